What follows belongs to an exercise in optimizing a design on an open flow for small area; a production flow would make more cautious choices.
Where RTL was checked, it was by simulation tests only, not by an equivalence proof against the original.
Runs are listed by start time; runs that overlapped did not see each other's results, and the first one shown may already differ from the original design.
Some runs may be left out. An edit can pass the tests and still lose a function that they never use.
For runs 2 and 3, only the layout was checked, not whether the RTL still works.
The flow treats the clock pin as an ideal source, which a real chip does not have.
Power figures rest on the tool's default switching activity, not on a simulated workload.

--- flow/design.v ---
module rbhe_scanner (
    input  wire        clk,
    input  wire        rst,
    input  wire        enter,       
    input  wire        consume,     
    input  wire [7:0]  byte_in,
    input  wire        exact,       
    input  wire [1:0]  stage,       
    output wire        matched,     
    output reg  [15:0] scan_count,
    output reg         diverged
);
    localparam W = 8;
    reg  [7:0] win [0:W-1];         
    reg  [7:0] m [0:W-1];
    reg  [3:0] mlen;
    integer k;
    always @(*) begin
        for (k = 0; k < W; k = k + 1) m[k] = 8'h00;
        case (stage)
            2'd0: begin
                m[0] = 8'h52; m[1] = 8'h42; m[2] = 8'h49; m[3] = 8'h4E;
                m[4] = 8'h36; m[5] = 8'h34; m[6] = 8'h0D; m[7] = 8'h0A;
                mlen = 4'd8;
            end
            2'd1: begin
                m[0] = 8'h03; m[1] = 8'h03; m[2] = 8'h03;
                mlen = 4'd3;
            end
            default: begin
                m[0] = 8'h4F; m[1] = 8'h4B;
                mlen = 4'd2;
            end
        endcase
    end
    wire [15:0] cnt_next = (scan_count == 16'hFFFF) ? scan_count : scan_count + 16'd1;
    reg  [7:0] win_next [0:W-1];
    always @(*) begin
        for (k = 0; k < W - 1; k = k + 1) win_next[k] = win[k + 1];
        win_next[W-1] = byte_in;
    end
    wire        in_marker = (scan_count < {12'd0, mlen});
    wire [7:0]  m_at_pos  = m[scan_count[2:0]];
    wire        div_next  = exact & (diverged | (in_marker & (byte_in != m_at_pos)));
    wire        exact_hit = !div_next && (cnt_next == {12'd0, mlen});
    reg         tail_eq;
    always @(*) begin
        tail_eq = 1'b1;
        for (k = 0; k < W; k = k + 1)
            if (k < mlen && win_next[W - mlen + k] != m[k])
                tail_eq = 1'b0;
    end
    wire        contains_hit = (cnt_next >= {12'd0, mlen}) && tail_eq;
    assign matched = exact ? exact_hit : contains_hit;
    always @(posedge clk) begin
        if (rst || enter) begin
            scan_count <= 16'd0;
            diverged   <= 1'b0;
            for (k = 0; k < W; k = k + 1) win[k] <= 8'h00;
        end else if (consume) begin
            scan_count <= cnt_next;
            diverged   <= div_next;
            for (k = 0; k < W; k = k + 1) win[k] <= win_next[k];
        end
    end
endmodule
module rbhe (
    input  wire        clk,
    input  wire        rst,
    input  wire        bus_en,
    input  wire        bus_we,
    input  wire [7:0]  bus_addr,
    input  wire [31:0] bus_wdata,
    output reg  [31:0] bus_rdata,
    input  wire        rx_valid,
    input  wire [7:0]  rx_data,
    input  wire        rx_err,
    output wire        rx_ready,
    output wire        tx_valid,
    output reg  [7:0]  tx_data,
    output wire        tx_flush,
    input  wire        tx_ready,
    input  wire        tx_drained,
    input  wire        tx_err,
    output wire        irq,
    output wire        link_owned,
    output wire        handoff
);
    localparam [31:0] PAYLOAD_CAP = 32'd64;
    localparam [31:0] ID_VALUE    = 32'h5242_4845;
    localparam [31:0] MARKER_INFO = 32'h0000_0238;
    localparam [2:0] S_INIT = 3'd0, S_READY = 3'd1, S_TRIGGER = 3'd2, S_SEND_LEN = 3'd3,
                     S_ACK  = 3'd4, S_SEND_BODY = 3'd5, S_DONE = 3'd6, S_ERROR = 3'd7;
    localparam [3:0] E_RX = 4'd1, E_TX = 4'd2, E_DEADLINE = 4'd3, E_CANCEL = 4'd4, E_TOO_LARGE = 4'd5;
    reg  [2:0]  state;
    reg         drain;
    reg  [2:0]  len_idx;
    reg  [31:0] tx_count;
    reg  [15:0] stage_cycles;
    reg  [3:0]  err_cause;
    reg  [2:0]  err_state;
    reg  [2:0]  mode;
    reg  [31:0] payload_len;
    reg  [31:0] deadline;
    reg  [31:0] pmem_addr;
    reg  [5:0]  events;
    reg  [5:0]  irq_en;
    reg  [7:0]  pmem [0:63];
    wire        active = (state == S_READY) || (state == S_TRIGGER) || (state == S_SEND_LEN) ||
                         (state == S_ACK) || (state == S_SEND_BODY);
    wire        idle   = !active;
    wire        awaiting = (state == S_READY) || (state == S_TRIGGER) || (state == S_ACK);
    wire        bus_wr = bus_en && bus_we;
    wire        bus_rd = bus_en && !bus_we;
    wire        aligned = (bus_addr[1:0] == 2'b00);
    wire        wr_ctrl     = bus_wr && aligned && (bus_addr == 8'h04);
    wire        wr_mode     = bus_wr && aligned && (bus_addr == 8'h0C);
    wire        wr_len      = bus_wr && aligned && (bus_addr == 8'h10);
    wire        wr_deadline = bus_wr && aligned && (bus_addr == 8'h14);
    wire        wr_paddr    = bus_wr && aligned && (bus_addr == 8'h18);
    wire        wr_pdata    = bus_wr && aligned && (bus_addr == 8'h1C);
    wire        wr_events   = bus_wr && aligned && (bus_addr == 8'h28);
    wire        wr_irq_en   = bus_wr && aligned && (bus_addr == 8'h2C);
    wire        cmd_start = wr_ctrl && bus_wdata[0] && (state == S_INIT);
    wire        cmd_abort = wr_ctrl && bus_wdata[1] && active;
    wire        cmd_clear = wr_ctrl && bus_wdata[2] && ((state == S_DONE) || (state == S_ERROR));
    wire        too_large = (payload_len > PAYLOAD_CAP);
    wire        deadline_hit = (deadline != 32'd0) && ({16'd0, stage_cycles} >= deadline);
    wire        await_err_rx = awaiting && rx_err;
    wire        await_err_dl = awaiting && !rx_err && deadline_hit;
    wire        await_step   = awaiting && !cmd_abort && !rx_err && !deadline_hit;
    wire        consume      = await_step && rx_valid;
    reg  [1:0]  stage_sel;
    reg         stage_exact;
    always @(*) begin
        case (state)
            S_READY:   begin stage_sel = 2'd0; stage_exact = mode[0]; end
            S_TRIGGER: begin stage_sel = 2'd1; stage_exact = mode[1]; end
            default:   begin stage_sel = 2'd2; stage_exact = mode[2]; end
        endcase
    end
    wire        scan_matched;
    wire [15:0] scan_count;
    wire        diverged;
    wire        stage_match = consume && scan_matched;
    wire        sending   = (state == S_SEND_LEN) || (state == S_SEND_BODY);
    wire        send_err  = sending && tx_err && !cmd_abort;
    wire        send_step = sending && !tx_err && !cmd_abort;
    wire        byte_acc  = send_step && !drain && tx_ready;
    wire        drained   = send_step && drain && tx_drained;
    wire        len_drained = drained && (state == S_SEND_LEN);
    wire        start_ok   = cmd_start && !too_large;
    wire        scan_enter = start_ok || (stage_match && state == S_READY) || len_drained || cmd_clear;
    rbhe_scanner u_scanner (
        .clk        (clk),
        .rst        (rst),
        .enter      (scan_enter),
        .consume    (consume),
        .byte_in    (rx_data),
        .exact      (stage_exact),
        .stage      (stage_sel),
        .matched    (scan_matched),
        .scan_count (scan_count),
        .diverged   (diverged)
    );
    wire        raise_err = cmd_abort || await_err_rx || await_err_dl || send_err ||
                            (cmd_start && too_large);
    reg  [3:0]  raise_cause;
    always @(*) begin
        if (cmd_abort)                 raise_cause = E_CANCEL;
        else if (await_err_rx)         raise_cause = E_RX;
        else if (send_err)             raise_cause = E_TX;
        else if (await_err_dl)         raise_cause = E_DEADLINE;
        else                           raise_cause = E_TOO_LARGE;
    end
    integer i;
    always @(posedge clk) begin
        if (rst) begin
            state        <= S_INIT;
            drain        <= 1'b0;
            len_idx      <= 3'd0;
            tx_count     <= 32'd0;
            stage_cycles <= 16'd0;
            err_cause    <= 4'd0;
            err_state    <= 3'd0;
            mode         <= 3'd0;
            payload_len  <= 32'd0;
            deadline     <= 32'd0;
            pmem_addr    <= 32'd0;
            events       <= 6'd0;
            irq_en       <= 6'd0;
        end else begin
            if (wr_mode && idle)     mode        <= bus_wdata[2:0];
            if (wr_len && idle)      payload_len <= bus_wdata;
            if (wr_deadline && idle) deadline    <= bus_wdata;
            if (wr_paddr && idle)    pmem_addr   <= bus_wdata;
            if (wr_pdata && idle)    pmem_addr   <= pmem_addr + 32'd1;
            if (wr_irq_en)           irq_en      <= bus_wdata[5:0];
            events <= (wr_events ? (events & ~bus_wdata[5:0]) : events)
                    | {raise_err,
                       drained && state == S_SEND_BODY,
                       stage_match && state == S_ACK,
                       len_drained,
                       stage_match && state == S_TRIGGER,
                       stage_match && state == S_READY};
            if (cmd_clear) begin
                state        <= S_INIT;
                err_cause    <= 4'd0;
                err_state    <= 3'd0;
                drain        <= 1'b0;
                len_idx      <= 3'd0;
                tx_count     <= 32'd0;
                stage_cycles <= 16'd0;
            end else if (raise_err) begin
                err_state <= state;
                err_cause <= raise_cause;
                state     <= S_ERROR;
                drain     <= 1'b0;
            end else if (start_ok) begin
                state        <= S_READY;
                len_idx      <= 3'd0;
                tx_count     <= 32'd0;
                drain        <= 1'b0;
                stage_cycles <= 16'd0;
            end else if (await_step) begin
                if (stage_match) begin
                    stage_cycles <= (state == S_READY) ? 16'd0 :
                                    ((stage_cycles == 16'hFFFF) ? stage_cycles : stage_cycles + 16'd1);
                    case (state)
                        S_READY:   state <= S_TRIGGER;
                        S_TRIGGER: begin state <= S_SEND_LEN; drain <= 1'b0; end
                        default: begin
                            state    <= S_SEND_BODY;
                            tx_count <= 32'd0;
                            drain    <= (payload_len == 32'd0);
                        end
                    endcase
                end else begin
                    stage_cycles <= (stage_cycles == 16'hFFFF) ? stage_cycles : stage_cycles + 16'd1;
                end
            end else if (byte_acc) begin
                if (state == S_SEND_LEN) begin
                    len_idx <= len_idx + 3'd1;
                    if (len_idx == 3'd3) drain <= 1'b1;
                end else begin
                    tx_count <= tx_count + 32'd1;
                    if (tx_count + 32'd1 == payload_len) drain <= 1'b1;
                end
            end else if (drained) begin
                drain <= 1'b0;
                if (state == S_SEND_LEN) begin
                    state        <= S_ACK;
                    stage_cycles <= 16'd0;
                end else begin
                    state <= S_DONE;
                end
            end
        end
    end
    always @(posedge clk) begin
        if (!rst && wr_pdata && idle && (pmem_addr < PAYLOAD_CAP))
            pmem[pmem_addr[5:0]] <= bus_wdata[7:0];
    end
    assign rx_ready   = awaiting;
    assign tx_valid   = sending && !drain;
    assign tx_flush   = sending && drain;
    assign irq        = |(events & irq_en);
    assign link_owned = active;
    assign handoff    = (state == S_DONE);
    always @(*) begin
        if (state == S_SEND_LEN && !drain) begin
            case (len_idx[1:0])
                2'd0: tx_data = payload_len[7:0];
                2'd1: tx_data = payload_len[15:8];
                2'd2: tx_data = payload_len[23:16];
                default: tx_data = payload_len[31:24];
            endcase
        end else if (state == S_SEND_BODY && !drain) begin
            tx_data = pmem[tx_count[5:0]];
        end else begin
            tx_data = 8'h00;
        end
    end
    wire [31:0] status = {13'd0, len_idx, 1'b0, err_state, err_cause, 2'b00,
                          drain, diverged, active, state};
    always @(*) begin
        bus_rdata = 32'd0;
        if (bus_rd && aligned) begin
            case (bus_addr)
                8'h00: bus_rdata = ID_VALUE;
                8'h08: bus_rdata = status;
                8'h0C: bus_rdata = {29'd0, mode};
                8'h10: bus_rdata = payload_len;
                8'h14: bus_rdata = deadline;
                8'h18: bus_rdata = pmem_addr;
                8'h1C: bus_rdata = (pmem_addr < PAYLOAD_CAP) ? {24'd0, pmem[pmem_addr[5:0]]} : 32'd0;
                8'h20: bus_rdata = {16'd0, scan_count};
                8'h24: bus_rdata = tx_count;
                8'h28: bus_rdata = {26'd0, events};
                8'h2C: bus_rdata = {26'd0, irq_en};
                8'h30: bus_rdata = PAYLOAD_CAP;
                8'h34: bus_rdata = MARKER_INFO;
                8'h38: bus_rdata = {16'd0, stage_cycles};
                default: bus_rdata = 32'd0;
            endcase
        end
    end
endmodule
--- flow/run.sh ---
#!/bin/bash
# synth_recipe.tcl (not shown) runs the flow's synth.tcl, then flattens the netlist and writes it again
# the make line also repeats each setting of config.mk as NAME=value (left out here)
make -C /OpenROAD-flow-scripts/flow DESIGN_CONFIG=/design/flow/config.mk WORK_HOME=/design/flow/orfs CLKGATE_MAP_FILE= SYNTH_SCRIPT=/design/flow/synth_recipe.tcl finish
--- flow/config.mk ---
export PLATFORM = sky130hd
export DESIGN_NAME = rbhe
export DESIGN_NICKNAME = rbhe
export VERILOG_FILES = /design/flow/design.v
export SDC_FILE = /design/flow/constraint.sdc
export NUM_CORES = 4
export LEC_CHECK = 0
export CAP_MARGIN = 20
export CORE_MARGIN = 2
export CORE_UTILIZATION = 40
export PLACE_DENSITY = 0.6
export SLEW_MARGIN = 20
--- flow/constraint.sdc ---
create_clock -name core_clock -period 10.0 [get_ports {clk}]
set_input_delay 2.0000 -clock core_clock [delete_from_list [all_inputs] [get_ports {clk}]]
set_output_delay 2.0000 -clock core_clock [all_outputs]
set_load 0.01 [all_outputs]
==> results of run 1 <==
-- worst register-to-register path: stages (launching register included) --
cell and delay, ns:
dfxtp_1 1.03, nor3b_4 0.08, buf_4 0.29, inv_1 0.49
ha_1 0.68, a211oi_1 0.18, o32ai_1 0.31, o221ai_1 0.20
o31a_1 0.33, nor3_2 0.23, a21oi_2 0.15, nor3_4 0.36
a21o_2 0.18, buf_4 0.57, nor2_1 0.18
-- state kept, by name, summed over array words and instances, names as in the netlist, 6 cells and up, named ones only --
| register | cells |
|---|---|
| pmem_addr | 32 |
| payload_len | 32 |
| irq_en | 6 |
| events | 6 |
| tx_count | 32 |
| pmem | 512 |
| u_scanner.win | 56 |
| stage_cycles | 16 |
| u_scanner.scan_count | 16 |
| deadline | 32 |
-- layout make-up --
class	count	area share, %
Clock buffer	108	5.22
Clock inverter	47	1.13
Inverter	57	0.484
Multi-Input combinational cell	2095	39.8
Sequential cell	769	46.4
Tap cell	1276	3.61
Timing Repair Buffer	156	3.28
-- routing by layer --
metal / track usage (%) / vias up / share of wire [%]
li1: - / 12500 / -
met2: 38.8 / 1453 / 47
met1: 32.9 / 14100 / 40
met5: 0 / - / 0.011
met4: 8.45 / 2 / 3.5
met3: 4.19 / 224 / 9.0
-- Yosys cell counts, types with 24 or more instances --
master	number	area share (%)
mux4_2	336	19
nand4_1	36	0.57
a222oi_1	36	0.92
xnor2_1	50	1.1
a221oi_1	24	0.54
a22oi_1	36	0.69
o21ai_0	103	1.3
edfxtp_1	512	39
nor2_1	235	2.2
clkbuf_1	185	1.8
a31oi_1	56	0.89
nor3_1	82	1.0
inv_1	57	0.55
nand3_1	60	0.77
dfxtp_1	257	13
a21oi_1	242	3.1
ha_1	37	1.2
nor4_1	58	0.92
buf_1	37	0.35
nand2_1	388	3.7
-- worst paths after layout --
check | startpoint | endpoint | slack, ns | cells past startpoint
hold reg to reg | u_scanner.win[1][2] | u_scanner.win[1][2] | 0.48 | 2
hold / removal | u_scanner.win[1][2] | u_scanner.win[1][2] | 0.48 | 2
setup reg to reg | state[2] | u_scanner.scan_count[13] | 4.57 | 14
setup / recovery | bus_addr[1] | bus_rdata[1] | 2.53 | 9
-- cells by family after synthesis --
family                     synth area share, %
AOI/OAI and AO/OA                         10.5
xor gates and xnor gates                  1.56
adders and majority gates                 1.18
buffers and inverters                     3.00
DFF                                       52.3
muxes                                     19.8
and+or+nand+nor                           11.7
-- power by group --
group | internal [mW] | switching [mW]
logic | 0.239 | 0.561
registers | 3.40 | 0.0509
clock network | 1.87 | 1.30
total | 5.51 | 1.92
==> results.ini, run 1 <==
[worst_setup_path]
crit_path_max_incr_delay_ns=0.62
crit_fanout=18
worst_ep_required_time_ns=8.00
arrival_ns=5.47
crit_chain=clkdlybuf4s50_1 > nor2_1 > nand3b_1 > or2_2 > nor2_2 > buf_4 > a222oi_1 > a41oi_1 > clkdlybuf4s50_1
critPathBufInv=3
critPathKind=in -> out
start_kind=input port
critPathCaptureType=output port
crit_family=simple AND/OR/NAND/NOR gates
cpMostUsedCell=clkdlybuf4s50_1
cp_slowest_cell=clkdlybuf4s50_1

[global_route]
first_global_vias=27300
antenna_found_initial=1
grt_max_degree=117
grt_overflow=0
grt_util_all_layers_pct=24.0
grt_first_pass_wirelength_mm=180

[power]
p_total_mw=7.43
p_leak_nw=13.1
power-per-cell-area_nw_per_um2=168
ir_worst_vdd_mv=0.123

[clocking]
cts_buffer_depth=3
h-tree-depth=3
post_cts_resize_count=0
cts_root_buffer=clkbuf_16
cts_tree=built
numCtsBuffers=85
ctsHoldBuffers=0
clock_latency_ns=0.66
clk_pin_slew_ns=0.05
numClockSinks=769
post-cts-setup-buffer-count=0

[yosys]
ys.warnings.count=5
ys_types=78
syn_avg_cell_area_um2=12.4
synth_ff_type=edfxtp_1
synth-edff-count=512
syn_nets=3259
ys_seq_elements=769
synth-seq-area-share_pct=52.3
async_reset_ff_share_pct=0
netlist_area_um2=39200
syn_inst=3165

[sta]
setup-tns-final_ns=0
maxSlewViolCount=0
finalSetupViolCount=0
fmaxAchievable_ghz=0.134
worst_pin_slew_ns=1.22
hold_viol=0
fin_ws_ns=2.53
relSlewSlack_pct=18.5
rsz0062_at_grt=no
clock-skew-final_ns=0.0312
post-route-period-util_pct=74.7
holdWs_ns=0.476
finalCriticalPeriod_ns=7.47

[place]
routabilityCongestion=0.962
post-place-ws_ns=2.64
dp.cells=4350
place_area_um2=41300
dp_hpwl_mm=83.9
numPortBuffers=102

[routing]
num_vias=28200
post-route-drc-count=0
vias_per_cell=6.26
first_pass_iters=9
wirelength_mm=121
ant_nets=0
drtIter0Drc=3738
wl_per_cell_um=26.8

[final_layout]
drive_gt1_share_pct=17.6
finalNetCount=3258
multi_input_area_um2=17600
final_common_cell=edfxtp_1
layout_common_cells=edfxtp_1, nand2_1, mux4_2
seqCellArea_um2=20500
fin_area_um2=44200
fillers=8709
finish.utilization_pct=45.6
fin_cells=4508
area_growth_pct=12.7
diodes=0

[die]
initial_utilization_pct=40.5
design.core.area_um2=97000
die_area_um2=101000
rows=114
io_pins=103
die_h_um=317
die_w_um=317

[hold_path]
hold_path.class=reg -> reg

[flow_run]
drv_cap=0

[run_status]
outcome=no timing/DRC/antenna violations

==> inputs of run 2 (changes only) <==
==> flow/design.v (replaced) <==
module rbhe_scanner (
    input  wire        clk,
    input  wire        rst,
    input  wire        enter,       
    input  wire        consume,     
    input  wire [7:0]  byte_in,
    input  wire        exact,       
    input  wire [1:0]  stage,       
    output wire        matched,     
    output reg  [15:0] scan_count,
    output reg         diverged
);
    reg  [2:0] kst;
    reg  [7:0] m_cur;
    reg  [7:0] m_first;
    reg        last;
    always @(*) begin
        case (stage)
            2'd0: begin
                m_first = 8'h52;
                last    = (kst == 3'd7);
                case (kst)
                    3'd0: m_cur = 8'h52;
                    3'd1: m_cur = 8'h42;
                    3'd2: m_cur = 8'h49;
                    3'd3: m_cur = 8'h4E;
                    3'd4: m_cur = 8'h36;
                    3'd5: m_cur = 8'h34;
                    3'd6: m_cur = 8'h0D;
                    default: m_cur = 8'h0A;
                endcase
            end
            2'd1: begin
                m_first = 8'h03;
                last    = (kst[1:0] == 2'd2);
                m_cur   = 8'h03;
            end
            default: begin
                m_first = 8'h4F;
                last    = kst[0];
                m_cur   = kst[0] ? 8'h4B : 8'h4F;
            end
        endcase
    end
    wire eq = (byte_in == m_cur);
    assign matched = eq && last && !diverged;
    always @(posedge clk) begin
        if (rst || enter) begin
            scan_count <= 16'd0;
            diverged   <= 1'b0;
            kst        <= 3'd0;
        end else if (consume) begin
            if (scan_count != 16'hFFFF) scan_count <= scan_count + 16'd1;
            diverged <= diverged | (exact & !eq);
            kst      <= eq ? kst + 3'd1 : {2'b00, byte_in == m_first};
        end
    end
endmodule
module rbhe (
    input  wire        clk,
    input  wire        rst,
    input  wire        bus_en,
    input  wire        bus_we,
    input  wire [7:0]  bus_addr,
    input  wire [31:0] bus_wdata,
    output reg  [31:0] bus_rdata,
    input  wire        rx_valid,
    input  wire [7:0]  rx_data,
    input  wire        rx_err,
    output wire        rx_ready,
    output wire        tx_valid,
    output reg  [7:0]  tx_data,
    output wire        tx_flush,
    input  wire        tx_ready,
    input  wire        tx_drained,
    input  wire        tx_err,
    output wire        irq,
    output wire        link_owned,
    output wire        handoff
);
    localparam [31:0] PAYLOAD_CAP = 32'd64;
    localparam [31:0] ID_VALUE    = 32'h5242_4845;
    localparam [31:0] MARKER_INFO = 32'h0000_0238;
    localparam [2:0] S_INIT = 3'd0, S_READY = 3'd1, S_TRIGGER = 3'd2, S_SEND_LEN = 3'd3,
                     S_ACK  = 3'd4, S_SEND_BODY = 3'd5, S_DONE = 3'd6, S_ERROR = 3'd7;
    localparam [2:0] E_RX = 3'd1, E_TX = 3'd2, E_DEADLINE = 3'd3, E_CANCEL = 3'd4, E_TOO_LARGE = 3'd5;
    reg  [2:0]  state;
    reg         drain;
    reg  [2:0]  len_idx;
    reg  [6:0]  tx_count;       
    reg  [15:0] stage_cycles;
    reg  [2:0]  err_cause;      
    reg  [2:0]  err_state;
    reg  [2:0]  mode;
    reg  [31:0] payload_len;
    reg  [31:0] deadline;
    reg  [31:0] pmem_addr;
    reg  [5:0]  events;
    reg  [5:0]  irq_en;
    reg  [7:0]  pmem [0:63];
    reg  [7:0]  pdata_hold;     
    wire        s_init = (state == S_INIT);
    wire        s_ready = (state == S_READY);
    wire        s_trig = (state == S_TRIGGER);
    wire        s_slen = (state == S_SEND_LEN);
    wire        s_ack = (state == S_ACK);
    wire        s_body = (state == S_SEND_BODY);
    wire        s_done = (state == S_DONE);
    wire        s_err = (state == S_ERROR);
    wire        active = !(s_init || s_done || s_err);
    wire        idle   = !active;
    wire        awaiting = s_ready || s_trig || s_ack;
    wire        sending  = s_slen || s_body;
    wire        bus_wr = bus_en && bus_we;
    wire        bus_rd = bus_en && !bus_we;
    wire        wr_ctrl     = bus_wr && (bus_addr == 8'h04);
    wire        wr_mode     = bus_wr && (bus_addr == 8'h0C);
    wire        wr_len      = bus_wr && (bus_addr == 8'h10);
    wire        wr_deadline = bus_wr && (bus_addr == 8'h14);
    wire        wr_paddr    = bus_wr && (bus_addr == 8'h18);
    wire        wr_pdata    = bus_wr && (bus_addr == 8'h1C);
    wire        wr_events   = bus_wr && (bus_addr == 8'h28);
    wire        wr_irq_en   = bus_wr && (bus_addr == 8'h2C);
    wire        cmd_start = wr_ctrl && bus_wdata[0] && s_init;
    wire        cmd_abort = wr_ctrl && bus_wdata[1] && active;
    wire        cmd_clear = wr_ctrl && bus_wdata[2] && (s_done || s_err);
    wire        too_large = (payload_len[31:7] != 25'd0) || (payload_len[6] && payload_len[5:0] != 6'd0);
    wire        deadline_hit = (deadline[31:16] == 16'd0) && (deadline[15:0] != 16'd0) &&
                               (stage_cycles >= deadline[15:0]);
    wire        await_err_rx = awaiting && rx_err;
    wire        await_err_dl = awaiting && !rx_err && deadline_hit;
    wire        await_step   = awaiting && !cmd_abort && !rx_err && !deadline_hit;
    wire        consume      = await_step && rx_valid;
    wire [1:0]  stage_sel   = s_ready ? 2'd0 : s_trig ? 2'd1 : 2'd2;
    wire        stage_exact = s_ready ? mode[0] : s_trig ? mode[1] : mode[2];
    wire        scan_matched;
    wire [15:0] scan_count;
    wire        diverged;
    wire        stage_match = consume && scan_matched;
    wire        send_err  = sending && tx_err && !cmd_abort;
    wire        send_step = sending && !tx_err && !cmd_abort;
    wire        byte_acc  = send_step && !drain && tx_ready;
    wire        drained   = send_step && drain && tx_drained;
    wire        len_drained = drained && s_slen;
    wire        start_ok   = cmd_start && !too_large;
    wire        scan_enter = start_ok || (stage_match && s_ready) || len_drained || cmd_clear;
    rbhe_scanner u_scanner (
        .clk        (clk),
        .rst        (rst),
        .enter      (scan_enter),
        .consume    (consume),
        .byte_in    (rx_data),
        .exact      (stage_exact),
        .stage      (stage_sel),
        .matched    (scan_matched),
        .scan_count (scan_count),
        .diverged   (diverged)
    );
    wire        raise_err = cmd_abort || await_err_rx || await_err_dl || send_err ||
                            (cmd_start && too_large);
    reg  [2:0]  raise_cause;
    always @(*) begin
        if (cmd_abort)                 raise_cause = E_CANCEL;
        else if (await_err_rx)         raise_cause = E_RX;
        else if (send_err)             raise_cause = E_TX;
        else if (await_err_dl)         raise_cause = E_DEADLINE;
        else                           raise_cause = E_TOO_LARGE;
    end
    wire [15:0] stage_cycles_inc = (stage_cycles == 16'hFFFF) ? stage_cycles : stage_cycles + 16'd1;
    always @(posedge clk) begin
        if (rst) begin
            state        <= S_INIT;
            drain        <= 1'b0;
            len_idx      <= 3'd0;
            tx_count     <= 7'd0;
            stage_cycles <= 16'd0;
            err_cause    <= 3'd0;
            err_state    <= 3'd0;
            mode         <= 3'd0;
            payload_len  <= 32'd0;
            deadline     <= 32'd0;
            pmem_addr    <= 32'd0;
            events       <= 6'd0;
            irq_en       <= 6'd0;
        end else begin
            if (wr_mode && idle)     mode        <= bus_wdata[2:0];
            if (wr_len && idle)      payload_len <= bus_wdata;
            if (wr_deadline && idle) deadline    <= bus_wdata;
            if (wr_paddr && idle)    pmem_addr   <= bus_wdata;
            if (wr_pdata && idle)    pmem_addr   <= pmem_addr + 32'd1;
            if (wr_irq_en)           irq_en      <= bus_wdata[5:0];
            events <= (wr_events ? (events & ~bus_wdata[5:0]) : events)
                    | {raise_err,
                       drained && s_body,
                       stage_match && s_ack,
                       len_drained,
                       stage_match && s_trig,
                       stage_match && s_ready};
            if (cmd_clear) begin
                state        <= S_INIT;
                err_cause    <= 3'd0;
                err_state    <= 3'd0;
                drain        <= 1'b0;
                len_idx      <= 3'd0;
                tx_count     <= 7'd0;
                stage_cycles <= 16'd0;
            end else if (raise_err) begin
                err_state <= state;
                err_cause <= raise_cause;
                state     <= S_ERROR;
                drain     <= 1'b0;
            end else if (start_ok) begin
                state        <= S_READY;
                len_idx      <= 3'd0;
                tx_count     <= 7'd0;
                drain        <= 1'b0;
                stage_cycles <= 16'd0;
            end else if (await_step) begin
                if (stage_match) begin
                    stage_cycles <= s_ready ? 16'd0 : stage_cycles_inc;
                    if (s_ready)      state <= S_TRIGGER;
                    else if (s_trig)  state <= S_SEND_LEN;
                    else begin
                        state <= S_SEND_BODY;
                        drain <= (payload_len[6:0] == 7'd0);
                    end
                end else begin
                    stage_cycles <= stage_cycles_inc;
                end
            end else if (byte_acc) begin
                if (s_slen) begin
                    len_idx <= len_idx + 3'd1;
                    if (len_idx[1:0] == 2'd3) drain <= 1'b1;
                end else begin
                    tx_count <= tx_count + 7'd1;
                    if (tx_count + 7'd1 == payload_len[6:0]) drain <= 1'b1;
                end
            end else if (drained) begin
                drain <= 1'b0;
                if (s_slen) begin
                    state        <= S_ACK;
                    stage_cycles <= 16'd0;
                end else begin
                    state <= S_DONE;
                end
            end
        end
    end
    wire        paddr_in = (pmem_addr[31:6] == 26'd0);
    wire [5:0]  rd_addr  = idle ? pmem_addr[5:0] : tx_count[5:0];
    wire [7:0]  rd_byte  = pmem[rd_addr];
    always @(posedge clk) begin
        if (!rst && wr_pdata && idle && paddr_in)
            pmem[pmem_addr[5:0]] <= bus_wdata[7:0];
    end
    always @(posedge clk) begin
        if (idle) pdata_hold <= rd_byte;
    end
    wire [7:0]  pdata = idle ? rd_byte : pdata_hold;
    assign rx_ready   = awaiting;
    assign tx_valid   = sending && !drain;
    assign tx_flush   = sending && drain;
    assign irq        = |(events & irq_en);
    assign link_owned = active;
    assign handoff    = s_done;
    always @(*) begin
        if (s_slen && !drain) begin
            case (len_idx[1:0])
                2'd0: tx_data = payload_len[7:0];
                2'd1: tx_data = payload_len[15:8];
                2'd2: tx_data = payload_len[23:16];
                default: tx_data = payload_len[31:24];
            endcase
        end else if (s_body && !drain) begin
            tx_data = rd_byte;
        end else begin
            tx_data = 8'h00;
        end
    end
    wire [31:0] status = {13'd0, len_idx, 1'b0, err_state, 1'b0, err_cause, 2'b00,
                          drain, diverged, active, state};
    always @(*) begin
        bus_rdata = 32'd0;
        if (bus_rd) begin
            case (bus_addr)
                8'h00: bus_rdata = ID_VALUE;
                8'h08: bus_rdata = status;
                8'h0C: bus_rdata = {29'd0, mode};
                8'h10: bus_rdata = payload_len;
                8'h14: bus_rdata = deadline;
                8'h18: bus_rdata = pmem_addr;
                8'h1C: bus_rdata = paddr_in ? {24'd0, pdata} : 32'd0;
                8'h20: bus_rdata = {16'd0, scan_count};
                8'h24: bus_rdata = {25'd0, tx_count};
                8'h28: bus_rdata = {26'd0, events};
                8'h2C: bus_rdata = {26'd0, irq_en};
                8'h30: bus_rdata = PAYLOAD_CAP;
                8'h34: bus_rdata = MARKER_INFO;
                8'h38: bus_rdata = {16'd0, stage_cycles};
                default: bus_rdata = 32'd0;
            endcase
        end
    end
endmodule
==> run 2 against run 1 <==
  * Sequential power fell by 9.3%
  * Clock skew fell by 0.0064 ns
  * Critical path depth increased by 1
  * Worst setup slack worse by 0.89 ns
  * First-iteration DRC count decreased by 28%
  * Power down 13%
  * Sequential share of layout area grew 6.2 points
  * Largest power group unchanged
==> results.ini, run 2 <==
[power]
swShare_pct=25.2  ; -0.58 points
pwr-share-comb_pct=9.0  ; -1.8 points
ir_worst_vdd_mv=0.109  ; -11%
power-per-cell-area_nw_per_um2=179  ; +6.9%
seqPwrFrac_pct=48.6  ; +2.1 points
clockPowerShare_pct=42.4  ; -0.3 points
p_total_mw=6.43  ; -13%
intPower_mw=4.81  ; -13%
p_leak_nw=11.6  ; -12%
p_switching_mw=1.62  ; -15%

[yosys]
yosys-mux-area-fraction_pct=10.4  ; -9.3 points
syn_nets=2769  ; -15%
ys.warnings.count=2  ; -3
async_reset_ff_share_pct=0  ; unchanged
syn_inst=2682  ; -15%
synth_comb_area_leader=simple AND/OR/NAND/NOR gates
synth-xor-area-share_pct=0.728  ; -0.83 points
ys_types=88  ; +13%
synth-seq-area-share_pct=60.4  ; +8.1 points
synth_top_area_share_pct=49.2  ; +10 points
ys_seq_elements=687  ; -11%
ys_top_cells_by_count=edfxtp_1, nand2_1, mux2i_1
yosys.cell_count.top_type=edfxtp_1
syn_avg_cell_area_um2=11.7  ; -5.9%
netlist_area_um2=31300  ; -20%
synth-edff-count=512  ; unchanged
synth_area_leaders=edfxtp_1, dfxtp_1, mux2i_1
synth-simple-area-share_pct=13.5  ; +1.8 points
synth_compound_area_share_pct=11.1  ; +0.53 points
synth_ff_type=edfxtp_1
synthAdderAreaFrac_pct=1.20  ; +0.020 points
synth.largest_area_cell=edfxtp_1

[routing]
vias_per_cell=6.02  ; -3.8%
first_pass_iters=8  ; -1
wl_per_cell_um=25.1  ; -6.4%
ant_nets=0  ; unchanged
num_vias=23200  ; -18%
drtIter0Drc=2697  ; -28%
wirelength_mm=96.9  ; -20%
post-route-drc-count=0  ; unchanged

[clocking]
post-cts-setup-buffer-count=0  ; unchanged
post_cts_resize_count=0  ; unchanged
cts_tree=built
clock_latency_ns=0.63  ; -0.03 ns
cts_buffer_depth=3  ; unchanged
numClockSinks=687  ; -11%
ctsHoldBuffers=0  ; unchanged
clk_pin_slew_ns=0.07  ; +0.02 ns
h-tree-depth=3  ; unchanged
cts_root_buffer=clkbuf_16
numCtsBuffers=76  ; -11%

[place]
routabilityCongestion=0.957  ; -0.52%
dp_hpwl_mm=65.1  ; -22%
place_area_um2=33400  ; -19%
numPortBuffers=102  ; unchanged

[sta]
finalCriticalPeriod_ns=8.36  ; +0.887 ns
rsz0062_at_grt=no
holdWs_ns=0.457  ; -0.0188 ns
relSlewSlack_pct=18.3  ; -0.17 points
clock-skew-final_ns=0.0248  ; -0.00635 ns
finalSetupViolCount=0  ; unchanged
worst_pin_slew_ns=1.21  ; -0.00417 ns
setup-tns-final_ns=0  ; unchanged
post-route-period-util_pct=83.6  ; +8.9 points
maxSlewViolCount=0  ; unchanged
hold_viol=0  ; unchanged
fmaxAchievable_ghz=0.120  ; -11%

[flow_run]
drv_cap=0  ; unchanged

[run_status]
outcome=no timing/DRC/antenna violations

[final_layout]
finalNetCount=2842  ; -13%
largest_register_ffs=512  ; unchanged
fin_area_um2=35800  ; -19%
finish.utilization_pct=46.3  ; +0.67 points
layout_common_cells=edfxtp_1, nand2_1, mux2i_1
drive_gt1_share_pct=7.92  ; -9.7 points
final_common_cell=edfxtp_1
area_growth_pct=14.6

[worst_setup_path]
critPathKind=reg -> out
crit_fanout=56  ; +38
critPathCaptureType=output port
regToRegSetupSlack_ns=4.78  ; +0.21 ns
worst_ep_required_time_ns=8.00  ; about the same
arrival_ns=6.36  ; +0.89 ns
start_kind=flip-flop

[hold_path]
hold_path.class=reg -> reg

[global_route]
grt_overflow=0  ; unchanged
first_global_vias=22700  ; -17%
grt_first_pass_wirelength_mm=145  ; -20%
antenna_found_initial=2  ; +1
grt_max_degree=91  ; -22%
grt_util_all_layers_pct=23.6  ; -0.40 points

[die]
die_w_um=284  ; -11%
io_pins=103  ; unchanged
initial_utilization_pct=40.4  ; -0.084 points
rows=102  ; -11%
die_h_um=284  ; -11%
design.core.area_um2=77500  ; -20%
die_area_um2=80400  ; -20%

[run 2: changes by cell type after synthesis, sizes merged, moves of 57 or more]
cell	before	now
mux4	336	1
mux2i	15	319
clkbuf	185	97
a21oi	243	160
dfxtp	257	175
nand3	60	126
nand2	388	326
o22ai	4	61
[run 2: final timing paths]
check                                    from             to  cells after the start
worst max-delay path                 state[1]   bus_rdata[2]                     10
worst min register to register  pdata_hold[6]  pdata_hold[6]                      2
worst max register to register       state[1]    pmem[14][0]                     10
worst min-delay path            pdata_hold[6]  pdata_hold[6]                      2
[run 2: critical path: stages, from the launching register on]
cell             delay (ns)
dfxtp_1                0.83
nor2_1                 0.31
o221ai_4               0.91
buf_12                 0.41
mux2i_1                0.15
mux2i_1                0.23
o22ai_1                0.21
nor4_1                 1.06
nand3_1                0.41
o221ai_1               0.49
clkdlybuf4s50_1        0.63
[run 2: through the flow]
step	instances	setup slack, ns
floorplan	2682	3.96
global placement	3717	2.41
detailed placement	3717	2.45
CTS	3855	1.87
global route	3856	1.42
finish	3856	1.64
[run 2: power groups by stage]
stage | sequential [mW] | clock [mW] | combinational (mW)
after floorplan | 3.16 | 0 | 0.332
after global routing | 3.13 | 2.88 | 0.620
after detailed placement | 3.19 | 0 | 0.563
final | 3.13 | 2.72 | 0.579
after global placement | 3.19 | 0 | 0.554
after CTS | 3.13 | 2.77 | 0.565
[run 2: final cells by class]
| class | instances | area (um^2) |
|---|---|---|
| clock inverters | 49 | 453 |
| repair buffers | 149 | 1380 |
| fillers | 7001 | 41600 |
| flip-flops and latches | 687 | 18900 |
| inverters | 43 | 161 |
| clock buffers | 89 | 1980 |
| multi-input cells | 1798 | 11700 |
| well taps | 1040 | 1300 |
| diodes | 1 | 2.50 |
[run 2: cell families (layout without fill, tap and decap cells)]
family / count (synthesis) / count (layout)
other cells: 0 / 1
compound gates: 520 / 520
xor+xnor: 26 / 26
flops: 687 / 687
simple gates: 898 / 898
mux: 324 / 324
buf+inv: 197 / 330
fa+ha+maj: 30 / 30
[run 2: layer usage]
metal	up-vias	GRT usage, %	wire length (um)
met4	2	10.3	4540
li1	10400	-	-
met1	11500	30.7	39000
met3	255	3.91	6940
met5	-	0	7
met2	1094	39.1	46400
==> inputs of run 3 (changes only) <==
--- a/flow/config.mk
+++ b/flow/config.mk
@@ -10,2 +10,3 @@
 export CORE_UTILIZATION = 40
+export CTS_BUF_LIST = sky130_fd_sc_hd__clkbuf_4 sky130_fd_sc_hd__clkbuf_8
 export PLACE_DENSITY = 0.6
==> run 3 against run 2 <==
  * Critical path depth unchanged
  * Clock power fell by 7.7%
  * Sequential share of layout area grew 0.18 points
  * Power decreased by 3.3%
  * Die area did not move
  * Flip-flop and latch count stayed put
  * Global-route usage barely moved
  * Critical endpoint is now bus_rdata[4]
  * Highest routed layer unchanged
==> results.ini, run 3 <==
[run_status]
outcome=no timing/DRC/antenna violations

[die]
die_h_um=284  ; unchanged
initial_utilization_pct=40.4  ; unchanged
design.core.area_um2=77500  ; unchanged
io_pins=103  ; unchanged
die_w_um=284  ; unchanged
die_area_um2=80400  ; unchanged
rows=102  ; unchanged

[sta]
maxSlewViolCount=0  ; unchanged
rsz0062_at_grt=no
worst_pin_slew_ns=1.19  ; -0.0266 ns
fmaxAchievable_ghz=0.119  ; -0.77%
finalSetupViolCount=0  ; unchanged
hold_viol=0  ; unchanged
relSlewSlack_pct=20.1  ; +1.8 points
post-route-period-util_pct=84.3  ; +0.65 points
finalCriticalPeriod_ns=8.43  ; +0.0645 ns
setup-tns-final_ns=0  ; unchanged
clock-skew-final_ns=0.0453  ; +0.0205 ns

[yosys]
synth_compound_area_share_pct=11.1  ; unchanged
synthAdderAreaFrac_pct=1.20  ; unchanged
syn_nets=2769  ; unchanged
synth_top_area_share_pct=49.2  ; unchanged
netlist_area_um2=31300  ; unchanged
synth.largest_area_cell=edfxtp_1
syn_inst=2682  ; unchanged
async_reset_ff_share_pct=0  ; unchanged
ys_types=88  ; unchanged
synth_comb_area_leader=simple AND/OR/NAND/NOR gates
synth-seq-area-share_pct=60.4  ; unchanged
yosys-mux-area-fraction_pct=10.4  ; unchanged
synth_ff_type=edfxtp_1
ys_seq_elements=687  ; unchanged
synth_area_leaders=edfxtp_1, dfxtp_1, mux2i_1
synth-simple-area-share_pct=13.5  ; unchanged
syn_avg_cell_area_um2=11.7  ; unchanged
synth-edff-count=512  ; unchanged
yosys.cell_count.top_type=edfxtp_1
ys.warnings.count=2  ; unchanged
synth-xor-area-share_pct=0.728  ; unchanged
ys_top_cells_by_count=edfxtp_1, nand2_1, mux2i_1

[global_route]
antenna_found_initial=3  ; +1
grt_overflow=0  ; unchanged
grt_first_pass_wirelength_mm=145  ; +0.32%
first_global_vias=22900  ; +1.2%
grt_util_all_layers_pct=23.7  ; about the same
grt_max_degree=91  ; unchanged

[worst_setup_path]
r2r_start=state[1]
crit_path_max_incr_delay_ns=0.99  ; -0.07 ns
arrival_ns=6.43  ; +0.07 ns
critPathCaptureType=output port
crit_fanout=90  ; +61%
cpMostUsedCell=mux2i_1
worst_ep_required_time_ns=8.00  ; about the same
regToRegSetupSlack_ns=4.72  ; -0.06 ns
start_kind=flip-flop
crit_chain=nor2_1 > o221ai_4 > buf_12 > mux2i_1 > mux2i_1 > o22ai_1 > nor4_1 > nand3_1 > o221ai_1 > clkdlybuf4s50_1
reg2reg_depth=10  ; unchanged
timing.rr.end=pmem[14][5]
critPathKind=reg -> out
cp_slowest_cell=nor4_1

[clocking]
numCtsBuffers=110  ; +45%
ctsHoldBuffers=0  ; unchanged
clk_pin_slew_ns=0.07  ; about the same
h-tree-depth=3  ; unchanged
post_cts_resize_count=0  ; unchanged
cts_buffer_depth=3  ; unchanged
post-cts-setup-buffer-count=0  ; unchanged
cts_root_buffer=clkbuf_8
clock_latency_ns=0.74  ; +0.11 ns
numClockSinks=687  ; unchanged
cts_tree=built

[power]
power-per-cell-area_nw_per_um2=174  ; -3.0%
ir_worst_vdd_mv=0.100  ; -8.2%
p_leak_nw=11.6  ; +0.41%

[hold_path]
hp-start=pdata_hold[6]
hold_depth=2  ; unchanged
hold_path_end=pdata_hold[6]
hold_path.class=reg -> reg

[routing]
vias_per_cell=5.93  ; -1.6%
post-route-drc-count=0  ; unchanged
first_pass_iters=7  ; -1
wl_per_cell_um=24.8  ; -1.4%
drtIter0Drc=2634  ; -2.3%
num_vias=23200  ; +0.060%
wirelength_mm=97.1  ; +0.24%
ant_nets=0  ; unchanged

[flow_run]
drv_cap=0  ; unchanged

[final_layout]
drive_gt1_share_pct=9.90  ; +2.0 points
layout_common_cells=edfxtp_1, nand2_1, mux2i_1
fin_area_um2=35700  ; -0.34%
final_common_cell=edfxtp_1
finalNetCount=2876  ; +1.2%
area_growth_pct=14.2
largest_register_ffs=512  ; unchanged

[place]
dp_hpwl_mm=65.1  ; unchanged
place_area_um2=33400  ; unchanged
numPortBuffers=102  ; unchanged
routabilityCongestion=0.957  ; unchanged

## run 3: final cells by class
| type | count | area (um^2) |
|---|---|---|
| multi-input cells | 1798 | 11700 |
| clock buffers | 155 | 1920 |
| clock inverters | 48 | 389 |
| diodes | 2 | 5.00 |
| repair buffers | 149 | 1380 |
| well taps | 1040 | 1300 |
| inverters | 43 | 161 |
| flip-flops and latches | 687 | 18900 |
| fillers | 7067 | 41800 |
## run 3: worst max-delay path by stage
stage | startpoint | cells after the start | slack, ns | endpoint
3_5_place_dp | bus_addr[4] | 9 | 2.45 | bus_rdata[5]
4_1_cts | state[1] | 10 | 1.75 | bus_rdata[4]
3_3_place_gp | bus_addr[4] | 9 | 2.41 | bus_rdata[5]
2_1_floorplan | bus_addr[4] | 8 | 3.96 | bus_rdata[0]
6_report | state[1] | 10 | 1.57 | bus_rdata[4]
5_1_grt | state[1] | 10 | 1.34 | bus_rdata[5]
## run 3: worst max-delay path, delay by kind of cell (launching register included)
kind,cells,cell delay (ns)
AO/OA/AOI/OAI,3,1.52
buffers and inverters,2,1.17
flip-flops,1,0.80
multiplexers,2,0.35
AND/OR/NAND/NOR,3,1.74
## run 3: where the power goes
| part | switching, mW | internal [mW] |
|---|---|---|
| logic | 0.404 | 0.174 |
| clock network | 1.14 | 1.37 |
| registers | 0.0358 | 3.09 |
## run 3: metrics by stage
| stage | power [mW] | hold slack [ns] | util (%) | instances | setup WS (ns) |
|---|---|---|---|---|---|
| 6_report | 6.22 | 0.454 | 46.1 | 3922 | 1.57 |
| 3_5_place_dp | 3.75 | 0.442 | 43.1 | 3717 | 2.45 |
| 2_1_floorplan | 3.50 | 0.419 | - | 2682 | 3.96 |
| 3_3_place_gp | 3.74 | 0.431 | 43.1 | 3717 | 2.41 |
| 5_1_grt | 6.43 | 0.478 | 46.1 | 3922 | 1.34 |
| 4_1_cts | 6.24 | 0.458 | 46.1 | 3920 | 1.75 |
## run 3: cells by family after synthesis
kind of cell / count (synthesis)
AND/OR/NAND/NOR: 898
AO/OA/AOI/OAI: 520
multiplexers: 324
flip-flops: 687
XOR/XNOR: 26
adder cells (fa/ha/maj): 30
buffers and inverters: 197
## run 3: layer usage
metal	vias up	part of all wire (%)	GRT usage, %
met3	226	7.0	3.64
met5	-	0.012	0
li1	10500	-	-
met1	11500	41	30.8
met2	1097	48	39.2
met4	2	4.1	10.4
==> inputs of run 4 (changes only) <==
--- a/flow/design.v
+++ b/flow/design.v
@@ -99,3 +99,2 @@
     reg  [5:0]  irq_en;
-    reg  [7:0]  pmem [0:63];
     reg  [7:0]  pdata_hold;     
@@ -250,7 +249,10 @@
     wire [5:0]  rd_addr  = idle ? pmem_addr[5:0] : tx_count[5:0];
-    wire [7:0]  rd_byte  = pmem[rd_addr];
-    always @(posedge clk) begin
-        if (!rst && wr_pdata && idle && paddr_in)
-            pmem[pmem_addr[5:0]] <= bus_wdata[7:0];
-    end
+    wire [7:0]  rd_byte;
+    rbhe_pmem u_pmem (
+        .clk   (clk),
+        .we    (!rst && wr_pdata && idle && paddr_in),
+        .addr  (rd_addr),
+        .wdata (bus_wdata[7:0]),
+        .rdata (rd_byte)
+    );
     always @(posedge clk) begin
@@ -304 +306,37 @@
 endmodule
+module rbhe_pmem (
+    input  wire       clk,
+    input  wire       we,
+    input  wire [5:0] addr,
+    input  wire [7:0] wdata,
+    output wire [7:0] rdata
+);
+    reg  [7:0] mem [0:63];
+    wire [7:0] lo = 8'd1 << addr[2:0];
+    wire [7:0] hi = 8'd1 << addr[5:3];
+    genvar i, j, b;
+    generate
+        for (j = 0; j < 64; j = j + 1) begin : g_wr
+            always @(posedge clk)
+                if (we && hi[j/8] && lo[j%8]) mem[j] <= wdata;
+        end
+        for (b = 0; b < 8; b = b + 1) begin : g_bit
+            wire [7:0] grp;
+            for (j = 0; j < 8; j = j + 1) begin : g_grp
+                wire [7:0] col;
+                for (i = 0; i < 8; i = i + 1) begin : g_col
+                    assign col[i] = mem[8*j+i][b];
+                end
+                rbhe_ao8 u_g (.s(lo), .d(col), .y(grp[j]));
+            end
+            rbhe_ao8 u_r (.s(hi), .d(grp), .y(rdata[b]));
+        end
+    endgenerate
+endmodule
+module rbhe_ao8 (
+    input  wire [7:0] s,
+    input  wire [7:0] d,
+    output wire       y
+);
+    assign y = |(s & d);
+endmodule
--- a/flow/config.mk
+++ b/flow/config.mk
@@ -10,4 +10,8 @@
 export CORE_UTILIZATION = 40
-export CTS_BUF_LIST = sky130_fd_sc_hd__clkbuf_4 sky130_fd_sc_hd__clkbuf_8
+export CTS_BUF_LIST = sky130_fd_sc_hd__clkbuf_16
+export CTS_CLUSTER_DIAMETER = 60
+export CTS_CLUSTER_SIZE = 30
 export PLACE_DENSITY = 0.6
 export SLEW_MARGIN = 20
+export SYNTH_HIERARCHICAL = 1
+export SYNTH_MINIMUM_KEEP_SIZE = 0
==> run 4 against run 3 <==
  * Via count down 5.9%
  * Register-to-register slack worse by 0.18 ns
  * Die area down 6.9%
  * Sequential power about the same
  * Core utilization down 0.22 points
  * Worst setup slack worse by 0.38 ns
==> results.ini, run 4 <==
[yosys]
synth-xor-area-share_pct=0.752  ; +0.024 points
synth_ff_type=edfxtp_1
synth-simple-area-share_pct=13.2  ; -0.27 points
synth-edff-count=512  ; unchanged
netlist_area_um2=29100  ; -7.0%
yosys.cell_count.top_type=edfxtp_1
synth_area_leaders=edfxtp_1, dfxtp_1, a22oi_1
synth_comb_area_leader=compound AO/OA/AOI/OAI gates
ys.warnings.count=10  ; +8
synth.largest_area_cell=edfxtp_1
ys_types=87  ; -1.1%
synth_top_area_share_pct=52.8  ; +3.7 points
syn_inst=2359  ; -12%
async_reset_ff_share_pct=0  ; unchanged
yosys-mux-area-fraction_pct=1.28  ; -9.1 points
synth-seq-area-share_pct=64.9  ; +4.5 points
ys_top_cells_by_count=edfxtp_1, a22oi_1, nand2_1
synthAdderAreaFrac_pct=1.29  ; +0.090 points
syn_avg_cell_area_um2=12.3  ; +5.8%
ys_seq_elements=687  ; unchanged
synth_compound_area_share_pct=16.5  ; +5.4 points
syn_nets=2446  ; -12%

[final_layout]
layout_common_cells=edfxtp_1, a22oi_1, nand2_1
largest_register_ffs=512  ; unchanged
drive_gt1_share_pct=8.14  ; -1.8 points
area_growth_pct=13.1
final_common_cell=edfxtp_1
diodes=0  ; -2
finalNetCount=2532  ; -12%

[clocking]
post_cts_resize_count=0  ; unchanged
cts_tree=built
numClockSinks=687  ; unchanged
clk_pin_slew_ns=0.08  ; about the same
ctsHoldBuffers=0  ; unchanged
cts_root_buffer=clkbuf_16
post-cts-setup-buffer-count=0  ; unchanged
clock_latency_ns=0.64  ; -0.10 ns
cts_buffer_depth=3  ; unchanged
h-tree-depth=2  ; -1
numCtsBuffers=44  ; -60%

[run_status]
outcome=no timing/DRC/antenna violations

[power]
seqPwrFrac_pct=54.5  ; +4.2 points
pwr-share-comb_pct=9.0  ; -0.3 points
p_leak_nw=9.85  ; -15%
swShare_pct=26.4  ; +1.0 points
p_switching_mw=1.52  ; -3.8%
ir_worst_vdd_mv=0.169  ; +69%
clockPowerShare_pct=36.5  ; -3.9 points
power-per-cell-area_nw_per_um2=175  ; +0.39%
intPower_mw=4.23  ; -8.7%

[worst_setup_path]
regToRegSetupSlack_ns=4.54  ; -0.18 ns
cp_slowest_cell=inv_2
critPathBufInv=3  ; +1
worst_ep_required_time_ns=8.00  ; about the same
crit_fanout=41  ; -54%
critPathCaptureType=output port
arrival_ns=6.81  ; +0.38 ns
critPathKind=reg -> out
crit_path_max_incr_delay_ns=0.78  ; -0.21 ns
start_kind=flip-flop
crit_chain=or3_1 > and2_1 > mux2_2 > or3_1 > inv_2 > buf_4 > a22oi_1 > nand4_1 > a22oi_1 > nand4_1 > mux2_2 > nand2_1 > a31oi_1 > clkdlybuf4s50_1
crit_family=simple AND/OR/NAND/NOR gates

[die]
die_area_um2=74900  ; -6.9%
die_w_um=274  ; -3.5%
io_pins=103  ; unchanged
die_h_um=274  ; -3.5%
rows=98  ; -3.9%
design.core.area_um2=71700  ; -7.4%
initial_utilization_pct=40.6  ; +0.19 points

[flow_run]
drv_cap=0  ; unchanged

[global_route]
grt_util_all_layers_pct=23.6  ; about the same
grt_first_pass_wirelength_mm=134  ; -7.8%
antenna_found_initial=1  ; -2
first_global_vias=20600  ; -10%
grt_max_degree=97  ; +6.6%
grt_overflow=0  ; unchanged

[routing]
ant_nets=0  ; unchanged
wirelength_mm=91.3  ; -6.0%
post-route-drc-count=0  ; unchanged
wl_per_cell_um=26.6  ; +7.4%
vias_per_cell=6.37  ; +7.5%
drtIter0Drc=2815  ; +6.9%
first_pass_iters=9  ; +2
num_vias=21900  ; -5.9%

[sta]
relSlewSlack_pct=28.1  ; +8.0 points
finalSetupViolCount=0  ; unchanged
worst_pin_slew_ns=1.08  ; -0.109 ns
setup-tns-final_ns=0  ; unchanged
fin_ws_ns=1.19  ; -0.383 ns
finalCriticalPeriod_ns=8.81  ; +0.383 ns
holdWs_ns=0.475  ; +0.0210 ns
clock-skew-final_ns=0.0469  ; +0.00154 ns
hold_viol=0  ; unchanged
maxSlewViolCount=0  ; unchanged
rsz0062_at_grt=no
post-route-period-util_pct=88.1  ; +3.8 points
fmaxAchievable_ghz=0.114  ; -4.3%

[place]
dp_hpwl_mm=61.0  ; -6.2%
routabilityCongestion=0.967  ; +1.1%
post-place-ws_ns=2.00  ; -0.444 ns
numPortBuffers=102  ; unchanged

[hold_path]
hold_path.class=reg -> reg

[run 4: changes by cell type in the layout (fill, tap and decap cells not counted), sizes merged, moves of 25 or more]
| cell | delta |
|---|---|
| o22ai | -59 |
| mux2i | -301 |
| a22oi | +279 |
| nand4 | +73 |
| nor2 | -43 |
| clkbuf | -111 |
| nand3 | -84 |
| clkinv | -25 |
| nand2 | -76 |
[run 4: per-layer routing]
layer  global-route usage [%]  wire, um
met5                        0         0
met4                     8.82      3500
met3                     4.82      9000
met2                     37.8     42300
met1                     31.8     36400
[run 4: final timing paths]
check                from            end  depth (start not counted)
min          deadline[21]   deadline[21]                          2
max              state[2]   bus_rdata[6]                         14
min reg2reg  deadline[21]   deadline[21]                          2
max reg2reg      state[2]  pdata_hold[5]                         11
[run 4: logic make-up (layout without fill, tap and decap cells)]
logic type | Yosys count | after routing
fa+ha+maj | 30 | 30
compound gates | 675 | 675
mux | 35 | 35
buf+inv | 149 | 271
flops | 687 | 687
xor+xnor | 25 | 25
simple gates | 758 | 758
[run 4: worst reg2reg max path, cell delays in order, from the launching register on]
cell and delay (ns):
dfxtp_1 0.73, or3_1 0.40, and2_1 0.73, mux2_2 0.49, nand3b_1 0.45, inv_2 0.51
buf_4 0.37, a22oi_1 0.26, nand4_1 0.16, a22oi_1 0.66, nand4_1 0.26, mux2_2 0.34
[run 4: modules after synthesis, one instance, submodules excluded]
module	cells inside	copies in the design
rbhe	1204	1
rbhe_ao8	5	72
rbhe_pmem	624	1
rbhe_scanner	171	1
[run 4: final cells by class]
type / count / area (um^2)
fill: 6401 / 38800
sequential: 687 / 18900
multi-input combinational: 1523 / 9700
timing repair buffer: 141 / 1280
tap: 950 / 1190
clock buffer: 44 / 1100
clock inverter: 38 / 573
inverter: 48 / 183
[run 4: power groups by stage]
stage / registers, mW / clock network (mW) / logic, mW
floorplan: 3.17 / 0 / 0.333
global placement: 3.20 / 0 / 0.494
detailed placement: 3.20 / 0 / 0.506
CTS: 3.13 / 2.13 / 0.508
global route: 3.14 / 2.23 / 0.551
finish: 3.14 / 2.10 / 0.519
[run 4: through the flow]
step / std cells / power, mW / util, % / area, um^2
2_1_floorplan: 2359 / 3.50 / - / 29100
3_3_place_gp: 3348 / 3.69 / 43.5 / 31200
3_5_place_dp: 3349 / 3.71 / 43.5 / 31200
4_1_cts: 3431 / 5.77 / 45.8 / 32900
5_1_grt: 3431 / 5.93 / 45.9 / 32900
6_report: 3431 / 5.75 / 45.9 / 32900
==> inputs of run 5 (changes only) <==
==> flow/flow/run.sh (new file) <==
#!/bin/bash
# Own layout flow: the standard flow (standard.sh, standard synthesis
# unchanged), with CTS without dummy loads and larger sink clusters, port
# buffers of the smallest buffer cell, and power (area) recovery after
# global routing.
set -euo pipefail
export CTS_ARGS="-sink_clustering_enable -repair_clock_nets -sink_clustering_size 30 -sink_clustering_max_diameter 60 -buf_list sky130_fd_sc_hd__clkbuf_16 -dont_use_dummy_load"
export BUFFER_PORTS_ARGS="-buffer_cell sky130_fd_sc_hd__buf_1"
export RECOVER_POWER=100
bash standard.sh > standard_make.log 2>&1
==> flow/standard.sh (new file) <==
#!/bin/bash
# synth_recipe.tcl (not shown) runs the flow's synth.tcl, then flattens the netlist and writes it again
# the make line also repeats each setting of config.mk as NAME=value (left out here)
make -C /OpenROAD-flow-scripts/flow DESIGN_CONFIG=/design/flow/config.mk WORK_HOME=/design/flow/orfs CLKGATE_MAP_FILE= SYNTH_SCRIPT=/design/flow/synth_recipe.tcl "${@:-finish}"
--- a/flow/config.mk
+++ b/flow/config.mk
@@ -10,5 +10,2 @@
 export CORE_UTILIZATION = 40
-export CTS_BUF_LIST = sky130_fd_sc_hd__clkbuf_16
-export CTS_CLUSTER_DIAMETER = 60
-export CTS_CLUSTER_SIZE = 30
 export PLACE_DENSITY = 0.6
removed: flow/run.sh
==> run 5 against run 4 <==
  * Now fails the layout checks on capacitance limit, slew limit
  * Non-clock buffer count decreased by 1
  * Sequential power is essentially flat
  * Clock power down about 20%
  * Hold slack got worse by 0.0053 ns
  * Synthesized cell count stayed put
  * Cell count is 1.1% lower
  * Synthesized area is the same
  * Critical path depth is the same
  * Critical path type unchanged
  * Largest cell class unchanged
==> results.ini, run 5 <==
[worst_setup_path]
critPathCaptureType=output port
critPathKind=reg -> out
arrival_ns=7.05  ; +0.24 ns
regToRegSetupSlack_ns=3.95  ; -0.59 ns
crit_fanout=33  ; -20%
start_kind=flip-flop
worst_ep_required_time_ns=8.00  ; about the same

[yosys]
synth_area_leaders=edfxtp_1, dfxtp_1, a22oi_1
ys_types=87  ; unchanged
syn_avg_cell_area_um2=12.3  ; unchanged
syn_inst=2359  ; unchanged
synth-edff-count=512  ; unchanged
ys.warnings.count=10  ; unchanged
synth.largest_area_cell=edfxtp_1
syn_nets=2446  ; unchanged
ys_seq_elements=687  ; unchanged
synth-seq-area-share_pct=64.9  ; unchanged
ys_top_cells_by_count=edfxtp_1, a22oi_1, nand2_1
synth_ff_type=edfxtp_1
synth_top_area_share_pct=52.8  ; unchanged
netlist_area_um2=29100  ; unchanged
yosys.cell_count.top_type=edfxtp_1
async_reset_ff_share_pct=0  ; unchanged

[die]
die_area_um2=74900  ; unchanged
initial_utilization_pct=40.6  ; unchanged
design.core.area_um2=71700  ; unchanged
die_w_um=274  ; unchanged
rows=98  ; unchanged
io_pins=103  ; unchanged
die_h_um=274  ; unchanged

[sta]
rsz0062_at_grt=no
finalSetupViolCount=0  ; unchanged
worst_pin_slew_ns=3.69  ; +2.61 ns
relSlewSlack_pct=-146  ; -170 points
clock-skew-final_ns=0.105  ; +0.0583 ns
fmaxAchievable_ghz=0.111  ; -2.6%
finalCriticalPeriod_ns=9.05  ; +0.237 ns
hold_viol=0  ; unchanged
post-route-period-util_pct=90.5  ; +2.4 points
setup-tns-final_ns=0  ; unchanged
maxSlewViolCount=643  ; +643

[global_route]
antenna_found_initial=4  ; +3
grt_max_degree=72  ; -26%
first_global_vias=20500  ; -0.43%
grt_first_pass_wirelength_mm=134  ; +0.23%
grt_overflow=0  ; unchanged
grt_util_all_layers_pct=23.6  ; -0.065 points

[power]
power-per-cell-area_nw_per_um2=168  ; -4.0%
pwr-share-comb_pct=8.9  ; about the same
swShare_pct=24.0  ; -2.4 points
seqPwrFrac_pct=59.3  ; +4.8 points
clockPowerShare_pct=31.7  ; -4.8 points
p_leak_nw=9.26  ; -6.0%
ir_worst_vdd_mv=0.131  ; -22%
intPower_mw=4.03  ; -4.9%
p_switching_mw=1.27  ; -16%

[final_layout]
largest_register_ffs=512  ; unchanged
final_common_cell=edfxtp_1
drive_gt1_share_pct=5.08  ; -3.1 points
fillers=6635  ; +3.7%
seqCellArea_um2=18900  ; unchanged
multi_input_area_um2=9580  ; -1.3%
finish.utilization_pct=44.0  ; -1.9 points
area_growth_pct=8.45
layout_common_cells=edfxtp_1, a22oi_1, nand2_1
finalNetCount=2531  ; -0.039%

[clocking]
post-cts-setup-buffer-count=0  ; unchanged
ctsHoldBuffers=0  ; unchanged
post_cts_resize_count=0  ; unchanged
clk_pin_slew_ns=0.07  ; about the same
numCtsBuffers=44  ; unchanged
cts_root_buffer=clkbuf_16
numClockSinks=687  ; unchanged
cts_tree=built
cts_buffer_depth=3  ; unchanged
clock_latency_ns=0.63  ; about the same
h-tree-depth=2  ; unchanged

[place]
dp_hpwl_mm=60.6  ; -0.66%
routabilityCongestion=0.957  ; -1.1%
numPortBuffers=102  ; unchanged

[flow_run]
drv_cap=13  ; +13

[run_status]
outcome=failed layout checks
so_faults=capacitance limit, slew limit

[routing]
post-route-drc-count=0  ; unchanged
ant_nets=0  ; unchanged
wl_per_cell_um=26.7  ; +0.39%
met2_length_mm=42.1  ; -0.63%
wl_met3_mm=8.77  ; -2.6%
routed.top_layer=met5
first_pass_iters=9  ; unchanged
drtIter0Drc=2736  ; -2.8%
num_vias=21600  ; -1.4%
wirelength_mm=90.6  ; -0.70%
wl_met1_mm=36.6  ; +0.49%
vias_per_cell=6.35  ; -0.32%

[hold_path]
hold_path.class=reg -> reg

[run 5: worst max-delay path, cell delays in order (launching register included)]
cell and delay, ns:
dfxtp_1 0.71, or3_1 0.36, and2_0 0.95, mux2_1 0.49, nand3b_1 0.49, inv_1 1.15
buf_4 0.57, a22oi_1 0.15, nand4_1 0.19, a22oi_1 0.23, nand4_1 0.27, mux2_2 0.21
nand2_1 0.06, a31oi_1 0.35, buf_1 0.22
[run 5: area by class of cell]
| class | count | share of cell area (%) |
|---|---|---|
| inverter | 48 | 0.571 |
| tap | 950 | 3.77 |
| timing repair buffer | 140 | 1.98 |
| multi-input combinational | 1523 | 30.4 |
| antenna | 2 | 0.0159 |
| sequential | 687 | 59.8 |
| clock buffer | 44 | 3.49 |
[run 5: stage by stage]
step	power [mW]	instance area [um^2]	hold slack [ns]	instances	setup WS, ns
3_5_place_dp	3.68	30600	0.458	3348	2.23
2_1_floorplan	3.50	29100	0.429	2359	3.49
5_1_grt	5.46	31600	0.499	3392	0.722
4_1_cts	5.32	31700	0.467	3392	1.57
3_3_place_gp	3.66	30600	0.453	3348	2.42
6_report	5.30	31600	0.469	3394	0.955
[run 5: power groups by stage]
stage	clock network [mW]	logic (mW)	registers (mW)
2_1_floorplan	0	0.333	3.17
3_3_place_gp	0	0.464	3.20
3_5_place_dp	0	0.479	3.20
4_1_cts	1.70	0.482	3.14
5_1_grt	1.80	0.510	3.15
6_report	1.68	0.474	3.14
[run 5: kinds of logic after synthesis]
group / after synthesis / synth area share (%)
DFF: 687 / 64.9
muxes: 35 / 1.28
and+or+nand+nor: 758 / 13.2
AOI/OAI and AO/OA: 675 / 16.5
buffers and inverters: 149 / 2.06
xor gates and xnor gates: 25 / 0.752
adders and majority gates: 30 / 1.29
[run 5: per-layer routing]
| layer | vias to the layer above | global-route usage [%] |
|---|---|---|
| met5 | - | 0 |
| met4 | 6 | 7.78 |
| met3 | 204 | 4.84 |
| met2 | 1140 | 37.8 |
| met1 | 10700 | 32.0 |
| li1 | 9470 | - |
[run 5: modules after synthesis, one instance, submodules excluded]
module | times used | flip-flops and latches | area (um^2)
rbhe_pmem | 1 | 512 | 15900
rbhe | 1 | 155 | 9160
rbhe_scanner | 1 | 20 | 1380
rbhe_ao8 | 72 | 0 | 36.3
[run 5: worst paths after layout]
kind                startpoint            end  cells after the start
setup reg to reg      state[2]  pdata_hold[2]                     11
setup / recovery      state[2]   bus_rdata[5]                     14
hold / removal    deadline[21]   deadline[21]                      2
hold reg to reg   deadline[21]   deadline[21]                      2
==> inputs of run 6 (changes only) <==
==> flow/run.sh (new file) <==
#!/bin/bash
# synth_recipe.tcl (not shown) runs the flow's synth.tcl, then flattens the netlist and writes it again
# the make line also repeats each setting of config.mk as NAME=value (left out here)
make -C /OpenROAD-flow-scripts/flow DESIGN_CONFIG=/design/flow/config.mk WORK_HOME=/design/flow/orfs CLKGATE_MAP_FILE= SYNTH_SCRIPT=/design/flow/synth_recipe.tcl finish
--- a/flow/config.mk
+++ b/flow/config.mk
@@ -10,2 +10,5 @@
 export CORE_UTILIZATION = 40
+export CTS_BUF_LIST = sky130_fd_sc_hd__clkbuf_8
+export CTS_CLUSTER_DIAMETER = 50
+export CTS_CLUSTER_SIZE = 20
 export PLACE_DENSITY = 0.6
removed: flow/flow/run.sh
removed: flow/standard.sh
==> run 6 against run 5 <==
  * The run now finishes clean
  * Power increased by 6.2%
  * Fmax increased by 1.6%
  * Non-clock buffer count increased by 1
  * Die area unchanged
==> results.ini, run 6 <==
[place]
dp.cells=3349  ; +0.030%
dp_hpwl_mm=61.0  ; +0.67%
numPortBuffers=102  ; unchanged
routabilityCongestion=0.967  ; +1.1%

[global_route]
first_global_vias=20800  ; +1.3%
grt_overflow=0  ; unchanged
grt_max_degree=97  ; +35%
antenna_found_initial=3  ; -1
grt_util_all_layers_pct=23.8  ; +0.19 points
grt_first_pass_wirelength_mm=134  ; about the same

[clocking]
cts_buffer_depth=3  ; unchanged
post-cts-setup-buffer-count=0  ; unchanged
numClockSinks=687  ; unchanged
clk_pin_slew_ns=0.08  ; about the same
cts_root_buffer=clkbuf_8
clock_latency_ns=0.71  ; +0.08 ns
cts_tree=built
ctsHoldBuffers=0  ; unchanged
h-tree-depth=3  ; +1
numCtsBuffers=67  ; +52%
post_cts_resize_count=0  ; unchanged

[sta]
worst_pin_slew_ns=1.09  ; -2.59 ns
hold_viol=0  ; unchanged
clock-skew-final_ns=0.0834  ; -0.0217 ns
finalSetupViolCount=0  ; unchanged
fmaxAchievable_ghz=0.112  ; +1.6%
relSlewSlack_pct=27.2  ; +170 points
post-route-period-util_pct=89.1  ; -1.4 points
rsz0062_at_grt=no
maxSlewViolCount=0  ; -100%
setup-tns-final_ns=0  ; unchanged
finalCriticalPeriod_ns=8.91  ; -0.139 ns

[yosys]
synth_ff_type=edfxtp_1
synth_area_leaders=edfxtp_1, dfxtp_1, a22oi_1
ys_top_cells_by_count=edfxtp_1, a22oi_1, nand2_1
async_reset_ff_share_pct=0  ; unchanged
ys_types=87  ; unchanged
yosys.cell_count.top_type=edfxtp_1
ys.warnings.count=10  ; unchanged
ys_seq_elements=687  ; unchanged
synth.largest_area_cell=edfxtp_1
synth_top_area_share_pct=52.8  ; unchanged
synth-seq-area-share_pct=64.9  ; unchanged
synth-edff-count=512  ; unchanged
syn_avg_cell_area_um2=12.3  ; unchanged
syn_inst=2359  ; unchanged
netlist_area_um2=29100  ; unchanged
syn_nets=2446  ; unchanged

[routing]
vias_per_cell=6.30  ; -0.87%
wirelength_mm=91.3  ; +0.76%
num_vias=21900  ; +1.5%
ant_nets=0  ; unchanged
wl_per_cell_um=26.3  ; -1.6%
first_pass_iters=8  ; -1
drtIter0Drc=2669  ; -2.4%
post-route-drc-count=0  ; unchanged

[worst_setup_path]
critPathKind=reg -> out
cp_slowest_cell=inv_2
start_kind=flip-flop
reg2reg_depth=11  ; unchanged
crit_chain=or3_1 > and2_1 > mux2_2 > or3b_1 > inv_2 > buf_4 > a22oi_1 > nand4_1 > a22oi_1 > nand4_1 > mux2_2 > nand2_1 > a31oi_1 > clkdlybuf4s50_1
timing.rr.end=pdata_hold[2]
r2r_start=state[2]
regToRegSetupSlack_ns=4.55  ; +0.60 ns
cp-endpoint=bus_rdata[6]
crit_path_max_incr_delay_ns=0.80  ; -0.35 ns
worst_ep_required_time_ns=8.00  ; about the same
critPathCaptureType=output port
arrival_ns=6.91  ; -0.14 ns
cp-startpoint=state[2]
crit_fanout=41  ; +24%

[die]
die_area_um2=74900  ; unchanged
rows=98  ; unchanged
initial_utilization_pct=40.6  ; unchanged
design.core.area_um2=71700  ; unchanged
io_pins=103  ; unchanged
die_h_um=274  ; unchanged
die_w_um=274  ; unchanged

[final_layout]
layout_common_cells=edfxtp_1, a22oi_1, nand2_1
finalNetCount=2555  ; +0.95%
area_growth_pct=12.7
largest_register_ffs=512  ; unchanged
fin_cells=3474  ; +2.4%
final_common_cell=edfxtp_1
fillers=6409  ; -3.4%
drive_gt1_share_pct=9.35  ; +4.3 points

[hold_path]
hold_path.class=reg -> reg

[power]
ir_worst_vdd_mv=0.0948  ; -28%
p_leak_nw=9.83  ; +6.1%
power-per-cell-area_nw_per_um2=172  ; +2.3%

[run_status]
outcome=no timing/DRC/antenna violations

[flow_run]
drv_cap=0  ; -13

run 6: cell counts after synthesis:
No cell type changed its count.
run 6: cell type report:
| cell class | instances | area (um^2) | area share, % |
|---|---|---|---|
| antenna | 1 | 2.50 | 0.00763 |
| clock buffer | 69 | 950 | 2.90 |
| clock inverter | 55 | 598 | 1.82 |
| inverter | 48 | 183 | 0.557 |
| multi-input combinational | 1523 | 9700 | 29.6 |
| sequential | 687 | 18900 | 57.6 |
| tap | 950 | 1190 | 3.63 |
| timing repair buffer | 141 | 1280 | 3.92 |
run 6: critical path: cells and delay by family (launching register included):
kind | cells | cell delay [ns]
flip-flops | 1 | 0.73
AND/OR/NAND/NOR | 6 | 2.17
multiplexers | 2 | 0.67
buffers and inverters | 3 | 1.89
AO/OA/AOI/OAI | 3 | 0.70
run 6: how the worst min path moves through the flow:
| stage | from | endpoint | cells after the start |
|---|---|---|---|
| 2_1_floorplan | err_cause[0] | err_cause[0] | 2 |
| 4_1_cts | deadline[21] | deadline[21] | 2 |
| 6_report | deadline[21] | deadline[21] | 2 |
| 5_1_grt | pdata_hold[2] | pdata_hold[2] | 1 |
| 3_3_place_gp | deadline[19] | deadline[19] | 2 |
| 3_5_place_dp | deadline[21] | deadline[21] | 2 |
run 6: power breakdown:
group          total, mW  internal (mW)  leakage, nW  switching, mW
clock network       1.97          0.850        0.783           1.12
logic              0.519          0.191         3.03          0.328
registers           3.14           3.09         6.01         0.0486
run 6: per-layer routing:
metal	vias up	GRT usage [%]	routed length, um
li1	9578	-	-
met1	10800	31.9	36700
met2	1258	37.9	42400
met3	200	5.00	8950
met4	0	8.93	3250
met5	-	0	0
run 6: cell families after synthesis:
group | share of synthesized area [%]
buf+inv | 2.06
simple gates | 13.2
mux | 1.28
flops | 64.9
compound gates | 16.5
fa+ha+maj | 1.29
xor+xnor | 0.752
run 6: Yosys stat by module (local to each module, per instance):
module,cells,times used
rbhe_ao8,5,72
rbhe,1204,1
rbhe_scanner,171,1
rbhe_pmem,624,1
run 6: stage by stage:
| step | instance area [um^2] | util [%] | power, mW | hold slack [ns] | setup slack [ns] |
|---|---|---|---|---|---|
| after global placement | 31200 | 43.5 | 3.69 | 0.455 | 2.11 |
| after CTS | 32800 | 45.7 | 5.65 | 0.471 | 1.23 |
| after floorplan | 29100 | - | 3.50 | 0.429 | 3.49 |
| final | 32800 | 45.7 | 5.63 | 0.472 | 1.09 |
| after detailed placement | 31200 | 43.5 | 3.71 | 0.462 | 2.00 |
| after global routing | 32800 | 45.7 | 5.81 | 0.499 | 0.933 |
==> inputs of run 7 (changes only) <==
==> flow/flow/run.sh (new file) <==
#!/bin/bash
# Own layout flow: the standard flow (standard.sh, standard synthesis
# unchanged), with CTS without dummy loads and larger sink clusters, port
# buffers of the smallest buffer cell.
set -euo pipefail
export CTS_ARGS="-sink_clustering_enable -repair_clock_nets -sink_clustering_size 30 -sink_clustering_max_diameter 60 -buf_list sky130_fd_sc_hd__clkbuf_16 -dont_use_dummy_load"
export BUFFER_PORTS_ARGS="-buffer_cell sky130_fd_sc_hd__buf_1"
bash standard.sh > standard_make.log 2>&1
==> flow/standard.sh (new file) <==
#!/bin/bash
# synth_recipe.tcl (not shown) runs the flow's synth.tcl, then flattens the netlist and writes it again
# the make line also repeats each setting of config.mk as NAME=value (left out here)
make -C /OpenROAD-flow-scripts/flow DESIGN_CONFIG=/design/flow/config.mk WORK_HOME=/design/flow/orfs CLKGATE_MAP_FILE= SYNTH_SCRIPT=/design/flow/synth_recipe.tcl "${@:-finish}"
--- a/flow/config.mk
+++ b/flow/config.mk
@@ -10,5 +10,2 @@
 export CORE_UTILIZATION = 40
-export CTS_BUF_LIST = sky130_fd_sc_hd__clkbuf_8
-export CTS_CLUSTER_DIAMETER = 50
-export CTS_CLUSTER_SIZE = 20
 export PLACE_DENSITY = 0.6
removed: flow/run.sh
==> run 7 against run 6 <==
  * Still clean
  * Sequential share of layout area grew 1.9 points
  * Die area is the same
  * First-iteration DRC count grew 2.8%
  * Worst setup slack gained 0.39 ns
  * Clock power fell by 15%
  * Synthesized cell count did not move
  * Combinational power fell by 5.4%
  * Critical path type unchanged
  * Largest power group unchanged
==> results.ini, run 7 <==
[sta]
hold_viol=0  ; unchanged
fmaxAchievable_ghz=0.117  ; +4.5%
finalCriticalPeriod_ns=8.52  ; -0.387 ns
maxSlewViolCount=0  ; unchanged
worst_pin_slew_ns=1.05  ; -0.0392 ns
fin_ws_ns=1.48  ; +0.387 ns
relSlewSlack_pct=29.6  ; +2.4 points
post-route-period-util_pct=85.2  ; -3.9 points
clock-skew-final_ns=0.110  ; +0.0267 ns
rsz0062_at_grt=no
finalSetupViolCount=0  ; unchanged
setup-tns-final_ns=0  ; unchanged

[global_route]
first_global_vias=20500  ; -1.3%
antenna_found_initial=3  ; unchanged
grt_overflow=0  ; unchanged
grt_first_pass_wirelength_mm=134  ; about the same
grt_util_all_layers_pct=23.6  ; -0.19 points
grt_max_degree=72  ; -26%

[worst_setup_path]
critPathCaptureType=output port
worst_ep_required_time_ns=8.00  ; about the same
cp-startpoint=state[2]
r2r_start=state[2]
critPathKind=reg -> out
start_kind=flip-flop
arrival_ns=6.52  ; -0.39 ns
crit_fanout=34  ; -17%

[clocking]
ctsHoldBuffers=0  ; unchanged
cts_tree=built
clk_pin_slew_ns=0.07  ; about the same
cts_root_buffer=clkbuf_16
clock_latency_ns=0.63  ; -0.08 ns
numClockSinks=687  ; unchanged
numCtsBuffers=44  ; -34%
post_cts_resize_count=0  ; unchanged
cts_buffer_depth=3  ; unchanged
post-cts-setup-buffer-count=0  ; unchanged
h-tree-depth=2  ; -1

[yosys]
synth-edff-count=512  ; unchanged
synth_ff_type=edfxtp_1
synth_area_leaders=edfxtp_1, dfxtp_1, a22oi_1
syn_avg_cell_area_um2=12.3  ; unchanged
async_reset_ff_share_pct=0  ; unchanged
ys_top_cells_by_count=edfxtp_1, a22oi_1, nand2_1
synth-seq-area-share_pct=64.9  ; unchanged
synth.largest_area_cell=edfxtp_1
ys.warnings.count=10  ; unchanged
syn_nets=2446  ; unchanged
ys_seq_elements=687  ; unchanged
netlist_area_um2=29100  ; unchanged
ys_types=87  ; unchanged
synth_top_area_share_pct=52.8  ; unchanged
syn_inst=2359  ; unchanged
yosys.cell_count.top_type=edfxtp_1

[place]
dp_hpwl_mm=60.6  ; -0.66%
dp.cells=3348  ; -0.030%
numPortBuffers=102  ; unchanged
place_area_um2=30600  ; -1.9%
post-place-ws_ns=2.23  ; +0.227 ns
routabilityCongestion=0.957  ; -1.1%

[final_layout]
fillers=6596  ; +2.9%
fin_cells=3393  ; -2.3%
largest_register_ffs=512  ; unchanged
drive_gt1_share_pct=6.72  ; -2.6 points
area_growth_pct=9.03
layout_common_cells=edfxtp_1, a22oi_1, nand2_1
finalNetCount=2531  ; -0.94%
final_common_cell=edfxtp_1
fin_area_um2=31700  ; -3.2%

[routing]
wirelength_mm=90.7  ; -0.73%
first_pass_iters=10  ; +2
ant_nets=0  ; unchanged
num_vias=21500  ; -1.6%
drtIter0Drc=2744  ; +2.8%
vias_per_cell=6.34  ; +0.71%
wl_per_cell_um=26.7  ; +1.6%
post-route-drc-count=0  ; unchanged

[hold_path]
hold_path.class=reg -> reg
hp-start=deadline[21]

[power]
ir_worst_vdd_mv=0.132  ; +39%
p_total_mw=5.31  ; -5.6%
power-per-cell-area_nw_per_um2=167  ; -2.5%
p_leak_nw=9.35  ; -4.9%

[die]
die_h_um=274  ; unchanged
die_w_um=274  ; unchanged
initial_utilization_pct=40.6  ; unchanged
io_pins=103  ; unchanged
die_area_um2=74900  ; unchanged
rows=98  ; unchanged
design.core.area_um2=71700  ; unchanged

[run_status]
outcome=no timing/DRC/antenna violations

[flow_run]
drv_cap=0  ; unchanged

-- run 7: cell counts after synthesis --
No cell type changed its count.
-- run 7: per-module statistics from Yosys, one instance, submodules excluded --
module | copies in the design | flops+latches
rbhe | 1 | 155
rbhe_pmem | 1 | 512
rbhe_ao8 | 72 | 0
rbhe_scanner | 1 | 20
-- run 7: worst max-delay path, stage by stage, from the launching register on --
cell      delay (ns)
dfxtp_1         0.73
or3_1           0.39
and2_1          0.72
mux2_2          0.47
nand3b_1        0.51
inv_2           0.81
buf_4           0.51
a22oi_1         0.16
nand4_1         0.19
a22oi_1         0.23
nand4_1         0.27
mux2_2          0.21
nand2_1         0.06
a31oi_1         0.37
buf_1           0.22
-- run 7: where the power goes --
part	leakage, nW	total (mW)	internal, mW	switching [mW]
Clock	0.542	1.68	0.780	0.902
Combinational	2.79	0.491	0.163	0.328
Sequential	6.01	3.14	3.09	0.0479
Total	9.35	5.31	4.03	1.28
-- run 7: routing by layer --
layer  part of all wire [%]  wire length, um  global-route usage, %
met1                     41            37200                   32.0
met2                     46            42000                   37.8
met3                    9.1             8250                   4.84
met4                    3.5             3160                   7.78
met5                  0.042               38                      0
-- run 7: through the flow --
step | utilization, % | hold slack, ns
2_1_floorplan | - | 0.429
3_3_place_gp | 42.6 | 0.453
3_5_place_dp | 42.7 | 0.458
4_1_cts | 44.2 | 0.467
5_1_grt | 44.2 | 0.499
6_report | 44.2 | 0.468
-- run 7: final timing paths --
path	end	slack (ns)	depth (start not counted)
setup / recovery	bus_rdata[5]	1.48	14
hold / removal	deadline[21]	0.47	2
setup reg to reg	pdata_hold[5]	4.45	11
hold reg to reg	deadline[21]	0.47	2
-- run 7: layout make-up --
| class | count | area, um^2 | area share [%] |
|---|---|---|---|
| flip-flops and latches | 687 | 18900 | 59.5 |
| well taps | 950 | 1190 | 3.75 |
| repair buffers | 140 | 682 | 2.15 |
| inverters | 48 | 180 | 0.568 |
| clock buffers | 44 | 1100 | 3.47 |
| multi-input cells | 1523 | 9690 | 30.6 |
| diodes | 1 | 2.50 | 0.00789 |
-- run 7: kinds of logic (layout without fill, tap and decap cells) --
kind of cell | count (synthesis) | in the layout | share of synthesized area [%]
and+or+nand+nor | 758 | 758 | 13.2
xor gates and xnor gates | 25 | 25 | 0.752
buffers and inverters | 149 | 232 | 2.06
adders and majority gates | 30 | 30 | 1.29
other | 0 | 1 | 0
DFF | 687 | 687 | 64.9
muxes | 35 | 35 | 1.28
AOI/OAI and AO/OA | 675 | 675 | 16.5
==> inputs of run 8 (changes only) <==
--- a/flow/design.v
+++ b/flow/design.v
@@ -127,3 +127,3 @@
     wire        deadline_hit = (deadline[31:16] == 16'd0) && (deadline[15:0] != 16'd0) &&
-                               (stage_cycles >= deadline[15:0]);
+                               (stage_cycles == deadline[15:0]);
     wire        await_err_rx = awaiting && rx_err;
@@ -144,3 +144,3 @@
     wire        start_ok   = cmd_start && !too_large;
-    wire        scan_enter = start_ok || (stage_match && s_ready) || len_drained || cmd_clear;
+    wire        scan_enter = (stage_match && s_ready) || len_drained || cmd_clear;
     rbhe_scanner u_scanner (
@@ -212,6 +212,2 @@
                 state        <= S_READY;
-                len_idx      <= 3'd0;
-                tx_count     <= 7'd0;
-                drain        <= 1'b0;
-                stage_cycles <= 16'd0;
             end else if (await_step) begin
==> run 8 against run 7 <==
  * Count of clock-buffer cells in the layout up 1
  * Power up 0.83%
  * Synthesized area up 0.13%
  * Final area down 0.16%
  * Core utilization down 0.15 points
  * Sequential share of layout area up 0.094 points
  * Global-route usage down 0.76 points
  * Die area up 0.12%
  * Clock skew down 0.039 ns
==> results.ini, run 8 <==
[run_status]
outcome=no timing/DRC/antenna violations

[clocking]
cts_buffer_depth=3  ; unchanged
clk_pin_slew_ns=0.07  ; about the same
cts_tree=built
numClockSinks=687  ; unchanged
numCtsBuffers=45  ; +2.3%
clock_latency_ns=0.62  ; about the same
h-tree-depth=2  ; unchanged
ctsHoldBuffers=0  ; unchanged
post_cts_resize_count=0  ; unchanged
post-cts-setup-buffer-count=0  ; unchanged
cts_root_buffer=clkbuf_16

[final_layout]
finalNetCount=2530  ; -0.040%
largest_register_ffs=512  ; unchanged
fin_cells=3407  ; +0.41%
diodes=0  ; -1
area_growth_pct=8.72
drive_gt1_share_pct=6.80  ; +0.081 points
finish.utilization_pct=44.1  ; -0.15 points
fillers=6703  ; +1.6%
seqCellArea_um2=18900  ; unchanged
multi_input_area_um2=9670  ; -0.28%
layout_common_cells=edfxtp_1, a22oi_1, nand2_1
final_common_cell=edfxtp_1

[yosys]
netlist_area_um2=29100  ; +0.13%
async_reset_ff_share_pct=0  ; unchanged
ys_seq_elements=687  ; unchanged
synth_area_leaders=edfxtp_1, dfxtp_1, a22oi_1
synth_ff_type=edfxtp_1
syn_inst=2387  ; +1.2%
synth-edff-count=512  ; unchanged
ys.warnings.count=10  ; unchanged
syn_avg_cell_area_um2=12.2  ; -1.0%
synth_top_area_share_pct=52.8  ; -0.068 points
yosys.cell_count.top_type=edfxtp_1
synth-seq-area-share_pct=64.8  ; -0.084 points
synth.largest_area_cell=edfxtp_1
ys_types=81  ; -6.9%
ys_top_cells_by_count=edfxtp_1, a22oi_1, nand2_1
syn_nets=2458  ; +0.49%

[die]
rows=98  ; unchanged
design.core.area_um2=71900  ; +0.17%
initial_utilization_pct=40.5  ; about the same
die_w_um=274  ; about the same
die_h_um=274  ; about the same
die_area_um2=75000  ; +0.12%
io_pins=103  ; unchanged

[routing]
post-route-drc-count=0  ; unchanged
wl_per_cell_um=25.5  ; -4.5%
drtIter0Drc=2572  ; -6.3%
ant_nets=0  ; unchanged
num_vias=21200  ; -1.6%
wirelength_mm=86.9  ; -4.1%
vias_per_cell=6.21  ; -2.0%
first_pass_iters=8  ; -2

[worst_setup_path]
regToRegSetupSlack_ns=4.74  ; +0.29 ns
cp-endpoint=bus_rdata[3]
r2r_start=state[0]
arrival_ns=5.74  ; -0.78 ns
timing.rr.end=u_scanner.diverged
critPathBufInv=4  ; +1
critPathCaptureType=output port
critPathKind=reg -> out
reg2reg_depth=14  ; +3
crit_fanout=40  ; +18%
worst_ep_required_time_ns=8.00  ; about the same
cp_slowest_cell=inv_2
crit_path_max_incr_delay_ns=0.66  ; -0.15 ns
cp-startpoint=state[0]
start_kind=flip-flop
crit_family=buffers and inverters
worst-path-stages=15  ; +1
crit_chain=nor3_1 > nor2_2 > buf_4 > mux2_2 > nand3b_1 > inv_2 > buf_4 > a22oi_1 > nand4_1 > a22oi_1 > nand4_1 > mux2_2 > a21oi_1 > a31oi_1 > buf_1

[power]
ir_worst_vdd_mv=0.167  ; +26%
p_leak_nw=9.15  ; -2.1%
power-per-cell-area_nw_per_um2=169  ; +0.99%
p_total_mw=5.36  ; +0.83%

[sta]
hold_viol=0  ; unchanged
fmaxAchievable_ghz=0.129  ; +10%
rsz0062_at_grt=no
relSlewSlack_pct=22.4  ; -7.2 points
worst_pin_slew_ns=1.16  ; +0.107 ns
finalSetupViolCount=0  ; unchanged
finalCriticalPeriod_ns=7.74  ; -0.775 ns
post-route-period-util_pct=77.4  ; -7.7 points
clock-skew-final_ns=0.0707  ; -0.0394 ns
maxSlewViolCount=0  ; unchanged
setup-tns-final_ns=0  ; unchanged

[hold_path]
hold_path.class=reg -> reg
hold_depth=1  ; -1

[global_route]
grt_max_degree=75  ; +4.2%
grt_first_pass_wirelength_mm=130  ; -2.9%
use_met1_pct=30.5  ; -1.5 points
busiest_layer=met2
grt_util_all_layers_pct=22.8  ; -0.76 points
first_global_vias=20500  ; -0.18%
use_met3_pct=3.91  ; -0.93 points
grt_overflow=0  ; unchanged
grt_util_met2_pct=37.5  ; -0.21 points
antenna_found_initial=0  ; -3

[place]
routabilityCongestion=0.943  ; -1.5%
dp_hpwl_mm=57.8  ; -4.7%
dp.cells=3361  ; +0.39%
numPortBuffers=102  ; unchanged

[flow_run]
drv_cap=0  ; unchanged

run 8: changes by cell type after synthesis, moves of 12 or more:
| cell | before | now |
|---|---|---|
| inv_1 | 48 | 33 |
| xnor2_1 | 21 | 33 |
| ha_1 | 30 | 14 |
| o21ai_0 | 34 | 50 |
| buf_2 | 17 | 30 |
run 8: how the worst min path moves through the flow:
| stage | startpoint | endpoint |
|---|---|---|
| after floorplan | deadline[26] | deadline[26] |
| after global placement | pdata_hold[1] | pdata_hold[1] |
| after detailed placement | pdata_hold[2] | pdata_hold[2] |
| after CTS | pdata_hold[3] | pdata_hold[3] |
| after global routing | pdata_hold[2] | pdata_hold[2] |
| final | pdata_hold[3] | pdata_hold[3] |
run 8: area by class of cell:
class	instances	area share [%]
multi-input combinational	1551	30.5
tap	950	3.75
timing repair buffer	141	2.19
sequential	687	59.6
clock buffer	45	3.55
inverter	33	0.391
run 8: logic make-up after synthesis:
kind of cell	synth area share [%]
AND/OR/NAND/NOR	13.4
adder cells (fa/ha/maj)	0.601
AO/OA/AOI/OAI	16.8
buffers and inverters	2.20
multiplexers	0.885
XOR/XNOR	1.41
flip-flops	64.8
run 8: per-stage QoR:
stage	hold slack, ns	area, um^2	setup slack [ns]
floorplan	0.449	29100	3.70
global placement	0.461	30500	2.83
detailed placement	0.463	30500	2.94
CTS	0.480	31700	2.30
global route	0.501	31700	1.92
finish	0.476	31700	2.26
run 8: report_power, final:
part           switching (mW)  internal (mW)
Combinational           0.361          0.173
Sequential             0.0429           3.09
Clock                   0.893          0.795
Total                    1.30           4.06
run 8: metal layers:
| metal | wire length, um | up-vias |
|---|---|---|
| met3 | 7230 | 164 |
| met1 | 35300 | 10500 |
| met4 | 3050 | 0 |
| li1 | - | 9533 |
| met2 | 41300 | 993 |
| met5 | 0 | - |
run 8: Yosys stat by module, one instance, submodules excluded:
module	cells	copies in the design
rbhe	1232	1
rbhe_scanner	171	1
rbhe_pmem	624	1
rbhe_ao8	5	72
==> inputs of run 9 (changes only) <==
--- a/flow/config.mk
+++ b/flow/config.mk
@@ -9,4 +9,4 @@
 export CORE_MARGIN = 2
-export CORE_UTILIZATION = 40
-export PLACE_DENSITY = 0.6
+export CORE_UTILIZATION = 60
+export PLACE_DENSITY = 0.7
 export SLEW_MARGIN = 20
==> run 9 against run 8 <==
  * Hold slack worse by 0.0032 ns
  * Flip-flop and latch count unchanged
  * Critical path depth down 1
  * First-iteration DRC count rose by 31%
  * Critical endpoint is now bus_rdata[7]
  * Sequential share of layout area increased by 0.93 points
  * Highest routed layer unchanged
  * Cell count fell by 9.9%
  * Worst setup slack got worse by 0.51 ns
  * Core utilization rose by 21 points
  * Still clean on timing, DRC and antenna
  * Count of clock-buffer cells in the layout down 3
  * Synthesized cell count did not move
==> results.ini, run 9 <==
[run_status]
outcome=no timing/DRC/antenna violations

[yosys]
synth_ff_type=edfxtp_1
synth-edff-count=512  ; unchanged
synth_area_leaders=edfxtp_1, dfxtp_1, a22oi_1
yosys-mux-area-fraction_pct=0.885  ; unchanged
synth_comb_area_leader=compound AO/OA/AOI/OAI gates
synth_compound_area_share_pct=16.8  ; unchanged
netlist_area_um2=29100  ; unchanged
async_reset_ff_share_pct=0  ; unchanged
synth-seq-area-share_pct=64.8  ; unchanged
ys.warnings.count=10  ; unchanged
syn_avg_cell_area_um2=12.2  ; unchanged
synth-simple-area-share_pct=13.4  ; unchanged
synth_top_area_share_pct=52.8  ; unchanged
synth-xor-area-share_pct=1.41  ; unchanged
ys_top_cells_by_count=edfxtp_1, a22oi_1, nand2_1
syn_inst=2387  ; unchanged
ys_seq_elements=687  ; unchanged
synthAdderAreaFrac_pct=0.601  ; unchanged
syn_nets=2458  ; unchanged
yosys.cell_count.top_type=edfxtp_1
synth.largest_area_cell=edfxtp_1
ys_types=81  ; unchanged

[power]
power-per-cell-area_nw_per_um2=170  ; +0.25%
ir_worst_vdd_mv=0.105  ; -37%
p_leak_nw=9.12  ; -0.40%
p_total_mw=5.29  ; -1.3%

[routing]
vias_per_cell=7.18  ; +16%
first_pass_iters=10  ; +2
post-route-drc-count=0  ; unchanged
ant_nets=0  ; unchanged
wl_per_cell_um=28.6  ; +12%
num_vias=22000  ; +4.1%
wirelength_mm=87.7  ; +0.86%
drtIter0Drc=3371  ; +31%

[sta]
worst_pin_slew_ns=1.25  ; +0.0868 ns
fmaxAchievable_ghz=0.121  ; -6.1%
post-route-period-util_pct=82.5  ; +5.1 points
maxSlewViolCount=0  ; unchanged
relSlewSlack_pct=16.6  ; -5.8 points
rsz0062_at_grt=no
clock-skew-final_ns=0.0605  ; -0.0101 ns
hold_viol=0  ; unchanged
finalSetupViolCount=0  ; unchanged
setup-tns-final_ns=0  ; unchanged
finalCriticalPeriod_ns=8.25  ; +0.506 ns

[final_layout]
area_growth_pct=7.05
final_common_cell=edfxtp_1
drive_gt1_share_pct=6.60  ; -0.20 points
finalNetCount=2527  ; -0.12%
finish.utilization_pct=65.2  ; +21 points
largest_register_ffs=512  ; unchanged
fillers=3648  ; -46%
layout_common_cells=edfxtp_1, a22oi_1, nand2_1
diodes=0  ; unchanged
fin_cells=3069  ; -9.9%

[worst_setup_path]
critPathBufInv=3  ; -1
critPathKind=reg -> out
reg2reg_depth=11  ; -3
crit_path_max_incr_delay_ns=0.81  ; +0.15 ns
start_kind=flip-flop
worst_ep_required_time_ns=8.00  ; about the same
crit_chain=nor3_1 > nor2_2 > mux2_2 > nand3b_1 > inv_2 > buf_4 > a22oi_1 > nand4_1 > a22oi_1 > nand4_1 > mux2_2 > nand2_1 > a31oi_1 > buf_1
critPathCaptureType=output port
cp-startpoint=state[0]
worst-path-stages=14  ; -1
cp_slowest_cell=inv_2
arrival_ns=6.25  ; +0.51 ns
regToRegSetupSlack_ns=4.68  ; -0.06 ns
r2r_start=state[0]
crit_family=simple AND/OR/NAND/NOR gates
crit_fanout=35  ; -13%

[clocking]
ctsHoldBuffers=0  ; unchanged
clk_pin_slew_ns=0.07  ; about the same
h-tree-depth=2  ; unchanged
post_cts_resize_count=0  ; unchanged
numCtsBuffers=42  ; -6.7%
cts_tree=built
cts_root_buffer=clkbuf_16
numClockSinks=687  ; unchanged
cts_buffer_depth=3  ; unchanged
post-cts-setup-buffer-count=0  ; unchanged
clock_latency_ns=0.62  ; about the same

[die]
rows=80  ; -18%
initial_utilization_pct=60.9  ; +20 points
die_area_um2=50300  ; -33%
io_pins=103  ; unchanged
die_w_um=224  ; -18%
die_h_um=224  ; -18%
design.core.area_um2=47800  ; -33%

[flow_run]
drv_cap=0  ; unchanged

[place]
dp_hpwl_mm=58.1  ; +0.53%
routabilityCongestion=0.970  ; +2.8%
numPortBuffers=102  ; unchanged
dp.cells=3024  ; -10%

[global_route]
grt_util_all_layers_pct=34.4  ; +12 points
grt_max_degree=75  ; unchanged
antenna_found_initial=0  ; unchanged
first_global_vias=20300  ; -0.75%
grt_first_pass_wirelength_mm=129  ; -0.75%
grt_overflow=0  ; unchanged

[hold_path]
hold_path.class=reg -> reg
hp-start=deadline[31]
hold_depth=2  ; +1

run 9: cell counts after synthesis:
No cell type changed its count.
run 9: worst paths after layout:
kind	to
worst max register to register	pdata_hold[4]
worst max-delay path	bus_rdata[7]
worst min-delay path	deadline[31]
worst min register to register	deadline[31]
run 9: modules after synthesis (local to each module, per instance):
module / cells / times used / area (um^2)
rbhe_scanner: 171 / 1 / 1380
rbhe_ao8: 5 / 72 / 36.3
rbhe: 1232 / 1 / 9200
rbhe_pmem: 624 / 1 / 15900
run 9: cell families (layout without fill, tap and decap cells):
logic type / Yosys count / after routing
buffers and inverters: 149 / 216
XOR/XNOR: 47 / 47
AND/OR/NAND/NOR: 765 / 765
flip-flops: 687 / 687
multiplexers: 24 / 24
AO/OA/AOI/OAI: 701 / 701
adder cells (fa/ha/maj): 14 / 14
run 9: per-stage QoR:
step	setup WS, ns	hold slack (ns)	area (um^2)
after floorplan	3.70	0.449	29100
after global routing	1.57	0.487	31200
after global placement	2.59	0.456	30100
final	1.75	0.473	31200
after detailed placement	2.58	0.463	30100
after CTS	1.92	0.474	31200
run 9: where the power goes:
part	internal [mW]	switching (mW)	total, mW
clock	0.747	0.877	1.62
combinational	0.171	0.356	0.527
sequential	3.09	0.0457	3.14
run 9: worst min-delay path: cells and delay by family, from the launching register on:
family          cells  cell delay (ns)
flops               1             0.32
compound gates      1             0.05
simple gates        1             0.05
run 9: area by class of cell:
class | instances | area [um^2] | share of cell area [%]
Clock buffer | 42 | 1050 | 3.37
Timing Repair Buffer | 141 | 691 | 2.21
Sequential cell | 687 | 18900 | 60.5
Multi-Input combinational cell | 1551 | 9680 | 31.0
Tap cell | 615 | 769 | 2.47
Inverter | 33 | 124 | 0.397
run 9: per-layer routing:
layer  up-vias  routed length [um]  global-route usage [%]  share of wire (%)
met4         0                3650                    13.4                4.2
met5         -                   0                       0                  0
met2      1569               39600                    52.4                 45
met1     10700               33800                    49.0                 39
met3       243               10600                    7.20                 12
li1       9531                   -                       -                  -
==> inputs of run 10 (changes only) <==
==> flow/flow/run.sh (replaced) <==
#!/bin/bash
# Own layout flow: the standard flow (standard.sh, standard synthesis
# unchanged) with these changes:
#  - CTS with larger sink clusters and without dummy loads, then clock
#    buffers shrunk where flip-flop clock slews allow (flow/post_cts.tcl);
#  - port buffers of the smallest buffer cell.
# The make output goes to standard_make.log; ORFS writes each step's log
# under orfs/logs/.
set -euo pipefail
here=$(pwd)
export CTS_ARGS="-sink_clustering_enable -repair_clock_nets -sink_clustering_size 30 -sink_clustering_max_diameter 60 -buf_list sky130_fd_sc_hd__clkbuf_16 -dont_use_dummy_load"
export POST_CTS_TCL="$here/flow/post_cts.tcl"
export BUFFER_PORTS_ARGS="-buffer_cell sky130_fd_sc_hd__buf_1"
bash standard.sh > standard_make.log 2>&1
==> flow/flow/downsize_clk.tcl (new file) <==
# Downsize clock tree buffers to the smallest clkbuf that keeps the slew at
# every pin the buffer drives within a target; a buffer that cannot stay
# within it keeps its cell.
proc my_clk_pin_slew {pins} {
  set worst 0
  foreach pin $pins {
    foreach s [list [get_property $pin slew_max_rise] [get_property $pin slew_max_fall]] {
      if {$s > $worst} { set worst $s }
    }
  }
  return $worst
}
proc downsize_clock_buffers {limit_ns cands} {
  set n 0
  set saved 0.0
  set bufs {}
  foreach inst [get_cells *] {
    set m [get_property $inst ref_name]
    if {[string match "sky130_fd_sc_hd__clkbuf_*" $m]} {
      set out [get_pins -of_objects $inst -filter "direction == output"]
      set net [get_nets -of_objects $out]
      # only buffers on the clock network
      set is_clk 0
      foreach p [get_pins -of_objects $net -filter "direction == input"] {
        if {[get_property $p is_clock]} { set is_clk 1; break }
      }
      if {$is_clk} { lappend bufs $inst }
    }
  }
  set ffpins [get_pins -hierarchical */CLK]
  foreach inst $bufs {
    set orig [get_property $inst ref_name]
    set out [get_pins -of_objects $inst -filter "direction == output"]
    set net [get_nets -of_objects $out]
    set loads [get_pins -of_objects $net -filter "direction == input"]
    set in_net [get_nets -of_objects [get_pins -of_objects $inst -filter "direction == input"]]
    set up_loads [get_pins -of_objects $in_net -filter "direction == input"]
    set chosen $orig
    foreach c $cands {
      if {$c eq $orig} { break }
      set lc [lindex [get_lib_cells */$c] 0]
      if {[get_property $lc area] >= [get_property [lindex [get_lib_cells */$orig] 0] area]} { continue }
      replace_cell $inst $lc
      estimate_parasitics -placement
      set w [my_clk_pin_slew $ffpins]
      if {$w <= $limit_ns} { set chosen $c; break }
    }
    if {$chosen ne [get_property $inst ref_name]} {
      replace_cell $inst [lindex [get_lib_cells */$chosen] 0]
    }
    if {$chosen ne $orig} {
      incr n
      set saved [expr {$saved + [get_property [lindex [get_lib_cells */$orig] 0] area] - [get_property [lindex [get_lib_cells */$chosen] 0] area]}]
    }
  }
  estimate_parasitics -placement
  puts "downsize_clock_buffers: $n of [llength $bufs] buffers downsized, [format %.1f $saved] um2 saved"
}
==> flow/flow/post_cts.tcl (new file) <==
source [file join [file dirname [info script]] downsize_clk.tcl]
estimate_parasitics -placement
downsize_clock_buffers 0.110 {sky130_fd_sc_hd__clkbuf_2 sky130_fd_sc_hd__clkbuf_4 sky130_fd_sc_hd__clkbuf_8 sky130_fd_sc_hd__clkbuf_16}
detailed_placement
check_placement -verbose
estimate_parasitics -placement
--- a/flow/config.mk
+++ b/flow/config.mk
@@ -9,4 +9,4 @@
 export CORE_MARGIN = 2
-export CORE_UTILIZATION = 60
-export PLACE_DENSITY = 0.7
+export CORE_UTILIZATION = 40
+export PLACE_DENSITY = 0.6
 export SLEW_MARGIN = 20
==> run 10 against run 9 <==
  * Still clean on timing, DRC and antenna
  * Clock skew is 0.015 ns higher
  * Flip-flop and latch count stayed put
  * Final area is 0.58% higher
  * Non-clock buffer count stayed put
  * Via count is 3.8% lower
  * Wire length is 0.84% lower
  * Hold slack better by 0.0097 ns
  * Critical endpoint is now bus_rdata[3]
  * Highest routed layer unchanged
==> results.ini, run 10 <==
[sta]
post-route-period-util_pct=78.0  ; -4.5 points
hold_viol=0  ; unchanged
finalCriticalPeriod_ns=7.80  ; -0.449 ns
finalSetupViolCount=0  ; unchanged
fin_ws_ns=2.20  ; +0.449 ns
maxSlewViolCount=0  ; unchanged
setup-tns-final_ns=0  ; unchanged
relSlewSlack_pct=21.8  ; +5.2 points
fmaxAchievable_ghz=0.128  ; +5.8%
worst_pin_slew_ns=1.17  ; -0.0775 ns
rsz0062_at_grt=no
clock-skew-final_ns=0.0759  ; +0.0153 ns

[worst_setup_path]
cp_slowest_cell=inv_2
regToRegSetupSlack_ns=4.71  ; +0.03 ns
critPathKind=reg -> out
worst_ep_required_time_ns=8.00  ; about the same
start_kind=flip-flop
arrival_ns=5.80  ; -0.45 ns
critPathCaptureType=output port
timing.rr.end=u_scanner.diverged
crit_path_max_incr_delay_ns=0.67  ; -0.14 ns
r2r_start=state[0]
reg2reg_depth=14  ; +3
crit_fanout=40  ; +14%
crit_chain=nor3_1 > nor2_2 > buf_4 > mux2_2 > nand3b_1 > inv_2 > buf_4 > a22oi_1 > nand4_1 > a22oi_1 > nand4_1 > mux2_2 > a21oi_1 > a31oi_1 > buf_1

[routing]
wirelength_mm=86.9  ; -0.84%
post-route-drc-count=0  ; unchanged
first_pass_iters=9  ; -1
drtIter0Drc=2467  ; -27%
wl_per_cell_um=25.5  ; -11%
vias_per_cell=6.22  ; -13%
ant_nets=0  ; unchanged
num_vias=21200  ; -3.8%

[hold_path]
hold_path.class=reg -> reg
hold_depth=1  ; -1
hp-start=pdata_hold[3]
hold_path_end=pdata_hold[3]

[yosys]
syn_avg_cell_area_um2=12.2  ; unchanged
synth-edff-count=512  ; unchanged
yosys.cell_count.top_type=edfxtp_1
synth-simple-area-share_pct=13.4  ; unchanged
syn_nets=2458  ; unchanged
synth_top_area_share_pct=52.8  ; unchanged
synth-xor-area-share_pct=1.41  ; unchanged
yosys-mux-area-fraction_pct=0.885  ; unchanged
synth.largest_area_cell=edfxtp_1
synthAdderAreaFrac_pct=0.601  ; unchanged
synth_ff_type=edfxtp_1
synth-seq-area-share_pct=64.8  ; unchanged
synth_comb_area_leader=compound AO/OA/AOI/OAI gates
async_reset_ff_share_pct=0  ; unchanged
synth_area_leaders=edfxtp_1, dfxtp_1, a22oi_1
ys_seq_elements=687  ; unchanged
netlist_area_um2=29100  ; unchanged
syn_inst=2387  ; unchanged
ys.warnings.count=10  ; unchanged
synth_compound_area_share_pct=16.8  ; unchanged
ys_top_cells_by_count=edfxtp_1, a22oi_1, nand2_1
ys_types=81  ; unchanged

[power]
p_total_mw=5.09  ; -3.6%
p_leak_nw=9.02  ; -1.1%
ir_worst_vdd_mv=0.134  ; +28%
power-per-cell-area_nw_per_um2=162  ; -4.2%

[final_layout]
multi_input_area_um2=9670  ; -0.12%
layout_common_cells=edfxtp_1, a22oi_1, nand2_1
seqCellArea_um2=18900  ; unchanged
drive_gt1_share_pct=6.80  ; +0.20 points
largest_register_ffs=512  ; unchanged
fin_cells=3407  ; +11%
diodes=0  ; unchanged
area_growth_pct=7.67
final_common_cell=edfxtp_1
fillers=6737  ; +85%
finalNetCount=2530  ; +0.12%

[clocking]
clk_pin_slew_ns=0.09  ; +0.02 ns
clock_latency_ns=0.58  ; -0.04 ns
cts_tree=built
numClockSinks=687  ; unchanged

[global_route]
grt_util_all_layers_pct=22.8  ; -12 points
grt_max_degree=75  ; unchanged
first_global_vias=20500  ; +0.82%
antenna_found_initial=0  ; unchanged
grt_overflow=0  ; unchanged
grt_first_pass_wirelength_mm=130  ; +0.79%

[place]
dp_hpwl_mm=57.8  ; -0.53%
routabilityCongestion=0.943  ; -2.8%
numPortBuffers=102  ; unchanged
dp.cells=3361  ; +11%
post-place-ws_ns=2.94  ; +0.357 ns

[flow_run]
drv_cap=0  ; unchanged

[run_status]
outcome=no timing/DRC/antenna violations

[die]
io_pins=103  ; unchanged
design.core.area_um2=71900  ; +50%
initial_utilization_pct=40.5  ; -20 points
die_h_um=274  ; +22%
die_area_um2=75000  ; +49%
die_w_um=274  ; +22%
rows=98  ; +23%

run 10: cell counts after synthesis:
Identical to the previous run, type by type.
run 10: kinds of logic (layout without fill, tap and decap cells):
logic type	Yosys count	after routing
compound gates	701	701
xor+xnor	47	47
fa+ha+maj	14	14
buf+inv	149	219
flops	687	687
mux	24	24
simple gates	765	765
run 10: per-module statistics from Yosys, one instance, submodules excluded:
| module | cells | times used | cell area (um^2) |
|---|---|---|---|
| rbhe_scanner | 171 | 1 | 1380 |
| rbhe | 1232 | 1 | 9200 |
| rbhe_ao8 | 5 | 72 | 36.3 |
| rbhe_pmem | 624 | 1 | 15900 |
run 10: how the worst max path moves through the flow:
stage                            from            to  slack [ns]  depth (start not counted)
after floorplan              state[2]  bus_rdata[3]        3.70                         17
after global placement    bus_addr[1]  bus_rdata[5]        2.83                         10
after detailed placement     state[0]  bus_rdata[6]        2.94                         15
after global routing         state[0]  bus_rdata[6]        1.90                         15
final                        state[0]  bus_rdata[3]        2.20                         15
run 10: metrics by stage:
step	utilization, %	hold WS, ns	instance area (um^2)
2_1_floorplan	-	0.449	29100
3_3_place_gp	42.5	0.461	30500
6_report	43.7	0.483	31400
3_5_place_dp	42.5	0.463	30500
5_1_grt	43.7	0.501	31400
run 10: area by class of cell:
cell class                      instances  area share, %
Sequential cell                       687           60.2
Multi-Input combinational cell       1551           30.8
Tap cell                              950           3.79
Clock buffer                           45           2.62
Timing Repair Buffer                  141           2.21
Inverter                               33          0.395
run 10: layer usage:
layer	global-route usage (%)	wire, um
met3	3.94	7140
met1	30.5	35500
met4	7.88	3130
met2	37.5	41200
met5	0	0
run 10: power by group:
part / switching (mW) / internal (mW)
registers: 0.0430 / 3.09
clock network: 0.860 / 0.568
logic: 0.361 / 0.173
total: 1.26 / 3.83
run 10: worst max-delay path: cells and delay by family, from the launching register on:
family | cells | cell delay [ns]
and+or+nand+nor | 5 | 1.40
buffers and inverters | 4 | 1.71
DFF | 1 | 0.61
AOI/OAI and AO/OA | 4 | 0.77
muxes | 2 | 0.66
==> inputs of run 11 (changes only) <==
--- a/flow/flow/downsize_clk.tcl
+++ b/flow/flow/downsize_clk.tcl
@@ -1,3 +1,3 @@
-# Downsize clock tree buffers to the smallest clkbuf that keeps the slew at
-# every pin the buffer drives within a target; a buffer that cannot stay
+# Downsize clock tree buffers to the smallest clkbuf that keeps the worst slew
+# at any flip-flop clock pin within a target; a buffer that cannot stay
 # within it keeps its cell.
==> run 11 against run 10 <==
  * Still clean on timing, DRC and antenna
  * Flip-flop and latch count unchanged
  * Combinational power about the same
  * Worst setup slack unchanged
  * Fmax unchanged
  * Clock skew unchanged
  * First-iteration DRC count unchanged
  * Wire length unchanged
  * Clock power about the same
  * Sequential power about the same
  * Power unchanged
  * Largest power group unchanged
==> results.ini, run 11 <==
[die]
rows=98  ; unchanged
io_pins=103  ; unchanged
die_h_um=274  ; unchanged
design.core.area_um2=71900  ; unchanged
initial_utilization_pct=40.5  ; unchanged
die_area_um2=75000  ; unchanged
die_w_um=274  ; unchanged

[global_route]
first_global_vias=20500  ; unchanged
grt_max_degree=75  ; unchanged
antenna_found_initial=0  ; unchanged
grt_overflow=0  ; unchanged
grt_first_pass_wirelength_mm=130  ; unchanged
grt_util_all_layers_pct=22.8  ; unchanged

[routing]
num_vias=21200  ; unchanged
wirelength_mm=86.9  ; unchanged
post-route-drc-count=0  ; unchanged
ant_nets=0  ; unchanged
drtIter0Drc=2467  ; unchanged
vias_per_cell=6.22  ; unchanged
first_pass_iters=9  ; unchanged
wl_per_cell_um=25.5  ; unchanged

[yosys]
synth.largest_area_cell=edfxtp_1
async_reset_ff_share_pct=0  ; unchanged
ys_seq_elements=687  ; unchanged
netlist_area_um2=29100  ; unchanged
syn_inst=2387  ; unchanged
synth-edff-count=512  ; unchanged
synth_top_area_share_pct=52.8  ; unchanged
ys.warnings.count=10  ; unchanged
ys_top_cells_by_count=edfxtp_1, a22oi_1, nand2_1
synth_ff_type=edfxtp_1
ys_types=81  ; unchanged
synth_area_leaders=edfxtp_1, dfxtp_1, a22oi_1
synth-seq-area-share_pct=64.8  ; unchanged
syn_nets=2458  ; unchanged
yosys.cell_count.top_type=edfxtp_1
syn_avg_cell_area_um2=12.2  ; unchanged

[worst_setup_path]
timing.rr.end=u_scanner.diverged
crit_fanout=40  ; unchanged
r2r_start=state[0]
critPathKind=reg -> out
cp-startpoint=state[0]
critPathCaptureType=output port
regToRegSetupSlack_ns=4.71  ; about the same
worst_ep_required_time_ns=8.00  ; about the same
reg2reg_depth=14  ; unchanged
start_kind=flip-flop
arrival_ns=5.80  ; about the same

[sta]
maxSlewViolCount=0  ; unchanged
relSlewSlack_pct=21.8  ; unchanged
worst_pin_slew_ns=1.17  ; unchanged
clock-skew-final_ns=0.0759  ; unchanged
fmaxAchievable_ghz=0.128  ; unchanged
post-route-period-util_pct=78.0  ; unchanged
setup-tns-final_ns=0  ; unchanged
rsz0062_at_grt=no
finalCriticalPeriod_ns=7.80  ; unchanged
finalSetupViolCount=0  ; unchanged
hold_viol=0  ; unchanged

[place]
routabilityCongestion=0.943  ; unchanged
place_area_um2=30500  ; unchanged
numPortBuffers=102  ; unchanged
dp_hpwl_mm=57.8  ; unchanged

[hold_path]
hold_path.class=reg -> reg
hold_depth=1  ; unchanged
hp-start=pdata_hold[3]
hold_path_end=pdata_hold[3]

[power]
power-per-cell-area_nw_per_um2=162  ; unchanged
ir_worst_vdd_mv=0.134  ; unchanged
p_total_mw=5.09  ; unchanged
p_leak_nw=9.02  ; unchanged

[flow_run]
drv_cap=0  ; unchanged

[clocking]
clock_latency_ns=0.58  ; about the same
clk_pin_slew_ns=0.09  ; about the same
cts_tree=built
numClockSinks=687  ; unchanged

[run_status]
outcome=no timing/DRC/antenna violations

[final_layout]
area_growth_pct=7.67  ; unchanged
drive_gt1_share_pct=6.80  ; unchanged
layout_common_cells=edfxtp_1, a22oi_1, nand2_1
diodes=0  ; unchanged
fillers=6737  ; unchanged
finalNetCount=2530  ; unchanged
largest_register_ffs=512  ; unchanged
fin_area_um2=31400  ; unchanged
final_common_cell=edfxtp_1

run 11: cell counts after synthesis:
No cell type changed its count.
run 11: routing by layer:
metal / vias up / share of wire, % / wire (um) / GRT usage, %
met4: 0 / 3.6 / 3130 / 7.88
met5: - / 0 / 0 / 0
li1: 9520 / - / - / -
met3: 183 / 8.2 / 7140 / 3.94
met2: 1019 / 47 / 41200 / 37.5
met1: 10500 / 41 / 35500 / 30.5
run 11: worst max path at each step:
stage / end / slack, ns
after global routing: bus_rdata[6] / 1.90
after global placement: bus_rdata[5] / 2.83
after detailed placement: bus_rdata[6] / 2.94
final: bus_rdata[3] / 2.20
after floorplan: bus_rdata[3] / 3.70
run 11: logic make-up after synthesis:
family          share of synthesized area (%)
compound gates                           16.8
xor+xnor                                 1.41
fa+ha+maj                               0.601
buf+inv                                  2.20
flops                                    64.8
mux                                     0.885
simple gates                             13.4
run 11: through the flow:
stage | utilization, % | std cells | setup WS, ns | hold slack [ns]
3_3_place_gp | 42.5 | 3361 | 2.83 | 0.461
2_1_floorplan | - | 2387 | 3.70 | 0.449
6_report | 43.7 | 3407 | 2.20 | 0.483
3_5_place_dp | 42.5 | 3361 | 2.94 | 0.463
5_1_grt | 43.7 | 3407 | 1.90 | 0.501
run 11: Yosys stat by module, one instance, submodules excluded:
module | cells inside | flip-flops and latches | times used
rbhe | 1232 | 155 | 1
rbhe_scanner | 171 | 20 | 1
rbhe_ao8 | 5 | 0 | 72
rbhe_pmem | 624 | 512 | 1
run 11: layout make-up:
type	count	area, um^2	share of cell area (%)
clock buffer	45	821	2.62
inverter	33	124	0.395
multi-input combinational	1551	9670	30.8
sequential	687	18900	60.2
tap	950	1190	3.79
timing repair buffer	141	693	2.21
run 11: worst max-delay path, cell delays in order (launching register included):
cell and delay (ns):
dfxtp_1 0.61, nor3_1 0.17, nor2_2 0.10, buf_4 0.29
mux2_2 0.43, nand3b_1 0.60, inv_2 0.67, buf_4 0.55
a22oi_1 0.17, nand4_1 0.18, a22oi_1 0.15, nand4_1 0.35
mux2_2 0.23, a21oi_1 0.07, a31oi_1 0.38, buf_1 0.20
run 11: power by group:
part	switching (mW)	total [mW]	leakage (nW)	internal [mW]
registers	0.0430	3.13	6.01	3.09
logic	0.361	0.534	2.59	0.173
clock network	0.860	1.43	0.418	0.568
total	1.26	5.09	9.02	3.83
==> inputs of run 12 (changes only) <==
--- a/flow/flow/run.sh
+++ b/flow/flow/run.sh
@@ -4,3 +4,4 @@
 #  - CTS with larger sink clusters and without dummy loads, then clock
-#    buffers shrunk where flip-flop clock slews allow (flow/post_cts.tcl);
+#    buffers shrunk where flip-flop clock slews allow, and logic cells shrunk
+#    where slews and slacks allow (flow/post_cts.tcl);
 #  - port buffers of the smallest buffer cell.
==> flow/flow/downsize_logic.tcl (new file) <==
# Downsize logic cells to a smaller drive strength of the same function when
# the pins they drive keep a slew within a target, no max-slew or max-cap
# violation appears, and the worst setup and hold slacks stay above margins.
proc my_net_load_slew {net} {
  set worst 0
  foreach pin [get_pins -of_objects $net -filter "direction == input"] {
    foreach s [list [get_property $pin slew_max_rise] [get_property $pin slew_max_fall]] {
      if {$s > $worst} { set worst $s }
    }
  }
  return $worst
}
proc downsize_logic_cells {slew_limit setup_margin hold_margin} {
  set n 0
  set saved 0.0
  set slew0 [sta::max_slew_violation_count]
  set cap0 [sta::max_capacitance_violation_count]
  foreach inst [get_cells *] {
    set ref [get_property $inst ref_name]
    if {![regexp {^(sky130_fd_sc_hd__[a-z0-9]+)_([0-9]+)$} $ref -> base drive]} { continue }
    if {[regexp {(df|dl|clk|tap|fill|decap|conb|probe|lpflow|ha$|fa$)} $base]} { continue }
    set cur [lindex [get_lib_cells */$ref] 0]
    set cur_area [get_property $cur area]
    set cands {}
    foreach lc [get_lib_cells */${base}_*] {
      set nm [get_name $lc]
      if {![regexp {^[a-z0-9_]+_([0-9]+)$} $nm]} { continue }
      set a [get_property $lc area]
      if {$a < $cur_area && ![string match "*lpflow*" $nm]} { lappend cands [list $a $lc] }
    }
    if {$cands eq {}} { continue }
    set outs [get_pins -of_objects $inst -filter "direction == output"]
    set onet [get_nets -of_objects $outs]
    foreach c [lsort -real -index 0 $cands] {
      set lc [lindex $c 1]
      replace_cell $inst $lc
      set ok 1
      if {[my_net_load_slew $onet] > $slew_limit} { set ok 0 }
      if {$ok && [sta::max_slew_violation_count] > $slew0} { set ok 0 }
      if {$ok && [sta::max_capacitance_violation_count] > $cap0} { set ok 0 }
      if {$ok && [worst_slack -max] < $setup_margin} { set ok 0 }
      if {$ok && [worst_slack -min] < $hold_margin} { set ok 0 }
      if {$ok} {
        incr n
        set saved [expr {$saved + $cur_area - [lindex $c 0]}]
        break
      }
      replace_cell $inst $cur
    }
  }
  puts "downsize_logic_cells: $n cells downsized, [format %.1f $saved] um2 saved"
}
==> flow/flow/post_cts.tcl (replaced) <==
source [file join [file dirname [info script]] downsize_clk.tcl]
source [file join [file dirname [info script]] downsize_logic.tcl]
estimate_parasitics -placement
downsize_clock_buffers 0.110 {sky130_fd_sc_hd__clkbuf_2 sky130_fd_sc_hd__clkbuf_4 sky130_fd_sc_hd__clkbuf_8 sky130_fd_sc_hd__clkbuf_16}
downsize_logic_cells 0.8 0.5 0.1
detailed_placement
check_placement -verbose
estimate_parasitics -placement
==> run 12 against run 11 <==
  * Still clean on timing, DRC and antenna
  * Cell count unchanged
  * Clock skew down 0.00059 ns
  * Core utilization down 0.29 points
  * Hold slack is essentially flat
  * Register-to-register slack worse by 0.54 ns
  * Highest routed layer unchanged
==> results.ini, run 12 <==
[yosys]
synth_ff_type=edfxtp_1
synth-seq-area-share_pct=64.8  ; unchanged
syn_inst=2387  ; unchanged
synth.largest_area_cell=edfxtp_1
netlist_area_um2=29100  ; unchanged
synth_top_area_share_pct=52.8  ; unchanged
synth-edff-count=512  ; unchanged
ys_types=81  ; unchanged
ys.warnings.count=10  ; unchanged
ys_seq_elements=687  ; unchanged
yosys.cell_count.top_type=edfxtp_1
async_reset_ff_share_pct=0  ; unchanged
syn_avg_cell_area_um2=12.2  ; unchanged
synth_area_leaders=edfxtp_1, dfxtp_1, a22oi_1
ys_top_cells_by_count=edfxtp_1, a22oi_1, nand2_1
syn_nets=2458  ; unchanged

[final_layout]
largest_register_ffs=512  ; unchanged
final_common_cell=edfxtp_1
finalNetCount=2530  ; unchanged
layout_common_cells=edfxtp_1, a22oi_1, nand2_1
finish.utilization_pct=43.4  ; -0.29 points
diodes=0  ; unchanged
drive_gt1_share_pct=5.49  ; -1.3 points
area_growth_pct=6.97

[worst_setup_path]
start_kind=flip-flop
crit_path_max_incr_delay_ns=0.70  ; +0.03 ns
critPathKind=reg -> out
worst_ep_required_time_ns=8.00  ; about the same
timing.rr.end=u_scanner.diverged
crit_fanout=48  ; +20%
crit_chain=nor3_1 > nor2_1 > buf_2 > mux2_2 > nand3b_1 > buf_1 > inv_2 > buf_4 > a22oi_1 > nand4_1 > a22oi_1 > nand4_1 > mux2_2 > a21oi_1 > nor2_1 > buf_1
cp_slowest_cell=buf_1
arrival_ns=6.27  ; +0.47 ns
r2r_start=state[0]
reg2reg_depth=14  ; unchanged
critPathCaptureType=output port
regToRegSetupSlack_ns=4.17  ; -0.54 ns

[sta]
hold_viol=0  ; unchanged
holdWs_ns=0.483  ; +0.00000800 ns
worst_pin_slew_ns=1.16  ; -0.0133 ns
relSlewSlack_pct=22.7  ; +0.89 points
finalCriticalPeriod_ns=8.27  ; +0.469 ns
rsz0062_at_grt=no
finalSetupViolCount=0  ; unchanged
maxSlewViolCount=0  ; unchanged
setup-tns-final_ns=0  ; unchanged
fmaxAchievable_ghz=0.121  ; -5.7%
post-route-period-util_pct=82.7  ; +4.7 points
clock-skew-final_ns=0.0753  ; -0.000594 ns

[flow_run]
drv_cap=0  ; unchanged

[power]
p_leak_nw=8.95  ; -0.71%
power-per-cell-area_nw_per_um2=163  ; +0.37%
p_total_mw=5.08  ; -0.28%
ir_worst_vdd_mv=0.134  ; about the same

[die]
rows=98  ; unchanged
die_area_um2=75000  ; unchanged
io_pins=103  ; unchanged
initial_utilization_pct=40.5  ; unchanged
design.core.area_um2=71900  ; unchanged
die_w_um=274  ; unchanged
die_h_um=274  ; unchanged

[clocking]
numClockSinks=687  ; unchanged
cts_tree=built
clk_pin_slew_ns=0.09  ; about the same
clock_latency_ns=0.57  ; about the same

[global_route]
grt_max_degree=75  ; unchanged
first_global_vias=20500  ; +0.044%
grt_util_all_layers_pct=22.8  ; about the same
grt_first_pass_wirelength_mm=130  ; about the same
antenna_found_initial=0  ; unchanged
grt_overflow=0  ; unchanged

[hold_path]
hold_depth=1  ; unchanged
hold_path_end=pdata_hold[3]
hold_path.class=reg -> reg
hp-start=pdata_hold[3]

[routing]
first_pass_iters=8  ; -1
post-route-drc-count=0  ; unchanged
wl_per_cell_um=25.6  ; +0.18%
vias_per_cell=6.21  ; about the same
ant_nets=0  ; unchanged
wirelength_mm=87.1  ; +0.18%
num_vias=21200  ; -0.047%
drtIter0Drc=2616  ; +6.0%

[place]
numPortBuffers=102  ; unchanged
routabilityCongestion=0.943  ; unchanged
dp_hpwl_mm=57.8  ; unchanged

[run_status]
outcome=no timing/DRC/antenna violations

## run 12: cell counts after synthesis
No cell type changed its count.
## run 12: cells by family after synthesis
| group | synth area share, % |
|---|---|
| compound gates | 16.8 |
| xor+xnor | 1.41 |
| fa+ha+maj | 0.601 |
| buf+inv | 2.20 |
| flops | 64.8 |
| mux | 0.885 |
| simple gates | 13.4 |
## run 12: worst max path at each step
stage | from | endpoint | slack, ns | cells past startpoint
after floorplan | state[2] | bus_rdata[3] | 3.70 | 17
final | state[0] | bus_rdata[6] | 1.73 | 16
after global routing | state[0] | bus_rdata[6] | 1.39 | 16
after detailed placement | state[0] | bus_rdata[6] | 2.94 | 15
after global placement | bus_addr[1] | bus_rdata[5] | 2.83 | 10
## run 12: report_power, final
| part | leakage [nW] | internal [mW] | switching [mW] | total [mW] |
|---|---|---|---|---|
| registers | 6.01 | 3.09 | 0.0434 | 3.13 |
| logic | 2.52 | 0.164 | 0.351 | 0.515 |
| clock network | 0.418 | 0.568 | 0.864 | 1.43 |
| total | 8.95 | 3.82 | 1.26 | 5.08 |
## run 12: Yosys stat by module, one instance, submodules excluded
| module | flops+latches | cells inside | copies in the design | cell area [um^2] |
|---|---|---|---|---|
| rbhe_scanner | 20 | 171 | 1 | 1380 |
| rbhe_pmem | 512 | 624 | 1 | 15900 |
| rbhe | 155 | 1232 | 1 | 9200 |
| rbhe_ao8 | 0 | 5 | 72 | 36.3 |
## run 12: area by class of cell
type	instances	area, um^2
tap	950	1190
clock buffer	45	821
timing repair buffer	141	627
sequential	687	18900
fill	6783	40700
inverter	33	124
multi-input combinational	1551	9530
## run 12: worst max-delay path, delay by kind of cell, from the launching register on
| kind | cells | cell delay [ns] |
|---|---|---|
| and+or+nand+nor | 6 | 0.99 |
| DFF | 1 | 0.60 |
| AOI/OAI and AO/OA | 3 | 1.11 |
| buffers and inverters | 5 | 2.07 |
| muxes | 2 | 0.83 |
## run 12: through the flow
stage          instance area (um^2)  std cells  setup WS (ns)
3_3_place_gp                  30500       3361           2.83
3_5_place_dp                  30500       3361           2.94
6_report                      31200       3407           1.73
5_1_grt                       31200       3407           1.39
2_1_floorplan                 29100       2387           3.70
## run 12: routing by layer
layer	wire length [um]	global-route usage, %
met5	0	0
met4	2920	7.72
met3	7110	3.91
met2	41400	37.5
met1	35700	30.6
==> inputs of run 13 (changes only) <==
--- a/flow/flow/run.sh
+++ b/flow/flow/run.sh
@@ -11,3 +11,3 @@
 here=$(pwd)
-export CTS_ARGS="-sink_clustering_enable -repair_clock_nets -sink_clustering_size 30 -sink_clustering_max_diameter 60 -buf_list sky130_fd_sc_hd__clkbuf_16 -dont_use_dummy_load"
+export CTS_ARGS="-sink_clustering_enable -repair_clock_nets -sink_clustering_size 35 -sink_clustering_max_diameter 70 -buf_list sky130_fd_sc_hd__clkbuf_16 -dont_use_dummy_load"
 export POST_CTS_TCL="$here/flow/post_cts.tcl"
==> flow/flow/post_cts.tcl (replaced) <==
source [file join [file dirname [info script]] downsize_clk.tcl]
source [file join [file dirname [info script]] downsize_logic.tcl]
estimate_parasitics -placement
downsize_clock_buffers 0.120 {sky130_fd_sc_hd__clkbuf_2 sky130_fd_sc_hd__clkbuf_4 sky130_fd_sc_hd__clkbuf_8 sky130_fd_sc_hd__clkbuf_16}
downsize_logic_cells 0.8 0.5 0.1
detailed_placement
check_placement -verbose
estimate_parasitics -placement
==> run 13 against run 12 <==
  * Still clean on timing, DRC and antenna
  * Wire length is essentially flat
  * Sequential share of layout area is 0.11 points higher
  * Critical path depth is the same
  * Critical path type unchanged
  * Worst setup slack worse by 0.093 ns
  * Critical endpoint unchanged
  * Flip-flop and latch count unchanged
  * Die area is the same
  * Sequential power barely moved
  * Highest routed layer unchanged
  * Synthesized cell count unchanged
==> results.ini, run 13 <==
[clocking]
cts_tree=built
clock_latency_ns=0.63  ; +0.06 ns
numClockSinks=687  ; unchanged
clk_pin_slew_ns=0.12  ; +0.03 ns

[global_route]
first_global_vias=20400  ; -0.33%
grt_overflow=0  ; unchanged
grt_first_pass_wirelength_mm=130  ; about the same
antenna_found_initial=0  ; unchanged
grt_util_all_layers_pct=22.8  ; about the same
grt_max_degree=75  ; unchanged

[worst_setup_path]
cp-endpoint=bus_rdata[6]
start_kind=flip-flop
worst_ep_required_time_ns=8.00  ; about the same
arrival_ns=6.36  ; +0.09 ns
critPathCaptureType=output port
timing.rr.end=u_scanner.diverged
reg2reg_depth=14  ; unchanged
r2r_start=state[0]
crit_fanout=48  ; unchanged
regToRegSetupSlack_ns=4.24  ; +0.07 ns
cp-startpoint=state[0]
critPathKind=reg -> out

[yosys]
async_reset_ff_share_pct=0  ; unchanged
synth.largest_area_cell=edfxtp_1
synth_top_area_share_pct=52.8  ; unchanged
syn_nets=2458  ; unchanged
netlist_area_um2=29100  ; unchanged
synth-edff-count=512  ; unchanged
synth-seq-area-share_pct=64.8  ; unchanged
ys_types=81  ; unchanged
ys_top_cells_by_count=edfxtp_1, a22oi_1, nand2_1
ys_seq_elements=687  ; unchanged
yosys.cell_count.top_type=edfxtp_1
synth_area_leaders=edfxtp_1, dfxtp_1, a22oi_1
ys.warnings.count=10  ; unchanged
synth_ff_type=edfxtp_1
syn_inst=2387  ; unchanged
syn_avg_cell_area_um2=12.2  ; unchanged

[sta]
worst_pin_slew_ns=1.12  ; -0.0363 ns
fmaxAchievable_ghz=0.120  ; -1.1%
relSlewSlack_pct=25.1  ; +2.4 points
holdWs_ns=0.483  ; -0.000421 ns
rsz0062_at_grt=no
clock-skew-final_ns=0.0935  ; +0.0182 ns
hold_viol=0  ; unchanged
finalSetupViolCount=0  ; unchanged
maxSlewViolCount=0  ; unchanged
setup-tns-final_ns=0  ; unchanged
post-route-period-util_pct=83.6  ; +0.93 points
finalCriticalPeriod_ns=8.36  ; +0.0929 ns

[routing]
first_pass_iters=9  ; +1
ant_nets=0  ; unchanged
drtIter0Drc=2505  ; -4.2%
num_vias=21300  ; +0.54%
post-route-drc-count=0  ; unchanged
vias_per_cell=6.26  ; +0.78%
wl_per_cell_um=25.6  ; +0.27%
wirelength_mm=87.1  ; about the same

[run_status]
outcome=no timing/DRC/antenna violations

[die]
design.core.area_um2=71900  ; unchanged
die_h_um=274  ; unchanged
initial_utilization_pct=40.5  ; unchanged
die_area_um2=75000  ; unchanged
io_pins=103  ; unchanged
rows=98  ; unchanged
die_w_um=274  ; unchanged

[place]
routabilityCongestion=0.943  ; unchanged
numPortBuffers=102  ; unchanged
dp_hpwl_mm=57.8  ; unchanged

[final_layout]
diodes=0  ; unchanged
final_common_cell=edfxtp_1
finalNetCount=2522  ; -0.32%
drive_gt1_share_pct=5.19  ; -0.31 points
layout_common_cells=edfxtp_1, a22oi_1, nand2_1
area_growth_pct=6.76
fillers=6774  ; -0.13%
largest_register_ffs=512  ; unchanged

[power]
power-per-cell-area_nw_per_um2=162  ; -0.56%
ir_worst_vdd_mv=0.110  ; -18%
p_leak_nw=8.92  ; -0.40%
p_total_mw=5.04  ; -0.74%

[flow_run]
drv_cap=0  ; unchanged

[hold_path]
hold_depth=1  ; unchanged
hold_path.class=reg -> reg

-- run 13: cell counts after synthesis --
Identical to the previous run, type by type.
-- run 13: area by class of cell --
class                           instances  area (um^2)  share of cell area, %
Tap cell                              950         1190                   3.82
Sequential cell                       687        18900                   60.7
Multi-Input combinational cell       1551         9530                   30.6
Inverter                               33          124                  0.398
Timing Repair Buffer                  141          627                   2.02
Clock buffer                           37          762                   2.45
-- run 13: worst min-delay path by stage --
stage	endpoint	start
final	pdata_hold[3]	pdata_hold[3]
after global routing	pdata_hold[2]	pdata_hold[2]
after floorplan	deadline[26]	deadline[26]
after detailed placement	pdata_hold[2]	pdata_hold[2]
after global placement	pdata_hold[1]	pdata_hold[1]
-- run 13: per-module statistics from Yosys (local to each module, per instance) --
module | area, um^2 | flops+latches
rbhe_scanner | 1380 | 20
rbhe_pmem | 15900 | 512
rbhe_ao8 | 36.3 | 0
rbhe | 9200 | 155
-- run 13: stage by stage --
step	std cells	worst slack, ns	cell area (um^2)	utilization [%]
global route	3399	1.48	31100	43.3
global placement	3361	2.83	30500	42.5
floorplan	2387	3.70	29100	-
finish	3399	1.64	31100	43.3
detailed placement	3361	2.94	30500	42.5
-- run 13: routing by layer --
layer | track usage (%) | vias up | share of wire [%]
met1 | 30.7 | 10600 | 41
li1 | - | 9497 | -
met3 | 3.76 | 174 | 8.1
met2 | 37.6 | 1031 | 47
met5 | 0 | - | 0
met4 | 7.48 | 0 | 3.3
-- run 13: where the power goes --
part / leakage (nW) / switching (mW) / internal, mW
Clock: 0.382 / 0.857 / 0.539
Combinational: 2.52 / 0.349 / 0.164
Sequential: 6.01 / 0.0435 / 3.09
Total: 8.92 / 1.25 / 3.79
-- run 13: logic make-up after synthesis --
family                   synth area share, %
AO/OA/AOI/OAI                           16.8
XOR/XNOR                                1.41
adder cells (fa/ha/maj)                0.601
buffers and inverters                   2.20
flip-flops                              64.8
multiplexers                           0.885
AND/OR/NAND/NOR                         13.4
-- run 13: worst max-delay path: stages (launching register included) --
cell and delay [ns]:
dfxtp_1 0.61, nor3_1 0.16, nor2_1 0.10, buf_2 0.43, mux2_2 0.45, nand3b_1 0.10
buf_1 0.71, inv_2 0.38, buf_4 0.40, a22oi_1 0.35, nand4_1 0.18, a22oi_1 0.52
nand4_1 0.36, mux2_2 0.38, a21oi_1 0.26, nor2_1 0.09, buf_1 0.16
==> inputs of run 14 (changes only) <==
--- a/flow/config.mk
+++ b/flow/config.mk
@@ -9,4 +9,4 @@
 export CORE_MARGIN = 2
-export CORE_UTILIZATION = 40
-export PLACE_DENSITY = 0.6
+export CORE_UTILIZATION = 60
+export PLACE_DENSITY = 0.7
 export SLEW_MARGIN = 20
==> run 14 against run 13 <==
  * Still clean on timing, DRC and antenna
  * Hold slack worse by 0.0031 ns
  * Die area is 33% lower
  * Critical path depth is 2 lower
  * Register-to-register slack lost 0.03 ns
  * Synthesized area unchanged
  * Via count rose by 3.1%
  * Clock skew is 0.054 ns lower
  * Final area fell by 1.4%
  * Clock power fell by 3%
  * Critical endpoint is now bus_rdata[7]
  * Highest routed layer unchanged
==> results.ini, run 14 <==
[run_status]
outcome=no timing/DRC/antenna violations

[yosys]
ys_top_cells_by_count=edfxtp_1, a22oi_1, nand2_1
ys_types=81  ; unchanged
synth_ff_type=edfxtp_1
ys.warnings.count=10  ; unchanged
ys_seq_elements=687  ; unchanged
syn_avg_cell_area_um2=12.2  ; unchanged
synth_area_leaders=edfxtp_1, dfxtp_1, a22oi_1
syn_nets=2458  ; unchanged
synth-seq-area-share_pct=64.8  ; unchanged
synth-edff-count=512  ; unchanged
syn_inst=2387  ; unchanged
netlist_area_um2=29100  ; unchanged
yosys.cell_count.top_type=edfxtp_1
async_reset_ff_share_pct=0  ; unchanged
synth_top_area_share_pct=52.8  ; unchanged
synth.largest_area_cell=edfxtp_1

[power]
seqPwrFrac_pct=62.7  ; +0.6 points
intPower_mw=3.78  ; -0.45%
ir_worst_vdd_mv=0.0986  ; -11%
p_switching_mw=1.23  ; -1.8%
clockPowerShare_pct=27.1  ; -0.6 points
swShare_pct=24.5  ; -0.25 points
pwr-share-comb_pct=10.2  ; about the same
power-per-cell-area_nw_per_um2=163  ; +0.63%
p_leak_nw=8.89  ; -0.27%

[worst_setup_path]
regToRegSetupSlack_ns=4.21  ; -0.03 ns
r2r_start=state[1]
timing.rr.end=u_scanner.diverged
critPathKind=reg -> out
arrival_ns=6.40  ; +0.04 ns
cp-startpoint=state[0]
critPathCaptureType=output port
crit_fanout=37  ; -23%
reg2reg_depth=15  ; +1
worst_ep_required_time_ns=8.00  ; about the same
start_kind=flip-flop

[routing]
vias_per_cell=7.17  ; +14%
wirelength_mm=87.5  ; +0.49%
post-route-drc-count=0  ; unchanged
first_pass_iters=7  ; -2
wl_per_cell_um=28.6  ; +12%
num_vias=22000  ; +3.1%
ant_nets=0  ; unchanged
drtIter0Drc=3651  ; +46%

[global_route]
grt_first_pass_wirelength_mm=129  ; -0.71%
grt_overflow=0  ; unchanged
busiest_layer=met2
antenna_found_initial=0  ; unchanged
grt_util_all_layers_pct=34.3  ; +12 points
use_met1_pct=48.4  ; +18 points
use_met3_pct=8.24  ; +4.5 points
first_global_vias=20300  ; -0.83%
grt_max_degree=75  ; unchanged
grt_util_met2_pct=52.7  ; +15 points

[clocking]
clock_latency_ns=0.58  ; -0.05 ns
clk_pin_slew_ns=0.10  ; -0.02 ns
cts_tree=built
numClockSinks=687  ; unchanged

[sta]
relSlewSlack_pct=15.8  ; -9.3 points
post-route-period-util_pct=84.0  ; +0.39 points
finalSetupViolCount=0  ; unchanged
maxSlewViolCount=0  ; unchanged
hold_viol=0  ; unchanged
setup-tns-final_ns=0  ; unchanged
finalCriticalPeriod_ns=8.40  ; +0.0388 ns
clock-skew-final_ns=0.0392  ; -0.0543 ns
fmaxAchievable_ghz=0.119  ; -0.46%
holdWs_ns=0.479  ; -0.00315 ns
worst_pin_slew_ns=1.26  ; +0.140 ns
rsz0062_at_grt=no

[final_layout]
finalNetCount=2520  ; -0.079%
final_common_cell=edfxtp_1
area_growth_pct=5.27
largest_register_ffs=512  ; unchanged
fin_cells=3062  ; -9.9%
diodes=0  ; unchanged
layout_common_cells=edfxtp_1, a22oi_1, nand2_1
drive_gt1_share_pct=5.03  ; -0.16 points

[place]
dp_hpwl_mm=58.1  ; +0.53%
numPortBuffers=102  ; unchanged
dp.cells=3024  ; -10%
routabilityCongestion=0.970  ; +2.8%

[hold_path]
hold_depth=2  ; +1
hp-start=deadline[31]
hold_path.class=reg -> reg
hold_path_end=deadline[31]

[die]
die_h_um=224  ; -18%
rows=80  ; -18%
initial_utilization_pct=60.9  ; +20 points
design.core.area_um2=47800  ; -33%
die_w_um=224  ; -18%
die_area_um2=50300  ; -33%
io_pins=103  ; unchanged

[flow_run]
drv_cap=0  ; unchanged

[run 14: logic make-up after synthesis]
kind of cell,synth area share [%]
adder cells (fa/ha/maj),0.601
AO/OA/AOI/OAI,16.8
XOR/XNOR,1.41
flip-flops,64.8
AND/OR/NAND/NOR,13.4
buffers and inverters,2.20
multiplexers,0.885
[run 14: critical path, cell delays in order, from the launching register on]
cell     delay, ns
dfxtp_1       0.62
nor3_1        0.18
nor2_2        0.73
mux2_2        0.47
or3_1         0.67
inv_2         0.76
buf_2         0.74
a22oi_1       0.27
nand4_1       0.15
a22oi_1       0.15
nand4_1       0.22
mux2_2        0.19
nand2_1       0.10
a31oi_1       0.33
buf_1         0.21
[run 14: layer usage]
metal  part of all wire, %  wire length, um
met5                     0                0
met2                    45            39700
met4                   3.7             3200
met3                    13            11100
met1                    38            33500
[run 14: cell type report]
| type | count | area (um^2) |
|---|---|---|
| clock buffer | 36 | 737 |
| fill | 3705 | 17200 |
| inverter | 33 | 124 |
| multi-input combinational | 1551 | 9550 |
| sequential | 687 | 18900 |
| tap | 615 | 769 |
| timing repair buffer | 140 | 618 |
[run 14: worst max-delay path by stage]
stage,endpoint,slack (ns),cells past startpoint
floorplan,bus_rdata[3],3.70,17
global placement,bus_rdata[5],2.59,14
detailed placement,bus_rdata[0],2.58,14
global route,bus_rdata[0],1.33,14
finish,bus_rdata[7],1.60,14
[run 14: power groups by stage]
| stage | combinational (mW) | sequential, mW | clock, mW |
|---|---|---|---|
| 2_1_floorplan | 0.359 | 3.17 | 0 |
| 3_3_place_gp | 0.498 | 3.20 | 0 |
| 3_5_place_dp | 0.507 | 3.20 | 0 |
| 5_1_grt | 0.549 | 3.14 | 1.45 |
| 6_report | 0.512 | 3.14 | 1.36 |
[run 14: metrics by stage]
stage	utilization, %	instance area (um^2)	power, mW	worst slack [ns]
after floorplan	-	29100	3.53	3.70
final	64.1	30700	5.00	1.60
after global routing	64.1	30700	5.14	1.33
after global placement	62.9	30100	3.69	2.59
after detailed placement	62.9	30100	3.70	2.58
[run 14: per-module statistics from Yosys, one instance, submodules excluded]
module	times used	flip-flops and latches	cell area [um^2]
rbhe_pmem	1	512	15900
rbhe	1	155	9200
rbhe_scanner	1	20	1380
rbhe_ao8	72	0	36.3
==> inputs of run 15 (changes only) <==
--- a/flow/flow/run.sh
+++ b/flow/flow/run.sh
@@ -11,3 +11,3 @@
 here=$(pwd)
-export CTS_ARGS="-sink_clustering_enable -repair_clock_nets -sink_clustering_size 35 -sink_clustering_max_diameter 70 -buf_list sky130_fd_sc_hd__clkbuf_16 -dont_use_dummy_load"
+export CTS_ARGS="-sink_clustering_enable -repair_clock_nets -sink_clustering_size 30 -sink_clustering_max_diameter 60 -buf_list sky130_fd_sc_hd__clkbuf_16 -dont_use_dummy_load"
 export POST_CTS_TCL="$here/flow/post_cts.tcl"
==> run 15 against run 14 <==
  * Combinational power about the same
  * Critical endpoint unchanged
  * Still clean on timing, DRC and antenna
  * Clock skew about the same
  * Wire length about the same
  * Global-route usage increased by 0.11 points
  * Critical path depth unchanged
  * Power increased by 0.33%
  * Clock power about the same
  * Critical path type unchanged
  * Flip-flop and latch count unchanged
  * First-iteration DRC count decreased by 1.4%
  * Synthesized cell count unchanged
  * Synthesized area unchanged
  * Largest cell class unchanged
  * Non-clock buffer count increased by 1
==> results.ini, run 15 <==
[worst_setup_path]
start_kind=flip-flop
critPathKind=reg -> out
critPathCaptureType=output port
crit_fanout=37  ; unchanged
arrival_ns=6.43  ; +0.03 ns
worst_ep_required_time_ns=8.00  ; about the same

[global_route]
first_global_vias=20300  ; +0.29%
grt_first_pass_wirelength_mm=129  ; about the same
grt_max_degree=75  ; unchanged
grt_overflow=0  ; unchanged
grt_util_all_layers_pct=34.4  ; +0.11 points
antenna_found_initial=0  ; unchanged

[routing]
ant_nets=0  ; unchanged
post-route-drc-count=0  ; unchanged
drtIter0Drc=3599  ; -1.4%
first_pass_iters=7  ; unchanged
wirelength_mm=87.6  ; about the same
wl_per_cell_um=28.5  ; -0.14%
vias_per_cell=7.16  ; about the same
num_vias=22000  ; +0.14%

[power]
p_total_mw=5.02  ; +0.33%
p_leak_nw=8.91  ; +0.23%
power-per-cell-area_nw_per_um2=164  ; +0.24%
ir_worst_vdd_mv=0.0943  ; -4.4%

[yosys]
ys.warnings.count=10  ; unchanged
synth-edff-count=512  ; unchanged
ys_seq_elements=687  ; unchanged
synth_area_leaders=edfxtp_1, dfxtp_1, a22oi_1
synth.largest_area_cell=edfxtp_1
yosys.cell_count.top_type=edfxtp_1
ys_top_cells_by_count=edfxtp_1, a22oi_1, nand2_1
synth-seq-area-share_pct=64.8  ; unchanged
synth_top_area_share_pct=52.8  ; unchanged
netlist_area_um2=29100  ; unchanged
async_reset_ff_share_pct=0  ; unchanged
syn_nets=2458  ; unchanged
synth_ff_type=edfxtp_1
syn_inst=2387  ; unchanged
syn_avg_cell_area_um2=12.2  ; unchanged
ys_types=81  ; unchanged

[sta]
hold_viol=0  ; unchanged
maxSlewViolCount=0  ; unchanged
finalCriticalPeriod_ns=8.43  ; +0.0288 ns
rsz0062_at_grt=no
finalSetupViolCount=0  ; unchanged
worst_pin_slew_ns=1.24  ; -0.0194 ns
relSlewSlack_pct=17.1  ; +1.3 points
post-route-period-util_pct=84.3  ; +0.29 points
setup-tns-final_ns=0  ; unchanged
fmaxAchievable_ghz=0.119  ; -0.34%
clock-skew-final_ns=0.0393  ; +0.0000843 ns
holdWs_ns=0.477  ; -0.00194 ns

[final_layout]
largest_register_ffs=512  ; unchanged
finalNetCount=2527  ; +0.28%
layout_common_cells=edfxtp_1, a22oi_1, nand2_1
finish.utilization_pct=64.2  ; about the same
drive_gt1_share_pct=5.30  ; +0.27 points
final_common_cell=edfxtp_1
fin_cells=3069  ; +0.23%
diodes=0  ; unchanged
fillers=3723  ; +0.49%
area_growth_pct=5.35  ; about the same

[die]
design.core.area_um2=47800  ; unchanged
io_pins=103  ; unchanged
die_w_um=224  ; unchanged
die_h_um=224  ; unchanged
rows=80  ; unchanged
initial_utilization_pct=60.9  ; unchanged
die_area_um2=50300  ; unchanged

[place]
numPortBuffers=102  ; unchanged
dp_hpwl_mm=58.1  ; unchanged
dp.cells=3024  ; unchanged
routabilityCongestion=0.970  ; unchanged

[clocking]
numClockSinks=687  ; unchanged
cts_tree=built
clk_pin_slew_ns=0.09  ; about the same
clock_latency_ns=0.60  ; +0.02 ns

[flow_run]
drv_cap=0  ; unchanged

[hold_path]
hold_path.class=reg -> reg

[run_status]
outcome=no timing/DRC/antenna violations

run 15: cell counts after synthesis:
No cell type changed its count.
run 15: through the flow:
step | instance area [um^2] | setup WS (ns)
final | 30700 | 1.57
after global routing | 30700 | 1.36
after detailed placement | 30100 | 2.58
after global placement | 30100 | 2.59
after floorplan | 29100 | 3.70
run 15: per-module statistics from Yosys, one instance, submodules excluded:
module,flops+latches,cells inside,times used
rbhe_ao8,0,5,72
rbhe_pmem,512,624,1
rbhe_scanner,20,171,1
rbhe,155,1232,1
run 15: path summary, 6_finish.rpt:
check | slack (ns) | endpoint | from | cells after the start
worst min-delay path | 0.48 | deadline[31] | deadline[31] | 2
worst min register to register | 0.48 | deadline[31] | deadline[31] | 2
worst max register to register | 4.24 | u_scanner.diverged | state[1] | 15
worst max-delay path | 1.57 | bus_rdata[7] | state[0] | 14
run 15: layout make-up:
cell class / instances / area (um^2) / area share [%]
clock buffers: 42 / 754 / 2.46
inverters: 33 / 124 / 0.404
multi-input cells: 1551 / 9550 / 31.1
flip-flops and latches: 687 / 18900 / 61.5
well taps: 615 / 769 / 2.51
repair buffers: 141 / 626 / 2.04
run 15: critical path, stage by stage (launching register included):
cell and delay [ns]:
dfxtp_1 0.63, nor3_1 0.18, nor2_2 0.75, mux2_2 0.47, or3_1 0.66, inv_2 0.75, buf_2 0.73, a22oi_1 0.28
nand4_1 0.16, a22oi_1 0.14, nand4_1 0.22, mux2_2 0.19, nand2_1 0.09, a31oi_1 0.34, buf_1 0.21
run 15: where the power goes:
part           leakage [nW]  switching [mW]  internal [mW]
Sequential             6.01          0.0455           3.09
Clock                 0.384           0.847          0.526
Combinational          2.52           0.348          0.164
run 15: metal layers:
layer | up-vias | GRT usage (%) | wire (um)
met4 | 0 | 13.3 | 3520
met2 | 1546 | 52.5 | 39600
li1 | 9511 | - | -
met3 | 230 | 7.20 | 10400
met5 | - | 0 | 0
met1 | 10700 | 49.0 | 34100
run 15: cell families (layout without fill, tap and decap cells):
logic type,after synthesis,after routing,synth area share [%]
and+or+nand+nor,765,765,13.4
muxes,24,24,0.885
buffers and inverters,149,216,2.20
xor gates and xnor gates,47,47,1.41
adders and majority gates,14,14,0.601
DFF,687,687,64.8
AOI/OAI and AO/OA,701,701,16.8

port drivers added, routing unchanged:
The flow's constraints put no driver on any port. The routed layouts listed below were extracted and timed again, unchanged, in two steps.
Step 1, drivers: a clkbuf_16 drives clk and a buf_2 each remaining input, both assumed.
Step 2, shift: input delay + t, output delay - t, t = (earliest + latest rising clock arrival at the registers) / 2. This alone moves slack from input paths to output paths.
a / b / c = ideal ports / drivers / drivers and shift; a / b = the first two.
| run | shift t [ns] | slack for setup (ns) | hold slack, ns | clock arrival spread, ns |
|---|---|---|---|---|
| run 1 | 0.712 | 2.526 / 2.493 / 2.493 | 0.476 / 0.476 / 0.476 | 0.031 / 0.031 |
| run 2 | 0.684 | 1.639 / 1.571 / 2.256 | 0.457 / 0.457 / 0.457 | 0.026 / 0.027 |
| run 3 | 0.782 | 1.574 / 1.510 / 2.292 | 0.454 / 0.454 / 0.454 | 0.050 / 0.050 |
| run 4 | 0.684 | 1.192 / 1.124 / 1.808 | 0.475 / 0.475 / 0.475 | 0.049 / 0.049 |
| run 5 | 0.644 | 0.955 / 0.887 / 1.531 | 0.469 / 0.469 / 0.469 | 0.107 / 0.106 |
| run 6 | 0.730 | 1.094 / 1.029 / 1.759 | 0.472 / 0.472 / 0.472 | 0.085 / 0.085 |
| run 7 | 0.643 | 1.481 / 1.414 / 2.057 | 0.468 / 0.468 / 0.468 | 0.111 / 0.112 |
| run 8 | 0.640 | 2.255 / 2.190 / 2.831 | 0.476 / 0.476 / 0.476 | 0.110 / 0.111 |
| run 9 | 0.657 | 1.749 / 1.684 / 2.341 | 0.473 / 0.473 / 0.473 | 0.061 / 0.060 |
| run 10 | 0.621 | 2.198 / 2.131 / 2.752 | 0.483 / 0.483 / 0.483 | 0.108 / 0.109 |
| run 11 | 0.621 | 2.198 / 2.131 / 2.752 | 0.483 / 0.483 / 0.483 | 0.108 / 0.109 |
| run 12 | 0.623 | 1.729 / 1.662 / 2.284 | 0.483 / 0.483 / 0.483 | 0.112 / 0.113 |
| run 13 | 0.651 | 1.637 / 1.567 / 2.218 | 0.483 / 0.483 / 0.483 | 0.103 / 0.104 |
| run 14 | 0.625 | 1.598 / 1.537 / 2.162 | 0.479 / 0.479 / 0.479 | 0.040 / 0.039 |
| run 15 | 0.639 | 1.569 / 1.507 / 2.146 | 0.477 / 0.477 / 0.477 | 0.041 / 0.041 |
For run 1, which loses most, drivers alone change the setup slack by -0.033 ns; drivers and shift together by -0.033 ns.
